This design comes from an exercise in tuning for small area and a short achievable clock period on the open sky130 flow, not from production work. Where RTL was checked, it was by simulation tests only, not by an equivalence proof against the original. Order is by start time. A run may have started before the one above it ended, and the first run may already hold edits. Not every run is shown, and edits may drop behaviour that the tests do not exercise. For runs 1, 3 to 8, 11, 12, 18 and 22, only the layout was checked, not whether the RTL still works. No activity file was given, so power comes from the tool's default toggle rates.

==> design/flow/design.v <==
module dfbridge (
    input  wire        clk,
    input  wire        rst,           
    input  wire        cmd_valid,
    input  wire [15:0] cmd,
    output wire        cmd_ready,
    output reg         rsp_valid,
    output reg  [15:0] rsp,
    input  wire        evt_valid,
    input  wire [15:0] evt,
    output reg         miso_valid,
    output reg  [7:0]  miso,
    output reg         utx_valid,
    output reg  [7:0]  utx,
    output reg         busy
);
    localparam CAP0   = 64;
    localparam CAP1   = 64;
    localparam FILLER = 8'hFF;
    localparam HWM    = 48;
    localparam LWM    = 16;
    localparam [5:0] LAST0 = 6'd63;      
    localparam [5:0] LAST1 = 6'd63;
    localparam [7:0] ST_OK       = 8'h00;
    localparam [7:0] ST_NONE     = 8'h01;
    localparam [7:0] ST_NOTREADY = 8'h02;
    localparam [7:0] ST_ILLEGAL  = 8'hFF;
    reg [7:0] mem0 [0:CAP0-1];
    reg [7:0] mem1 [0:CAP1-1];
    reg [5:0] head0, tail0, head1, tail1;
    reg [6:0] count0, count1;
    reg [7:0] spi_rxd, spi_txd;
    reg       spi_rxavail, spi_txv, spi_reqpend;
    reg       spi_en, spi_cpol, spi_cpha, spi_lsbf, spi_rxie, spi_reqie;
    reg [7:0] uart_rxd, uart_txd;
    reg       uart_rxavail, uart_fe_cur, uart_or_cur, uart_txfull;
    reg       uart_en, uart_stop2, uart_rxie, uart_txrdy_ie;
    reg [3:0] uart_baudsel;
    reg [1:0] uart_par;
    reg       gie;
    reg [2:0] clpc;
    reg [6:0] flg;
    reg [55:0] cnt;                 
    reg [5:0] n_head0, n_tail0, n_head1, n_tail1;
    reg [6:0] n_count0, n_count1;
    reg [7:0] n_spi_rxd, n_spi_txd;
    reg       n_spi_rxavail, n_spi_txv, n_spi_reqpend;
    reg       n_spi_en, n_spi_cpol, n_spi_cpha, n_spi_lsbf, n_spi_rxie, n_spi_reqie;
    reg [7:0] n_uart_rxd, n_uart_txd;
    reg       n_uart_rxavail, n_uart_fe_cur, n_uart_or_cur, n_uart_txfull;
    reg       n_uart_en, n_uart_stop2, n_uart_rxie, n_uart_txrdy_ie;
    reg [3:0] n_uart_baudsel;
    reg [1:0] n_uart_par;
    reg       n_gie, n_busy;
    reg [2:0] n_clpc;
    reg [6:0] n_flg;
    reg [6:0] cnt_inc;              
    reg       we0, we1;
    reg [5:0] wa0, wa1;
    reg [7:0] wd0, wd1;
    reg        n_rsp_valid;
    reg [15:0] n_rsp;
    reg        n_miso_valid;
    reg [7:0]  n_miso;
    reg        n_utx_valid;
    reg [7:0]  n_utx;
    reg        ok;
    reg        got;
    reg [7:0]  v;
    reg [7:0]  b;
    reg        fe, orr;
    reg [15:0] r;
    reg        legal;
    integer    i;
    wire [3:0] pend = {uart_en & ~uart_txfull, uart_rxavail, spi_reqpend, spi_rxavail};
    wire [3:0] ie   = {uart_txrdy_ie, uart_rxie, spi_reqie, spi_rxie};
    wire [3:0] rdy  = pend & ie;
    wire       irq_ready = gie & (|rdy);
    wire [1:0] irq_vec = rdy[0] ? 2'd0 : rdy[1] ? 2'd1 : rdy[2] ? 2'd2 : 2'd3;
    assign cmd_ready = ~irq_ready;
    function [15:0] rom;
        input [2:0] pc;
        case (pc)
            3'd0: rom = 16'h3000;    
            3'd1: rom = 16'h3100;    
            3'd2: rom = 16'h3200;    
            3'd3: rom = 16'h3201;    
            3'd4: rom = 16'h3202;    
            default: rom = 16'h3203;  
        endcase
    endfunction
    task push0;
        input [7:0] pb;
        output      pok;
        begin
            if (n_count0 < CAP0) begin
                we0 = 1'b1; wa0 = n_head0; wd0 = pb;
                n_head0  = (n_head0 == LAST0) ? 6'd0 : n_head0 + 6'd1;
                n_count0 = n_count0 + 7'd1;
                pok = 1'b1;
            end else begin
                n_flg[0] = 1'b1;
                pok = 1'b0;
            end
        end
    endtask
    task push1;
        input [7:0] pb;
        output      pok;
        begin
            if (n_count1 < CAP1) begin
                we1 = 1'b1; wa1 = n_head1; wd1 = pb;
                n_head1  = (n_head1 == LAST1) ? 6'd0 : n_head1 + 6'd1;
                n_count1 = n_count1 + 7'd1;
                pok = 1'b1;
            end else begin
                n_flg[2] = 1'b1;
                pok = 1'b0;
            end
        end
    endtask
    task pop0;
        output       pgot;
        output [7:0] pv;
        begin
            if (n_count0 == 7'd0) begin
                n_flg[1] = 1'b1;
                pgot = 1'b0;
                pv = 8'h00;
            end else begin
                pv = (we0 && wa0 == n_tail0) ? wd0 : mem0[n_tail0];
                n_tail0  = (n_tail0 == LAST0) ? 6'd0 : n_tail0 + 6'd1;
                n_count0 = n_count0 - 7'd1;
                pgot = 1'b1;
            end
        end
    endtask
    task pop1;
        output       pgot;
        output [7:0] pv;
        begin
            if (n_count1 == 7'd0) begin
                n_flg[3] = 1'b1;
                pgot = 1'b0;
                pv = 8'h00;
            end else begin
                pv = (we1 && wa1 == n_tail1) ? wd1 : mem1[n_tail1];
                n_tail1  = (n_tail1 == LAST1) ? 6'd0 : n_tail1 + 6'd1;
                n_count1 = n_count1 - 7'd1;
                pgot = 1'b1;
            end
        end
    endtask
    task isr;
        input [1:0] vec;
        begin
            case (vec)
                2'd0: begin  
                    b = n_spi_rxd;
                    n_spi_rxavail = 1'b0;
                    push0(b, ok);
                    if (ok) n_uart_txrdy_ie = 1'b1;
                    if (n_uart_en && !n_uart_txfull && n_count0 != 7'd0) begin
                        pop0(got, v);
                        n_uart_txd = v;
                        n_uart_txfull = 1'b1;
                    end
                end
                2'd1: begin  
                    n_spi_reqpend = 1'b0;
                    if (!n_spi_txv) begin
                        if (n_count1 != 7'd0) begin
                            pop1(got, v);
                            n_spi_txd = v;
                            n_spi_txv = 1'b1;
                        end else begin
                            n_spi_txd = FILLER;
                            n_spi_txv = 1'b1;
                            n_flg[3] = 1'b1;
                        end
                    end
                end
                2'd2: begin  
                    b   = n_uart_rxd;
                    fe  = n_uart_fe_cur;
                    orr = n_uart_or_cur;
                    n_uart_rxavail = 1'b0;
                    n_uart_fe_cur  = 1'b0;
                    n_uart_or_cur  = 1'b0;
                    if (!fe && !orr) push1(b, ok);
                end
                default: begin  
                    if (n_count0 != 7'd0) begin
                        pop0(got, v);
                        n_uart_txd = v;
                        n_uart_txfull = 1'b1;
                    end else begin
                        n_uart_txrdy_ie = 1'b0;
                    end
                end
            endcase
        end
    endtask
    task exec_op;
        input  [15:0] ow;
        begin
            r = 16'h0000;
            legal = 1'b1;
            case (ow[15:8])
                8'h00: if (ow[7:0] != 0) legal = 1'b0;                       
                8'h01: if (ow[7:0] != 0) legal = 1'b0; else n_gie = 1'b1;    
                8'h02: if (ow[7:0] != 0) legal = 1'b0; else n_gie = 1'b0;    
                8'h10: begin push0(ow[7:0], ok); r = {ST_OK, 7'd0, ok}; end   
                8'h18: begin push1(ow[7:0], ok); r = {ST_OK, 7'd0, ok}; end   
                8'h11: if (ow[7:0] != 0) legal = 1'b0;                        
                       else begin
                           pop0(got, v);
                           r = got ? {ST_OK, v} : {ST_NONE, 8'h00};
                       end
                8'h19: if (ow[7:0] != 0) legal = 1'b0;                        
                       else begin
                           pop1(got, v);
                           r = got ? {ST_OK, v} : {ST_NONE, 8'h00};
                       end
                8'h12: if (ow[7:0] != 0) legal = 1'b0; else r = {ST_OK, 1'b0, n_count0};
                8'h1A: if (ow[7:0] != 0) legal = 1'b0; else r = {ST_OK, 1'b0, n_count1};
                8'h13: if (ow[7:0] != 0) legal = 1'b0; else r = {ST_OK, 8'd64};
                8'h1B: if (ow[7:0] != 0) legal = 1'b0; else r = {ST_OK, 8'd64};
                8'h14: if (ow[7:0] != 0) legal = 1'b0; else r = {ST_OK, 7'd0, n_count0 == CAP0};
                8'h1C: if (ow[7:0] != 0) legal = 1'b0; else r = {ST_OK, 7'd0, n_count1 == CAP1};
                8'h15: if (ow[7:0] != 0) legal = 1'b0; else r = {ST_OK, 7'd0, n_count0 == 7'd0};
                8'h1D: if (ow[7:0] != 0) legal = 1'b0; else r = {ST_OK, 7'd0, n_count1 == 7'd0};
                8'h20: if (ow[7:3] != 0) legal = 1'b0;                        
                       else begin
                           n_spi_cpol = ow[0]; n_spi_cpha = ow[1]; n_spi_lsbf = ow[2];
                           n_spi_en = 1'b1;
                       end
                8'h21: if (ow[7:0] != 0) legal = 1'b0;                        
                       else if (!n_spi_en) r = {ST_NOTREADY, 8'h00};
                       else begin n_spi_rxie = 1'b1; n_spi_reqie = 1'b1; end
                8'h22: if (!n_spi_en || n_spi_txv) r = {ST_NOTREADY, 8'h00};  
                       else begin n_spi_txd = ow[7:0]; n_spi_txv = 1'b1; end
                8'h23: if (ow[7:0] != 0) legal = 1'b0;                        
                       else r = {ST_OK, 7'd0, n_spi_rxavail};
                8'h24: if (ow[7:0] != 0) legal = 1'b0;                        
                       else r = {ST_OK, 2'b00, n_flg[6], 5'b00000};
                8'h25: if (ow[7:0] != 0) legal = 1'b0;                        
                       else if (!n_spi_rxavail) r = {ST_NOTREADY, 8'h00};
                       else begin r = {ST_OK, n_spi_rxd}; n_spi_rxavail = 1'b0; end
                8'h28: if (ow[7] || ow[5:4] == 2'b11) legal = 1'b0;           
                       else begin
                           n_uart_baudsel = ow[3:0]; n_uart_par = ow[5:4]; n_uart_stop2 = ow[6];
                           n_uart_en = 1'b1;
                       end
                8'h29: if (ow[7:0] != 0) legal = 1'b0;                        
                       else if (!n_uart_en) r = {ST_NOTREADY, 8'h00};
                       else n_uart_rxie = 1'b1;
                8'h2A: if (!n_uart_en || n_uart_txfull) r = {ST_NOTREADY, 8'h00};  
                       else begin n_uart_txd = ow[7:0]; n_uart_txfull = 1'b1; end
                8'h2B: if (ow[7:0] != 0) legal = 1'b0;                        
                       else r = {ST_OK, 7'd0, n_uart_rxavail};
                8'h2C: if (ow[7:0] != 0) legal = 1'b0;                        
                       else r = {ST_OK, 2'b00, n_flg[5], n_flg[4], 2'b00, n_uart_or_cur, n_uart_fe_cur};
                8'h2D: if (ow[7:0] != 0) legal = 1'b0;                        
                       else if (!n_uart_rxavail) r = {ST_NOTREADY, 8'h00};
                       else begin
                           r = {ST_OK, n_uart_rxd};
                           n_uart_rxavail = 1'b0; n_uart_fe_cur = 1'b0; n_uart_or_cur = 1'b0;
                       end
                8'h30: if (ow[7:0] != 0) legal = 1'b0;                        
                       else begin
                           if (n_count0 > HWM)      n_busy = 1'b1;
                           else if (n_count0 < LWM) n_busy = 1'b0;
                           r = {ST_OK, 7'd0, n_busy};
                       end
                8'h31: if (ow[7:0] != 0) legal = 1'b0;                        
                       else begin
                           r = {ST_OK, 1'b0, n_flg};
                           cnt_inc = n_flg;
                           n_flg = 7'd0;
                       end
                8'h32: if (ow[7:2] != 0) legal = 1'b0;                        
                       else begin
                           case (ow[1:0])
                               2'd0: got = n_spi_rxavail & ~n_spi_rxie;
                               2'd1: got = n_spi_reqpend & ~n_spi_reqie;
                               2'd2: got = n_uart_rxavail & ~n_uart_rxie;
                               default: got = n_uart_en & ~n_uart_txfull & ~n_uart_txrdy_ie;
                           endcase
                           if (got) begin
                               isr(ow[1:0]);
                               r = {ST_OK, 8'h01};
                           end else begin
                               r = {ST_OK, 8'h00};
                           end
                       end
                8'h40: if (ow[7:3] != 0 || ow[2:0] == 3'd7) legal = 1'b0;    
                       else r = {ST_OK, cnt[8*ow[2:0] +: 8]};
                8'h41: if (ow[7:0] != 0) legal = 1'b0;                        
                       else r = {ST_OK, 1'b0, n_flg};
                8'h42: if (ow[7:0] != 0) legal = 1'b0;                        
                       else r = {ST_OK, n_uart_en, n_spi_en, n_spi_txv, n_uart_txfull,
                                 n_count1 != 7'd0, n_uart_txrdy_ie, n_busy, n_gie};
                8'h43: if (ow[7:0] != 0) legal = 1'b0;                        
                       else r = {ST_OK, n_uart_txrdy_ie, n_uart_rxie, n_spi_reqie, n_spi_rxie,
                                 n_uart_en & ~n_uart_txfull, n_uart_rxavail, n_spi_reqpend,
                                 n_spi_rxavail};
                default: legal = 1'b0;
            endcase
            if (!legal) r = {ST_ILLEGAL, 8'h00};
        end
    endtask
    task wire_evt;
        input [15:0] ew;
        begin
            case (ew[15:8])
                8'h80: if (ew[7:0] == 0 && n_spi_en && !n_spi_txv)         
                           n_spi_reqpend = 1'b1;
                8'h81: if (n_spi_en) begin                                 
                           if (n_spi_txv) n_miso = n_spi_txd;
                           else begin n_miso = FILLER; n_flg[3] = 1'b1; end
                           n_miso_valid = 1'b1;
                           n_spi_txv = 1'b0;
                           if (n_spi_rxavail) n_flg[6] = 1'b1;
                           n_spi_rxd = ew[7:0];
                           n_spi_rxavail = 1'b1;
                           n_spi_reqpend = 1'b1;
                       end
                8'h82, 8'h83: if (n_uart_en) begin                         
                           if (n_uart_rxavail) begin n_uart_or_cur = 1'b1; n_flg[5] = 1'b1; end
                           n_uart_rxd = ew[7:0];
                           n_uart_fe_cur = ew[8];
                           if (ew[8]) n_flg[4] = 1'b1;
                           n_uart_rxavail = 1'b1;
                       end
                8'h84: if (ew[7:0] == 0 && n_uart_en && n_uart_txfull) begin  
                           n_utx = n_uart_txd;
                           n_utx_valid = 1'b1;
                           n_uart_txfull = 1'b0;
                       end
                default: ;
            endcase
        end
    endtask
    always @(*) begin
        n_head0 = head0; n_tail0 = tail0; n_count0 = count0;
        n_head1 = head1; n_tail1 = tail1; n_count1 = count1;
        n_spi_rxd = spi_rxd; n_spi_txd = spi_txd;
        n_spi_rxavail = spi_rxavail; n_spi_txv = spi_txv; n_spi_reqpend = spi_reqpend;
        n_spi_en = spi_en; n_spi_cpol = spi_cpol; n_spi_cpha = spi_cpha; n_spi_lsbf = spi_lsbf;
        n_spi_rxie = spi_rxie; n_spi_reqie = spi_reqie;
        n_uart_rxd = uart_rxd; n_uart_txd = uart_txd;
        n_uart_rxavail = uart_rxavail; n_uart_fe_cur = uart_fe_cur; n_uart_or_cur = uart_or_cur;
        n_uart_txfull = uart_txfull;
        n_uart_en = uart_en; n_uart_baudsel = uart_baudsel; n_uart_par = uart_par;
        n_uart_stop2 = uart_stop2; n_uart_rxie = uart_rxie; n_uart_txrdy_ie = uart_txrdy_ie;
        n_gie = gie; n_busy = busy; n_clpc = clpc; n_flg = flg;
        cnt_inc = 7'd0;
        we0 = 1'b0; wa0 = head0; wd0 = 8'h00;
        we1 = 1'b0; wa1 = head1; wd1 = 8'h00;
        n_rsp_valid = 1'b0; n_rsp = rsp;
        n_miso_valid = 1'b0; n_miso = miso;
        n_utx_valid = 1'b0; n_utx = utx;
        ok = 1'b0; got = 1'b0; v = 8'h00; b = 8'h00; fe = 1'b0; orr = 1'b0;
        r = 16'h0000; legal = 1'b0;
        if (irq_ready) begin
            isr(irq_vec);
        end else if (cmd_valid) begin
            exec_op(cmd);
            n_rsp_valid = 1'b1;
            n_rsp = r;
        end else begin
            exec_op(rom(clpc));
            n_clpc = (clpc == 3'd5) ? 3'd0 : clpc + 3'd1;
        end
        if (evt_valid) wire_evt(evt);
    end
    always @(posedge clk) begin
        if (we0) mem0[wa0] <= wd0;
        if (we1) mem1[wa1] <= wd1;
        spi_rxd  <= n_spi_rxd;
        spi_txd  <= n_spi_txd;
        uart_rxd <= n_uart_rxd;
        uart_txd <= n_uart_txd;
        rsp  <= n_rsp;
        miso <= n_miso;
        utx  <= n_utx;
    end
    always @(posedge clk) begin
        if (rst) begin
            head0 <= 6'd0; tail0 <= 6'd0; count0 <= 7'd0;
            head1 <= 6'd0; tail1 <= 6'd0; count1 <= 7'd0;
            spi_rxavail <= 1'b0; spi_txv <= 1'b0; spi_reqpend <= 1'b0;
            spi_en <= 1'b0; spi_cpol <= 1'b0; spi_cpha <= 1'b0; spi_lsbf <= 1'b0;
            spi_rxie <= 1'b0; spi_reqie <= 1'b0;
            uart_rxavail <= 1'b0; uart_fe_cur <= 1'b0; uart_or_cur <= 1'b0; uart_txfull <= 1'b0;
            uart_en <= 1'b0; uart_baudsel <= 4'd0; uart_par <= 2'd0; uart_stop2 <= 1'b0;
            uart_rxie <= 1'b0; uart_txrdy_ie <= 1'b0;
            gie <= 1'b0; busy <= 1'b0; clpc <= 3'd0; flg <= 7'd0;
            cnt <= 56'd0;
            rsp_valid <= 1'b0; miso_valid <= 1'b0; utx_valid <= 1'b0;
        end else begin
            head0 <= n_head0; tail0 <= n_tail0; count0 <= n_count0;
            head1 <= n_head1; tail1 <= n_tail1; count1 <= n_count1;
            spi_rxavail <= n_spi_rxavail; spi_txv <= n_spi_txv; spi_reqpend <= n_spi_reqpend;
            spi_en <= n_spi_en; spi_cpol <= n_spi_cpol; spi_cpha <= n_spi_cpha; spi_lsbf <= n_spi_lsbf;
            spi_rxie <= n_spi_rxie; spi_reqie <= n_spi_reqie;
            uart_rxavail <= n_uart_rxavail; uart_fe_cur <= n_uart_fe_cur;
            uart_or_cur <= n_uart_or_cur; uart_txfull <= n_uart_txfull;
            uart_en <= n_uart_en; uart_baudsel <= n_uart_baudsel; uart_par <= n_uart_par;
            uart_stop2 <= n_uart_stop2; uart_rxie <= n_uart_rxie; uart_txrdy_ie <= n_uart_txrdy_ie;
            gie <= n_gie; busy <= n_busy; clpc <= n_clpc; flg <= n_flg;
            for (i = 0; i < 7; i = i + 1)
                if (cnt_inc[i] && cnt[8*i +: 8] != 8'hFF) cnt[8*i +: 8] <= cnt[8*i +: 8] + 8'd1;
            rsp_valid <= n_rsp_valid; miso_valid <= n_miso_valid; utx_valid <= n_utx_valid;
        end
    end
endmodule
==> design/flow/run.sh <==
#!/bin/bash
# synth_recipe.tcl (not shown) runs the flow's synth.tcl, then flattens the netlist and writes it again
# the make line also repeats each setting of config.mk as NAME=value (left out here)
make -C /OpenROAD-flow-scripts/flow DESIGN_CONFIG=/design/flow/config.mk WORK_HOME=/design/flow/orfs CLKGATE_MAP_FILE= SYNTH_SCRIPT=/design/flow/synth_recipe.tcl finish
==> design/flow/config.mk <==
export PLATFORM = sky130hd
export DESIGN_NAME = dfbridge
export DESIGN_NICKNAME = dfbridge
export VERILOG_FILES = /design/flow/design.v
export SDC_FILE = /design/flow/constraint.sdc
export NUM_CORES = 4
export LEC_CHECK = 0
export CAP_MARGIN = 20
export CORE_MARGIN = 2
export CORE_UTILIZATION = 45
export SLEW_MARGIN = 20
==> design/flow/constraint.sdc <==
create_clock -name core_clock -period 10.0 [get_ports {clk}]
set_input_delay 2.0000 -clock core_clock [delete_from_list [all_inputs] [get_ports {clk}]]
set_output_delay 2.0000 -clock core_clock [all_outputs]
set_load 0.01 [all_outputs]
==> results.yml, run 1 <==
synthesis:
  mappedNetlistNets: 3519
  syn_area_per_cell_um2: 15.3
  syn_area_um2: 53000
  synth_cell_type_count: 96
  synth-edff-count: 1067
  synth_ff_type: "edfxtp_1"
  ys_ff_latch: 1217
  seq_area_frac_synth_pct: 66.1
  yosysWarnings: 1
  synth_cells: 3459
  synthArstFlopShare_pct: 0
place:
  globalplace.congestion: 1.02
  post-dp-hpwl_um: 97300
  port-buffer-count: 72
critical_path:
  crit_type: "primary input to flip-flop"
  crit_required_ns: 10.37
  timing.critical_path.arrival_ns: 7.05
  ff2ff_setup_slack_ns: 4.08
  r2r_end: "mem0[22][3]$_DFFE_PP_"
  crit_fanout: 25
  worstSetupEndpointType: "flip-flop"
  worstSetupStartpoint: "cmd[0]"
  reg2regPathDepth: 11
  crit-reg2reg-launch: "clpc[0]$_SDFFE_PP0P_"
  endpoint: "mem0[22][3]$_DFFE_PP_"
  worstSetupStartpointType: "primary input"
floorplan:
  row_count: 125
  initial_core_util_pct: 45.5
  die-area_um2: 121000
  die_h_um: 347
  coreArea_um2: 117000
  dieWidth_um: 347
  num_io_pins: 73
clocking:
  clk_pin_slew_ns: 0.06
  post_cts_buffers: 0
  cts_root_buffer: "clkbuf_16"
  cts.sinks: 1217
  htree_levels: 4
  tritoncts: "done"
  cts-hold-fix-buffers: 0
  clkLatencyLatePin_ns: 0.76
  cts_buffer_depth: 3
  cts-buffers-inserted: 132
  ctsResizeCount: 0
finish:
  finish.utilization_pct: 51.2
  drive_above_1_share_pct: 17.5
  nets: 3546
  final_common_cell: "edfxtp_1"
  area_delta_synth_final_pct: 12.5
  final_cell_mix: "1,067 x edfxtp_1, 311 x nor2_1, 279 x mux4_2"
global_routing:
  antenna_found_initial: 1
  grt_start_max_net_pins: 103
  gr-total-overflow: 0
  grt_pass1_vias: 31200
  grt_pass1_wl_um: 220000
  track_usage_pct: 24.9
detailed_routing:
  route.detailed.drc: 0
  drtPass1Iterations: 10
  routed_via_density: 6.34
  ant_nets: 0
  drt-initial-drc-count: 3919
  wl_per_cell_um: 29.5
  via_count: 32400
  wirelength_um: 151000
timing:
  clock-skew-final_ns: 0.0469
  max_freq_ghz: 0.150
  maxSlewHeadroom_pct: 25.4
  worstMarginPinSlew_ns: 1.11
  period_minus_slack_ns: 6.68
  final-setup-viol-count: 0
  rsz0062_at_grt: "no"
  final.setup.tns_ns: 0
  hold_violations: 0
  period_share_pct: 66.8
  drv_slew: 0
hold_path:
  hp-class: "flip-flop to flip-flop"
pwr:
  irDropWorstVdd_v: 0.000181
  p_per_area_nw_per_um2: 181
  leakage_nw: 17.8
run_status:
  outcome: "complete, no violations"
flow_run:
  maxCapViolCount: 0
[worst min path at each step]
| stage | startpoint | end | depth (start not counted) |
|---|---|---|---|
| 2_1_floorplan | spi_txd[4]$_DFF_P_ | spi_txd[4]$_DFF_P_ | 2 |
| 3_3_place_gp | cnt[47]$_SDFFE_PP0P_ | cnt[47]$_SDFFE_PP0P_ | 2 |
| 3_5_place_dp | cnt[47]$_SDFFE_PP0P_ | cnt[47]$_SDFFE_PP0P_ | 2 |
| 4_1_cts | cnt[47]$_SDFFE_PP0P_ | cnt[47]$_SDFFE_PP0P_ | 2 |
| 5_1_grt | tail1[1]$_SDFFE_PP0P_ | flip-flop | 2 |
| 6_report | cnt[47]$_SDFFE_PP0P_ | cnt[47]$_SDFFE_PP0P_ | 2 |
[power by group]
part / internal [mW] / switching [mW]
Clock: 2.85 / 2.08
Sequential: 5.46 / 0.0284
Combinational: 0.139 / 0.236
Total: 8.45 / 2.34
[cells in the mapped netlist, drive strengths merged (38+ instances only)]
master	n	share of area [%]
a21oi	132	1.3
buf	72	0.69
clkbuf	162	1.1
dfxtp	150	5.7
edfxtp	1067	60
inv	41	0.29
mux2i	123	2.3
mux4	279	12
nand2	169	1.2
nand3	89	0.85
nand4	38	0.45
nor2	313	2.2
nor3	62	0.59
o21ai	107	1.0
o22ai	38	0.45
xor2	45	0.74
[sequential cells by signal, indices dropped and copies added (netlist names), 3 cells and up, named ones only]
register	count
spi_txd	8
clpc	3
cnt	56
rsp	11
mem0	512
uart_txd	8
head0	6
tail1	6
miso	8
tail0	6
flg	7
utx	8
head1	6
count1	7
mem1	512
count0	7
uart_rxd	8
spi_rxd	8
[critical path, stage by stage]
cell	delay, ns
clkdlybuf4s50_1	0.46
buf_4	0.38
ha_1	0.54
inv_1	0.38
and4_1	0.33
nor3_1	0.18
o21ai_0	0.11
a21o_1	0.30
a21oi_2	0.42
nand4b_1	0.91
nor2_1	1.00
[metrics by stage]
step / area (um^2) / instances / hold slack (ns) / setup WS (ns) / total power, mW
final: 59600 / 5118 / 0.505 / 3.32 / 10.8
after floorplan: 53000 / 3459 / 0.435 / 3.94 / 5.83
after global routing: 59600 / 5117 / 0.540 / 3.08 / 11.1
after detailed placement: 55300 / 4876 / 0.502 / 2.69 / 5.96
after CTS: 59600 / 5117 / 0.510 / 3.47 / 10.9
after global placement: 55200 / 4876 / 0.498 / 2.75 / 5.96
[metal layers]
metal  GRT usage (%)  wire length, um
met2            36.6            66900
met1            37.3            66200
met5               0                0
met3            4.79            13000
met4            8.17             5000
[final cells by class]
cell class	count	area, um^2
well taps	1524	1910
multi-input cells	1965	17000
clock inverters	84	943
inverters	43	161
flip-flops and latches	1217	35100
repair buffers	127	1140
diodes	1	2.50
clock buffers	157	3440
fillers	9676	56900
[kinds of logic after synthesis]
kind of cell | after synthesis | synth area share, %
AOI/OAI and AO/OA | 559 | 7.23
adders and majority gates | 25 | 0.585
muxes | 414 | 14.4
and+or+nand+nor | 898 | 8.38
buffers and inverters | 277 | 2.14
DFF | 1217 | 66.1
xor gates and xnor gates | 69 | 1.14
==> run 2, diff against run 1 <==
==> design/flow/design.v (replaced) <==
module dfbridge (
    input  wire        clk,
    input  wire        rst,           
    input  wire        cmd_valid,
    input  wire [15:0] cmd,
    output wire        cmd_ready,
    output reg         rsp_valid,
    output reg  [15:0] rsp,
    input  wire        evt_valid,
    input  wire [15:0] evt,
    output reg         miso_valid,
    output reg  [7:0]  miso,
    output reg         utx_valid,
    output reg  [7:0]  utx,
    output reg         busy
);
    reg [7:0] mem0 [0:63];
    reg [7:0] mem1 [0:63];
    reg [6:0] head0, tail0, head1, tail1;     
    reg       wv0, wv1;               
    reg [7:0] wdat0, wdat1;           
    reg [7:0] spi_rxd, spi_txd;
    reg       spi_rxavail, spi_txv, spi_reqpend;
    reg       spi_en, spi_rxie, spi_reqie;
    reg [7:0] uart_rxd, uart_txd;
    reg       uart_rxavail, uart_fe_cur, uart_or_cur, uart_txfull;
    reg       uart_en, uart_rxie, uart_txrdy_ie;
    reg       gie;
    reg [2:0] clpc;
    reg [6:0] flg;
    reg [7:0] cnt [0:6];
    function [7:0] inc8;
        input [7:0] a;
        integer k;
        reg c;
        begin
            c = 1'b1;
            for (k = 0; k < 8; k = k + 1) begin
                inc8[k] = a[k] ^ c;
                c = c & a[k];
            end
        end
    endfunction
    function [7:0] dec8;
        input [7:0] a;
        integer k;
        reg c;
        begin
            c = 1'b1;
            for (k = 0; k < 8; k = k + 1) begin
                dec8[k] = a[k] ^ c;
                c = c & ~a[k];
            end
        end
    endfunction
    wire [6:0] head0_i = inc8({1'b0, head0});
    wire [6:0] head1_i = inc8({1'b0, head1});
    wire [6:0] tail0_i = inc8({1'b0, tail0});
    wire [6:0] tail1_i = inc8({1'b0, tail1});
    wire [6:0] count0 = head0 - tail0;
    wire [6:0] count1 = head1 - tail1;
    wire       nz0   = head0 != tail0;
    wire       nz1   = head1 != tail1;
    wire       full0 = head0 == {~tail0[6], tail0[5:0]};
    wire       full1 = head1 == {~tail1[6], tail1[5:0]};
    wire [5:0] wa0   = dec8({2'b00, head0[5:0]});
    wire [5:0] wa1   = dec8({2'b00, head1[5:0]});
    wire [7:0] rd0   = (wv0 && head0 == tail0_i) ? wdat0 : mem0[tail0[5:0]];
    wire [7:0] rd1   = (wv1 && head1 == tail1_i) ? wdat1 : mem1[tail1[5:0]];
    wire [3:0] pend = {uart_en & ~uart_txfull, uart_rxavail, spi_reqpend, spi_rxavail};
    wire [3:0] ie   = {uart_txrdy_ie, uart_rxie, spi_reqie, spi_rxie};
    wire [3:0] rdy  = pend & ie;
    wire       irq  = gie & (|rdy);
    wire [3:0] ivec = {rdy[3] & ~rdy[2] & ~rdy[1] & ~rdy[0],
                       rdy[2] & ~rdy[1] & ~rdy[0],
                       rdy[1] & ~rdy[0],
                       rdy[0]};
    wire [3:0] pollc = pend & ~ie;
    assign cmd_ready = ~irq;
    wire host = cmd_valid & ~irq;
    wire tick = ~cmd_valid & ~irq;
    wire [7:0] op  = cmd[15:8];
    wire [7:0] imm = cmd[7:0];
    wire       z   = imm == 8'h00;
    wire c_sei   = op == 8'h01 && z;
    wire c_cli   = op == 8'h02 && z;
    wire c_push0 = op == 8'h10;
    wire c_push1 = op == 8'h18;
    wire c_pop0  = op == 8'h11 && z;
    wire c_pop1  = op == 8'h19 && z;
    wire c_len0  = op == 8'h12 && z;
    wire c_len1  = op == 8'h1A && z;
    wire c_cap   = (op == 8'h13 || op == 8'h1B) && z;
    wire c_full0 = op == 8'h14 && z;
    wire c_full1 = op == 8'h1C && z;
    wire c_emp0  = op == 8'h15 && z;
    wire c_emp1  = op == 8'h1D && z;
    wire c_sinit = op == 8'h20 && imm[7:3] == 5'd0;
    wire c_sei_s = op == 8'h21 && z;
    wire c_ssend = op == 8'h22;
    wire c_savl  = op == 8'h23 && z;
    wire c_serr  = op == 8'h24 && z;
    wire c_srecv = op == 8'h25 && z;
    wire c_uinit = op == 8'h28 && !imm[7] && imm[5:4] != 2'b11;
    wire c_uei   = op == 8'h29 && z;
    wire c_usend = op == 8'h2A;
    wire c_uavl  = op == 8'h2B && z;
    wire c_uerr  = op == 8'h2C && z;
    wire c_urecv = op == 8'h2D && z;
    wire c_flow  = op == 8'h30 && z;
    wire c_scan  = op == 8'h31 && z;
    wire c_poll  = op == 8'h32 && imm[7:2] == 6'd0;
    wire c_dcnt  = op == 8'h40 && imm[7:3] == 5'd0 && imm[2:0] != 3'd7;
    wire c_dflg  = op == 8'h41 && z;
    wire c_dstat = op == 8'h42 && z;
    wire c_dpend = op == 8'h43 && z;
    wire c_nop   = op == 8'h00 && z;
    wire c_legal = c_nop | c_sei | c_cli | c_push0 | c_push1 | c_pop0 | c_pop1 |
                   c_len0 | c_len1 | c_cap | c_full0 | c_full1 | c_emp0 | c_emp1 |
                   c_sinit | c_sei_s | c_ssend | c_savl | c_serr | c_srecv |
                   c_uinit | c_uei | c_usend | c_uavl | c_uerr | c_urecv |
                   c_flow | c_scan | c_poll | c_dcnt | c_dflg | c_dstat | c_dpend;
    wire tk0 = clpc == 3'd0;
    wire tk1 = clpc == 3'd1;
    wire tkp = clpc[2] | clpc[1];                  
    wire [3:0] tk_pv = {clpc[2] & clpc[0], clpc[2] & ~clpc[0],
                        ~clpc[2] & clpc[0], ~clpc[2] & ~clpc[0]};
    wire [3:0] c_pv  = {imm[1] & imm[0], imm[1] & ~imm[0], ~imm[1] & imm[0], ~imm[1] & ~imm[0]};
    wire do_flow = (host & c_flow) | (tick & tk0);
    wire do_scan = (host & c_scan) | (tick & tk1);
    wire [3:0] run = ({4{irq}} & ivec) |
                     ({4{tick & tkp}} & tk_pv & pollc) |
                     ({4{host & c_poll}} & c_pv & pollc);
    wire push0_req = run[0] | (host & c_push0);
    wire [7:0] push0_d = run[0] ? spi_rxd : imm;
    wire push0 = push0_req & ~full0;
    wire pop0_isr0 = run[0] & uart_en & ~uart_txfull;
    wire pop0_isr3 = run[3] & nz0;
    wire pop0_host = host & c_pop0 & nz0;
    wire pop0 = pop0_isr0 | pop0_isr3 | pop0_host;
    wire [7:0] pv0 = (run[0] & ~nz0) ? spi_rxd : rd0;
    wire push1_req = (run[2] & ~uart_fe_cur & ~uart_or_cur) | (host & c_push1);
    wire [7:0] push1_d = run[2] ? uart_rxd : imm;
    wire push1 = push1_req & ~full1;
    wire isr1_load = run[1] & ~spi_txv;
    wire pop1 = (isr1_load | (host & c_pop1)) & nz1;
    wire s_ssend_ok = host & c_ssend & spi_en & ~spi_txv;
    wire s_usend_ok = host & c_usend & uart_en & ~uart_txfull;
    wire       m_spi_en   = spi_en | (host & c_sinit);
    wire       m_spi_txv  = spi_txv | run[1] | s_ssend_ok;
    wire [7:0] m_spi_txd  = s_ssend_ok ? imm : isr1_load ? (nz1 ? rd1 : 8'hFF) : spi_txd;
    wire       m_spi_rxav = spi_rxavail & ~run[0] & ~(host & c_srecv);
    wire       m_uart_en  = uart_en | (host & c_uinit);
    wire       m_txfull   = uart_txfull | pop0_isr0 | pop0_isr3 | s_usend_ok;
    wire [7:0] m_uart_txd = s_usend_ok ? imm : (pop0_isr0 | pop0_isr3) ? pv0 : uart_txd;
    wire       urx_clr    = run[2] | (host & c_urecv);
    wire       m_urxav    = uart_rxavail & ~urx_clr;
    wire       m_fe       = uart_fe_cur & ~urx_clr;
    wire       m_or       = uart_or_cur & ~urx_clr;
    wire [6:0] m_flg_set = {1'b0, 1'b0, 1'b0,
                            (host & c_pop1 & ~nz1) | (isr1_load & ~nz1),
                            push1_req & full1,
                            host & c_pop0 & ~nz0,
                            push0_req & full0};
    wire [6:0] m_flg = do_scan ? 7'd0 : (flg | m_flg_set);
    wire [7:0] eop = evt[15:8];
    wire e_sel   = evt_valid && eop == 8'h80 && evt[7:0] == 8'h00 && m_spi_en && !m_spi_txv;
    wire e_xfer  = evt_valid && eop == 8'h81 && m_spi_en;
    wire e_rx    = evt_valid && eop[7:1] == 7'b1000001 && m_uart_en;
    wire e_txd   = evt_valid && eop == 8'h84 && evt[7:0] == 8'h00 && m_uart_en && m_txfull;
    wire flow_hi = count0 > 7'd48;
    wire flow_lo = count0 < 7'd16;
    wire m_busy  = flow_hi ? 1'b1 : flow_lo ? 1'b0 : busy;
    reg [15:0] r;
    always @(*) begin
        r = 16'h0000;
        if (!c_legal) r = 16'hFF00;
        if (c_push0) r[0] = ~full0;
        if (c_push1) r[0] = ~full1;
        if (c_pop0)  r = nz0 ? {8'h00, rd0} : 16'h0100;
        if (c_pop1)  r = nz1 ? {8'h00, rd1} : 16'h0100;
        if (c_len0)  r[6:0] = count0;
        if (c_len1)  r[6:0] = count1;
        if (c_cap)   r[6] = 1'b1;
        if (c_full0) r[0] = full0;
        if (c_full1) r[0] = full1;
        if (c_emp0)  r[0] = ~nz0;
        if (c_emp1)  r[0] = ~nz1;
        if (c_sei_s && !spi_en) r = 16'h0200;
        if (c_ssend && (!spi_en || spi_txv)) r = 16'h0200;
        if (c_savl)  r[0] = spi_rxavail;
        if (c_serr)  r[5] = flg[6];
        if (c_srecv) r = spi_rxavail ? {8'h00, spi_rxd} : 16'h0200;
        if (c_uei && !uart_en) r = 16'h0200;
        if (c_usend && (!uart_en || uart_txfull)) r = 16'h0200;
        if (c_uavl)  r[0] = uart_rxavail;
        if (c_uerr)  r[7:0] = {2'b00, flg[5], flg[4], 2'b00, uart_or_cur, uart_fe_cur};
        if (c_urecv) r = uart_rxavail ? {8'h00, uart_rxd} : 16'h0200;
        if (c_flow)  r[0] = m_busy;
        if (c_scan)  r[6:0] = flg;
        if (c_poll)  r[0] = |(c_pv & pollc);
        if (c_dcnt)  r[7:0] = cnt[imm[2:0]];
        if (c_dflg)  r[6:0] = flg;
        if (c_dstat) r[7:0] = {uart_en, spi_en, spi_txv, uart_txfull, nz1,
                               uart_txrdy_ie, busy, gie};
        if (c_dpend) r[7:0] = {ie, pend};
    end
    always @(posedge clk) begin
        if (wv0) mem0[wa0] <= wdat0;
        if (wv1) mem1[wa1] <= wdat1;
        wdat0 <= push0_d;
        wdat1 <= push1_d;
        rsp   <= r;
        miso  <= m_spi_txv ? m_spi_txd : 8'hFF;
        utx   <= m_uart_txd;
        if (e_xfer) spi_rxd <= evt[7:0];
        spi_txd  <= m_spi_txd;
        if (e_rx) uart_rxd <= evt[7:0];
        uart_txd <= m_uart_txd;
    end
    integer i;
    always @(posedge clk) begin
        if (rst) begin
            head0 <= 7'd0; tail0 <= 7'd0; wv0 <= 1'b0;
            head1 <= 7'd0; tail1 <= 7'd0; wv1 <= 1'b0;
            spi_rxavail <= 1'b0; spi_txv <= 1'b0; spi_reqpend <= 1'b0;
            spi_en <= 1'b0; spi_rxie <= 1'b0; spi_reqie <= 1'b0;
            uart_rxavail <= 1'b0; uart_fe_cur <= 1'b0; uart_or_cur <= 1'b0; uart_txfull <= 1'b0;
            uart_en <= 1'b0; uart_rxie <= 1'b0; uart_txrdy_ie <= 1'b0;
            gie <= 1'b0; busy <= 1'b0; clpc <= 3'd0; flg <= 7'd0;
            for (i = 0; i < 7; i = i + 1) cnt[i] <= 8'd0;
            rsp_valid <= 1'b0; miso_valid <= 1'b0; utx_valid <= 1'b0;
        end else begin
            wv0 <= push0;
            if (push0) head0 <= head0_i;
            if (pop0)  tail0 <= tail0_i;
            wv1 <= push1;
            if (push1) head1 <= head1_i;
            if (pop1)  tail1 <= tail1_i;
            if (c_sei & host) gie <= 1'b1;
            else if (c_cli & host) gie <= 1'b0;
            if (do_flow) busy <= m_busy;
            if (tick) clpc <= (clpc == 3'd5) ? 3'd0 : clpc + 3'd1;
            spi_en <= m_spi_en;
            if (host & c_sei_s & spi_en) begin spi_rxie <= 1'b1; spi_reqie <= 1'b1; end
            spi_txv <= m_spi_txv & ~e_xfer;
            spi_rxavail <= m_spi_rxav | e_xfer;
            spi_reqpend <= (spi_reqpend & ~run[1]) | e_sel | e_xfer;
            uart_en <= m_uart_en;
            if (host & c_uei & uart_en) uart_rxie <= 1'b1;
            uart_txfull <= m_txfull & ~e_txd;
            uart_rxavail <= m_urxav | e_rx;
            uart_fe_cur <= e_rx ? evt[8] : m_fe;
            uart_or_cur <= m_or | (e_rx & m_urxav);
            if (run[0] & push0) uart_txrdy_ie <= 1'b1;
            else if (run[3] & ~nz0) uart_txrdy_ie <= 1'b0;
            flg <= m_flg | {e_xfer & m_spi_rxav, e_rx & m_urxav, e_rx & evt[8], 1'b0, 1'b0, 1'b0, 1'b0}
                         | {3'b000, e_xfer & ~m_spi_txv, 3'b000};
            for (i = 0; i < 7; i = i + 1)
                if (do_scan && flg[i] && cnt[i] != 8'hFF) cnt[i] <= inc8(cnt[i]);
            rsp_valid  <= host;
            miso_valid <= e_xfer;
            utx_valid  <= e_txd;
        end
    end
endmodule
==> results.yml, run 2 <==
run_status:
  outcome: "complete, no violations"
detailed_routing:
  drt-initial-drc-count: 2946
  wirelength_um: 141000
  drtPass1Iterations: 5
  routed_via_density: 6.11
  route.detailed.drc: 0
  ant_nets: 0
  via_count: 29700
  wl_per_cell_um: 29.0
critical_path:
  cpMostUsedCell: "or4_1"
  path_cells: "clkdlybuf4s50_1, inv_1, nor3_1, nor4_4, or4_1, nor4_1, o2111ai_1, or4_1, a31oi_1"
  cp_num_buf_inv: 2
  timing.critical_path.arrival_ns: 6.06
  reg2regPathDepth: 8
  crit_fanout: 20
  slowest_delay_ns: 1.15
  crit_family: "simple AND/OR/NAND/NOR gates"
  r2r_end: "rsp[2]$_DFF_P_"
  worstSetupStartpoint: "cmd[2]"
  endpoint: "rsp[9]$_DFF_P_"
  crit_required_ns: 10.66
  ff2ff_setup_slack_ns: 5.08
  path_depth: 9
  worstSetupEndpointType: "flip-flop"
  critPathSlowestCell: "clkdlybuf4s50_1"
  crit_type: "primary input to flip-flop"
  worstSetupStartpointType: "primary input"
finish:
  final_common_cell: "edfxtp_1"
  antenna_cells: 0
  top_regs: "mem0 x512, mem1 x512, cnt x56"
  drive_above_1_share_pct: 15.9
  area_delta_synth_final_pct: 12.6
  final_cell_mix: "1,048 x edfxtp_1, 300 x nor2_1, 215 x mux4_2"
  nets: 3373
  fin_cells: 4859
  final_cell_area_um2: 57300
  finish.utilization_pct: 51.0
clocking:
  cts-buffers-inserted: 132
  clkLatencyLatePin_ns: 0.75
  cts_buffer_depth: 3
  tritoncts: "done"
  clk_pin_slew_ns: 0.06
  post_cts_buffers: 0
  cts_root_buffer: "clkbuf_16"
  cts-hold-fix-buffers: 0
  cts.sinks: 1216
  ctsResizeCount: 0
  htree_levels: 4
place:
  dp_cells: 4619
  globalplace.congestion: 0.992
  placed_area_um2: 53000
  post-dp-hpwl_um: 94000
  dpl_worst_slack_ns: 3.92
  port-buffer-count: 72
pwr:
  seqPwrFrac_pct: 52.6
  p_sw_mw: 2.18
  pwr-share-clk_pct: 45.8
  irDropWorstVdd_v: 0.000152
  leakage_nw: 18.2
  combPwrFrac_pct: 1.6
  p_per_area_nw_per_um2: 183
  finalPower_mw: 10.5
  sw_frac_of_total_pct: 20.8
  power.internal_mw: 8.30
flow_run:
  maxCapViolCount: 0
synthesis:
  syn_area_um2: 50900
  yosysWarnings: 2
  yosysTopAreaCellShare_pct: 61.9
  yosysMostFrequentCell: "edfxtp_1"
  seq_area_frac_synth_pct: 68.5
  synth_cells: 3152
  synthArstFlopShare_pct: 0
  yosys-top-cells-area: "edfxtp_1 62%, mux4_2 9.5%, dfxtp_1 6.6%"
  ys_ff_latch: 1216
  synth_cell_type_count: 93
  syn_area_per_cell_um2: 16.1
  synth_top_area_cell: "edfxtp_1"
  mappedNetlistNets: 3272
  synth-edff-count: 1048
  synth_ff_type: "edfxtp_1"
  synth_commonest_cells: "1,048 x edfxtp_1, 302 x nor2_1, 215 x mux4_2"
floorplan:
  die_h_um: 340
  coreArea_um2: 112000
  num_io_pins: 73
  die-area_um2: 116000
  row_count: 123
  dieWidth_um: 340
  initial_core_util_pct: 45.3
timing:
  hold_ws_ns: 0.515
  period_share_pct: 53.9
  hold_violations: 0
  final-setup-viol-count: 0
  period_minus_slack_ns: 5.39
  layout_setup_ws_ns: 4.61
  worstMarginPinSlew_ns: 1.15
  maxSlewHeadroom_pct: 23.0
  rsz0062_at_grt: "no"
  drv_slew: 0
  max_freq_ghz: 0.185
  clock-skew-final_ns: 0.0208
  final.setup.tns_ns: 0
global_routing:
  track_usage_pct: 24.3
  antenna_found_initial: 1
  gr-total-overflow: 0
  grt_start_max_net_pins: 105
  grt_pass1_vias: 29600
  grt_pass1_wl_um: 205000
hold_path:
  hp-class: "flip-flop to flip-flop"
[run 2: changes by cell type after synthesis, moves of 26 or more]
cell,delta
a21oi_1,-27
buf_4,+27
clkbuf_1,-99
o21ai_0,-28
mux4_2,-64
ha_1,+58
a22oi_1,+26
[run 2: worst min-delay path: cells and delay by family, from the launching register on]
family | cells | cell delay, ns
DFF | 1 | 0.33
and+or+nand+nor | 1 | 0.06
AOI/OAI and AO/OA | 1 | 0.07
[run 2: power by group through the flow]
| stage | clock network [mW] | logic [mW] | registers (mW) |
|---|---|---|---|
| after floorplan | 0 | 0.0446 | 5.65 |
| after global placement | 0 | 0.158 | 5.62 |
| after detailed placement | 0 | 0.164 | 5.62 |
| after CTS | 4.88 | 0.164 | 5.51 |
| after global routing | 5.09 | 0.174 | 5.51 |
| final | 4.80 | 0.163 | 5.51 |
[run 2: cells by family (layout without fill, tap and decap cells)]
group | count (synthesis) | in the layout | share of synthesized area (%)
buf+inv | 223 | 430 | 2.31
simple gates | 745 | 745 | 6.96
mux | 359 | 359 | 13.0
compound gates | 475 | 475 | 6.35
xor+xnor | 50 | 50 | 0.861
fa+ha+maj | 84 | 84 | 2.10
flops | 1216 | 1216 | 68.5
[run 2: worst min path at each step]
stage	startpoint	end	cells past startpoint	slack [ns]
floorplan	uart_rxd[1]$_DFFE_PP_	wdat1[1]$_DFF_P_	2	0.44
global placement	tail0[4]$_SDFFE_PP0N_	tail0[4]$_SDFFE_PP0N_	2	0.49
detailed placement	tail0[5]$_SDFFE_PP0N_	tail0[5]$_SDFFE_PP0N_	2	0.50
CTS	tail0[5]$_SDFFE_PP0N_	tail0[5]$_SDFFE_PP0N_	2	0.51
global route	tail0[1]$_SDFFE_PP0N_	flip-flop	2	0.53
finish	tail0[3]$_SDFFE_PP0N_	tail0[3]$_SDFFE_PP0N_	2	0.52
[run 2: area by class of cell]
| type | count | area [um^2] |
|---|---|---|
| repair buffers | 125 | 1130 |
| inverters | 65 | 244 |
| well taps | 1500 | 1880 |
| multi-input cells | 1713 | 14900 |
| fillers | 9180 | 55000 |
| flip-flops and latches | 1216 | 34900 |
| clock buffers | 163 | 3550 |
| clock inverters | 77 | 746 |
[run 2: metal layers]
metal	wire [um]	track usage, %	part of all wire (%)	up-vias
met5	13	0	0.0092	-
met2	65600	38.0	47	1319
li1	-	-	-	12700
met3	10900	4.75	7.7	219
met4	4310	8.16	3.1	2
met1	60200	34.2	43	15400
==> run 3, diff against run 2 <==
--- a/design/flow/design.v
+++ b/design/flow/design.v
@@ -65,8 +65,20 @@
     wire       full1 = head1 == {~tail1[6], tail1[5:0]};
     wire [5:0] wa0   = dec8({2'b00, head0[5:0]});
     wire [5:0] wa1   = dec8({2'b00, head1[5:0]});
-    wire [7:0] rd0   = (wv0 && head0 == tail0_i) ? wdat0 : mem0[tail0[5:0]];
-    wire [7:0] rd1   = (wv1 && head1 == tail1_i) ? wdat1 : mem1[tail1[5:0]];
+    wire [63:0] tsel0 = 64'd1 << tail0[5:0];
+    wire [63:0] tsel1 = 64'd1 << tail1[5:0];
+    reg  [7:0]  mrd0, mrd1;
+    integer j;
+    always @(*) begin
+        mrd0 = 8'h00;
+        mrd1 = 8'h00;
+        for (j = 0; j < 64; j = j + 1) begin
+            mrd0 = mrd0 | (mem0[j] & {8{tsel0[j]}});
+            mrd1 = mrd1 | (mem1[j] & {8{tsel1[j]}});
+        end
+    end
+    wire [7:0] rd0   = (wv0 && head0 == tail0_i) ? wdat0 : mrd0;
+    wire [7:0] rd1   = (wv1 && head1 == tail1_i) ? wdat1 : mrd1;
     wire [3:0] pend = {uart_en & ~uart_txfull, uart_rxavail, spi_reqpend, spi_rxavail};
     wire [3:0] ie   = {uart_txrdy_ie, uart_rxie, spi_reqie, spi_rxie};
     wire [3:0] rdy  = pend & ie;
--- a/design/flow/config.mk
+++ b/design/flow/config.mk
@@ -8,4 +8,5 @@
 export CAP_MARGIN = 20
 export CORE_MARGIN = 2
 export CORE_UTILIZATION = 45
+export SETUP_SLACK_MARGIN = 5
 export SLEW_MARGIN = 20
==> results.yml, run 3 <==
synthesis:
  synth.area.mux_share_pct: 3.71
  yosysWarnings: 2
  synthXorXnorAreaFrac_pct: 0.853
  synth_comb_area_leader: "simple AND/OR/NAND/NOR gates"
  yosysTopAreaCellShare_pct: 62.6
  yosys.area_share.simple_pct: 12.8
  syn_area_per_cell_um2: 13.7
  synth_top_area_cell: "edfxtp_1"
  synth_cell_type_count: 95
  syn_area_um2: 50300
  synth_cells: 3671
  ys_ff_latch: 1204
  synth_ff_type: "edfxtp_1"
  mappedNetlistNets: 3805
  synth_compound_area_share_pct: 9.40
  synthAdderAreaFrac_pct: 2.47
  synth-edff-count: 1048
  yosys-top-cells-area: "edfxtp_1 63%, dfxtp_1 6.2%, nand3_1 3.1%"
  seq_area_frac_synth_pct: 68.8
  synthArstFlopShare_pct: 0
  synth_commonest_cells: "1,048 x edfxtp_1, 362 x nor2_1, 316 x nand3_1"
  yosysMostFrequentCell: "edfxtp_1"
floorplan:
  coreArea_um2: 111000
  dieWidth_um: 338
  die_h_um: 338
  initial_core_util_pct: 45.4
  num_io_pins: 73
  row_count: 122
  die-area_um2: 114000
finish:
  final_common_cell: "edfxtp_1"
  fillers: 9448
  fin_cells: 5391
  top_regs: "mem0 x512, mem1 x512, cnt x56"
  regArea_um2: 34600
  area_delta_synth_final_pct: 14.0
  multi_input_area_um2: 14900
  final_cell_mix: "1,048 x edfxtp_1, 346 x nor2_1, 315 x nand3_1"
  final_cell_area_um2: 57300
  finish.utilization_pct: 51.7
  drive_above_1_share_pct: 11.7
  nets: 3930
place:
  dp_cells: 5145
  placed_area_um2: 53000
  post-dp-hpwl_um: 112000
  dpl_worst_slack_ns: 3.85
  globalplace.congestion: 0.952
  port-buffer-count: 72
pwr:
  irDropWorstVdd_v: 0.000146
  power.internal_mw: 8.21
  pwr-share-clk_pct: 45.6
  seqPwrFrac_pct: 52.8
  finalPower_mw: 10.4
  leakage_nw: 18.9
  p_sw_mw: 2.15
  combPwrFrac_pct: 1.6
  sw_frac_of_total_pct: 20.7
  p_per_area_nw_per_um2: 181
global_routing:
  gr-total-overflow: 0
  antenna_found_initial: 3
  track_usage_pct: 29.5
  grt_pass1_wl_um: 245000
  grt_start_max_net_pins: 91
  grt_pass1_vias: 32700
detailed_routing:
  drt-initial-drc-count: 4936
  ant_nets: 0
  route.detailed.drc: 0
  wirelength_um: 172000
  routed_via_density: 6.44
  via_count: 34700
  drtPass1Iterations: 9
  wl_per_cell_um: 31.9
clocking:
  cts_buffer_depth: 3
  tritoncts: "done"
  clk_pin_slew_ns: 0.06
  cts-buffers-inserted: 131
  cts.sinks: 1204
  htree_levels: 4
  cts_root_buffer: "clkbuf_16"
  clkLatencyLatePin_ns: 0.76
critical_path:
  crit-reg2reg-launch: "tail1[5]$_SDFFE_PP0P_"
  endpoint: "miso[2]$_SDFF_PP1_"
  path_cells: "buf_4, clkinv_1, ha_1, a221oi_1, nand4_1, nor4b_1, a41o_1, a21oi_1, a21o_1, nand2b_1"
  critPathSlowestCell: "nor4b_1"
  ff2ff_setup_slack_ns: 5.09
  crit_fanout: 49
  timing.critical_path.arrival_ns: 5.51
  reg2regPathDepth: 10
  worstSetupStartpoint: "tail1[5]$_SDFFE_PP0P_"
  slowest_delay_ns: 0.82
  worstSetupEndpointType: "flip-flop"
  crit_required_ns: 10.60
  r2r_end: "miso[2]$_SDFF_PP1_"
  crit_type: "flip-flop to flip-flop"
  worstSetupStartpointType: "flip-flop"
timing:
  layout_setup_ws_ns: 5.09
  drv_slew: 0
  hold_ws_ns: 0.511
  rsz0062_at_grt: "yes"
  clock-skew-final_ns: 0.0216
  max_freq_ghz: 0.204
  final-setup-viol-count: 0
  period_minus_slack_ns: 4.91
  worstMarginPinSlew_ns: 1.23
  final.setup.tns_ns: 0
  maxSlewHeadroom_pct: 17.5
  hold_violations: 0
  period_share_pct: 49.1
flow_run:
  maxCapViolCount: 0
run_status:
  outcome: "complete, no violations"
hold_path:
  hp-class: "flip-flop to flip-flop"
==> run 3: logic make-up (layout without fill, tap and decap cells) <==
| kind of cell | after synthesis | after routing |
|---|---|---|
| other | 0 | 2 |
| muxes | 162 | 162 |
| xor gates and xnor gates | 49 | 49 |
| AOI/OAI and AO/OA | 642 | 642 |
| adders and majority gates | 98 | 98 |
| and+or+nand+nor | 1269 | 1269 |
| DFF | 1204 | 1204 |
| buffers and inverters | 247 | 477 |
==> run 3: power by group through the flow <==
stage | registers [mW] | logic (mW) | clock network [mW]
2_1_floorplan | 5.60 | 0.0458 | 0
6_report | 5.46 | 0.168 | 4.72
4_1_cts | 5.46 | 0.165 | 4.75
3_5_place_dp | 5.57 | 0.164 | 0
3_3_place_gp | 5.57 | 0.163 | 0
5_1_grt | 5.46 | 0.176 | 4.94
==> run 3: cell type report <==
class	instances	area share, %
Tap cell	1488	3.25
Clock buffer	169	6.11
Multi-Input combinational cell	2220	26.0
Sequential cell	1204	60.4
Antenna cell	2	0.00873
Clock inverter	69	1.09
Timing Repair Buffer	195	2.91
Inverter	44	0.288
==> run 3: worst max-delay path: cells and delay by family (launching register included) <==
kind | cells | cell delay (ns)
AOI/OAI and AO/OA | 4 | 1.51
buffers and inverters | 2 | 1.14
and+or+nand+nor | 3 | 1.13
adders and majority gates | 1 | 0.54
DFF | 1 | 0.43
==> run 3: metal layers <==
metal  track usage, %  part of all wire [%]  vias up
li1                 -                     -    14700
met5                0                 0.016        -
met4             11.9                   4.2        4
met2             45.6                    46     2242
met1             40.8                    39    17400
met3             6.02                    11      381
==> run 3: repair_timing <==
action	CTS	global route
hold buffers	0	0
endpoints found under the setup margin	50	70
pin swaps	1	1
resized for setup	8	13
setup buffers	2	2
==> run 3: worst min-delay path by stage <==
stage | start | endpoint | slack, ns | cells after the start
detailed placement | spi_txd[3]$_DFF_P_ | spi_txd[3]$_DFF_P_ | 0.49 | 2
global route | spi_txd[3]$_DFF_P_ | spi_txd[3]$_DFF_P_ | 0.53 | 2
floorplan | flg[2]$_SDFF_PP0_ | flg[2]$_SDFF_PP0_ | 0.45 | 2
global placement | spi_txd[7]$_DFF_P_ | spi_txd[7]$_DFF_P_ | 0.49 | 2
finish | spi_txd[3]$_DFF_P_ | spi_txd[3]$_DFF_P_ | 0.51 | 2
CTS | spi_txd[3]$_DFF_P_ | spi_txd[3]$_DFF_P_ | 0.51 | 2
==> run 4, diff against run 3 <==
==> design/flow/flow/run.sh (new file) <==
#!/bin/bash
set -euo pipefail
bash standard.sh SETUP_SLACK_MARGIN=6.5 finish > flow_make.log 2>&1
==> design/flow/standard.sh (new file) <==
#!/bin/bash
# synth_recipe.tcl (not shown) runs the flow's synth.tcl, then flattens the netlist and writes it again
# the make line also repeats each setting of config.mk as NAME=value (left out here)
make -C /OpenROAD-flow-scripts/flow DESIGN_CONFIG=/design/flow/config.mk WORK_HOME=/design/flow/orfs CLKGATE_MAP_FILE= SYNTH_SCRIPT=/design/flow/synth_recipe.tcl "${@:-finish}"
--- a/design/flow/config.mk
+++ b/design/flow/config.mk
@@ -8,5 +8,4 @@
 export CAP_MARGIN = 20
 export CORE_MARGIN = 2
 export CORE_UTILIZATION = 45
-export SETUP_SLACK_MARGIN = 5
 export SLEW_MARGIN = 20
removed: design/flow/run.sh
==> results.yml, run 4 <==
run_status:
  outcome: "complete, no violations"
synthesis:
  synthArstFlopShare_pct: 0
  syn_area_um2: 50300
  seq_area_frac_synth_pct: 68.8
  synth_ff_type: "edfxtp_1"
  synth_commonest_cells: "1,048 x edfxtp_1, 362 x nor2_1, 316 x nand3_1"
  mappedNetlistNets: 3805
  yosysTopAreaCellShare_pct: 62.6
  synth_cell_type_count: 95
  synth_cells: 3671
  yosys-top-cells-area: "edfxtp_1 63%, dfxtp_1 6.2%, nand3_1 3.1%"
  yosysWarnings: 2
  synth-edff-count: 1048
  synth_top_area_cell: "edfxtp_1"
  yosysMostFrequentCell: "edfxtp_1"
  syn_area_per_cell_um2: 13.7
  ys_ff_latch: 1204
timing:
  hold_violations: 0
  worstMarginPinSlew_ns: 1.14
  period_minus_slack_ns: 3.83
  maxSlewHeadroom_pct: 23.4
  hold_ws_ns: 0.517
  period_share_pct: 38.3
  final.setup.tns_ns: 0
  layout_setup_ws_ns: 6.17
  rsz0062_at_grt: "yes"
  final-setup-viol-count: 0
  clock-skew-final_ns: 0.0310
  drv_slew: 0
  max_freq_ghz: 0.261
critical_path:
  crit_fanout: 3
  timing.critical_path.arrival_ns: 1.83
  crit_type: "flip-flop to primary output"
  worstSetupStartpointType: "flip-flop"
  crit_required_ns: 8.00
  reg2regPathDepth: 11
  ff2ff_setup_slack_ns: 6.28
  worstSetupEndpointType: "primary output"
clocking:
  clk_pin_slew_ns: 0.06
  cts_buffer_depth: 3
  cts.sinks: 1204
  cts_root_buffer: "clkbuf_16"
  cts-buffers-inserted: 132
  clkLatencyLatePin_ns: 0.77
  cts-hold-fix-buffers: 0
  htree_levels: 4
  tritoncts: "done"
floorplan:
  coreArea_um2: 111000
  num_io_pins: 73
  row_count: 122
  initial_core_util_pct: 45.4
  die_h_um: 338
  die-area_um2: 114000
  dieWidth_um: 338
finish:
  fillers: 9020
  antenna_cells: 0
  final_cell_mix: "1,048 x edfxtp_1, 303 x nand3_1, 255 x nor2_1"
  drive_above_1_share_pct: 24.5
  regArea_um2: 34700
  top_regs: "mem0 x512, mem1 x512, cnt x56"
  final_cell_area_um2: 61500
  area_delta_synth_final_pct: 22.4
  nets: 4104
  multi_input_area_um2: 16800
  fin_cells: 5555
  final_common_cell: "edfxtp_1"
flow_run:
  maxCapViolCount: 0
detailed_routing:
  via_count: 36200
  wirelength_um: 179000
  wl_per_cell_um: 32.2
  drt-initial-drc-count: 5431
  drtPass1Iterations: 6
  ant_nets: 0
  routed_via_density: 6.51
  route.detailed.drc: 0
global_routing:
  grt_pass1_wl_um: 253000
  grt_start_max_net_pins: 77
  track_usage_pct: 30.5
  grt_pass1_vias: 34200
  gr-total-overflow: 0
  antenna_found_initial: 2
place:
  dp_cells: 5146
  globalplace.congestion: 0.962
  port-buffer-count: 72
  dpl_worst_slack_ns: 3.96
  placed_area_um2: 53400
  post-dp-hpwl_um: 113000
pwr:
  leakage_nw: 20.7
  p_per_area_nw_per_um2: 171
  irDropWorstVdd_v: 0.000148
hold_path:
  hp-class: "flip-flop to flip-flop"
  hold_depth: 2
run 4: cell counts after synthesis:
No cell type changed its count.
run 4: per-stage QoR:
step           util, %  total power [mW]
2_1_floorplan        -              5.65
3_3_place_gp      48.1              5.74
3_5_place_dp      48.2              5.74
4_1_cts           54.2              10.5
5_1_grt           55.5              10.7
6_report          55.5              10.5
run 4: power by group:
group	switching (mW)	internal, mW	leakage, nW
Combinational	0.151	0.0617	7.91
Clock	2.06	2.77	2.06
Sequential	0.00332	5.46	10.7
run 4: cell type report:
class                      instances  share of cell area, %
sequential                      1204                   56.4
multi-input combinational       2220                   27.3
timing repair buffer             368                   6.16
clock buffer                     161                   5.63
tap                             1488                   3.03
clock inverter                    70                   1.27
inverter                          44                  0.291
run 4: worst max-delay path, stage by stage, from the launching register on:
cell	delay, ns
dfxtp_4	0.34
o21a_1	0.20
o31a_1	0.36
inv_4	0.08
buf_6	0.09
run 4: path summary, 6_finish.rpt:
kind / startpoint / endpoint
max: spi_reqpend$_SDFF_PP0_ / cmd_ready
min: spi_txd[7]$_DFF_P_ / spi_txd[7]$_DFF_P_
max reg2reg: tail0[1]$_SDFFE_PP0P_ / rsp[4]$_DFF_P_
min reg2reg: spi_txd[7]$_DFF_P_ / spi_txd[7]$_DFF_P_
run 4: repair_timing:
item / CTS / global route
pin swaps: 94 / 100
setup endpoints to repair: 282 / 577
gates cloned: 7 / 3
setup buffers: 113 / 55
gates resized for setup: 460 / 246
run 4: metal layers:
metal | vias to the layer above | global-route usage (%) | routed length (um)
li1 | 15100 | - | -
met1 | 18100 | 40.8 | 67600
met2 | 2478 | 47.8 | 82100
met3 | 541 | 6.01 | 19000
met4 | 2 | 15.2 | 10300
met5 | - | 0 | 12
run 4: logic make-up after synthesis:
kind of cell	count (synthesis)	share of synthesized area [%]
adders and majority gates	98	2.47
buffers and inverters	247	1.96
AOI/OAI and AO/OA	642	9.40
muxes	162	3.71
xor gates and xnor gates	49	0.853
and+or+nand+nor	1269	12.8
DFF	1204	68.8
==> run 5, diff against run 4 <==
--- a/design/flow/design.v
+++ b/design/flow/design.v
@@ -21,7 +21,8 @@
     reg [7:0] wdat0, wdat1;           
     reg [7:0] spi_rxd, spi_txd;
     reg       spi_rxavail, spi_txv, spi_reqpend;
-    reg       spi_en, spi_rxie, spi_reqie;
+    reg       spi_en, spi_rxie;              
+    wire      spi_reqie = spi_rxie;
     reg [7:0] uart_rxd, uart_txd;
     reg       uart_rxavail, uart_fe_cur, uart_or_cur, uart_txfull;
     reg       uart_en, uart_rxie, uart_txrdy_ie;
@@ -82,13 +83,14 @@
     wire [3:0] pend = {uart_en & ~uart_txfull, uart_rxavail, spi_reqpend, spi_rxavail};
     wire [3:0] ie   = {uart_txrdy_ie, uart_rxie, spi_reqie, spi_rxie};
     wire [3:0] rdy  = pend & ie;
-    wire       irq  = gie & (|rdy);
+    reg        irq;                           
     wire [3:0] ivec = {rdy[3] & ~rdy[2] & ~rdy[1] & ~rdy[0],
                        rdy[2] & ~rdy[1] & ~rdy[0],
                        rdy[1] & ~rdy[0],
                        rdy[0]};
     wire [3:0] pollc = pend & ~ie;
-    assign cmd_ready = ~irq;
+    reg        ready_r;                       
+    assign cmd_ready = ready_r;
     wire host = cmd_valid & ~irq;
     wire tick = ~cmd_valid & ~irq;
     wire [7:0] op  = cmd[15:8];
@@ -180,6 +182,16 @@
     wire e_xfer  = evt_valid && eop == 8'h81 && m_spi_en;
     wire e_rx    = evt_valid && eop[7:1] == 7'b1000001 && m_uart_en;
     wire e_txd   = evt_valid && eop == 8'h84 && evt[7:0] == 8'h00 && m_uart_en && m_txfull;
+    wire n_gie         = (gie | (host & c_sei)) & ~(host & c_cli);
+    wire n_spi_rxie    = spi_rxie | (host & c_sei_s & spi_en);
+    wire n_uart_rxie   = uart_rxie | (host & c_uei & uart_en);
+    wire n_txrdy_ie    = (uart_txrdy_ie | (run[0] & push0)) & ~(run[3] & ~nz0);
+    wire n_spi_rxav    = m_spi_rxav | e_xfer;
+    wire n_spi_reqpend = (spi_reqpend & ~run[1]) | e_sel | e_xfer;
+    wire n_txfull      = m_txfull & ~e_txd;
+    wire n_urxav       = m_urxav | e_rx;
+    wire n_irq = n_gie & ((n_spi_rxav & n_spi_rxie) | (n_spi_reqpend & n_spi_rxie) |
+                          (n_urxav & n_uart_rxie) | (m_uart_en & ~n_txfull & n_txrdy_ie));
     wire flow_hi = count0 > 7'd48;
     wire flow_lo = count0 < 7'd16;
     wire m_busy  = flow_hi ? 1'b1 : flow_lo ? 1'b0 : busy;
@@ -236,10 +248,10 @@
             head0 <= 7'd0; tail0 <= 7'd0; wv0 <= 1'b0;
             head1 <= 7'd0; tail1 <= 7'd0; wv1 <= 1'b0;
             spi_rxavail <= 1'b0; spi_txv <= 1'b0; spi_reqpend <= 1'b0;
-            spi_en <= 1'b0; spi_rxie <= 1'b0; spi_reqie <= 1'b0;
+            spi_en <= 1'b0; spi_rxie <= 1'b0;
             uart_rxavail <= 1'b0; uart_fe_cur <= 1'b0; uart_or_cur <= 1'b0; uart_txfull <= 1'b0;
             uart_en <= 1'b0; uart_rxie <= 1'b0; uart_txrdy_ie <= 1'b0;
-            gie <= 1'b0; busy <= 1'b0; clpc <= 3'd0; flg <= 7'd0;
+            gie <= 1'b0; irq <= 1'b0; ready_r <= 1'b1; busy <= 1'b0; clpc <= 3'd0; flg <= 7'd0;
             for (i = 0; i < 7; i = i + 1) cnt[i] <= 8'd0;
             rsp_valid <= 1'b0; miso_valid <= 1'b0; utx_valid <= 1'b0;
         end else begin
@@ -249,23 +261,23 @@
             wv1 <= push1;
             if (push1) head1 <= head1_i;
             if (pop1)  tail1 <= tail1_i;
-            if (c_sei & host) gie <= 1'b1;
-            else if (c_cli & host) gie <= 1'b0;
+            gie <= n_gie;
+            irq <= n_irq;
+            ready_r <= ~n_irq;
             if (do_flow) busy <= m_busy;
             if (tick) clpc <= (clpc == 3'd5) ? 3'd0 : clpc + 3'd1;
             spi_en <= m_spi_en;
-            if (host & c_sei_s & spi_en) begin spi_rxie <= 1'b1; spi_reqie <= 1'b1; end
+            spi_rxie <= n_spi_rxie;
             spi_txv <= m_spi_txv & ~e_xfer;
-            spi_rxavail <= m_spi_rxav | e_xfer;
-            spi_reqpend <= (spi_reqpend & ~run[1]) | e_sel | e_xfer;
+            spi_rxavail <= n_spi_rxav;
+            spi_reqpend <= n_spi_reqpend;
             uart_en <= m_uart_en;
-            if (host & c_uei & uart_en) uart_rxie <= 1'b1;
-            uart_txfull <= m_txfull & ~e_txd;
-            uart_rxavail <= m_urxav | e_rx;
+            uart_rxie <= n_uart_rxie;
+            uart_txfull <= n_txfull;
+            uart_rxavail <= n_urxav;
             uart_fe_cur <= e_rx ? evt[8] : m_fe;
             uart_or_cur <= m_or | (e_rx & m_urxav);
-            if (run[0] & push0) uart_txrdy_ie <= 1'b1;
-            else if (run[3] & ~nz0) uart_txrdy_ie <= 1'b0;
+            uart_txrdy_ie <= n_txrdy_ie;
             flg <= m_flg | {e_xfer & m_spi_rxav, e_rx & m_urxav, e_rx & evt[8], 1'b0, 1'b0, 1'b0, 1'b0}
                          | {3'b000, e_xfer & ~m_spi_txv, 3'b000};
             for (i = 0; i < 7; i = i + 1)
==> design/flow/flow/run.sh (replaced) <==
#!/bin/bash
set -euo pipefail
bash standard.sh SETUP_SLACK_MARGIN=6.8 finish > flow_make.log 2>&1
==> results.yml, run 5 <==
run_status:
  outcome: "complete, no violations"
floorplan:
  row_count: 123
  die_h_um: 340
  die-area_um2: 116000
  dieWidth_um: 340
  initial_core_util_pct: 45.3
  coreArea_um2: 112000
  num_io_pins: 73
place:
  globalplace.congestion: 1.01
  post-dp-hpwl_um: 114000
  dp_cells: 5192
  port-buffer-count: 72
  dpl_worst_slack_ns: 3.93
detailed_routing:
  via_count: 36800
  routed_via_density: 6.53
  wirelength_um: 184000
  ant_nets: 0
  drt-initial-drc-count: 5303
  drtPass1Iterations: 6
  wl_per_cell_um: 32.6
  route.detailed.drc: 0
finish:
  antenna_cells: 0
  fin_cells: 5636
  top_regs: "mem0 x512, mem1 x512, cnt x56"
  area_delta_synth_final_pct: 23.5
  nets: 4166
  multi_input_area_um2: 17800
  final_common_cell: "edfxtp_1"
  final_cell_mix: "1,048 x edfxtp_1, 288 x nand3_1, 255 x buf_4"
  drive_above_1_share_pct: 27.4
  regArea_um2: 34700
  fillers: 9171
synthesis:
  yosys-top-cells-area: "edfxtp_1 62%, dfxtp_1 6.2%, nand3_1 2.9%"
  syn_area_per_cell_um2: 13.7
  synth-edff-count: 1048
  ys_ff_latch: 1206
  syn_area_um2: 50800
  synth_ff_type: "edfxtp_1"
  synth_commonest_cells: "1,048 x edfxtp_1, 330 x nor2_1, 299 x nand3_1"
  seq_area_frac_synth_pct: 68.1
  synth_cells: 3720
  yosysMostFrequentCell: "edfxtp_1"
  mappedNetlistNets: 3854
  yosysWarnings: 2
  synth_top_area_cell: "edfxtp_1"
  synth_cell_type_count: 95
  yosysTopAreaCellShare_pct: 61.9
  synthArstFlopShare_pct: 0
flow_run:
  maxCapViolCount: 0
critical_path:
  path_cells: "buf_12, or4_4, or4_4, o31ai_4, nand2_1, o21ai_2, a311o_1, a211oi_2, buf_4, o31a_1"
  crit_required_ns: 10.64
  endpoint: "irq$_SDFF_PP0_"
  worstSetupEndpointType: "flip-flop"
  worstSetupStartpointType: "primary input"
  crit_fanout: 3
  ff2ff_setup_slack_ns: 6.24
  slowest_delay_ns: 0.57
  cpMostUsedCell: "or4_4"
  reg2regPathDepth: 11
  worstSetupStartpoint: "cmd[7]"
  critPathSlowestCell: "or4_4"
  timing.critical_path.arrival_ns: 4.49
  crit_type: "primary input to flip-flop"
  crit-reg2reg-launch: "tail0[3]$_SDFFE_PP0P_"
  r2r_end: "utx[0]$_DFFE_PP_"
global_routing:
  grt_busiest_layer: "met2"
  gr-total-overflow: 0
  grt_pass1_vias: 34800
  grt_pass1_wl_um: 258000
  use_met1_pct: 42.8
  grt_start_max_net_pins: 67
  track_usage_pct: 30.9
  use_met2_pct: 47.1
  antenna_found_initial: 3
  met3_usage_pct: 6.21
timing:
  maxSlewHeadroom_pct: 32.0
  final-setup-viol-count: 0
  final.setup.tns_ns: 0
  period_minus_slack_ns: 3.85
  clock-skew-final_ns: 0.0506
  worstMarginPinSlew_ns: 1.02
  layout_setup_ws_ns: 6.15
  drv_slew: 0
  period_share_pct: 38.5
  hold_ws_ns: 0.519
  rsz0062_at_grt: "yes"
  hold_violations: 0
  max_freq_ghz: 0.260
pwr:
  leakage_nw: 21.1
  finalPower_mw: 10.2
  irDropWorstVdd_v: 0.000148
  p_per_area_nw_per_um2: 162
clocking:
  cts-buffers-inserted: 121
  cts.sinks: 1206
  tritoncts: "done"
  cts_buffer_depth: 3
  cts_root_buffer: "clkbuf_16"
  clkLatencyLatePin_ns: 0.75
  clk_pin_slew_ns: 0.06
  cts-hold-fix-buffers: 0
  htree_levels: 3
hold_path:
  hp-class: "flip-flop to flip-flop"
run 5: changes by cell type after synthesis, sizes merged, moves of 9 or more:
cell	change
a2111oi	+13
a21oi	-10
a22o	-17
a22oi	-84
a31oi	+17
a32o	+17
a32oi	+45
and3	+44
clkbuf	+42
mux2i	-9
nand3	-17
nor2	-34
or4	+12
run 5: cells by family (layout without fill, tap and decap cells):
kind of cell,after synthesis,in the layout,synth area share [%]
DFF,1206,1206,68.1
and+or+nand+nor,1274,1277,13.1
AOI/OAI and AO/OA,635,635,9.31
adders and majority gates,98,98,2.44
muxes,161,161,3.82
buffers and inverters,297,710,2.35
xor gates and xnor gates,49,49,0.844
run 5: worst min path at each step:
stage                              to  cells after the start  slack, ns              startpoint
5_1_grt         head0[6]$_SDFFE_PP0P_                      2       0.55   head0[6]$_SDFFE_PP0P_
4_1_cts        uart_or_cur$_SDFF_PP0_                      2       0.52  uart_or_cur$_SDFF_PP0_
3_5_place_dp   uart_or_cur$_SDFF_PP0_                      2       0.49  uart_or_cur$_SDFF_PP0_
2_1_floorplan       flg[4]$_SDFF_PP0_                      2       0.44       flg[4]$_SDFF_PP0_
3_3_place_gp   uart_or_cur$_SDFF_PP0_                      2       0.50  uart_or_cur$_SDFF_PP0_
6_report        head1[6]$_SDFFE_PP0P_                      2       0.52   head1[6]$_SDFFE_PP0P_
run 5: through the flow:
step / instance area [um^2] / utilization, %
after floorplan: 51300 / -
after global placement: 54000 / 48.0
after detailed placement: 54000 / 48.1
after CTS: 60900 / 54.2
after global routing: 62800 / 55.9
final: 62800 / 55.9
run 5: layout make-up:
type	count	share of cell area, %
clock inverter	85	1.19
tap	1500	2.99
timing repair buffer	430	6.76
clock buffer	142	4.98
multi-input combinational	2220	28.4
inverter	53	0.347
sequential	1206	55.3
run 5: what timing repair did:
item                       4_1_cts  5_1_grt
gates cloned                     6        3
setup buffers                  130       78
gates resized for setup        685      260
pin swaps                       79       98
setup endpoints to repair      759      868
hold endpoints to repair         0        0
run 5: per-layer routing:
layer	wire [um]	vias to the layer above	share of wire, %
met5	21	-	0.011
li1	-	15300	-
met1	71100	18400	39
met2	81600	2536	44
met4	10400	4	5.7
met3	20600	535	11
run 5: critical path: cells and delay by family:
family | cells | cell delay (ns)
buffers and inverters | 2 | 0.27
and+or+nand+nor | 3 | 1.19
AOI/OAI and AO/OA | 5 | 1.01
run 5: where the power goes:
| group | total (mW) | internal, mW | switching [mW] | leakage, nW |
|---|---|---|---|---|
| clock | 4.49 | 2.49 | 2.00 | 1.89 |
| combinational | 0.218 | 0.0636 | 0.154 | 8.47 |
| sequential | 5.46 | 5.46 | 0.00365 | 10.7 |
| total | 10.2 | 8.02 | 2.16 | 21.1 |
==> run 6, diff against run 5 <==
--- a/design/flow/config.mk
+++ b/design/flow/config.mk
@@ -8,4 +8,6 @@
 export CAP_MARGIN = 20
 export CORE_MARGIN = 2
 export CORE_UTILIZATION = 45
+export CTS_BUF_LIST = sky130_fd_sc_hd__clkbuf_8
+export CTS_CLUSTER_SIZE = 30
 export SLEW_MARGIN = 20
==> results.yml, run 6 <==
run_status:
  outcome: "complete, no violations"
detailed_routing:
  drt-initial-drc-count: 4889
  routed_via_density: 6.49
  wl_per_cell_um: 32.2
  via_count: 37500
  wirelength_um: 186000
  route.detailed.drc: 0
  ant_nets: 0
  drtPass1Iterations: 6
critical_path:
  path_cells: "buf_12, or4_4, or4_4, o31ai_4, buf_6, buf_6, and3_4, o31ai_2, mux2_4"
  worstSetupEndpointType: "flip-flop"
  crit_type: "primary input to flip-flop"
  critPathSlowestCell: "or4_4"
  crit_fanout: 7
  crit_required_ns: 10.64
  timing.critical_path.arrival_ns: 4.34
  slowest_delay_ns: 0.56
  worstSetupStartpointType: "primary input"
place:
  port-buffer-count: 72
  globalplace.congestion: 1.01
  post-dp-hpwl_um: 114000
  placed_area_um2: 54000
  dp_cells: 5192
pwr:
  leakage_nw: 21.3
  p_per_area_nw_per_um2: 155
  irDropWorstVdd_v: 0.000120
synthesis:
  synth_commonest_cells: "1,048 x edfxtp_1, 330 x nor2_1, 299 x nand3_1"
  yosysTopAreaCellShare_pct: 61.9
  yosysWarnings: 2
  yosysMostFrequentCell: "edfxtp_1"
  synth_top_area_cell: "edfxtp_1"
  synth_cell_type_count: 95
  yosys-top-cells-area: "edfxtp_1 62%, dfxtp_1 6.2%, nand3_1 2.9%"
  synth-edff-count: 1048
  synth_cells: 3720
  synth_ff_type: "edfxtp_1"
  synthArstFlopShare_pct: 0
  mappedNetlistNets: 3854
  syn_area_per_cell_um2: 13.7
  seq_area_frac_synth_pct: 68.1
  syn_area_um2: 50800
  ys_ff_latch: 1206
clocking:
  cts_buffer_depth: 3
  cts.sinks: 1206
  cts_root_buffer: "clkbuf_8"
  cts-hold-fix-buffers: 0
  clk_pin_slew_ns: 0.06
  htree_levels: 4
  clkLatencyLatePin_ns: 0.89
  tritoncts: "done"
  cts-buffers-inserted: 195
global_routing:
  grt_pass1_vias: 35900
  track_usage_pct: 31.4
  antenna_found_initial: 5
  gr-total-overflow: 0
  grt_pass1_wl_um: 262000
  grt_start_max_net_pins: 67
floorplan:
  num_io_pins: 73
  die_h_um: 340
  row_count: 123
  initial_core_util_pct: 45.3
  die-area_um2: 116000
  coreArea_um2: 112000
  dieWidth_um: 340
finish:
  final_common_cell: "edfxtp_1"
  fin_cells: 5769
  fillers: 9245
  top_regs: "mem0 x512, mem1 x512, cnt x56"
  final_cell_area_um2: 62700
  multi_input_area_um2: 17900
  drive_above_1_share_pct: 29.0
  nets: 4238
  final_cell_mix: "1,048 x edfxtp_1, 285 x nand3_1, 250 x buf_4"
  area_delta_synth_final_pct: 23.4
  regArea_um2: 34700
timing:
  worstMarginPinSlew_ns: 1.03
  drv_slew: 0
  maxSlewHeadroom_pct: 31.3
  period_share_pct: 37.0
  hold_violations: 0
  clock-skew-final_ns: 0.0757
  period_minus_slack_ns: 3.70
  rsz0062_at_grt: "yes"
  max_freq_ghz: 0.270
  final.setup.tns_ns: 0
  final-setup-viol-count: 0
hold_path:
  hp-class: "flip-flop to flip-flop"
flow_run:
  maxCapViolCount: 0
==> run 6: cell counts after synthesis <==
No cell type changed its count.
==> run 6: final timing paths <==
path	startpoint	end	slack (ns)	depth (start not counted)
worst max register to register	tail0[0]$_SDFFE_PP0P_	utx[1]$_DFFE_PP_	6.32	13
worst min-delay path	head1[6]$_SDFFE_PP0P_	head1[6]$_SDFFE_PP0P_	0.52	2
worst min register to register	head1[6]$_SDFFE_PP0P_	head1[6]$_SDFFE_PP0P_	0.52	2
worst max-delay path	cmd[7]	utx[3]$_DFFE_PP_	6.30	9
==> run 6: worst max-delay path, delay by kind of cell <==
kind,cells,cell delay [ns]
AOI/OAI and AO/OA,2,0.35
and+or+nand+nor,3,1.32
buffers and inverters,3,0.40
muxes,1,0.26
==> run 6: through the flow <==
step	power [mW]	setup WS [ns]	utilization, %	hold slack [ns]
6_report	9.72	6.30	55.8	0.524
5_1_grt	9.98	6.27	55.8	0.547
4_1_cts	9.74	6.34	54.6	0.515
3_5_place_dp	5.75	3.93	48.1	0.492
3_3_place_gp	5.75	3.92	48.0	0.504
2_1_floorplan	5.66	5.59	-	0.441
==> run 6: what timing repair did <==
| action | 4_1_cts | 5_1_grt |
|---|---|---|
| setup endpoints to repair | 750 | 870 |
| gates resized for setup | 785 | 208 |
| setup buffers | 152 | 52 |
| gates cloned | 9 | 2 |
| pin swaps | 124 | 85 |
==> run 6: kinds of logic (layout without fill, tap and decap cells) <==
family,Yosys count,in the layout,share of synthesized area (%)
AO/OA/AOI/OAI,635,636,9.31
XOR/XNOR,49,49,0.844
adder cells (fa/ha/maj),98,98,2.44
buffers and inverters,297,842,2.35
flip-flops,1206,1206,68.1
multiplexers,161,161,3.82
other,0,2,0
AND/OR/NAND/NOR,1274,1275,13.1
==> run 6: layout make-up <==
cell class              count  share of cell area [%]
flip-flops and latches   1206                    55.4
multi-input cells        2219                    28.6
repair buffers            429                    6.84
clock buffers             212                    4.65
well taps                1500                    2.99
clock inverters           148                    1.16
inverters                  53                   0.347
diodes                      2                 0.00798
==> run 6: layer usage <==
| metal | vias to the layer above | track usage [%] | part of all wire (%) |
|---|---|---|---|
| met5 | - | 0 | 0.018 |
| met4 | 6 | 14.3 | 5.3 |
| met3 | 550 | 7.45 | 12 |
| met2 | 2624 | 47.7 | 45 |
| met1 | 18800 | 43.1 | 38 |
| li1 | 15500 | - | - |
==> run 6: where the power goes <==
group	leakage, nW	internal [mW]	total (mW)	switching, mW
combinational	8.46	0.0601	0.213	0.153
sequential	10.7	5.46	5.47	0.00367
clock	2.15	2.01	4.04	2.03
total	21.3	7.53	9.72	2.19
==> run 7, diff against run 6 <==
--- a/design/flow/design.v
+++ b/design/flow/design.v
@@ -11,7 +11,7 @@
     output reg         miso_valid,
     output reg  [7:0]  miso,
     output reg         utx_valid,
-    output reg  [7:0]  utx,
+    output wire [7:0]  utx,
     output reg         busy
 );
     reg [7:0] mem0 [0:63];
@@ -27,9 +27,18 @@
     reg       uart_rxavail, uart_fe_cur, uart_or_cur, uart_txfull;
     reg       uart_en, uart_rxie, uart_txrdy_ie;
     reg       gie;
+    assign utx = uart_txd;                
     reg [2:0] clpc;
     reg [6:0] flg;
     reg [7:0] cnt [0:6];
+    reg [6:0] cinc;                   
+    wire [7:0] cnt_eff [0:6];
+    genvar gc;
+    generate
+        for (gc = 0; gc < 7; gc = gc + 1) begin : ceff
+            assign cnt_eff[gc] = (cinc[gc] && cnt[gc] != 8'hFF) ? inc8(cnt[gc]) : cnt[gc];
+        end
+    endgenerate
     function [7:0] inc8;
         input [7:0] a;
         integer k;
@@ -64,8 +73,6 @@
     wire       nz1   = head1 != tail1;
     wire       full0 = head0 == {~tail0[6], tail0[5:0]};
     wire       full1 = head1 == {~tail1[6], tail1[5:0]};
-    wire [5:0] wa0   = dec8({2'b00, head0[5:0]});
-    wire [5:0] wa1   = dec8({2'b00, head1[5:0]});
     wire [63:0] tsel0 = 64'd1 << tail0[5:0];
     wire [63:0] tsel1 = 64'd1 << tail1[5:0];
     reg  [7:0]  mrd0, mrd1;
@@ -195,48 +202,49 @@
     wire flow_hi = count0 > 7'd48;
     wire flow_lo = count0 < 7'd16;
     wire m_busy  = flow_hi ? 1'b1 : flow_lo ? 1'b0 : busy;
-    reg [15:0] r;
-    always @(*) begin
-        r = 16'h0000;
-        if (!c_legal) r = 16'hFF00;
-        if (c_push0) r[0] = ~full0;
-        if (c_push1) r[0] = ~full1;
-        if (c_pop0)  r = nz0 ? {8'h00, rd0} : 16'h0100;
-        if (c_pop1)  r = nz1 ? {8'h00, rd1} : 16'h0100;
-        if (c_len0)  r[6:0] = count0;
-        if (c_len1)  r[6:0] = count1;
-        if (c_cap)   r[6] = 1'b1;
-        if (c_full0) r[0] = full0;
-        if (c_full1) r[0] = full1;
-        if (c_emp0)  r[0] = ~nz0;
-        if (c_emp1)  r[0] = ~nz1;
-        if (c_sei_s && !spi_en) r = 16'h0200;
-        if (c_ssend && (!spi_en || spi_txv)) r = 16'h0200;
-        if (c_savl)  r[0] = spi_rxavail;
-        if (c_serr)  r[5] = flg[6];
-        if (c_srecv) r = spi_rxavail ? {8'h00, spi_rxd} : 16'h0200;
-        if (c_uei && !uart_en) r = 16'h0200;
-        if (c_usend && (!uart_en || uart_txfull)) r = 16'h0200;
-        if (c_uavl)  r[0] = uart_rxavail;
-        if (c_uerr)  r[7:0] = {2'b00, flg[5], flg[4], 2'b00, uart_or_cur, uart_fe_cur};
-        if (c_urecv) r = uart_rxavail ? {8'h00, uart_rxd} : 16'h0200;
-        if (c_flow)  r[0] = m_busy;
-        if (c_scan)  r[6:0] = flg;
-        if (c_poll)  r[0] = |(c_pv & pollc);
-        if (c_dcnt)  r[7:0] = cnt[imm[2:0]];
-        if (c_dflg)  r[6:0] = flg;
-        if (c_dstat) r[7:0] = {uart_en, spi_en, spi_txv, uart_txfull, nz1,
-                               uart_txrdy_ie, busy, gie};
-        if (c_dpend) r[7:0] = {ie, pend};
-    end
+    wire notready = (c_sei_s & ~spi_en) | (c_ssend & (~spi_en | spi_txv)) |
+                    (c_srecv & ~spi_rxavail) | (c_uei & ~uart_en) |
+                    (c_usend & (~uart_en | uart_txfull)) | (c_urecv & ~uart_rxavail);
+    wire popnone  = (c_pop0 & ~nz0) | (c_pop1 & ~nz1);
+    wire [7:0] r_data =
+        ({8{c_push0}} & {7'd0, ~full0}) |
+        ({8{c_push1}} & {7'd0, ~full1}) |
+        ({8{c_pop0 & nz0}} & rd0) |
+        ({8{c_pop1 & nz1}} & rd1) |
+        ({8{c_len0}} & {1'b0, count0}) |
+        ({8{c_len1}} & {1'b0, count1}) |
+        ({8{c_cap}} & 8'h40) |
+        ({8{c_full0}} & {7'd0, full0}) |
+        ({8{c_full1}} & {7'd0, full1}) |
+        ({8{c_emp0}} & {7'd0, ~nz0}) |
+        ({8{c_emp1}} & {7'd0, ~nz1}) |
+        ({8{c_savl}} & {7'd0, spi_rxavail}) |
+        ({8{c_serr}} & {2'b00, flg[6], 5'd0}) |
+        ({8{c_srecv & spi_rxavail}} & spi_rxd) |
+        ({8{c_uavl}} & {7'd0, uart_rxavail}) |
+        ({8{c_uerr}} & {2'b00, flg[5], flg[4], 2'b00, uart_or_cur, uart_fe_cur}) |
+        ({8{c_urecv & uart_rxavail}} & uart_rxd) |
+        ({8{c_flow}} & {7'd0, m_busy}) |
+        ({8{c_scan | c_dflg}} & {1'b0, flg}) |
+        ({8{c_poll}} & {7'd0, |(c_pv & pollc)}) |
+        ({8{c_dcnt}} & cnt_eff[imm[2:0]]) |
+        ({8{c_dstat}} & {uart_en, spi_en, spi_txv, uart_txfull, nz1, uart_txrdy_ie, busy, gie}) |
+        ({8{c_dpend}} & {ie, pend});
+    wire [15:0] r = {{6{~c_legal}}, ~c_legal | notready, ~c_legal | popnone, r_data};
+    genvar g;
+    generate
+        for (g = 0; g < 64; g = g + 1) begin : row
+            always @(posedge clk) begin
+                if (wv0 && head0[5:0] == ((g + 1) % 64)) mem0[g] <= wdat0;
+                if (wv1 && head1[5:0] == ((g + 1) % 64)) mem1[g] <= wdat1;
+            end
+        end
+    endgenerate
     always @(posedge clk) begin
-        if (wv0) mem0[wa0] <= wdat0;
-        if (wv1) mem1[wa1] <= wdat1;
         wdat0 <= push0_d;
         wdat1 <= push1_d;
         rsp   <= r;
         miso  <= m_spi_txv ? m_spi_txd : 8'hFF;
-        utx   <= m_uart_txd;
         if (e_xfer) spi_rxd <= evt[7:0];
         spi_txd  <= m_spi_txd;
         if (e_rx) uart_rxd <= evt[7:0];
@@ -253,6 +261,7 @@
             uart_en <= 1'b0; uart_rxie <= 1'b0; uart_txrdy_ie <= 1'b0;
             gie <= 1'b0; irq <= 1'b0; ready_r <= 1'b1; busy <= 1'b0; clpc <= 3'd0; flg <= 7'd0;
             for (i = 0; i < 7; i = i + 1) cnt[i] <= 8'd0;
+            cinc <= 7'd0;
             rsp_valid <= 1'b0; miso_valid <= 1'b0; utx_valid <= 1'b0;
         end else begin
             wv0 <= push0;
@@ -280,8 +289,8 @@
             uart_txrdy_ie <= n_txrdy_ie;
             flg <= m_flg | {e_xfer & m_spi_rxav, e_rx & m_urxav, e_rx & evt[8], 1'b0, 1'b0, 1'b0, 1'b0}
                          | {3'b000, e_xfer & ~m_spi_txv, 3'b000};
-            for (i = 0; i < 7; i = i + 1)
-                if (do_scan && flg[i] && cnt[i] != 8'hFF) cnt[i] <= inc8(cnt[i]);
+            for (i = 0; i < 7; i = i + 1) cnt[i] <= cnt_eff[i];
+            cinc <= do_scan ? flg : 7'd0;
             rsp_valid  <= host;
             miso_valid <= e_xfer;
             utx_valid  <= e_txd;
==> design/flow/flow/run.sh (replaced) <==
#!/bin/bash
set -euo pipefail
bash standard.sh SETUP_SLACK_MARGIN=6.6 finish > flow_make.log 2>&1
--- a/design/flow/config.mk
+++ b/design/flow/config.mk
@@ -8,6 +8,7 @@
 export CAP_MARGIN = 20
 export CORE_MARGIN = 2
 export CORE_UTILIZATION = 45
-export CTS_BUF_LIST = sky130_fd_sc_hd__clkbuf_8
+export CTS_BUF_LIST = sky130_fd_sc_hd__clkbuf_16
+export CTS_CLUSTER_DIAMETER = 100
 export CTS_CLUSTER_SIZE = 30
 export SLEW_MARGIN = 20
==> results.yml, run 7 <==
run_status:
  outcome: "complete, no violations"
critical_path:
  crit_fanout: 6
  slowest_delay_ns: 0.63
  crit_type: "primary input to flip-flop"
  crit_required_ns: 10.59
  timing.critical_path.arrival_ns: 4.20
  worstSetupStartpointType: "primary input"
  path_cells: "buf_8, or4_4, buf_12, nor4_4, buf_4, nand2_4, nor2_4, o21a_4, nor2_1, a211oi_1"
  worstSetupEndpointType: "flip-flop"
  critPathSlowestCell: "or4_4"
  cp_num_buf_inv: 3
  crit_family: "simple AND/OR/NAND/NOR gates"
synthesis:
  yosys-top-cells-area: "edfxtp_1 63%, dfxtp_1 6.6%, nor2_1 2.7%"
  synth-edff-count: 1048
  yosysTopAreaCellShare_pct: 62.8
  ys_ff_latch: 1213
  synth_commonest_cells: "1,048 x edfxtp_1, 356 x nor2_1, 190 x nand3_1"
  yosysWarnings: 4
  syn_area_um2: 50100
  synth_cells: 3624
  synthArstFlopShare_pct: 0
  synth_ff_type: "edfxtp_1"
  synth_cell_type_count: 88
  seq_area_frac_synth_pct: 69.4
  mappedNetlistNets: 3756
  yosysMostFrequentCell: "edfxtp_1"
  syn_area_per_cell_um2: 13.8
  synth_top_area_cell: "edfxtp_1"
timing:
  drv_slew: 0
  rsz0062_at_grt: "yes"
  hold_violations: 0
  maxSlewHeadroom_pct: 20.6
  period_minus_slack_ns: 3.62
  final.setup.tns_ns: 0
  final-setup-viol-count: 0
  period_share_pct: 36.2
  clock-skew-final_ns: 0.0306
  worstMarginPinSlew_ns: 1.19
  max_freq_ghz: 0.277
  layout_setup_ws_ns: 6.38
clocking:
  htree_levels: 2
  cts_root_buffer: "clkbuf_16"
  clkLatencyLatePin_ns: 0.70
  tritoncts: "done"
  cts_buffer_depth: 3
  clk_pin_slew_ns: 0.12
  cts.sinks: 1213
  cts-buffers-inserted: 48
floorplan:
  num_io_pins: 73
  dieWidth_um: 338
  row_count: 122
  die-area_um2: 114000
  coreArea_um2: 111000
  initial_core_util_pct: 45.4
  die_h_um: 338
finish:
  final_common_cell: "edfxtp_1"
  final_cell_area_um2: 57500
  finish.utilization_pct: 52.1
  nets: 3964
  area_delta_synth_final_pct: 14.8
  top_regs: "mem0 x512, mem1 x512, cnt x56"
  fillers: 9462
  fin_cells: 5346
  drive_above_1_share_pct: 19.2
  final_cell_mix: "1,048 x edfxtp_1, 306 x nor2_1, 227 x buf_4"
detailed_routing:
  drtPass1Iterations: 8
  via_count: 35200
  wirelength_um: 180000
  ant_nets: 0
  route.detailed.drc: 0
  wl_per_cell_um: 33.7
  drt-initial-drc-count: 5260
  routed_via_density: 6.58
pwr:
  leakage_nw: 18.9
  p_per_area_nw_per_um2: 142
  irDropWorstVdd_v: 0.000148
global_routing:
  gr-total-overflow: 0
  grt_start_max_net_pins: 72
  grt_pass1_wl_um: 250000
  antenna_found_initial: 4
  grt_pass1_vias: 32700
  track_usage_pct: 31.0
place:
  placed_area_um2: 53200
  post-dp-hpwl_um: 117000
  dp_cells: 5122
  port-buffer-count: 72
  globalplace.congestion: 0.982
  dpl_worst_slack_ns: 4.30
flow_run:
  maxCapViolCount: 0
hold_path:
  hp-class: "flip-flop to flip-flop"
run 7: cell count changes after synthesis, moves of 13 or more:
cell	before	now
clkbuf_1	180	136
nand3b_1	13	39
a32o_1	26	10
and3_1	109	68
nand3_1	299	190
nand2_1	146	183
a22oi_1	51	151
nor2b_1	33	46
nor2_1	330	356
a22o_1	23	38
a32oi_1	104	74
run 7: path summary, 6_finish.rpt:
kind	slack [ns]	cells past startpoint	endpoint	start
setup reg to reg	6.43	9	uart_txd[5]$_DFFE_PP_	tail0[0]$_SDFFE_PP0P_
setup / recovery	6.38	10	tail1[4]$_SDFFE_PP0P_	cmd[6]
hold reg to reg	0.51	2	clpc[0]$_SDFFE_PP0P_	clpc[0]$_SDFFE_PP0P_
hold / removal	0.51	2	clpc[0]$_SDFFE_PP0P_	clpc[0]$_SDFFE_PP0P_
run 7: power by group:
group | internal [mW] | switching [mW]
clock | 0.919 | 1.60
sequential | 5.49 | 0.00713
combinational | 0.0445 | 0.144
run 7: routing by layer:
layer | global-route usage, % | routed length (um) | up-vias
met4 | 14.5 | 10000 | 6
met5 | 0 | 80 | -
met1 | 41.9 | 69500 | 17700
met3 | 7.06 | 20000 | 454
met2 | 47.8 | 80600 | 2364
li1 | - | - | 14600
run 7: cell families (layout without fill, tap and decap cells):
family | Yosys count | in the layout | share of synthesized area, %
buffers and inverters | 245 | 472 | 2.02
multiplexers | 133 | 133 | 3.11
AO/OA/AOI/OAI | 700 | 702 | 10.2
adder cells (fa/ha/maj) | 96 | 96 | 2.43
AND/OR/NAND/NOR | 1199 | 1200 | 12.2
other | 0 | 4 | 0
XOR/XNOR | 38 | 38 | 0.664
flip-flops | 1213 | 1213 | 69.4
run 7: timing repair:
action	CTS	global route
setup endpoints to repair	172	112
pin swaps	84	52
hold endpoints to repair	0	0
cloned	9	1
gates resized for setup	456	90
setup buffers	107	31
hold buffers	0	0
run 7: cell type report:
cell class	instances	area, um^2	share of cell area, %
Clock buffer	49	1230	2.13
Sequential cell	1213	34800	60.6
Multi-Input combinational cell	2169	16000	27.7
Antenna cell	4	10.0	0.0174
Inverter	47	190	0.331
Timing Repair Buffer	353	3280	5.70
Clock inverter	23	168	0.291
Tap cell	1488	1860	3.24
run 7: per-stage QoR:
step,power (mW),hold WS [ns]
after detailed placement,5.77,0.487
after CTS,8.20,0.507
after global placement,5.77,0.482
final,8.20,0.513
after global routing,8.37,0.532
after floorplan,5.68,0.442
run 7: worst reg2reg max path: cells and delay by family, from the launching register on:
kind	cells	cell delay, ns
AO/OA/AOI/OAI	3	0.89
adder cells (fa/ha/maj)	1	0.46
buffers and inverters	1	0.11
flip-flops	1	0.37
AND/OR/NAND/NOR	4	1.56
==> run 8, diff against run 7 <==
--- a/design/flow/config.mk
+++ b/design/flow/config.mk
@@ -8,7 +8,7 @@
 export CAP_MARGIN = 20
 export CORE_MARGIN = 2
 export CORE_UTILIZATION = 45
-export CTS_BUF_LIST = sky130_fd_sc_hd__clkbuf_16
-export CTS_CLUSTER_DIAMETER = 100
-export CTS_CLUSTER_SIZE = 30
+export CTS_BUF_LIST = sky130_fd_sc_hd__clkbuf_8
+export CTS_CLUSTER_DIAMETER = 60
+export CTS_CLUSTER_SIZE = 16
 export SLEW_MARGIN = 20
==> results.yml, run 8 <==
detailed_routing:
  wl_per_cell_um: 33.3
  wirelength_um: 181000
  via_count: 35600
  drtPass1Iterations: 7
  route.detailed.drc: 0
  drt-initial-drc-count: 5158
  ant_nets: 0
  routed_via_density: 6.54
critical_path:
  path_cells: "buf_6"
  crit_type: "flip-flop to primary output"
  worstSetupEndpointType: "primary output"
  cp_num_buf_inv: 1
  timing.critical_path.arrival_ns: 1.58
  crit_required_ns: 8.00
  crit_family: "flip-flops"
  slowest_delay_ns: 0.57
  crit_fanout: 1
  worstSetupStartpointType: "flip-flop"
  worstSetupStartpoint: "uart_txd[4]$_DFFE_PP_"
  critPathSlowestCell: "edfxtp_1"
  crit-reg2reg-launch: "tail0[1]$_SDFFE_PP0P_"
timing:
  worstMarginPinSlew_ns: 1.23
  hold_violations: 0
  rsz0062_at_grt: "yes"
  drv_slew: 0
  max_freq_ghz: 0.279
  maxSlewHeadroom_pct: 17.9
  clock-skew-final_ns: 0.0620
  hold_ws_ns: 0.497
  final-setup-viol-count: 0
  period_minus_slack_ns: 3.58
  final.setup.tns_ns: 0
  period_share_pct: 35.8
finish:
  final_common_cell: "edfxtp_1"
  finish.utilization_pct: 52.7
  final_cell_mix: "1,048 x edfxtp_1, 309 x nor2_1, 236 x buf_4"
  drive_above_1_share_pct: 22.0
  top_regs: "mem0 x512, mem1 x512, cnt x56"
  area_delta_synth_final_pct: 16.2
  fillers: 9398
  multi_input_area_um2: 15900
  regArea_um2: 34900
  nets: 4014
global_routing:
  grt_pass1_vias: 33000
  grt_start_max_net_pins: 72
  track_usage_pct: 31.0
  antenna_found_initial: 6
  grt_pass1_wl_um: 250000
  gr-total-overflow: 0
clocking:
  clk_pin_slew_ns: 0.09
  tritoncts: "done"
  cts_root_buffer: "clkbuf_8"
  htree_levels: 3
  cts-buffers-inserted: 105
  cts.sinks: 1213
  clkLatencyLatePin_ns: 0.85
  cts_buffer_depth: 3
pwr:
  leakage_nw: 19.4
  irDropWorstVdd_v: 0.000122
  finalPower_mw: 8.80
  p_per_area_nw_per_um2: 151
flow_run:
  maxCapViolCount: 0
synthesis:
  synth_cell_type_count: 88
  syn_area_um2: 50100
  ys_ff_latch: 1213
  synth_top_area_cell: "edfxtp_1"
  yosysWarnings: 4
  syn_area_per_cell_um2: 13.8
  seq_area_frac_synth_pct: 69.4
  synth_commonest_cells: "1,048 x edfxtp_1, 356 x nor2_1, 190 x nand3_1"
  yosysTopAreaCellShare_pct: 62.8
  synth-edff-count: 1048
  synth_cells: 3624
  mappedNetlistNets: 3756
  synth_ff_type: "edfxtp_1"
  synthArstFlopShare_pct: 0
  yosysMostFrequentCell: "edfxtp_1"
  yosys-top-cells-area: "edfxtp_1 63%, dfxtp_1 6.6%, nor2_1 2.7%"
floorplan:
  row_count: 122
  dieWidth_um: 338
  die-area_um2: 114000
  die_h_um: 338
  coreArea_um2: 111000
  num_io_pins: 73
  initial_core_util_pct: 45.4
place:
  port-buffer-count: 72
  post-dp-hpwl_um: 117000
  globalplace.congestion: 0.982
hold_path:
  hp-start: "clpc[0]$_SDFFE_PP0P_"
  hp-class: "flip-flop to flip-flop"
run_status:
  outcome: "complete, no violations"
[run 8: cell counts after synthesis]
No cell type changed its count.
[run 8: final timing paths]
path	endpoint	slack, ns	depth (start not counted)
max reg2reg	rsp[3]$_DFF_P_	6.56	11
max	utx[4]	6.42	1
min	clpc[0]$_SDFFE_PP0P_	0.50	2
min reg2reg	clpc[0]$_SDFFE_PP0P_	0.50	2
[run 8: power by group]
group          leakage [nW]  internal, mW  total, mW  switching [mW]
Combinational          7.44        0.0460      0.188           0.142
Sequential             10.8          5.48       5.49         0.00714
Clock                  1.17          1.29       3.12            1.83
[run 8: routing by layer]
layer	part of all wire, %	up-vias	GRT usage [%]	routed length [um]
met5	0.085	-	0	154
met4	5.6	6	14.7	10200
met3	11	497	7.29	20800
met2	45	2474	47.5	81100
met1	38	17900	41.9	69200
li1	-	14800	-	-
[run 8: timing repair]
item	4_1_cts	5_1_grt
cloned	6	6
pin swaps	53	67
resized for setup	500	137
hold buffers	0	0
endpoints found under the setup margin	172	95
setup buffers	77	52
[run 8: cells by family (layout without fill, tap and decap cells)]
kind of cell | Yosys count | count (layout) | synth area share, %
simple gates | 1199 | 1200 | 12.2
xor+xnor | 38 | 38 | 0.664
mux | 133 | 133 | 3.11
other cells | 0 | 4 | 0
buf+inv | 245 | 573 | 2.02
compound gates | 700 | 701 | 10.2
flops | 1213 | 1213 | 69.4
fa+ha+maj | 96 | 96 | 2.43
[run 8: layout make-up]
cell class / instances / area share, %
tap: 1488 / 3.20
clock buffer: 107 / 2.53
inverter: 47 / 0.329
sequential: 1213 / 59.8
multi-input combinational: 2168 / 27.3
clock inverter: 72 / 1.25
timing repair buffer: 347 / 5.50
antenna: 4 / 0.0172
[run 8: worst reg2reg max path, delay by kind of cell (launching register included)]
family                   cells  cell delay [ns]
AND/OR/NAND/NOR              4             1.69
AO/OA/AOI/OAI                4             0.75
buffers and inverters        2             0.44
flip-flops                   1             0.35
adder cells (fa/ha/maj)      1             0.18
[run 8: per-stage QoR]
step                std cells  area [um^2]  worst slack (ns)
CTS                      5384        57100              6.42
floorplan                3624        50400              5.97
finish                   5446        58200              6.42
detailed placement       5122        53200              4.30
global placement         5120        53200              4.33
global route             5444        58200              6.38
==> run 9, diff against run 8 <==
--- a/design/flow/design.v
+++ b/design/flow/design.v
@@ -11,7 +11,7 @@
     output reg         miso_valid,
     output reg  [7:0]  miso,
     output reg         utx_valid,
-    output wire [7:0]  utx,
+    output reg  [7:0]  utx,
     output reg         busy
 );
     reg [7:0] mem0 [0:63];
@@ -27,7 +27,6 @@
     reg       uart_rxavail, uart_fe_cur, uart_or_cur, uart_txfull;
     reg       uart_en, uart_rxie, uart_txrdy_ie;
     reg       gie;
-    assign utx = uart_txd;                
     reg [2:0] clpc;
     reg [6:0] flg;
     reg [7:0] cnt [0:6];
@@ -249,6 +248,7 @@
         spi_txd  <= m_spi_txd;
         if (e_rx) uart_rxd <= evt[7:0];
         uart_txd <= m_uart_txd;
+        if (e_txd) utx <= m_uart_txd;       
     end
     integer i;
     always @(posedge clk) begin
==> results.yml, run 9 <==
timing:
  max_freq_ghz: 0.287
  period_share_pct: 34.8
  worstMarginPinSlew_ns: 1.19
  rsz0062_at_grt: "yes"
  hold_violations: 0
  period_minus_slack_ns: 3.48
  final-setup-viol-count: 0
  maxSlewHeadroom_pct: 20.5
  layout_setup_ws_ns: 6.52
  drv_slew: 0
  final.setup.tns_ns: 0
  clock-skew-final_ns: 0.0643
detailed_routing:
  drtPass1Iterations: 8
  drt-initial-drc-count: 5202
  route.detailed.drc: 0
  wirelength_um: 182000
  wl_per_cell_um: 33.9
  routed_via_density: 6.54
  via_count: 35200
  ant_nets: 0
clocking:
  cts-buffers-inserted: 106
  cts.sinks: 1221
  cts-hold-fix-buffers: 0
  clkLatencyLatePin_ns: 0.86
  tritoncts: "done"
  cts_root_buffer: "clkbuf_8"
  htree_levels: 3
  cts_buffer_depth: 3
  clk_pin_slew_ns: 0.10
synthesis:
  ys_ff_latch: 1221
  yosys-top-cells-area: "edfxtp_1 63%, dfxtp_1 6.9%, nor2_1 2.7%"
  syn_area_um2: 50100
  yosysTopAreaCellShare_pct: 62.8
  synth_cell_type_count: 95
  synth-edff-count: 1048
  yosysMostFrequentCell: "edfxtp_1"
  syn_area_per_cell_um2: 14.1
  synth_cells: 3545
  synth_commonest_cells: "1,048 x edfxtp_1, 363 x nor2_1, 193 x nand2_1"
  synthArstFlopShare_pct: 0
  synth_top_area_cell: "edfxtp_1"
  synth_ff_type: "edfxtp_1"
  mappedNetlistNets: 3677
  yosysWarnings: 4
  seq_area_frac_synth_pct: 69.7
global_routing:
  antenna_found_initial: 3
  track_usage_pct: 31.3
  grt_pass1_wl_um: 251000
  gr-total-overflow: 0
  grt_pass1_vias: 32800
  grt_start_max_net_pins: 86
flow_run:
  maxCapViolCount: 0
place:
  dpl_worst_slack_ns: 4.50
  port-buffer-count: 72
  post-dp-hpwl_um: 117000
  dp_cells: 5057
  globalplace.congestion: 0.974
floorplan:
  num_io_pins: 73
  dieWidth_um: 338
  coreArea_um2: 111000
  row_count: 122
  initial_core_util_pct: 45.3
  die-area_um2: 114000
  die_h_um: 338
critical_path:
  crit_fanout: 12
  worstSetupStartpointType: "flip-flop"
  worstSetupEndpointType: "flip-flop"
  crit_type: "flip-flop to flip-flop"
  crit_required_ns: 10.70
  timing.critical_path.arrival_ns: 4.18
finish:
  area_delta_synth_final_pct: 16.7
  drive_above_1_share_pct: 22.8
  fin_cells: 5375
  final_cell_mix: "1,048 x edfxtp_1, 297 x nor2_1, 217 x buf_4"
  top_regs: "mem0 x512, mem1 x512, cnt x56"
  multi_input_area_um2: 16000
  nets: 3948
  final_common_cell: "edfxtp_1"
  regArea_um2: 35000
  fillers: 9339
  finish.utilization_pct: 52.9
hold_path:
  hp-class: "flip-flop to flip-flop"
run_status:
  outcome: "complete, no violations"
pwr:
  p_per_area_nw_per_um2: 151
  leakage_nw: 19.2
  finalPower_mw: 8.83
  irDropWorstVdd_v: 0.000107
==> run 9: cell types whose count changed in the layout (fill, tap and decap cells not counted), sizes merged, moves of 13 or more <==
cell | previous run | this run
inv | 78 | 50
mux2i | 73 | 89
o21ai | 90 | 57
and3 | 68 | 53
a22oi | 151 | 164
nand3 | 190 | 172
==> run 9: worst paths after layout <==
check	from	slack, ns	end	depth (start not counted)
max	tail1[2]$_SDFFE_PP0P_	6.52	rsp[1]$_DFF_P_	10
min	clpc[0]$_SDFFE_PP0P_	0.50	clpc[0]$_SDFFE_PP0P_	2
max reg2reg	tail1[2]$_SDFFE_PP0P_	6.52	rsp[1]$_DFF_P_	10
min reg2reg	clpc[0]$_SDFFE_PP0P_	0.50	clpc[0]$_SDFFE_PP0P_	2
==> run 9: cell type report <==
cell class,instances,area share (%)
Inverter,34,0.289
Tap cell,1488,3.19
Clock inverter,67,1.19
Antenna cell,1,0.00428
Clock buffer,111,2.61
Sequential cell,1221,59.9
Timing Repair Buffer,339,5.48
Multi-Input combinational cell,2114,27.3
==> run 9: stage by stage <==
step,area [um^2],hold slack [ns]
final,58400,0.502
after global routing,58400,0.518
after CTS,57500,0.503
after detailed placement,53100,0.489
after global placement,53100,0.479
after floorplan,50400,0.444
==> run 9: cells by family (layout without fill, tap and decap cells) <==
group	after synthesis	count (layout)	share of synthesized area (%)
adders and majority gates	96	96	2.43
xor gates and xnor gates	43	43	0.752
buffers and inverters	211	551	1.88
AOI/OAI and AO/OA	645	646	9.59
and+or+nand+nor	1180	1180	12.0
DFF	1221	1221	69.7
other	0	1	0
muxes	149	149	3.60
==> run 9: what timing repair did <==
action | CTS | global route
gates cloned | 7 | 6
endpoints found under the setup margin | 180 | 109
gates resized for setup | 536 | 133
pin swaps | 60 | 62
setup buffers | 92 | 34
==> run 9: critical path, cell delays in order, from the launching register on <==
cell	delay [ns]
dfxtp_4	0.38
buf_12	0.18
nand2b_1	0.55
nor3_1	0.15
a2111o_1	0.53
nor4_4	0.46
nand4_1	0.22
o32ai_4	0.33
buf_12	0.18
o32ai_2	0.09
a311o_1	0.28
==> run 9: routing by layer <==
metal	wire length, um	GRT usage (%)	up-vias
met5	22	0	-
met3	22200	7.26	447
met1	72500	44.5	17700
met4	7750	11.7	4
li1	-	-	14500
met2	79600	46.7	2478
==> run 9: power by group <==
part,switching (mW),internal [mW]
Sequential,0.00506,5.51
Combinational,0.138,0.0382
Clock,1.84,1.29
==> run 10, diff against run 9 <==
--- a/design/flow/config.mk
+++ b/design/flow/config.mk
@@ -5,6 +5,7 @@
 export SDC_FILE = /design/flow/constraint.sdc
 export NUM_CORES = 4
 export LEC_CHECK = 0
+export ABC_AREA = 1
 export CAP_MARGIN = 20
 export CORE_MARGIN = 2
 export CORE_UTILIZATION = 45
==> results.yml, run 10 <==
critical_path:
  cp_num_buf_inv: 1
  worstSetupStartpointType: "flip-flop"
  crit_fanout: 1
  timing.critical_path.arrival_ns: 1.51
  worstSetupEndpointType: "primary output"
  crit_type: "flip-flop to primary output"
  critPathSlowestCell: "edfxtp_1"
  path_cells: "buf_6"
  crit_required_ns: 8.00
  crit_family: "flip-flops"
  slowest_delay_ns: 0.51
floorplan:
  initial_core_util_pct: 45.2
  num_io_pins: 73
  coreArea_um2: 116000
  die-area_um2: 119000
  die_h_um: 345
  row_count: 125
  dieWidth_um: 345
finish:
  final_cell_mix: "1,506 x nand2_1, 1,048 x edfxtp_1, 619 x nor2_1"
  final_common_cell: "nand2_1"
  drive_above_1_share_pct: 9.98
  area_delta_synth_final_pct: 10.3
  fillers: 10600
  top_regs: "mem0 x512, mem1 x512, cnt x56"
  regArea_um2: 35000
  multi_input_area_um2: 15600
  finish.utilization_pct: 49.8
  nets: 5292
  final_cell_area_um2: 57600
place:
  port-buffer-count: 72
  globalplace.congestion: 0.946
  post-dp-hpwl_um: 98500
  placed_area_um2: 54600
run_status:
  outcome: "complete, no violations"
synthesis:
  ys_ff_latch: 1221
  syn_area_um2: 52300
  yosysWarnings: 4
  yosysTopAreaCellShare_pct: 60.2
  synth_top_area_cell: "edfxtp_1"
  synth_commonest_cells: "1,521 x nand2_1, 1,048 x edfxtp_1, 645 x nor2_1"
  synthArstFlopShare_pct: 0
  synth_cells: 5031
  yosys-top-cells-area: "edfxtp_1 60%, nand2_1 11%, dfxtp_1 6.6%"
  synth-edff-count: 1048
  syn_area_per_cell_um2: 10.4
  synth_cell_type_count: 50
  seq_area_frac_synth_pct: 66.8
  synth_ff_type: "edfxtp_1"
  yosysMostFrequentCell: "nand2_1"
  mappedNetlistNets: 5163
detailed_routing:
  drtPass1Iterations: 5
  drt-initial-drc-count: 3398
  ant_nets: 0
  wl_per_cell_um: 21.6
  route.detailed.drc: 0
  routed_via_density: 5.38
  via_count: 36400
  wirelength_um: 146000
timing:
  max_freq_ghz: 0.285
  clock-skew-final_ns: 0.0644
  period_share_pct: 35.1
  final-setup-viol-count: 0
  final.setup.tns_ns: 0
  period_minus_slack_ns: 3.51
  drv_slew: 0
  worstMarginPinSlew_ns: 1.12
  rsz0062_at_grt: "yes"
  maxSlewHeadroom_pct: 25.4
  hold_violations: 0
clocking:
  cts-hold-fix-buffers: 0
  clk_pin_slew_ns: 0.10
  cts.sinks: 1221
  tritoncts: "done"
  cts_buffer_depth: 3
  cts-buffers-inserted: 108
  clkLatencyLatePin_ns: 0.84
  htree_levels: 3
  cts_root_buffer: "clkbuf_8"
global_routing:
  grt_pass1_wl_um: 218000
  grt_pass1_vias: 34700
  track_usage_pct: 24.4
  gr-total-overflow: 0
  antenna_found_initial: 4
  grt_start_max_net_pins: 72
hold_path:
  hp-class: "flip-flop to flip-flop"
pwr:
  leakage_nw: 21.8
  irDropWorstVdd_v: 0.000113
  p_per_area_nw_per_um2: 154
flow_run:
  maxCapViolCount: 0
[run 10: repair_timing]
action                     CTS  global route
setup endpoints to repair  159           119
setup buffers               15            18
gates resized for setup    235            96
cloned                       2             1
pin swaps                    9            18
[run 10: area by class of cell]
class | instances | area share, %
antenna | 3 | 0.0130
clock buffer | 111 | 2.65
clock inverter | 80 | 1.42
inverter | 424 | 2.78
multi-input combinational | 3267 | 27.1
sequential | 1221 | 60.7
tap | 1524 | 3.31
timing repair buffer | 138 | 2.01
[run 10: worst paths after layout]
| kind | end | cells after the start | slack [ns] | start |
|---|---|---|---|---|
| hold / removal | clpc[2]$_SDFFE_PP0P_ | 2 | 0.51 | clpc[2]$_SDFFE_PP0P_ |
| setup / recovery | utx[6] | 1 | 6.49 | utx[6]$_DFFE_PP_ |
| hold reg to reg | clpc[2]$_SDFFE_PP0P_ | 2 | 0.51 | clpc[2]$_SDFFE_PP0P_ |
| setup reg to reg | miso[1]$_SDFF_PN1_ | 16 | 6.71 | tail1[1]$_SDFFE_PP0P_ |
[run 10: routing by layer]
layer / global-route usage [%] / wire length, um / up-vias
met4: 8.26 / 5000 / 2
met1: 34.6 / 64000 / 17600
met3: 3.56 / 10000 / 268
met2: 38.5 / 67100 / 1218
li1: - / - / 17300
met5: 0 / 13 / -
[run 10: power breakdown]
| part | switching [mW] | leakage [nW] | total [mW] | internal, mW |
|---|---|---|---|---|
| clock | 1.86 | 1.22 | 3.20 | 1.33 |
| combinational | 0.134 | 9.75 | 0.165 | 0.0314 |
| sequential | 0.0103 | 10.8 | 5.53 | 5.52 |
[run 10: kinds of logic after synthesis]
| logic type | after synthesis | synth area share (%) |
|---|---|---|
| compound gates | 283 | 2.92 |
| xor+xnor | 19 | 0.318 |
| fa+ha+maj | 96 | 2.33 |
| buf+inv | 546 | 4.17 |
| flops | 1221 | 66.8 |
| mux | 1 | 0.0191 |
| simple gates | 2865 | 23.4 |
[run 10: stage by stage]
stage	total power, mW	std cells	worst slack, ns	hold slack, ns
final	8.89	6768	6.49	0.514
after global routing	9.14	6768	6.45	0.539
after CTS	8.94	6745	6.42	0.500
after detailed placement	5.81	6537	5.10	0.498
after global placement	5.81	6536	5.09	0.484
after floorplan	5.71	5031	6.47	0.421
==> run 11, diff against run 10 <==
--- a/design/flow/design.v
+++ b/design/flow/design.v
@@ -248,7 +248,7 @@
         spi_txd  <= m_spi_txd;
         if (e_rx) uart_rxd <= evt[7:0];
         uart_txd <= m_uart_txd;
-        if (e_txd) utx <= m_uart_txd;       
+        utx   <= m_uart_txd & {8{e_txd}};   
     end
     integer i;
     always @(posedge clk) begin
==> design/flow/flow/run.sh (replaced) <==
#!/bin/bash
set -euo pipefail
bash standard.sh SETUP_SLACK_MARGIN=6.6 \
  "CTS_ARGS=-sink_clustering_enable -repair_clock_nets -sink_clustering_size 16 -sink_clustering_max_diameter 60 -buf_list sky130_fd_sc_hd__clkbuf_8 -dont_use_dummy_load" \
  finish > flow_make.log 2>&1
--- a/design/flow/config.mk
+++ b/design/flow/config.mk
@@ -9,7 +9,4 @@
 export CAP_MARGIN = 20
 export CORE_MARGIN = 2
 export CORE_UTILIZATION = 45
-export CTS_BUF_LIST = sky130_fd_sc_hd__clkbuf_8
-export CTS_CLUSTER_DIAMETER = 60
-export CTS_CLUSTER_SIZE = 16
 export SLEW_MARGIN = 20
==> results.yml, run 11 <==
run_status:
  outcome: "complete, no violations"
synthesis:
  synthArstFlopShare_pct: 0
  mappedNetlistNets: 5309
  synth_cell_type_count: 54
  yosys-top-cells-area: "edfxtp_1 58%, nand2_1 8.8%, dfxtp_1 6.8%"
  syn_area_um2: 53400
  syn_area_per_cell_um2: 10.3
  seq_area_frac_synth_pct: 65.3
  synth_cells: 5177
  synth_top_area_cell: "edfxtp_1"
  synth-edff-count: 1040
  yosysWarnings: 4
  yosysTopAreaCellShare_pct: 58.5
  synth_ff_type: "edfxtp_1"
  ys_ff_latch: 1221
  yosysMostFrequentCell: "nand2_1"
  synth_commonest_cells: "1,247 x nand2_1, 1,040 x edfxtp_1, 735 x nor2_1"
global_routing:
  grt_pass1_wl_um: 248000
  grt_pass1_vias: 36300
  grt_start_max_net_pins: 177
  track_usage_pct: 27.7
  antenna_found_initial: 3
  gr-total-overflow: 0
floorplan:
  die_h_um: 348
  dieWidth_um: 348
  coreArea_um2: 118000
  row_count: 126
  initial_core_util_pct: 45.3
  num_io_pins: 73
  die-area_um2: 121000
critical_path:
  crit_type: "primary input to flip-flop"
  crit_fanout: 15
  worstSetupStartpointType: "primary input"
  ff2ff_setup_slack_ns: 6.64
  worstSetupEndpointType: "flip-flop"
  crit_required_ns: 10.67
  timing.critical_path.arrival_ns: 4.05
  endpoint: "wdat0[3]$_DFF_P_"
  reg2regPathDepth: 14
  crit-reg2reg-launch: "tail0[0]$_SDFFE_PP0P_"
  worstSetupStartpoint: "cmd_valid"
  r2r_end: "rsp[7]$_DFF_P_"
clocking:
  tritoncts: "done"
  cts_root_buffer: "clkbuf_8"
  clk_pin_slew_ns: 0.10
  cts.sinks: 1221
  htree_levels: 3
  cts-buffers-inserted: 105
  cts-hold-fix-buffers: 0
  clkLatencyLatePin_ns: 0.83
  cts_buffer_depth: 3
place:
  dpl_worst_slack_ns: 4.63
  post-dp-hpwl_um: 113000
  placed_area_um2: 55700
  globalplace.congestion: 0.987
  port-buffer-count: 72
pwr:
  irDropWorstVdd_v: 0.000133
  finalPower_mw: 8.22
  leakage_nw: 22.3
  p_per_area_nw_per_um2: 142
timing:
  drv_slew: 0
  clock-skew-final_ns: 0.121
  hold_violations: 0
  final-setup-viol-count: 0
  final.setup.tns_ns: 0
  period_share_pct: 33.8
  max_freq_ghz: 0.296
  maxSlewHeadroom_pct: 20.2
  period_minus_slack_ns: 3.38
  layout_setup_ws_ns: 6.62
  worstMarginPinSlew_ns: 1.19
  rsz0062_at_grt: "yes"
detailed_routing:
  route.detailed.drc: 0
  ant_nets: 0
  via_count: 39200
  routed_via_density: 5.76
  drt-initial-drc-count: 4877
  wirelength_um: 172000
  wl_per_cell_um: 25.2
  drtPass1Iterations: 9
finish:
  top_regs: "mem0 x512, mem1 x512, cnt x56"
  final_cell_mix: "1,233 x nand2_1, 1,040 x edfxtp_1, 699 x nor2_1"
  area_delta_synth_final_pct: 8.74
  nets: 5399
  final_cell_area_um2: 58100
  final_common_cell: "nand2_1"
  drive_above_1_share_pct: 9.50
hold_path:
  hp-class: "flip-flop to flip-flop"
flow_run:
  maxCapViolCount: 0
[run 11: cell types whose count changed in the layout (fill, tap and decap cells not counted), moves of 11 or more]
cell	change
nor2_1	+80
o22ai_1	+12
or2_2	-11
buf_4	+30
dfxtp_4	+11
o21ai_0	-12
nand4_1	+177
buf_2	+12
clkinv_1	-14
buf_6	-16
nand2_2	-11
inv_1	+40
nand2_1	-273
[run 11: worst max-delay path, cell delays in order]
cell	delay, ns
clkdlybuf4s50_1	0.56
nor3_2	0.10
a22oi_1	0.40
nand2_4	0.13
buf_4	0.15
buf_4	0.14
bufbuf_16	0.28
o21ai_0	0.28
[run 11: through the flow]
step           hold slack [ns]  instances  util (%)
2_1_floorplan            0.421       5177         -
3_3_place_gp             0.455       6643      47.2
3_5_place_dp             0.464       6643      47.2
4_1_cts                  0.479       6769      48.7
5_1_grt                  0.480       6803      49.2
6_report                 0.481       6803      49.2
[run 11: kinds of logic (layout without fill, tap and decap cells)]
group,Yosys count,in the layout,synth area share (%)
fa+ha+maj,96,96,2.28
buf+inv,686,771,5.21
xor+xnor,25,25,0.424
mux,2,2,0.0375
flops,1221,1221,65.3
compound gates,298,298,3.07
other cells,0,2,0
simple gates,2849,2852,23.7
[run 11: worst min path at each step]
| stage | slack, ns | depth (start not counted) | to | start |
|---|---|---|---|---|
| final | 0.48 | 2 | clpc[1]$_SDFFE_PP0P_ | clpc[1]$_SDFFE_PP0P_ |
| after global routing | 0.48 | 2 | cinc[3]$_SDFF_PP0_ | flg[3]$_SDFF_PP0_ |
| after CTS | 0.48 | 2 | clpc[1]$_SDFFE_PP0P_ | clpc[1]$_SDFFE_PP0P_ |
| after detailed placement | 0.46 | 2 | clpc[1]$_SDFFE_PP0P_ | clpc[1]$_SDFFE_PP0P_ |
| after global placement | 0.46 | 2 | clpc[1]$_SDFFE_PP0P_ | clpc[1]$_SDFFE_PP0P_ |
| after floorplan | 0.42 | 2 | cinc[3]$_SDFF_PP0_ | flg[3]$_SDFF_PP0_ |
[run 11: layout make-up]
class | instances | area [um^2]
repair buffers | 181 | 1550
flip-flops and latches | 1221 | 35000
clock buffers | 105 | 1450
inverters | 485 | 1840
well taps | 1536 | 1920
multi-input cells | 3273 | 16300
diodes | 2 | 5.00
fillers | 10800 | 59900
[run 11: power breakdown]
group	total (mW)	internal [mW]	switching (mW)	leakage [nW]
combinational	0.173	0.0313	0.141	10.7
clock	2.54	0.932	1.60	0.755
sequential	5.52	5.51	0.00406	10.8
[run 11: per-layer routing]
metal | global-route usage [%] | vias up | wire length (um)
li1 | - | 17900 | -
met1 | 40.4 | 18900 | 73300
met2 | 41.6 | 2030 | 75000
met3 | 5.42 | 327 | 17400
met4 | 8.94 | 2 | 6060
met5 | 0 | - | 12
[run 11: repair_timing]
action	CTS	global route
pin swaps	13	19
resized for setup	268	91
gates cloned	2	3
setup endpoints to repair	171	105
setup buffers	19	26
==> run 12, diff against run 11 <==
==> design/flow/flow/run.sh (replaced) <==
#!/bin/bash
set -euo pipefail
bash standard.sh SETUP_SLACK_MARGIN=6.6 \
  "CTS_ARGS=-sink_clustering_enable -repair_clock_nets -sink_clustering_size 24 -sink_clustering_max_diameter 80 -buf_list sky130_fd_sc_hd__clkbuf_16 -dont_use_dummy_load" \
  finish > flow_make.log 2>&1
==> results.yml, run 12 <==
timing:
  final.setup.tns_ns: 0
  final-setup-viol-count: 0
  max_freq_ghz: 0.296
  period_minus_slack_ns: 3.38
  maxSlewHeadroom_pct: 19.1
  clock-skew-final_ns: 0.101
  drv_slew: 0
  hold_ws_ns: 0.476
  rsz0062_at_grt: "yes"
  hold_violations: 0
  period_share_pct: 33.8
  worstMarginPinSlew_ns: 1.21
pwr:
  power.internal_mw: 6.73
  leakage_nw: 22.4
  seqPwrFrac_pct: 65.0
  pwr-share-clk_pct: 33.0
  combPwrFrac_pct: 2.0
  p_per_area_nw_per_um2: 146
  sw_frac_of_total_pct: 20.8
  p_sw_mw: 1.76
  irDropWorstVdd_v: 0.000123
synthesis:
  synth-edff-count: 1040
  ys_ff_latch: 1221
  yosys.area_share.simple_pct: 23.7
  synthArstFlopShare_pct: 0
  yosysMostFrequentCell: "nand2_1"
  synth.area.mux_share_pct: 0.0375
  yosysTopAreaCellShare_pct: 58.5
  syn_area_um2: 53400
  synthAdderAreaFrac_pct: 2.28
  syn_area_per_cell_um2: 10.3
  synth_top_area_cell: "edfxtp_1"
  synthXorXnorAreaFrac_pct: 0.424
  synth_comb_area_leader: "simple AND/OR/NAND/NOR gates"
  synth_cell_type_count: 54
  seq_area_frac_synth_pct: 65.3
  synth_cells: 5177
  yosys-top-cells-area: "edfxtp_1 58%, nand2_1 8.8%, dfxtp_1 6.8%"
  mappedNetlistNets: 5309
  yosysWarnings: 4
  synth_compound_area_share_pct: 3.07
  synth_ff_type: "edfxtp_1"
  synth_commonest_cells: "1,247 x nand2_1, 1,040 x edfxtp_1, 735 x nor2_1"
place:
  placed_area_um2: 55700
  post-dp-hpwl_um: 113000
  port-buffer-count: 72
  globalplace.congestion: 0.987
  dp_cells: 6643
clocking:
  cts_buffer_depth: 3
  cts-buffers-inserted: 66
  clkLatencyLatePin_ns: 0.69
  htree_levels: 3
  cts.sinks: 1221
  cts-hold-fix-buffers: 0
  cts_root_buffer: "clkbuf_16"
  tritoncts: "done"
  clk_pin_slew_ns: 0.10
critical_path:
  worstSetupEndpointType: "flip-flop"
  worstSetupStartpointType: "flip-flop"
  crit_fanout: 32
  crit-reg2reg-launch: "tail1[4]$_SDFFE_PP0P_"
  crit_required_ns: 10.54
  timing.critical_path.arrival_ns: 3.93
  worstSetupStartpoint: "tail1[4]$_SDFFE_PP0P_"
  crit_type: "flip-flop to flip-flop"
detailed_routing:
  via_count: 38900
  drt-initial-drc-count: 4905
  wirelength_um: 171000
  drtPass1Iterations: 6
  wl_per_cell_um: 25.3
  routed_via_density: 5.76
  route.detailed.drc: 0
  ant_nets: 0
finish:
  final_common_cell: "nand2_1"
  final_cell_mix: "1,232 x nand2_1, 1,040 x edfxtp_1, 697 x nor2_1"
  finish.utilization_pct: 49.4
  nets: 5356
  drive_above_1_share_pct: 8.08
  top_regs: "mem0 x512, mem1 x512, cnt x56"
  final_cell_area_um2: 58300
  area_delta_synth_final_pct: 9.22
  fin_cells: 6759
run_status:
  outcome: "complete, no violations"
hold_path:
  hp-start: "clpc[1]$_SDFFE_PP0P_"
  hp-class: "flip-flop to flip-flop"
global_routing:
  grt_pass1_vias: 36000
  grt_start_max_net_pins: 177
  track_usage_pct: 27.7
  grt_pass1_wl_um: 248000
  antenna_found_initial: 1
  gr-total-overflow: 0
floorplan:
  die-area_um2: 121000
  initial_core_util_pct: 45.3
  coreArea_um2: 118000
  row_count: 126
  dieWidth_um: 348
  num_io_pins: 73
  die_h_um: 348
flow_run:
  maxCapViolCount: 0
==> run 12: critical path, cell delays in order, from the launching register on <==
cell and delay (ns):
dfxtp_4 0.64, inv_6 0.24, buf_6 0.29, nand3_2 0.21
nor2_1 0.07, nor2_1 0.15, nand3_1 0.15, nor3_1 0.27
nand2_1 0.09, nor2_1 0.25, nand2_1 0.25, o211ai_1 0.39
nand3_1 0.14
==> run 12: final cells by class <==
cell class	instances	area, um^2
Antenna cell	1	2.50
Tap cell	1536	1920
Sequential cell	1221	34900
Inverter	485	1840
Clock buffer	66	1650
Multi-Input combinational cell	3273	16300
Fill cell	10800	59600
Timing Repair Buffer	177	1630
==> run 12: layer usage <==
metal  track usage (%)  routed length, um  part of all wire [%]  vias to the layer above
met5                 0                 15                0.0088                        -
met4              8.70               5760                   3.4                        2
met3              5.44              17600                    10                      284
met2              41.6              74800                    44                     1997
met1              40.4              72800                    43                    18800
li1                  -                  -                     -                    17800
==> run 12: metrics by stage <==
step	worst slack (ns)	total power [mW]
2_1_floorplan	6.52	5.71
3_3_place_gp	4.58	5.80
3_5_place_dp	4.63	5.80
4_1_cts	6.55	8.51
5_1_grt	6.57	8.67
6_report	6.62	8.49
==> run 12: timing repair <==
action                     CTS  global route
gates resized for setup    173            97
pin swaps                   22            17
cloned                       3             2
setup buffers               24            19
setup endpoints to repair  173           109
==> run 12: logic make-up (layout without fill, tap and decap cells) <==
| logic type | Yosys count | count (layout) |
|---|---|---|
| other cells | 0 | 1 |
| simple gates | 2849 | 2852 |
| fa+ha+maj | 96 | 96 |
| mux | 2 | 2 |
| compound gates | 298 | 298 |
| flops | 1221 | 1221 |
| buf+inv | 686 | 728 |
| xor+xnor | 25 | 25 |
==> run 12: power by group through the flow <==
stage / Combinational (mW) / Sequential, mW / Clock (mW)
4_1_cts: 0.169 / 5.52 / 2.83
3_3_place_gp: 0.165 / 5.64 / 0
2_1_floorplan: 0.0404 / 5.67 / 0
3_5_place_dp: 0.166 / 5.64 / 0
5_1_grt: 0.183 / 5.52 / 2.97
6_report: 0.173 / 5.52 / 2.80
==> run 12: final timing paths <==
kind / slack [ns] / end / cells after the start
worst max-delay path: 6.62 / rsp[7]$_DFF_P_ / 12
worst min-delay path: 0.48 / clpc[1]$_SDFFE_PP0P_ / 2
worst max register to register: 6.62 / rsp[7]$_DFF_P_ / 12
worst min register to register: 0.48 / clpc[1]$_SDFFE_PP0P_ / 2
==> run 13, diff against run 12 <==
--- a/design/flow/design.v
+++ b/design/flow/design.v
@@ -18,7 +18,7 @@
     reg [7:0] mem1 [0:63];
     reg [6:0] head0, tail0, head1, tail1;     
     reg       wv0, wv1;               
-    reg [7:0] wdat0, wdat1;           
+    reg [7:0] wdat;                   
     reg [7:0] spi_rxd, spi_txd;
     reg       spi_rxavail, spi_txv, spi_reqpend;
     reg       spi_en, spi_rxie;              
@@ -72,20 +72,10 @@
     wire       nz1   = head1 != tail1;
     wire       full0 = head0 == {~tail0[6], tail0[5:0]};
     wire       full1 = head1 == {~tail1[6], tail1[5:0]};
-    wire [63:0] tsel0 = 64'd1 << tail0[5:0];
-    wire [63:0] tsel1 = 64'd1 << tail1[5:0];
-    reg  [7:0]  mrd0, mrd1;
-    integer j;
-    always @(*) begin
-        mrd0 = 8'h00;
-        mrd1 = 8'h00;
-        for (j = 0; j < 64; j = j + 1) begin
-            mrd0 = mrd0 | (mem0[j] & {8{tsel0[j]}});
-            mrd1 = mrd1 | (mem1[j] & {8{tsel1[j]}});
-        end
-    end
-    wire [7:0] rd0   = (wv0 && head0 == tail0_i) ? wdat0 : mrd0;
-    wire [7:0] rd1   = (wv1 && head1 == tail1_i) ? wdat1 : mrd1;
+    wire [7:0] mrd0 = mem0[tail0[5:0]];
+    wire [7:0] mrd1 = mem1[tail1[5:0]];
+    wire [7:0] rd0   = (wv0 && head0 == tail0_i) ? wdat : mrd0;
+    wire [7:0] rd1   = (wv1 && head1 == tail1_i) ? wdat : mrd1;
     wire [3:0] pend = {uart_en & ~uart_txfull, uart_rxavail, spi_reqpend, spi_rxavail};
     wire [3:0] ie   = {uart_txrdy_ie, uart_rxie, spi_reqie, spi_rxie};
     wire [3:0] rdy  = pend & ie;
@@ -152,7 +142,6 @@
                      ({4{tick & tkp}} & tk_pv & pollc) |
                      ({4{host & c_poll}} & c_pv & pollc);
     wire push0_req = run[0] | (host & c_push0);
-    wire [7:0] push0_d = run[0] ? spi_rxd : imm;
     wire push0 = push0_req & ~full0;
     wire pop0_isr0 = run[0] & uart_en & ~uart_txfull;
     wire pop0_isr3 = run[3] & nz0;
@@ -160,7 +149,6 @@
     wire pop0 = pop0_isr0 | pop0_isr3 | pop0_host;
     wire [7:0] pv0 = (run[0] & ~nz0) ? spi_rxd : rd0;
     wire push1_req = (run[2] & ~uart_fe_cur & ~uart_or_cur) | (host & c_push1);
-    wire [7:0] push1_d = run[2] ? uart_rxd : imm;
     wire push1 = push1_req & ~full1;
     wire isr1_load = run[1] & ~spi_txv;
     wire pop1 = (isr1_load | (host & c_pop1)) & nz1;
@@ -234,14 +222,13 @@
     generate
         for (g = 0; g < 64; g = g + 1) begin : row
             always @(posedge clk) begin
-                if (wv0 && head0[5:0] == ((g + 1) % 64)) mem0[g] <= wdat0;
-                if (wv1 && head1[5:0] == ((g + 1) % 64)) mem1[g] <= wdat1;
+                if (wv0 && head0[5:0] == ((g + 1) % 64)) mem0[g] <= wdat;
+                if (wv1 && head1[5:0] == ((g + 1) % 64)) mem1[g] <= wdat;
             end
         end
     endgenerate
     always @(posedge clk) begin
-        wdat0 <= push0_d;
-        wdat1 <= push1_d;
+        wdat  <= run[0] ? spi_rxd : run[2] ? uart_rxd : imm;
         rsp   <= r;
         miso  <= m_spi_txv ? m_spi_txd : 8'hFF;
         if (e_xfer) spi_rxd <= evt[7:0];
==> design/flow/flow/run.sh (replaced) <==
#!/bin/bash
set -euo pipefail
bash standard.sh SETUP_SLACK_MARGIN=6.5 \
  "CTS_ARGS=-sink_clustering_enable -repair_clock_nets -sink_clustering_size 16 -sink_clustering_max_diameter 60 -buf_list sky130_fd_sc_hd__clkbuf_8 -dont_use_dummy_load" \
  finish > flow_make.log 2>&1
==> results.yml, run 13 <==
run_status:
  outcome: "complete, no violations"
pwr:
  finalPower_mw: 8.22
  leakage_nw: 22.2
  p_per_area_nw_per_um2: 145
  irDropWorstVdd_v: 0.000133
place:
  globalplace.congestion: 1.02
  post-dp-hpwl_um: 120000
  dp_cells: 6535
  port-buffer-count: 72
finish:
  fin_cells: 6688
  final_common_cell: "nand2_1"
  area_delta_synth_final_pct: 10.0
  finish.utilization_pct: 49.8
  top_regs: "mem0 x512, mem1 x512, cnt x56"
  final_cell_mix: "1,487 x nand2_1, 1,040 x edfxtp_1, 667 x nor2_1"
  drive_above_1_share_pct: 8.70
  nets: 5301
detailed_routing:
  route.detailed.drc: 0
  drt-initial-drc-count: 5184
  drtPass1Iterations: 6
  ant_nets: 0
  via_count: 37900
  routed_via_density: 5.67
  wirelength_um: 178000
  wl_per_cell_um: 26.6
clocking:
  tritoncts: "done"
  cts-buffers-inserted: 109
  cts_root_buffer: "clkbuf_8"
  cts_buffer_depth: 3
  cts-hold-fix-buffers: 0
  clk_pin_slew_ns: 0.09
  htree_levels: 3
  cts.sinks: 1213
  clkLatencyLatePin_ns: 0.83
synthesis:
  synth_ff_type: "edfxtp_1"
  yosys-top-cells-area: "edfxtp_1 60%, nand2_1 11%, dfxtp_1 6.7%"
  synthArstFlopShare_pct: 0
  synth_commonest_cells: "1,502 x nand2_1, 1,040 x edfxtp_1, 738 x nor2_1"
  yosysMostFrequentCell: "nand2_1"
  mappedNetlistNets: 5133
  ys_ff_latch: 1213
  synth-edff-count: 1040
  synth_top_area_cell: "edfxtp_1"
  syn_area_per_cell_um2: 10.3
  yosysTopAreaCellShare_pct: 60.4
  syn_area_um2: 51700
  seq_area_frac_synth_pct: 67.1
  synth_cells: 5009
  synth_cell_type_count: 54
  yosysWarnings: 4
timing:
  max_freq_ghz: 0.288
  period_share_pct: 34.8
  hold_violations: 0
  clock-skew-final_ns: 0.102
  period_minus_slack_ns: 3.48
  final-setup-viol-count: 0
  maxSlewHeadroom_pct: 21.0
  drv_slew: 0
  final.setup.tns_ns: 0
  rsz0062_at_grt: "yes"
  worstMarginPinSlew_ns: 1.18
critical_path:
  crit_fanout: 12
  crit_type: "flip-flop to flip-flop"
  crit_required_ns: 10.65
  worstSetupStartpointType: "flip-flop"
  worstSetupEndpointType: "flip-flop"
  timing.critical_path.arrival_ns: 4.12
floorplan:
  die_h_um: 343
  dieWidth_um: 343
  row_count: 124
  num_io_pins: 73
  initial_core_util_pct: 45.3
  coreArea_um2: 114000
  die-area_um2: 118000
global_routing:
  grt_pass1_vias: 35400
  grt_pass1_wl_um: 250000
  track_usage_pct: 29.8
  gr-total-overflow: 0
  antenna_found_initial: 2
  grt_start_max_net_pins: 87
hold_path:
  hp-class: "flip-flop to flip-flop"
flow_run:
  maxCapViolCount: 0
[run 13: changes by cell type after synthesis, sizes merged, moves of 8 or more]
cell	previous run	this run
o21ai	150	186
clkbuf	61	51
nor2	756	772
o22ai	28	36
o2bb2ai	0	16
nand2	1252	1507
buf	140	57
inv	481	389
ha	94	86
a21oi	80	96
nor3	63	26
nand4	441	109
dfxtp	181	173
nand3	282	320
[run 13: critical path, stage by stage (launching register included)]
cell and delay [ns]:
dfxtp_2 0.36, ha_4 0.24, inv_1 0.08, nor2_1 0.11, buf_4 0.25, nand2_1 0.23, clkinvlp_4 0.31, nand2_1 0.13
nand2_1 0.08, nor2_1 0.12, nand4_1 0.31, nor2_4 0.31, nand2_1 0.14, nor2_4 0.16, nand3_1 0.14, nand2_1 0.16
nand2_1 0.07, nand2_1 0.08, nand3_1 0.07
[run 13: kinds of logic after synthesis]
| group | count (synthesis) | share of synthesized area (%) |
|---|---|---|
| simple gates | 2799 | 22.3 |
| fa+ha+maj | 88 | 2.16 |
| flops | 1213 | 67.1 |
| xor+xnor | 22 | 0.373 |
| buf+inv | 499 | 3.82 |
| mux | 9 | 0.174 |
| compound gates | 379 | 4.12 |
[run 13: what timing repair did]
item / 4_1_cts / 5_1_grt
resized for setup: 131 / 134
cloned: 1 / 2
hold endpoints to repair: 0 / 0
setup buffers: 23 / 15
pin swaps: 10 / 18
setup endpoints to repair: 150 / 109
[run 13: path summary, 6_finish.rpt]
kind / startpoint / end / slack [ns] / cells past startpoint
min reg2reg: flg[0]$_SDFF_PP0_ / cinc[0]$_SDFF_PP0_ / 0.49 / 2
min: flg[0]$_SDFF_PP0_ / cinc[0]$_SDFF_PP0_ / 0.49 / 2
max: tail1[0]$_SDFFE_PP0P_ / miso[2]$_SDFF_PN1_ / 6.52 / 18
max reg2reg: tail1[0]$_SDFFE_PP0P_ / miso[2]$_SDFF_PN1_ / 6.52 / 18
[run 13: layout make-up]
class / count / area [um^2]
diodes: 1 / 2.50
well taps: 1512 / 1890
clock buffers: 109 / 1500
fillers: 10500 / 57300
repair buffers: 162 / 1420
inverters: 391 / 1540
flip-flops and latches: 1213 / 34700
multi-input cells: 3300 / 15800
[run 13: stage by stage]
stage | setup WS [ns] | area (um^2) | hold slack, ns
2_1_floorplan | 6.47 | 51900 | 0.421
3_3_place_gp | 4.88 | 54400 | 0.477
3_5_place_dp | 4.90 | 54400 | 0.478
4_1_cts | 6.46 | 56300 | 0.492
5_1_grt | 6.45 | 56900 | 0.524
6_report | 6.52 | 56900 | 0.492
[run 13: metal layers]
metal	vias to the layer above	wire length (um)	global-route usage [%]
met5	-	0	0
met4	0	9880	14.0
met3	444	17900	5.71
met2	2122	80600	46.7
met1	18200	69400	40.0
li1	17200	-	-
[run 13: power breakdown]
part | leakage, nW | total (mW) | switching (mW) | internal, mW
Sequential | 10.7 | 5.52 | 0.0427 | 5.48
Combinational | 10.7 | 0.122 | 0.0949 | 0.0268
Clock | 0.784 | 2.58 | 1.61 | 0.965
Total | 22.2 | 8.22 | 1.75 | 6.47
==> run 14, diff against run 13 <==
==> design/flow/flow/run.sh (replaced) <==
#!/bin/bash
set -euo pipefail
bash standard.sh SETUP_SLACK_MARGIN=6.6 \
  "CTS_ARGS=-sink_clustering_enable -repair_clock_nets -sink_clustering_size 16 -sink_clustering_max_diameter 60 -buf_list sky130_fd_sc_hd__clkbuf_8 -dont_use_dummy_load" \
  finish > flow_make.log 2>&1
==> results.yml, run 14 <==
timing:
  rsz0062_at_grt: "yes"
  period_minus_slack_ns: 3.36
  final.setup.tns_ns: 0
  worstMarginPinSlew_ns: 1.22
  drv_slew: 0
  clock-skew-final_ns: 0.0959
  hold_violations: 0
  max_freq_ghz: 0.298
  period_share_pct: 33.6
  final-setup-viol-count: 0
  maxSlewHeadroom_pct: 18.3
  hold_ws_ns: 0.433
critical_path:
  worstSetupStartpoint: "tail0[4]$_SDFFE_PP0P_"
  timing.critical_path.arrival_ns: 4.02
  crit-reg2reg-launch: "tail0[4]$_SDFFE_PP0P_"
  ff2ff_setup_slack_ns: 6.64
  endpoint: "utx[7]$_DFF_P_"
  crit_fanout: 43
  crit_required_ns: 10.66
  reg2regPathDepth: 16
  r2r_end: "utx[7]$_DFF_P_"
  worstSetupEndpointType: "flip-flop"
  worstSetupStartpointType: "flip-flop"
  crit_type: "flip-flop to flip-flop"
synthesis:
  synth_top_area_cell: "edfxtp_1"
  yosysWarnings: 4
  synth_ff_type: "edfxtp_1"
  seq_area_frac_synth_pct: 67.1
  yosysMostFrequentCell: "nand2_1"
  ys_ff_latch: 1213
  synth_commonest_cells: "1,502 x nand2_1, 1,040 x edfxtp_1, 738 x nor2_1"
  synth-edff-count: 1040
  yosys-top-cells-area: "edfxtp_1 60%, nand2_1 11%, dfxtp_1 6.7%"
  yosysTopAreaCellShare_pct: 60.4
  mappedNetlistNets: 5133
  synth_cell_type_count: 54
  syn_area_um2: 51700
  syn_area_per_cell_um2: 10.3
  synth_cells: 5009
  synthArstFlopShare_pct: 0
finish:
  top_regs: "mem0 x512, mem1 x512, cnt x56"
  nets: 5331
  final_cell_area_um2: 57400
  drive_above_1_share_pct: 10.8
  fillers: 10400
  final_common_cell: "nand2_1"
  area_delta_synth_final_pct: 10.9
  final_cell_mix: "1,478 x nand2_1, 1,040 x edfxtp_1, 655 x nor2_1"
floorplan:
  initial_core_util_pct: 45.3
  num_io_pins: 73
  dieWidth_um: 343
  die-area_um2: 118000
  die_h_um: 343
  row_count: 124
  coreArea_um2: 114000
global_routing:
  antenna_found_initial: 1
  grt_pass1_vias: 35200
  track_usage_pct: 29.4
  gr-total-overflow: 0
  grt_start_max_net_pins: 91
  grt_pass1_wl_um: 248000
detailed_routing:
  ant_nets: 0
  drt-initial-drc-count: 5689
  wl_per_cell_um: 26.3
  route.detailed.drc: 0
  wirelength_um: 177000
  routed_via_density: 5.70
  drtPass1Iterations: 7
  via_count: 38300
pwr:
  leakage_nw: 22.3
  irDropWorstVdd_v: 0.000120
  p_per_area_nw_per_um2: 142
place:
  placed_area_um2: 54500
  port-buffer-count: 72
  globalplace.congestion: 1.02
  post-dp-hpwl_um: 118000
clocking:
  tritoncts: "done"
  clkLatencyLatePin_ns: 0.82
  htree_levels: 3
  cts-hold-fix-buffers: 0
  cts-buffers-inserted: 106
  cts_buffer_depth: 3
  cts.sinks: 1213
  clk_pin_slew_ns: 0.09
  cts_root_buffer: "clkbuf_8"
hold_path:
  hp-class: "flip-flop to flip-flop"
run_status:
  outcome: "complete, no violations"
flow_run:
  maxCapViolCount: 0
## run 14: cell counts after synthesis
Identical to the previous run, type by type.
## run 14: power breakdown
part,internal [mW],switching [mW]
sequential,5.48,0.0406
clock,0.940,1.59
combinational,0.0271,0.0950
## run 14: layout make-up
cell class | instances | area, um^2 | share of cell area, %
diodes | 3 | 7.51 | 0.0131
clock buffers | 106 | 1460 | 2.54
inverters | 391 | 1560 | 2.72
multi-input cells | 3302 | 16000 | 27.8
flip-flops and latches | 1213 | 34800 | 60.6
well taps | 1512 | 1890 | 3.30
repair buffers | 193 | 1730 | 3.01
## run 14: kinds of logic (layout without fill, tap and decap cells)
kind of cell	count (synthesis)	after routing	share of synthesized area [%]
buffers and inverters	499	690	3.82
AND/OR/NAND/NOR	2799	2803	22.3
XOR/XNOR	22	22	0.373
multiplexers	9	9	0.174
adder cells (fa/ha/maj)	88	88	2.16
other	0	3	0
flip-flops	1213	1213	67.1
AO/OA/AOI/OAI	379	380	4.12
## run 14: critical path: stages (launching register included)
cell,delay [ns]
dfxtp_1,0.57
nor2_4,0.06
buf_4,0.32
inv_4,0.32
nor2_4,0.15
nand2_1,0.09
nand2_1,0.07
nor2_1,0.30
nand2_1,0.09
nor2_1,0.29
nand2_1,0.09
nor2_1,0.33
nand3_2,0.17
nand3_1,0.12
nand2_1,0.08
nand2_1,0.08
a21oi_1,0.06
## run 14: what timing repair did
item                       in CTS  in global routing
cloned                          2                  4
setup endpoints to repair     152                110
pin swaps                      14                 21
setup buffers                  33                 27
gates resized for setup       235                145
## run 14: per-layer routing
metal	part of all wire (%)	routed length, um	vias up	GRT usage [%]
li1	-	-	17200	-
met1	39	69000	18400	39.7
met2	45	79600	2175	46.2
met3	10	18200	483	5.58
met4	5.6	9960	0	13.5
met5	0	0	-	0
## run 14: through the flow
step / total power, mW / worst slack, ns / utilization (%) / instances
finish: 8.17 / 6.64 / 50.2 / 6720
global route: 8.35 / 6.58 / 50.2 / 6719
CTS: 8.19 / 6.57 / 49.6 / 6685
detailed placement: 5.75 / 4.97 / 47.8 / 6544
global placement: 5.75 / 5.00 / 47.7 / 6543
floorplan: 5.67 / 6.47 / - / 5009
## run 14: worst min path at each step
stage                                     from                    to  slack, ns  depth (start not counted)
after floorplan              flg[4]$_SDFF_PP0_    cinc[4]$_SDFF_PP0_       0.42                          2
final                        flg[2]$_SDFF_PP0_    cinc[2]$_SDFF_PP0_       0.43                          2
after global placement    clpc[1]$_SDFFE_PP0P_  clpc[1]$_SDFFE_PP0P_       0.47                          2
after global routing         flg[2]$_SDFF_PP0_    cinc[2]$_SDFF_PP0_       0.43                          2
after detailed placement  clpc[1]$_SDFFE_PP0P_  clpc[1]$_SDFFE_PP0P_       0.48                          2
after CTS                    flg[2]$_SDFF_PP0_    cinc[2]$_SDFF_PP0_       0.41                          2
==> run 15, diff against run 14 <==
==> design/flow/flow/run.sh (replaced) <==
#!/bin/bash
set -euo pipefail
bash standard.sh SETUP_SLACK_MARGIN=6.7 \
  "CTS_ARGS=-sink_clustering_enable -repair_clock_nets -sink_clustering_size 16 -sink_clustering_max_diameter 60 -buf_list sky130_fd_sc_hd__clkbuf_8 -dont_use_dummy_load" \
  finish > flow_make.log 2>&1
==> results.yml, run 15 <==
run_status:
  outcome: "complete, no violations"
place:
  port-buffer-count: 72
  post-dp-hpwl_um: 122000
  dpl_worst_slack_ns: 5.03
  globalplace.congestion: 0.982
synthesis:
  synth_top_area_cell: "edfxtp_1"
  synth_cell_type_count: 54
  yosysMostFrequentCell: "nand2_1"
  yosys-top-cells-area: "edfxtp_1 60%, nand2_1 11%, dfxtp_1 6.7%"
  mappedNetlistNets: 5133
  yosysTopAreaCellShare_pct: 60.4
  syn_area_per_cell_um2: 10.3
  ys_ff_latch: 1213
  synthArstFlopShare_pct: 0
  synth_ff_type: "edfxtp_1"
  seq_area_frac_synth_pct: 67.1
  synth-edff-count: 1040
  synth_cells: 5009
  synth_commonest_cells: "1,502 x nand2_1, 1,040 x edfxtp_1, 738 x nor2_1"
  yosysWarnings: 4
  syn_area_um2: 51700
detailed_routing:
  ant_nets: 0
  route.detailed.drc: 0
  routed_via_density: 5.72
  drtPass1Iterations: 7
  wl_met3_um: 17300
  wirelength_um: 182000
  drt-initial-drc-count: 5103
  routed.top_layer: "met4"
  via_count: 38600
  wl_met2_um: 82900
  wl_met1_um: 71200
  wl_per_cell_um: 27.0
floorplan:
  die-area_um2: 118000
  row_count: 124
  coreArea_um2: 114000
  dieWidth_um: 343
  initial_core_util_pct: 45.3
  die_h_um: 343
  num_io_pins: 73
global_routing:
  gr-total-overflow: 0
  grt_pass1_wl_um: 252000
  track_usage_pct: 30.0
  grt_start_max_net_pins: 95
  antenna_found_initial: 1
  grt_pass1_vias: 35500
timing:
  hold_violations: 0
  clock-skew-final_ns: 0.0846
  period_share_pct: 33.3
  final-setup-viol-count: 0
  worstMarginPinSlew_ns: 1.32
  period_minus_slack_ns: 3.33
  drv_slew: 0
  rsz0062_at_grt: "yes"
  final.setup.tns_ns: 0
  max_freq_ghz: 0.300
  maxSlewHeadroom_pct: 11.9
  layout_setup_ws_ns: 6.67
finish:
  final_cell_mix: "1,467 x nand2_1, 1,040 x edfxtp_1, 651 x nor2_1"
  nets: 5365
  multi_input_area_um2: 16200
  regArea_um2: 34800
  final_common_cell: "nand2_1"
  drive_above_1_share_pct: 12.7
  top_regs: "mem0 x512, mem1 x512, cnt x56"
  fillers: 10400
  area_delta_synth_final_pct: 12.1
clocking:
  clkLatencyLatePin_ns: 0.83
  clk_pin_slew_ns: 0.11
  tritoncts: "done"
  cts_root_buffer: "clkbuf_8"
  cts.sinks: 1213
  cts-buffers-inserted: 109
  cts-hold-fix-buffers: 0
  cts_buffer_depth: 3
  htree_levels: 3
pwr:
  leakage_nw: 22.5
  irDropWorstVdd_v: 0.000140
  p_per_area_nw_per_um2: 142
critical_path:
  critPathSlowestCell: "dfxtp_4"
  crit_fanout: 1
  worstSetupStartpointType: "flip-flop"
  timing.critical_path.arrival_ns: 1.33
  slowest_delay_ns: 0.38
  ff2ff_setup_slack_ns: 6.71
  worstSetupEndpointType: "primary output"
  crit_family: "flip-flops"
  cp_num_buf_inv: 1
  path_cells: "buf_6"
  crit_type: "flip-flop to primary output"
  crit_required_ns: 8.00
hold_path:
  hp-class: "flip-flop to flip-flop"
flow_run:
  maxCapViolCount: 0
-- run 15: stage by stage --
| step | instances | total power [mW] | hold slack [ns] | util, % | cell area (um^2) |
|---|---|---|---|---|---|
| after detailed placement | 6542 | 5.76 | 0.473 | 47.8 | 54600 |
| final | 6753 | 8.24 | 0.490 | 50.8 | 58000 |
| after global routing | 6753 | 8.41 | 0.502 | 50.8 | 58000 |
| after floorplan | 5009 | 5.67 | 0.421 | - | 52000 |
| after CTS | 6682 | 8.25 | 0.485 | 49.7 | 56800 |
| after global placement | 6542 | 5.76 | 0.465 | 47.8 | 54600 |
-- run 15: what timing repair did --
item	in CTS	in global routing
gates cloned	2	5
pin swaps	18	38
endpoints found under the hold margin	0	0
setup buffers	29	63
gates resized for setup	360	203
endpoints found under the setup margin	154	126
-- run 15: cell families (layout without fill, tap and decap cells) --
| group | count (synthesis) | in the layout | share of synthesized area (%) |
|---|---|---|---|
| AOI/OAI and AO/OA | 379 | 380 | 4.12 |
| xor gates and xnor gates | 22 | 22 | 0.373 |
| adders and majority gates | 88 | 88 | 2.16 |
| buffers and inverters | 499 | 724 | 3.82 |
| DFF | 1213 | 1213 | 67.1 |
| muxes | 9 | 9 | 0.174 |
| other | 0 | 2 | 0 |
| and+or+nand+nor | 2799 | 2803 | 22.3 |
-- run 15: area by class of cell --
| cell class | instances | area share [%] |
|---|---|---|
| multi-input combinational | 3302 | 28.0 |
| inverter | 391 | 2.72 |
| sequential | 1213 | 60.0 |
| timing repair buffer | 224 | 3.41 |
| tap | 1512 | 3.26 |
| antenna | 2 | 0.00864 |
| clock buffer | 109 | 2.59 |
-- run 15: routing by layer --
| layer | vias up | track usage [%] |
|---|---|---|
| li1 | 17300 | - |
| met1 | 18600 | 40.5 |
| met2 | 2179 | 47.5 |
| met3 | 483 | 4.89 |
| met4 | 0 | 14.4 |
| met5 | - | 0 |
-- run 15: worst paths after layout --
| check | start | end | cells past startpoint |
|---|---|---|---|
| worst min-delay path | flg[1]$_SDFF_PP0_ | flg[1]$_SDFF_PP0_ | 2 |
| worst max-delay path | utx[0]$_DFF_P_ | utx[0] | 1 |
| worst max register to register | tail0[1]$_SDFFE_PP0P_ | utx[7]$_DFF_P_ | 17 |
| worst min register to register | flg[1]$_SDFF_PP0_ | flg[1]$_SDFF_PP0_ | 2 |
-- run 15: power by group --
part	internal (mW)	total, mW	leakage (nW)	switching [mW]
logic	0.0309	0.132	11.0	0.102
clock network	0.965	2.58	0.784	1.62
registers	5.48	5.52	10.8	0.0402
total	6.47	8.24	22.5	1.76
==> run 16, diff against run 15 <==
--- a/design/flow/design.v
+++ b/design/flow/design.v
@@ -18,6 +18,7 @@
     reg [7:0] mem1 [0:63];
     reg [6:0] head0, tail0, head1, tail1;     
     reg       wv0, wv1;               
+    reg       byp0, byp1;             
     reg [7:0] wdat;                   
     reg [7:0] spi_rxd, spi_txd;
     reg       spi_rxavail, spi_txv, spi_reqpend;
@@ -74,8 +75,8 @@
     wire       full1 = head1 == {~tail1[6], tail1[5:0]};
     wire [7:0] mrd0 = mem0[tail0[5:0]];
     wire [7:0] mrd1 = mem1[tail1[5:0]];
-    wire [7:0] rd0   = (wv0 && head0 == tail0_i) ? wdat : mrd0;
-    wire [7:0] rd1   = (wv1 && head1 == tail1_i) ? wdat : mrd1;
+    wire [7:0] rd0   = byp0 ? wdat : mrd0;
+    wire [7:0] rd1   = byp1 ? wdat : mrd1;
     wire [3:0] pend = {uart_en & ~uart_txfull, uart_rxavail, spi_reqpend, spi_rxavail};
     wire [3:0] ie   = {uart_txrdy_ie, uart_rxie, spi_reqie, spi_rxie};
     wire [3:0] rdy  = pend & ie;
@@ -240,8 +241,8 @@
     integer i;
     always @(posedge clk) begin
         if (rst) begin
-            head0 <= 7'd0; tail0 <= 7'd0; wv0 <= 1'b0;
-            head1 <= 7'd0; tail1 <= 7'd0; wv1 <= 1'b0;
+            head0 <= 7'd0; tail0 <= 7'd0; wv0 <= 1'b0; byp0 <= 1'b0;
+            head1 <= 7'd0; tail1 <= 7'd0; wv1 <= 1'b0; byp1 <= 1'b0;
             spi_rxavail <= 1'b0; spi_txv <= 1'b0; spi_reqpend <= 1'b0;
             spi_en <= 1'b0; spi_rxie <= 1'b0;
             uart_rxavail <= 1'b0; uart_fe_cur <= 1'b0; uart_or_cur <= 1'b0; uart_txfull <= 1'b0;
@@ -252,9 +253,11 @@
             rsp_valid <= 1'b0; miso_valid <= 1'b0; utx_valid <= 1'b0;
         end else begin
             wv0 <= push0;
+            byp0 <= push0 & (pop0 ? count0 == 7'd1 : !nz0);
             if (push0) head0 <= head0_i;
             if (pop0)  tail0 <= tail0_i;
             wv1 <= push1;
+            byp1 <= push1 & !nz1;
             if (push1) head1 <= head1_i;
             if (pop1)  tail1 <= tail1_i;
             gie <= n_gie;
==> results.yml, run 16 <==
run_status:
  outcome: "complete, no violations"
detailed_routing:
  drt-initial-drc-count: 5327
  wirelength_um: 185000
  drtPass1Iterations: 8
  via_count: 38200
  routed_via_density: 5.66
  route.detailed.drc: 0
  wl_per_cell_um: 27.4
  ant_nets: 0
timing:
  worstMarginPinSlew_ns: 1.25
  period_minus_slack_ns: 3.31
  final.setup.tns_ns: 0
  max_freq_ghz: 0.303
  hold_ws_ns: 0.477
  clock-skew-final_ns: 0.152
  period_share_pct: 33.1
  drv_slew: 0
  hold_violations: 0
  rsz0062_at_grt: "yes"
  maxSlewHeadroom_pct: 16.3
  final-setup-viol-count: 0
global_routing:
  gr-total-overflow: 0
  grt_pass1_vias: 35200
  track_usage_pct: 30.9
  antenna_found_initial: 4
  grt_start_max_net_pins: 86
  grt_pass1_wl_um: 257000
critical_path:
  path_cells: "buf_6"
  path_depth: 1
  slowest_delay_ns: 0.41
  worstSetupEndpointType: "primary output"
  worstSetupStartpoint: "rsp[10]$_DFF_P_"
  crit_fanout: 6
  cp_num_buf_inv: 1
  critPathSlowestCell: "dfxtp_4"
  r2r_end: "miso[7]$_SDFF_PN1_"
  reg2regPathDepth: 17
  timing.critical_path.arrival_ns: 1.31
  crit_type: "flip-flop to primary output"
  crit_family: "flip-flops"
  endpoint: "rsp[15]"
  crit_required_ns: 8.00
  crit-reg2reg-launch: "tail1[4]$_SDFFE_PP0P_"
  worstSetupStartpointType: "flip-flop"
  ff2ff_setup_slack_ns: 6.70
synthesis:
  yosysWarnings: 4
  yosysTopAreaCellShare_pct: 60.4
  synth-edff-count: 1040
  yosys-top-cells-area: "edfxtp_1 60%, nand2_1 12%, dfxtp_1 6.8%"
  syn_area_um2: 51700
  synth_top_area_cell: "edfxtp_1"
  seq_area_frac_synth_pct: 67.2
  synth_cell_type_count: 60
  mappedNetlistNets: 5127
  synth_ff_type: "edfxtp_1"
  synthArstFlopShare_pct: 0
  synth_commonest_cells: "1,631 x nand2_1, 1,040 x edfxtp_1, 738 x nor2_1"
  syn_area_per_cell_um2: 10.3
  yosysMostFrequentCell: "nand2_1"
  ys_ff_latch: 1215
  synth_cells: 5003
finish:
  top_regs: "mem0 x512, mem1 x512, cnt x56"
  drive_above_1_share_pct: 12.0
  finish.utilization_pct: 50.3
  final_cell_mix: "1,603 x nand2_1, 1,040 x edfxtp_1, 642 x nor2_1"
  area_delta_synth_final_pct: 11.1
  nets: 5351
  final_common_cell: "nand2_1"
  fillers: 10600
clocking:
  clkLatencyLatePin_ns: 0.85
  cts_buffer_depth: 3
  clk_pin_slew_ns: 0.08
  cts.sinks: 1215
  cts-hold-fix-buffers: 0
  htree_levels: 3
  cts-buffers-inserted: 104
  tritoncts: "done"
  cts_root_buffer: "clkbuf_8"
floorplan:
  die-area_um2: 118000
  dieWidth_um: 343
  die_h_um: 343
  row_count: 124
  num_io_pins: 73
  coreArea_um2: 114000
  initial_core_util_pct: 45.3
place:
  post-dp-hpwl_um: 128000
  globalplace.congestion: 0.968
  port-buffer-count: 72
flow_run:
  maxCapViolCount: 0
pwr:
  p_per_area_nw_per_um2: 143
  irDropWorstVdd_v: 0.000119
  leakage_nw: 22.6
hold_path:
  hp-class: "flip-flop to flip-flop"
## run 16: changes by cell type after synthesis, moves of 9 or more
cell,delta
buf_2,-14
nand3_1,-83
o22ai_1,-14
clkbuf_1,-12
nor2_2,+9
nand4_1,-21
nand2_1,+129
a21oi_1,-11
o21ai_0,-20
## run 16: layout make-up
| cell class | instances | area [um^2] | share of cell area (%) |
|---|---|---|---|
| diodes | 3 | 7.51 | 0.0131 |
| clock buffers | 104 | 1430 | 2.49 |
| multi-input cells | 3311 | 16100 | 28.0 |
| inverters | 397 | 1590 | 2.76 |
| flip-flops and latches | 1215 | 34800 | 60.6 |
| well taps | 1512 | 1890 | 3.29 |
| repair buffers | 198 | 1630 | 2.84 |
## run 16: cell families after synthesis
| logic type | after synthesis | share of synthesized area, % |
|---|---|---|
| xor+xnor | 21 | 0.356 |
| compound gates | 341 | 3.78 |
| simple gates | 2847 | 22.6 |
| buf+inv | 480 | 3.71 |
| mux | 11 | 0.213 |
| flops | 1215 | 67.2 |
| fa+ha+maj | 88 | 2.16 |
## run 16: worst min path at each step
stage / to / slack (ns) / cells after the start / start
after CTS: cinc[4]$_SDFF_PP0_ / 0.48 / 2 / flg[4]$_SDFF_PP0_
after global placement: clpc[0]$_SDFFE_PP0P_ / 0.45 / 2 / clpc[0]$_SDFFE_PP0P_
final: clpc[1]$_SDFFE_PP0P_ / 0.48 / 2 / clpc[1]$_SDFFE_PP0P_
after global routing: cinc[4]$_SDFF_PP0_ / 0.49 / 2 / flg[4]$_SDFF_PP0_
after floorplan: cinc[3]$_SDFF_PP0_ / 0.42 / 2 / flg[3]$_SDFF_PP0_
after detailed placement: flg[0]$_SDFF_PP0_ / 0.47 / 2 / flg[0]$_SDFF_PP0_
## run 16: what timing repair did
action	4_1_cts	5_1_grt
cloned	2	1
endpoints found under the setup margin	165	102
hold endpoints to repair	0	0
setup buffers	41	33
pin swaps	26	32
gates resized for setup	360	178
## run 16: through the flow
stage,instance area (um^2),instances,power (mW),setup slack (ns)
6_report,57400,6740,8.21,6.69
5_1_grt,57400,6738,8.39,6.63
4_1_cts,56700,6702,8.22,6.63
3_5_place_dp,54500,6555,5.77,4.75
3_3_place_gp,54400,6554,5.77,4.76
2_1_floorplan,51900,5003,5.68,6.37
## run 16: report_power, final
part	internal, mW	leakage, nW	switching, mW
combinational	0.0319	11.1	0.105
sequential	5.49	10.8	0.0452
clock	0.923	0.748	1.62
## run 16: metal layers
metal,up-vias,GRT usage (%),wire length [um]
met5,-,0,25
met4,4,13.4,9330
met3,426,6.18,19100
met2,2098,46.0,80100
met1,18500,44.2,76300
li1,17100,-,-
==> run 17, diff against run 16 <==
--- a/design/flow/config.mk
+++ b/design/flow/config.mk
@@ -9,4 +9,5 @@
 export CAP_MARGIN = 20
 export CORE_MARGIN = 2
 export CORE_UTILIZATION = 45
+export PLACE_DENSITY = 0.8
 export SLEW_MARGIN = 20
==> results.yml, run 17 <==
pwr:
  finalPower_mw: 8.15
  irDropWorstVdd_v: 0.000148
  p_per_area_nw_per_um2: 142
  leakage_nw: 22.5
synthesis:
  synth-edff-count: 1040
  syn_area_per_cell_um2: 10.3
  ys_ff_latch: 1215
  synth_ff_type: "edfxtp_1"
  synth_commonest_cells: "1,631 x nand2_1, 1,040 x edfxtp_1, 738 x nor2_1"
  synth_cell_type_count: 60
  syn_area_um2: 51700
  yosys-top-cells-area: "edfxtp_1 60%, nand2_1 12%, dfxtp_1 6.8%"
  synth_top_area_cell: "edfxtp_1"
  yosysWarnings: 4
  yosysTopAreaCellShare_pct: 60.4
  mappedNetlistNets: 5127
  synthArstFlopShare_pct: 0
  seq_area_frac_synth_pct: 67.2
  synth_cells: 5003
  yosysMostFrequentCell: "nand2_1"
critical_path:
  critPathSlowestCell: "dfxtp_1"
  cpMostUsedCell: "nand2_1"
  slowest_delay_ns: 0.50
  worstSetupStartpointType: "flip-flop"
  timing.critical_path.arrival_ns: 4.09
  path_cells: "nor2_1, buf_4, nand3_1, inv_1, nand2_1, o21ai_0, nor2_1, nand3b_1, nor2_2, nand2_1, nor2_2, nand3_1, nand2_1, nand2_1, nand2_1, nand3_1"
  crit_fanout: 21
  crit_type: "flip-flop to flip-flop"
  ff2ff_setup_slack_ns: 6.59
  worstSetupStartpoint: "tail1[2]$_SDFFE_PP0P_"
  crit-reg2reg-launch: "tail1[2]$_SDFFE_PP0P_"
  r2r_end: "miso[4]$_SDFF_PN1_"
  worstSetupEndpointType: "flip-flop"
  reg2regPathDepth: 16
  crit_required_ns: 10.67
clocking:
  cts_root_buffer: "clkbuf_8"
  cts_buffer_depth: 3
  cts.sinks: 1215
  clk_pin_slew_ns: 0.10
  clkLatencyLatePin_ns: 0.84
  cts-buffers-inserted: 102
  tritoncts: "done"
  cts-hold-fix-buffers: 0
  htree_levels: 3
hold_path:
  hold_end: "cinc[3]$_SDFF_PP0_"
  hold_depth: 2
  hp-start: "flg[3]$_SDFF_PP0_"
  hp-class: "flip-flop to flip-flop"
place:
  dp_cells: 6543
  globalplace.congestion: 1.04
  port-buffer-count: 72
  dpl_worst_slack_ns: 5.04
  post-dp-hpwl_um: 122000
  placed_area_um2: 54400
floorplan:
  die_h_um: 343
  row_count: 124
  initial_core_util_pct: 45.3
  num_io_pins: 73
  dieWidth_um: 343
  coreArea_um2: 114000
  die-area_um2: 118000
finish:
  area_delta_synth_final_pct: 10.9
  final_cell_area_um2: 57300
  final_common_cell: "nand2_1"
  fin_cells: 6726
  nets: 5337
  top_regs: "mem0 x512, mem1 x512, cnt x56"
  drive_above_1_share_pct: 11.6
  final_cell_mix: "1,600 x nand2_1, 1,040 x edfxtp_1, 662 x nor2_1"
  finish.utilization_pct: 50.2
  fillers: 10100
timing:
  clock-skew-final_ns: 0.157
  final-setup-viol-count: 0
  drv_slew: 0
  layout_setup_ws_ns: 6.59
  worstMarginPinSlew_ns: 1.26
  max_freq_ghz: 0.293
  period_minus_slack_ns: 3.41
  rsz0062_at_grt: "yes"
  maxSlewHeadroom_pct: 15.6
  final.setup.tns_ns: 0
  hold_ws_ns: 0.466
  hold_violations: 0
  period_share_pct: 34.1
detailed_routing:
  ant_nets: 0
  drt-initial-drc-count: 6097
  wl_per_cell_um: 26.2
  drtPass1Iterations: 8
  via_count: 38900
  route.detailed.drc: 0
  wirelength_um: 176000
  routed_via_density: 5.79
global_routing:
  grt_pass1_vias: 36000
  track_usage_pct: 29.4
  grt_start_max_net_pins: 88
  gr-total-overflow: 0
  antenna_found_initial: 5
  grt_pass1_wl_um: 248000
run_status:
  outcome: "complete, no violations"
flow_run:
  maxCapViolCount: 0
-- run 17: what timing repair did --
| item | 4_1_cts | 5_1_grt |
|---|---|---|
| setup endpoints to repair | 164 | 113 |
| pin swaps | 17 | 31 |
| cloned | 2 | 2 |
| setup buffers | 46 | 28 |
| gates resized for setup | 370 | 174 |
-- run 17: worst max path at each step --
stage / depth (start not counted) / endpoint
3_5_place_dp: 12 / ready_r$_SDFF_PP1_
2_1_floorplan: 13 / tail1[3]$_SDFFE_PP0P_
5_1_grt: 1 / rsp[10]
6_report: 16 / miso[4]$_SDFF_PN1_
3_3_place_gp: 12 / ready_r$_SDFF_PP1_
4_1_cts: 1 / rsp[15]
-- run 17: kinds of logic after synthesis --
family          count (synthesis)  synth area share (%)
buf+inv                       480                  3.71
flops                        1215                  67.2
compound gates                341                  3.78
xor+xnor                       21                 0.356
mux                            11                 0.213
simple gates                 2847                  22.6
fa+ha+maj                      88                  2.16
-- run 17: worst max-delay path: cells and delay by family, from the launching register on --
kind / cells / cell delay, ns
AOI/OAI and AO/OA: 1 / 0.09
buffers and inverters: 2 / 0.59
DFF: 1 / 0.50
and+or+nand+nor: 13 / 2.06
-- run 17: final cells by class --
cell class / instances / area (um^2) / area share, %
Tap cell: 1512 / 1890 / 3.30
Clock buffer: 102 / 1400 / 2.45
Sequential cell: 1215 / 34800 / 60.8
Timing Repair inverter: 1 / 7.51 / 0.0131
Antenna cell: 3 / 7.51 / 0.0131
Multi-Input combinational cell: 3309 / 16000 / 27.9
Inverter: 397 / 1580 / 2.76
Timing Repair Buffer: 187 / 1600 / 2.79
-- run 17: metal layers --
metal | vias up | track usage (%) | wire (um)
li1 | 17100 | - | -
met1 | 18600 | 39.4 | 65500
met2 | 2731 | 45.4 | 79200
met3 | 528 | 6.97 | 22000
met4 | 2 | 13.4 | 9790
met5 | - | 0 | 12
-- run 17: power by group --
part / internal (mW) / leakage [nW] / switching, mW / total, mW
Combinational: 0.0323 / 11.0 / 0.103 / 0.136
Sequential: 5.49 / 10.8 / 0.0400 / 5.53
Clock: 0.906 / 0.733 / 1.58 / 2.49
Total: 6.43 / 22.5 / 1.73 / 8.15
==> run 18, diff against run 17 <==
--- a/design/flow/design.v
+++ b/design/flow/design.v
@@ -73,8 +73,18 @@
     wire       nz1   = head1 != tail1;
     wire       full0 = head0 == {~tail0[6], tail0[5:0]};
     wire       full1 = head1 == {~tail1[6], tail1[5:0]};
-    wire [7:0] mrd0 = mem0[tail0[5:0]];
-    wire [7:0] mrd1 = mem1[tail1[5:0]];
+    wire [63:0] tsel0 = 64'd1 << tail0[5:0];
+    wire [63:0] tsel1 = 64'd1 << tail1[5:0];
+    reg  [7:0]  mrd0, mrd1;
+    integer j;
+    always @(*) begin
+        mrd0 = 8'h00;
+        mrd1 = 8'h00;
+        for (j = 0; j < 64; j = j + 1) begin
+            mrd0 = mrd0 | (mem0[j] & {8{tsel0[j]}});
+            mrd1 = mrd1 | (mem1[j] & {8{tsel1[j]}});
+        end
+    end
     wire [7:0] rd0   = byp0 ? wdat : mrd0;
     wire [7:0] rd1   = byp1 ? wdat : mrd1;
     wire [3:0] pend = {uart_en & ~uart_txfull, uart_rxavail, spi_reqpend, spi_rxavail};
--- a/design/flow/config.mk
+++ b/design/flow/config.mk
@@ -9,5 +9,4 @@
 export CAP_MARGIN = 20
 export CORE_MARGIN = 2
 export CORE_UTILIZATION = 45
-export PLACE_DENSITY = 0.8
 export SLEW_MARGIN = 20
==> results.yml, run 18 <==
synthesis:
  synth_compound_area_share_pct: 3.23
  ys_ff_latch: 1215
  yosys-top-cells-area: "edfxtp_1 59%, nand2_1 8.9%, dfxtp_1 6.6%"
  yosysMostFrequentCell: "nand2_1"
  mappedNetlistNets: 5223
  yosys.area_share.simple_pct: 23.5
  synth.area.mux_share_pct: 0.0190
  synth_ff_type: "edfxtp_1"
  synthAdderAreaFrac_pct: 2.30
  syn_area_um2: 52800
  synthArstFlopShare_pct: 0
  synth-edff-count: 1040
  synth_comb_area_leader: "simple AND/OR/NAND/NOR gates"
  seq_area_frac_synth_pct: 65.8
  synth_cells: 5091
  syn_area_per_cell_um2: 10.4
  synth_cell_type_count: 55
  yosysWarnings: 4
  synthXorXnorAreaFrac_pct: 0.298
  yosysTopAreaCellShare_pct: 59.1
  synth_commonest_cells: "1,253 x nand2_1, 1,040 x edfxtp_1, 719 x nor2_1"
  synth_top_area_cell: "edfxtp_1"
global_routing:
  grt_start_max_net_pins: 147
  track_usage_pct: 28.5
  grt_pass1_wl_um: 251000
  antenna_found_initial: 8
  grt_pass1_vias: 36000
  gr-total-overflow: 0
floorplan:
  coreArea_um2: 116000
  die-area_um2: 120000
  initial_core_util_pct: 45.4
  die_h_um: 347
  dieWidth_um: 347
  num_io_pins: 73
  row_count: 125
finish:
  area_delta_synth_final_pct: 9.54
  fin_cells: 6712
  drive_above_1_share_pct: 10.2
  regArea_um2: 34800
  final_common_cell: "nand2_1"
  nets: 5320
  final_cell_area_um2: 57900
  top_regs: "mem0 x512, mem1 x512, cnt x56"
  multi_input_area_um2: 16300
  final_cell_mix: "1,228 x nand2_1, 1,040 x edfxtp_1, 648 x nor2_1"
  fillers: 10600
place:
  placed_area_um2: 55200
  dp_cells: 6554
  port-buffer-count: 72
  globalplace.congestion: 1.01
  post-dp-hpwl_um: 117000
pwr:
  irDropWorstVdd_v: 0.000118
  p_per_area_nw_per_um2: 142
  leakage_nw: 22.1
  finalPower_mw: 8.19
detailed_routing:
  via_count: 38800
  route.detailed.drc: 0
  wl_per_cell_um: 26.2
  wirelength_um: 176000
  ant_nets: 0
  routed_via_density: 5.78
  drt-initial-drc-count: 4552
  drtPass1Iterations: 6
run_status:
  outcome: "complete, no violations"
clocking:
  cts_root_buffer: "clkbuf_8"
  cts-buffers-inserted: 104
  htree_levels: 3
  clk_pin_slew_ns: 0.11
  cts.sinks: 1215
  cts_buffer_depth: 3
  tritoncts: "done"
  clkLatencyLatePin_ns: 0.84
  cts-hold-fix-buffers: 0
critical_path:
  worstSetupEndpointType: "primary output"
  crit_fanout: 1
  r2r_end: "rsp[2]$_DFF_P_"
  worstSetupStartpointType: "flip-flop"
  timing.critical_path.arrival_ns: 1.35
  crit_family: "flip-flops"
  slowest_delay_ns: 0.38
  reg2regPathDepth: 13
  crit-reg2reg-launch: "tail0[1]$_SDFFE_PP0N_"
  critPathSlowestCell: "dfxtp_2"
  crit_type: "flip-flop to primary output"
  worstSetupStartpoint: "utx[2]$_DFF_P_"
  path_cells: "buf_6"
  cp_num_buf_inv: 1
  crit_required_ns: 8.00
  ff2ff_setup_slack_ns: 6.72
flow_run:
  maxCapViolCount: 0
timing:
  maxSlewHeadroom_pct: 19.1
  final.setup.tns_ns: 0
  final-setup-viol-count: 0
  max_freq_ghz: 0.298
  clock-skew-final_ns: 0.132
  period_minus_slack_ns: 3.35
  worstMarginPinSlew_ns: 1.21
  hold_violations: 0
  period_share_pct: 33.5
  rsz0062_at_grt: "yes"
  drv_slew: 0
hold_path:
  hold_end: "clpc[1]$_SDFFE_PP0P_"
  hp-class: "flip-flop to flip-flop"
  hold_depth: 2
  hp-start: "clpc[1]$_SDFFE_PP0P_"
## run 18: cell count changes in the layout (fill, tap and decap cells not counted), sizes merged, moves of 14 or more
| cell | previous run | this run |
|---|---|---|
| o2bb2ai | 18 | 2 |
| or2 | 26 | 8 |
| nand2 | 1639 | 1258 |
| nand3 | 240 | 294 |
| a21oi | 85 | 106 |
| inv | 389 | 439 |
| nand4 | 88 | 423 |
| nor2 | 785 | 735 |
| nor3 | 35 | 66 |
| o21ai | 166 | 134 |
| a22oi | 19 | 5 |
## run 18: through the flow
stage               worst slack [ns]  hold slack, ns  util, %
floorplan                       6.53           0.430        -
global placement                4.74           0.453     47.5
detailed placement              4.79           0.466     47.5
CTS                             6.58           0.478     49.3
global route                    6.58           0.509     49.7
finish                          6.65           0.476     49.7
## run 18: worst max-delay path by stage
stage                                        to  depth (start not counted)
after CTS                                utx[2]                          1
after global placement           irq$_SDFF_PP0_                         14
after floorplan           tail0[6]$_SDFFE_PP0N_                         13
final                                    utx[2]                          1
after detailed placement         irq$_SDFF_PP0_                         14
after global routing                    miso[6]                          1
## run 18: kinds of logic after synthesis
logic type                 count (synthesis)
and+or+nand+nor                         2812
DFF                                     1215
buffers and inverters                    643
AOI/OAI and AO/OA                        306
adders and majority gates                 96
xor gates and xnor gates                  18
muxes                                      1
## run 18: repair_timing
action / 4_1_cts / 5_1_grt
gates resized for setup: 339 / 120
endpoints found under the setup margin: 165 / 108
gates cloned: 1 / 1
setup buffers: 30 / 19
pin swaps: 17 / 30
## run 18: cell type report
cell class                 instances  share of cell area, %
sequential                      1215                   60.2
multi-input combinational       3235                   28.1
tap                             1524                   3.30
inverter                         444                   2.98
timing repair buffer             188                   2.90
clock buffer                     104                   2.47
antenna                            2                0.00865
## run 18: routing by layer
| layer | GRT usage [%] | up-vias | share of wire, % |
|---|---|---|---|
| li1 | - | 17700 | - |
| met1 | 38.5 | 18700 | 40 |
| met2 | 45.0 | 2035 | 46 |
| met3 | 5.04 | 433 | 9.1 |
| met4 | 13.4 | 8 | 5.5 |
| met5 | 0 | - | 0.030 |
## run 18: report_power, final
| group | switching [mW] | total (mW) | leakage, nW | internal, mW |
|---|---|---|---|---|
| logic | 0.103 | 0.132 | 10.6 | 0.0286 |
| registers | 0.0401 | 5.52 | 10.8 | 5.48 |
| clock network | 1.61 | 2.54 | 0.748 | 0.925 |
| total | 1.76 | 8.19 | 22.1 | 6.44 |
==> run 19, diff against run 18 <==
--- a/design/flow/design.v
+++ b/design/flow/design.v
@@ -73,18 +73,8 @@
     wire       nz1   = head1 != tail1;
     wire       full0 = head0 == {~tail0[6], tail0[5:0]};
     wire       full1 = head1 == {~tail1[6], tail1[5:0]};
-    wire [63:0] tsel0 = 64'd1 << tail0[5:0];
-    wire [63:0] tsel1 = 64'd1 << tail1[5:0];
-    reg  [7:0]  mrd0, mrd1;
-    integer j;
-    always @(*) begin
-        mrd0 = 8'h00;
-        mrd1 = 8'h00;
-        for (j = 0; j < 64; j = j + 1) begin
-            mrd0 = mrd0 | (mem0[j] & {8{tsel0[j]}});
-            mrd1 = mrd1 | (mem1[j] & {8{tsel1[j]}});
-        end
-    end
+    wire [7:0] mrd0 = mem0[tail0[5:0]];
+    wire [7:0] mrd1 = mem1[tail1[5:0]];
     wire [7:0] rd0   = byp0 ? wdat : mrd0;
     wire [7:0] rd1   = byp1 ? wdat : mrd1;
     wire [3:0] pend = {uart_en & ~uart_txfull, uart_rxavail, spi_reqpend, spi_rxavail};
==> design/flow/flow/run.sh (replaced) <==
#!/bin/bash
set -euo pipefail
bash standard.sh SETUP_SLACK_MARGIN=6.9 \
  "CTS_ARGS=-sink_clustering_enable -repair_clock_nets -sink_clustering_size 16 -sink_clustering_max_diameter 60 -buf_list sky130_fd_sc_hd__clkbuf_8 -dont_use_dummy_load" \
  finish > flow_make.log 2>&1
==> results.yml, run 19 <==
place:
  port-buffer-count: 72
  dp_cells: 6554
  globalplace.congestion: 0.993
  post-dp-hpwl_um: 127000
  placed_area_um2: 54500
  dpl_worst_slack_ns: 4.62
synthesis:
  synth_top_area_cell: "edfxtp_1"
  yosysTopAreaCellShare_pct: 60.4
  synthArstFlopShare_pct: 0
  seq_area_frac_synth_pct: 67.2
  mappedNetlistNets: 5127
  yosys-top-cells-area: "edfxtp_1 60%, nand2_1 12%, dfxtp_1 6.8%"
  ys_ff_latch: 1215
  yosysMostFrequentCell: "nand2_1"
  synth_ff_type: "edfxtp_1"
  syn_area_um2: 51700
  synth_cells: 5003
  syn_area_per_cell_um2: 10.3
  yosysWarnings: 4
  synth_cell_type_count: 60
  synth-edff-count: 1040
  synth_commonest_cells: "1,631 x nand2_1, 1,040 x edfxtp_1, 738 x nor2_1"
finish:
  fin_cells: 6833
  final_cell_mix: "1,556 x nand2_1, 1,040 x edfxtp_1, 622 x nor2_1"
  top_regs: "mem0 x512, mem1 x512, cnt x56"
  drive_above_1_share_pct: 16.7
  fillers: 10400
  final_common_cell: "nand2_1"
  final_cell_area_um2: 59200
  nets: 5443
  area_delta_synth_final_pct: 14.6
  finish.utilization_pct: 51.9
clocking:
  tritoncts: "done"
  cts_root_buffer: "clkbuf_8"
  htree_levels: 3
  cts-buffers-inserted: 109
  clk_pin_slew_ns: 0.10
  cts_buffer_depth: 3
  clkLatencyLatePin_ns: 0.84
  cts.sinks: 1215
detailed_routing:
  route.detailed.drc: 0
  routed_via_density: 5.63
  ant_nets: 0
  drtPass1Iterations: 6
  wirelength_um: 185000
  drt-initial-drc-count: 5619
  wl_per_cell_um: 27.1
  via_count: 38400
floorplan:
  die-area_um2: 118000
  dieWidth_um: 343
  initial_core_util_pct: 45.3
  num_io_pins: 73
  row_count: 124
  die_h_um: 343
  coreArea_um2: 114000
timing:
  period_minus_slack_ns: 3.34
  drv_slew: 0
  layout_setup_ws_ns: 6.66
  maxSlewHeadroom_pct: 18.2
  rsz0062_at_grt: "yes"
  hold_violations: 0
  final.setup.tns_ns: 0
  clock-skew-final_ns: 0.104
  worstMarginPinSlew_ns: 1.22
  max_freq_ghz: 0.299
  final-setup-viol-count: 0
  period_share_pct: 33.4
critical_path:
  endpoint: "rsp[10]"
  cp_num_buf_inv: 1
  crit-reg2reg-launch: "tail1[5]$_SDFFE_PP0P_"
  reg2regPathDepth: 16
  path_cells: "buf_2"
  path_depth: 1
  critPathSlowestCell: "dfxtp_4"
  r2r_end: "miso[4]$_SDFF_PN1_"
  timing.critical_path.arrival_ns: 1.34
  worstSetupStartpoint: "rsp[10]$_DFF_P_"
  crit_type: "flip-flop to primary output"
  ff2ff_setup_slack_ns: 6.89
  crit_fanout: 6
  slowest_delay_ns: 0.37
  worstSetupStartpointType: "flip-flop"
  crit_required_ns: 8.00
  worstSetupEndpointType: "primary output"
  crit_family: "flip-flops"
global_routing:
  gr-total-overflow: 0
  track_usage_pct: 30.9
  grt_start_max_net_pins: 84
  grt_pass1_vias: 35300
  antenna_found_initial: 5
  grt_pass1_wl_um: 257000
flow_run:
  maxCapViolCount: 0
run_status:
  outcome: "complete, no violations"
pwr:
  leakage_nw: 23.2
  p_per_area_nw_per_um2: 140
  irDropWorstVdd_v: 0.000122
hold_path:
  hp-class: "flip-flop to flip-flop"
==> run 19: changes by cell type after synthesis, sizes merged, moves of 20 or more <==
cell / previous run / this run
a21oi: 106 / 85
buf: 140 / 44
clkbuf: 59 / 39
inv: 444 / 396
nand2: 1258 / 1638
nand3: 293 / 240
nand4: 423 / 88
nor2: 734 / 785
nor3: 66 / 35
o21ai: 134 / 166
==> run 19: worst min path at each step <==
stage	startpoint	endpoint	slack [ns]	cells after the start
floorplan	flg[3]$_SDFF_PP0_	cinc[3]$_SDFF_PP0_	0.42	2
global placement	clpc[0]$_SDFFE_PP0P_	clpc[0]$_SDFFE_PP0P_	0.46	2
detailed placement	clpc[0]$_SDFFE_PP0P_	clpc[0]$_SDFFE_PP0P_	0.47	2
CTS	flg[4]$_SDFF_PP0_	cinc[4]$_SDFF_PP0_	0.43	2
global route	flg[4]$_SDFF_PP0_	cinc[4]$_SDFF_PP0_	0.45	2
finish	flg[4]$_SDFF_PP0_	cinc[4]$_SDFF_PP0_	0.46	2
==> run 19: what timing repair did <==
item / 4_1_cts / 5_1_grt
hold buffers: 0 / 0
gates resized for setup: 490 / 317
setup buffers: 84 / 75
gates cloned: 3 / 2
pin swaps: 46 / 108
endpoints found under the setup margin: 166 / 144
==> run 19: cells by family (layout without fill, tap and decap cells) <==
logic type,after synthesis,after routing,share of synthesized area (%)
xor gates and xnor gates,21,21,0.356
muxes,11,11,0.213
other,0,4,0
adders and majority gates,88,88,2.16
AOI/OAI and AO/OA,341,341,3.78
DFF,1215,1215,67.2
and+or+nand+nor,2847,2852,22.6
buffers and inverters,480,789,3.71
==> run 19: where the power goes <==
| part | switching [mW] | leakage [nW] | internal [mW] |
|---|---|---|---|
| Sequential | 0.0377 | 10.8 | 5.49 |
| Combinational | 0.115 | 11.6 | 0.0367 |
| Clock | 1.63 | 0.784 | 0.965 |
==> run 19: area by class of cell <==
class / count / area, um^2 / share of cell area, %
antenna: 4 / 10.0 / 0.0169
clock buffer: 109 / 1500 / 2.53
inverter: 397 / 1630 / 2.75
multi-input combinational: 3313 / 16900 / 28.5
sequential: 1215 / 34800 / 58.8
tap: 1512 / 1890 / 3.19
timing repair buffer: 283 / 2480 / 4.19
==> run 19: per-layer routing <==
metal / GRT usage [%] / wire [um] / up-vias
met3: 6.39 / 19500 / 419
met1: 44.1 / 76600 / 18600
met2: 46.3 / 80700 / 2098
met4: 12.3 / 8490 / 4
li1: - / - / 17300
met5: 0 / 22 / -
==> run 19: stage by stage <==
stage	hold WS, ns	total power [mW]
2_1_floorplan	0.421	5.68
3_3_place_gp	0.456	5.77
3_5_place_dp	0.466	5.77
4_1_cts	0.430	8.28
5_1_grt	0.455	8.47
6_report	0.456	8.28
==> run 20, diff against run 19 <==
==> design/flow/flow/run.sh (replaced) <==
#!/bin/bash
set -euo pipefail
bash standard.sh SETUP_SLACK_MARGIN=7.0 \
  "CTS_ARGS=-sink_clustering_enable -repair_clock_nets -sink_clustering_size 16 -sink_clustering_max_diameter 60 -buf_list sky130_fd_sc_hd__clkbuf_8 -dont_use_dummy_load" \
  finish > flow_make.log 2>&1
==> results.yml, run 20 <==
synthesis:
  synth_cells: 5003
  synth_compound_area_share_pct: 3.78
  mappedNetlistNets: 5127
  synth_commonest_cells: "1,631 x nand2_1, 1,040 x edfxtp_1, 738 x nor2_1"
  synth_top_area_cell: "edfxtp_1"
  ys_ff_latch: 1215
  seq_area_frac_synth_pct: 67.2
  syn_area_per_cell_um2: 10.3
  syn_area_um2: 51700
  synthXorXnorAreaFrac_pct: 0.356
  synth.area.mux_share_pct: 0.213
  synth_ff_type: "edfxtp_1"
  synth-edff-count: 1040
  yosys-top-cells-area: "edfxtp_1 60%, nand2_1 12%, dfxtp_1 6.8%"
  yosysMostFrequentCell: "nand2_1"
  synth_comb_area_leader: "simple AND/OR/NAND/NOR gates"
  yosysTopAreaCellShare_pct: 60.4
  yosys.area_share.simple_pct: 22.6
  synthArstFlopShare_pct: 0
  synthAdderAreaFrac_pct: 2.16
  synth_cell_type_count: 60
  yosysWarnings: 4
timing:
  drv_slew: 0
  max_freq_ghz: 0.297
  layout_setup_ws_ns: 6.63
  hold_violations: 0
  maxSlewHeadroom_pct: 17.5
  worstMarginPinSlew_ns: 1.23
  period_share_pct: 33.7
  clock-skew-final_ns: 0.0966
  period_minus_slack_ns: 3.37
  final-setup-viol-count: 0
  rsz0062_at_grt: "yes"
  final.setup.tns_ns: 0
floorplan:
  num_io_pins: 73
  row_count: 124
  coreArea_um2: 114000
  die_h_um: 343
  dieWidth_um: 343
  initial_core_util_pct: 45.3
  die-area_um2: 118000
global_routing:
  grt_pass1_vias: 35900
  grt_start_max_net_pins: 87
  grt_pass1_wl_um: 260000
  gr-total-overflow: 0
  antenna_found_initial: 3
  track_usage_pct: 31.2
pwr:
  leakage_nw: 23.3
  irDropWorstVdd_v: 0.000105
  p_per_area_nw_per_um2: 140
hold_path:
  hp-class: "flip-flop to flip-flop"
place:
  globalplace.congestion: 0.992
  dpl_worst_slack_ns: 4.77
  port-buffer-count: 72
  post-dp-hpwl_um: 128000
clocking:
  cts-hold-fix-buffers: 0
  cts-buffers-inserted: 111
  clkLatencyLatePin_ns: 0.86
  cts.sinks: 1215
  clk_pin_slew_ns: 0.10
  cts_root_buffer: "clkbuf_8"
  tritoncts: "done"
  cts_buffer_depth: 3
  htree_levels: 3
critical_path:
  worstSetupEndpointType: "primary output"
  worstSetupStartpointType: "flip-flop"
  path_cells: "buf_2"
  crit_family: "flip-flops"
  timing.critical_path.arrival_ns: 1.37
  crit_fanout: 6
  cp_num_buf_inv: 1
  crit_type: "flip-flop to primary output"
  slowest_delay_ns: 0.39
  crit_required_ns: 8.00
  critPathSlowestCell: "dfxtp_4"
detailed_routing:
  wirelength_um: 187000
  drtPass1Iterations: 6
  drt-initial-drc-count: 5585
  via_count: 38700
  wl_per_cell_um: 27.4
  ant_nets: 0
  route.detailed.drc: 0
  routed_via_density: 5.67
finish:
  final_cell_mix: "1,559 x nand2_1, 1,040 x edfxtp_1, 620 x nor2_1"
  drive_above_1_share_pct: 16.9
  area_delta_synth_final_pct: 15.2
  top_regs: "mem0 x512, mem1 x512, cnt x56"
  final_common_cell: "nand2_1"
  fillers: 10400
  nets: 5439
flow_run:
  maxCapViolCount: 0
run_status:
  outcome: "complete, no violations"
-- run 20: area by class of cell --
type	count	area [um^2]	share of cell area (%)
Multi-Input combinational cell	3313	17000	28.6
Sequential cell	1215	34800	58.5
Clock buffer	111	1530	2.57
Antenna cell	2	5.00	0.00841
Timing Repair Buffer	276	2620	4.40
Tap cell	1512	1890	3.18
Inverter	397	1650	2.76
Timing Repair inverter	1	7.51	0.0126
-- run 20: metal layers --
layer	GRT usage (%)	part of all wire [%]
met2	46.6	43
met3	5.89	11
met4	13.8	5.0
met1	44.7	41
met5	0	0
-- run 20: power by group --
group	switching (mW)	internal (mW)	total [mW]
Clock	1.64	0.982	2.63
Sequential	0.0371	5.49	5.52
Combinational	0.115	0.0394	0.155
-- run 20: logic make-up (layout without fill, tap and decap cells) --
| group | Yosys count | in the layout |
|---|---|---|
| flops | 1215 | 1215 |
| compound gates | 341 | 341 |
| xor+xnor | 21 | 21 |
| simple gates | 2847 | 2852 |
| mux | 11 | 11 |
| other cells | 0 | 2 |
| fa+ha+maj | 88 | 88 |
| buf+inv | 480 | 785 |
-- run 20: timing repair --
action                     CTS  global route
cloned                       4             5
resized for setup          567           280
setup endpoints to repair  168           146
pin swaps                   54            87
setup buffers              102            47
-- run 20: stage by stage --
step	cells	utilization (%)	hold WS (ns)	power (mW)	area (um^2)
2_1_floorplan	5003	-	0.421	5.68	51900
3_3_place_gp	6555	47.7	0.453	5.77	54500
3_5_place_dp	6556	47.7	0.463	5.77	54500
4_1_cts	6773	50.8	0.438	8.31	58000
5_1_grt	6827	52.1	0.499	8.51	59500
6_report	6827	52.1	0.458	8.31	59500
-- run 20: path summary, 6_finish.rpt --
check	from	endpoint	slack [ns]	cells past startpoint
min	flg[4]$_SDFF_PP0_	cinc[4]$_SDFF_PP0_	0.46	2
max reg2reg	tail1[3]$_SDFFE_PP0P_	miso[4]$_SDFF_PN1_	6.84	16
min reg2reg	flg[4]$_SDFF_PP0_	cinc[4]$_SDFF_PP0_	0.46	2
max	rsp[10]$_DFF_P_	rsp[13]	6.63	1
==> run 21, diff against run 20 <==
==> design/flow/flow/run.sh (replaced) <==
#!/bin/bash
set -euo pipefail
bash standard.sh SETUP_SLACK_MARGIN=6.8 \
  "CTS_ARGS=-sink_clustering_enable -repair_clock_nets -sink_clustering_size 16 -sink_clustering_max_diameter 60 -buf_list sky130_fd_sc_hd__clkbuf_8 -dont_use_dummy_load" \
  finish > flow_make.log 2>&1
==> results.yml, run 21 <==
clocking:
  htree_levels: 3
  clk_pin_slew_ns: 0.10
  clkLatencyLatePin_ns: 0.83
  tritoncts: "done"
  cts_root_buffer: "clkbuf_8"
  cts-buffers-inserted: 105
  cts-hold-fix-buffers: 0
  cts_buffer_depth: 3
  cts.sinks: 1215
floorplan:
  coreArea_um2: 114000
  initial_core_util_pct: 45.3
  num_io_pins: 73
  die-area_um2: 118000
  dieWidth_um: 343
  die_h_um: 343
  row_count: 124
critical_path:
  slowest_delay_ns: 0.37
  critPathSlowestCell: "dfxtp_2"
  crit_required_ns: 8.00
  crit_fanout: 1
  worstSetupStartpointType: "flip-flop"
  path_cells: "buf_6"
  cp_num_buf_inv: 1
  timing.critical_path.arrival_ns: 1.31
  crit_family: "flip-flops"
  worstSetupEndpointType: "primary output"
  reg2regPathDepth: 16
  r2r_end: "utx[7]$_DFF_P_"
  crit-reg2reg-launch: "tail0[0]$_SDFFE_PP0N_"
  crit_type: "flip-flop to primary output"
  ff2ff_setup_slack_ns: 6.79
finish:
  drive_above_1_share_pct: 12.7
  nets: 5356
  fin_cells: 6745
  final_common_cell: "nand2_1"
  final_cell_area_um2: 57800
  area_delta_synth_final_pct: 11.8
  final_cell_mix: "1,592 x nand2_1, 1,040 x edfxtp_1, 648 x nor2_1"
  top_regs: "mem0 x512, mem1 x512, cnt x56"
  regArea_um2: 34800
  finish.utilization_pct: 50.6
  fillers: 10400
  multi_input_area_um2: 16300
synthesis:
  ys_ff_latch: 1215
  yosysWarnings: 4
  mappedNetlistNets: 5127
  yosysTopAreaCellShare_pct: 60.4
  synth_cells: 5003
  synth-edff-count: 1040
  synth_cell_type_count: 60
  syn_area_per_cell_um2: 10.3
  synth_ff_type: "edfxtp_1"
  synth_top_area_cell: "edfxtp_1"
  synth_commonest_cells: "1,631 x nand2_1, 1,040 x edfxtp_1, 738 x nor2_1"
  yosys-top-cells-area: "edfxtp_1 60%, nand2_1 12%, dfxtp_1 6.8%"
  yosysMostFrequentCell: "nand2_1"
  syn_area_um2: 51700
  synthArstFlopShare_pct: 0
  seq_area_frac_synth_pct: 67.2
timing:
  final.setup.tns_ns: 0
  drv_slew: 0
  period_share_pct: 33.1
  period_minus_slack_ns: 3.31
  clock-skew-final_ns: 0.100
  max_freq_ghz: 0.302
  worstMarginPinSlew_ns: 1.21
  maxSlewHeadroom_pct: 19.3
  final-setup-viol-count: 0
  hold_violations: 0
  rsz0062_at_grt: "yes"
place:
  placed_area_um2: 54500
  globalplace.congestion: 0.982
  dp_cells: 6556
  port-buffer-count: 72
  post-dp-hpwl_um: 127000
detailed_routing:
  routed_via_density: 5.62
  wl_met1_um: 75500
  wirelength_um: 183000
  drtPass1Iterations: 5
  drt-initial-drc-count: 5104
  routed.top_layer: "met5"
  route.detailed.drc: 0
  wl_met3_um: 19200
  wl_per_cell_um: 27.1
  via_count: 37900
  ant_nets: 0
  wl_met2_um: 78700
pwr:
  leakage_nw: 22.6
  finalPower_mw: 8.22
  irDropWorstVdd_v: 0.000130
  p_per_area_nw_per_um2: 142
global_routing:
  grt_pass1_wl_um: 256000
  grt_pass1_vias: 35200
  track_usage_pct: 30.7
  antenna_found_initial: 7
  gr-total-overflow: 0
  grt_start_max_net_pins: 89
flow_run:
  maxCapViolCount: 0
hold_path:
  hold_end: "flg[0]$_SDFF_PP0_"
  hp-class: "flip-flop to flip-flop"
  hp-start: "flg[0]$_SDFF_PP0_"
  hold_depth: 2
run_status:
  outcome: "complete, no violations"
## run 21: cell counts after synthesis
Identical to the previous run, type by type.
## run 21: final cells by class
cell class                 instances  area share (%)
antenna                            3          0.0130
clock buffer                     105            2.50
inverter                         397            2.73
multi-input combinational       3315            28.1
sequential                      1215            60.3
tap                             1512            3.27
timing repair buffer             197            3.05
timing repair inverter             1          0.0130
## run 21: worst max path at each step
stage,end,cells past startpoint,start,slack [ns]
final,rsp[2],1,rsp[2]$_DFF_P_,6.69
after global routing,rsp[2],1,rsp[2]$_DFF_P_,6.62
after CTS,rsp[2],1,rsp[2]$_DFF_P_,6.61
after detailed placement,byp0$_SDFF_PP0_,13,cmd_valid,5.17
after global placement,tail0[6]$_SDFFE_PP0N_,13,cmd[4],5.16
after floorplan,tail1[3]$_SDFFE_PP0P_,13,cmd[4],6.37
## run 21: timing repair
action	in CTS	in global routing
resized for setup	411	176
setup endpoints to repair	165	139
cloned	5	3
pin swaps	23	35
setup buffers	42	30
## run 21: routing by layer
metal  up-vias  GRT usage [%]
met5         -              0
met4         6           13.9
met3       435           6.62
met2      2117           45.3
met1     18200           43.6
li1      17100              -
## run 21: where the power goes
group	total (mW)	switching, mW	internal (mW)
Clock	2.56	1.62	0.932
Sequential	5.53	0.0408	5.49
Combinational	0.140	0.108	0.0323
## run 21: kinds of logic after synthesis
| group | after synthesis | synth area share, % |
|---|---|---|
| mux | 11 | 0.213 |
| fa+ha+maj | 88 | 2.16 |
| simple gates | 2847 | 22.6 |
| compound gates | 341 | 3.78 |
| xor+xnor | 21 | 0.356 |
| flops | 1215 | 67.2 |
| buf+inv | 480 | 3.71 |
## run 21: per-stage QoR
| stage | setup slack (ns) | hold slack [ns] |
|---|---|---|
| 5_1_grt | 6.62 | 0.517 |
| 4_1_cts | 6.61 | 0.487 |
| 3_3_place_gp | 5.16 | 0.455 |
| 3_5_place_dp | 5.17 | 0.463 |
| 2_1_floorplan | 6.37 | 0.421 |
| 6_report | 6.69 | 0.490 |
==> run 22, diff against run 21 <==
--- a/design/flow/design.v
+++ b/design/flow/design.v
@@ -73,8 +73,18 @@
     wire       nz1   = head1 != tail1;
     wire       full0 = head0 == {~tail0[6], tail0[5:0]};
     wire       full1 = head1 == {~tail1[6], tail1[5:0]};
-    wire [7:0] mrd0 = mem0[tail0[5:0]];
-    wire [7:0] mrd1 = mem1[tail1[5:0]];
+    wire [63:0] tsel0 = 64'd1 << tail0[5:0];
+    wire [63:0] tsel1 = 64'd1 << tail1[5:0];
+    reg  [7:0]  mrd0, mrd1;
+    integer j;
+    always @(*) begin
+        mrd0 = 8'h00;
+        mrd1 = 8'h00;
+        for (j = 0; j < 64; j = j + 1) begin
+            mrd0 = mrd0 | (mem0[j] & {8{tsel0[j]}});
+            mrd1 = mrd1 | (mem1[j] & {8{tsel1[j]}});
+        end
+    end
     wire [7:0] rd0   = byp0 ? wdat : mrd0;
     wire [7:0] rd1   = byp1 ? wdat : mrd1;
     wire [3:0] pend = {uart_en & ~uart_txfull, uart_rxavail, spi_reqpend, spi_rxavail};
==> results.yml, run 22 <==
run_status:
  outcome: "complete, no violations"
critical_path:
  critPathSlowestCell: "dfxtp_4"
  slowest_delay_ns: 0.46
  crit_fanout: 1
  path_cells: "buf_6"
  timing.critical_path.arrival_ns: 1.39
  cp_num_buf_inv: 1
  crit-reg2reg-launch: "tail1[4]$_SDFFE_PP0P_"
  worstSetupStartpoint: "miso[4]$_SDFF_PN1_"
  crit_type: "flip-flop to primary output"
  ff2ff_setup_slack_ns: 6.81
  crit_required_ns: 8.00
  worstSetupEndpointType: "primary output"
  crit_family: "flip-flops"
  worstSetupStartpointType: "flip-flop"
pwr:
  p_per_area_nw_per_um2: 140
  irDropWorstVdd_v: 0.000121
  leakage_nw: 22.3
  finalPower_mw: 8.18
finish:
  top_regs: "mem0 x512, mem1 x512, cnt x56"
  nets: 5344
  regArea_um2: 34800
  area_delta_synth_final_pct: 10.6
  drive_above_1_share_pct: 12.2
  multi_input_area_um2: 16600
  final_cell_area_um2: 58400
  fillers: 10400
  final_common_cell: "nand2_1"
  final_cell_mix: "1,210 x nand2_1, 1,040 x edfxtp_1, 623 x nor2_1"
timing:
  period_share_pct: 33.9
  maxSlewHeadroom_pct: 19.6
  final.setup.tns_ns: 0
  worstMarginPinSlew_ns: 1.20
  period_minus_slack_ns: 3.39
  max_freq_ghz: 0.295
  final-setup-viol-count: 0
  hold_violations: 0
  clock-skew-final_ns: 0.105
  rsz0062_at_grt: "yes"
  drv_slew: 0
detailed_routing:
  ant_nets: 0
  drtPass1Iterations: 6
  wl_per_cell_um: 26.4
  route.detailed.drc: 0
  wirelength_um: 178000
  via_count: 38900
  routed_via_density: 5.78
  drt-initial-drc-count: 5279
floorplan:
  dieWidth_um: 347
  initial_core_util_pct: 45.4
  num_io_pins: 73
  coreArea_um2: 116000
  die_h_um: 347
  row_count: 125
  die-area_um2: 120000
global_routing:
  track_usage_pct: 29.1
  grt_start_max_net_pins: 81
  grt_pass1_vias: 36700
  gr-total-overflow: 0
  antenna_found_initial: 6
  grt_pass1_wl_um: 256000
place:
  port-buffer-count: 72
  post-dp-hpwl_um: 118000
  placed_area_um2: 55400
  globalplace.congestion: 0.981
clocking:
  clk_pin_slew_ns: 0.09
  cts_root_buffer: "clkbuf_8"
  cts-hold-fix-buffers: 0
  cts_buffer_depth: 3
  htree_levels: 3
  cts-buffers-inserted: 104
  cts.sinks: 1215
  clkLatencyLatePin_ns: 0.81
  tritoncts: "done"
synthesis:
  yosysTopAreaCellShare_pct: 59.1
  ys_ff_latch: 1215
  synth_commonest_cells: "1,253 x nand2_1, 1,040 x edfxtp_1, 719 x nor2_1"
  syn_area_um2: 52800
  seq_area_frac_synth_pct: 65.8
  synth-edff-count: 1040
  synthArstFlopShare_pct: 0
  yosysWarnings: 4
  yosys-top-cells-area: "edfxtp_1 59%, nand2_1 8.9%, dfxtp_1 6.6%"
  yosysMostFrequentCell: "nand2_1"
  synth_cells: 5091
  synth_ff_type: "edfxtp_1"
  synth_cell_type_count: 55
  syn_area_per_cell_um2: 10.4
  mappedNetlistNets: 5223
  synth_top_area_cell: "edfxtp_1"
hold_path:
  hp-class: "flip-flop to flip-flop"
  hp-start: "head0[6]$_SDFFE_PP0P_"
flow_run:
  maxCapViolCount: 0
==> run 22: cell types whose count changed after synthesis, sizes merged, moves of 31 or more <==
cell	previous run	this run
nand2	1638	1258
nand4	88	423
buf	44	140
nand3	240	293
nor2	785	734
inv	396	444
o21ai	166	134
nor3	35	66
==> run 22: repair_timing <==
| item | 4_1_cts | 5_1_grt |
|---|---|---|
| cloned | 2 | 1 |
| pin swaps | 28 | 41 |
| gates resized for setup | 403 | 169 |
| endpoints found under the setup margin | 163 | 105 |
| setup buffers | 38 | 33 |
| hold endpoints to repair | 0 | 0 |
==> run 22: cell type report <==
| class | instances | area share (%) |
|---|---|---|
| inverter | 444 | 2.97 |
| tap | 1524 | 3.26 |
| sequential | 1215 | 59.6 |
| antenna | 3 | 0.0128 |
| timing repair buffer | 211 | 3.22 |
| multi-input combinational | 3236 | 28.5 |
| clock buffer | 104 | 2.45 |
==> run 22: final timing paths <==
path | cells past startpoint | endpoint
hold / removal | 1 | head0[6]$_SDFFE_PP0P_
setup / recovery | 1 | miso[4]
hold reg to reg | 1 | head0[6]$_SDFFE_PP0P_
setup reg to reg | 15 | rsp[2]$_DFF_P_
==> run 22: layer usage <==
metal	up-vias	routed length [um]	track usage (%)
li1	17700	-	-
met1	18800	71800	40.9
met2	2065	80400	45.1
met3	362	18300	5.61
met4	4	7180	10.7
met5	-	34	0
==> run 22: kinds of logic (layout without fill, tap and decap cells) <==
logic type,count (synthesis),in the layout,share of synthesized area [%]
flops,1215,1215,65.8
simple gates,2812,2815,23.5
mux,1,1,0.0190
compound gates,306,306,3.23
xor+xnor,18,18,0.298
fa+ha+maj,96,96,2.30
other cells,0,3,0
buf+inv,643,759,4.92
==> run 22: report_power, final <==
group	leakage, nW	total, mW	switching (mW)	internal (mW)
Combinational	10.8	0.141	0.111	0.0303
Sequential	10.8	5.52	0.0354	5.48
Clock	0.748	2.52	1.60	0.924
==> run 22: metrics by stage <==
| stage | setup WS (ns) | util, % | std cells | hold slack (ns) |
|---|---|---|---|---|
| 4_1_cts | 6.56 | 49.6 | 6700 | 0.474 |
| 6_report | 6.61 | 50.2 | 6737 | 0.474 |
| 3_3_place_gp | 5.04 | 47.6 | 6556 | 0.454 |
| 3_5_place_dp | 4.98 | 47.6 | 6556 | 0.463 |
| 5_1_grt | 6.54 | 50.2 | 6736 | 0.499 |
| 2_1_floorplan | 6.53 | - | 5091 | 0.430 |
==> run 23, diff against run 22 <==
--- a/design/flow/design.v
+++ b/design/flow/design.v
@@ -73,18 +73,8 @@
     wire       nz1   = head1 != tail1;
     wire       full0 = head0 == {~tail0[6], tail0[5:0]};
     wire       full1 = head1 == {~tail1[6], tail1[5:0]};
-    wire [63:0] tsel0 = 64'd1 << tail0[5:0];
-    wire [63:0] tsel1 = 64'd1 << tail1[5:0];
-    reg  [7:0]  mrd0, mrd1;
-    integer j;
-    always @(*) begin
-        mrd0 = 8'h00;
-        mrd1 = 8'h00;
-        for (j = 0; j < 64; j = j + 1) begin
-            mrd0 = mrd0 | (mem0[j] & {8{tsel0[j]}});
-            mrd1 = mrd1 | (mem1[j] & {8{tsel1[j]}});
-        end
-    end
+    wire [7:0] mrd0 = mem0[tail0[5:0]];
+    wire [7:0] mrd1 = mem1[tail1[5:0]];
     wire [7:0] rd0   = byp0 ? wdat : mrd0;
     wire [7:0] rd1   = byp1 ? wdat : mrd1;
     wire [3:0] pend = {uart_en & ~uart_txfull, uart_rxavail, spi_reqpend, spi_rxavail};
==> design/flow/flow/run.sh (replaced) <==
#!/bin/bash
set -euo pipefail
bash standard.sh SETUP_SLACK_MARGIN=6.8 finish > flow_make.log 2>&1
--- a/design/flow/config.mk
+++ b/design/flow/config.mk
@@ -9,4 +9,7 @@
 export CAP_MARGIN = 20
 export CORE_MARGIN = 2
 export CORE_UTILIZATION = 45
+export CTS_BUF_LIST = sky130_fd_sc_hd__clkbuf_8
+export CTS_CLUSTER_DIAMETER = 60
+export CTS_CLUSTER_SIZE = 16
 export SLEW_MARGIN = 20
==> results.yml, run 23 <==
run_status:
  outcome: "complete, no violations"
global_routing:
  antenna_found_initial: 6
  gr-total-overflow: 0
  track_usage_pct: 30.7
  grt_pass1_vias: 35200
  grt_start_max_net_pins: 89
  grt_pass1_wl_um: 256000
finish:
  top_regs: "mem0 x512, mem1 x512, cnt x56"
  regArea_um2: 34800
  area_delta_synth_final_pct: 13.4
  fillers: 10300
  multi_input_area_um2: 16300
  drive_above_1_share_pct: 13.8
  final_cell_mix: "1,588 x nand2_1, 1,040 x edfxtp_1, 651 x nor2_1"
  final_common_cell: "nand2_1"
  nets: 5359
synthesis:
  synth_top_area_cell: "edfxtp_1"
  synth_cells: 5003
  synth-edff-count: 1040
  synth_cell_type_count: 60
  synth_commonest_cells: "1,631 x nand2_1, 1,040 x edfxtp_1, 738 x nor2_1"
  synth_ff_type: "edfxtp_1"
  ys_ff_latch: 1215
  mappedNetlistNets: 5127
  yosys-top-cells-area: "edfxtp_1 60%, nand2_1 12%, dfxtp_1 6.8%"
  seq_area_frac_synth_pct: 67.2
  syn_area_um2: 51700
  yosysMostFrequentCell: "nand2_1"
  synthArstFlopShare_pct: 0
  yosysTopAreaCellShare_pct: 60.4
  syn_area_per_cell_um2: 10.3
  yosysWarnings: 4
pwr:
  finalPower_mw: 8.80
  p_sw_mw: 1.99
  leakage_nw: 23.1
  seqPwrFrac_pct: 62.8
  sw_frac_of_total_pct: 22.6
  combPwrFrac_pct: 1.6
  p_per_area_nw_per_um2: 150
  power.internal_mw: 6.81
  irDropWorstVdd_v: 0.000130
  pwr-share-clk_pct: 35.6
detailed_routing:
  drt-initial-drc-count: 5160
  wl_per_cell_um: 26.9
  via_count: 38200
  routed_via_density: 5.60
  route.detailed.drc: 0
  drtPass1Iterations: 8
  ant_nets: 0
  wirelength_um: 183000
clocking:
  htree_levels: 3
  tritoncts: "done"
  cts-hold-fix-buffers: 0
  cts.sinks: 1215
  cts_root_buffer: "clkbuf_8"
  clk_pin_slew_ns: 0.09
  cts-buffers-inserted: 105
  cts_buffer_depth: 3
  clkLatencyLatePin_ns: 0.83
hold_path:
  hp-class: "flip-flop to flip-flop"
timing:
  worstMarginPinSlew_ns: 1.20
  hold_violations: 0
  period_minus_slack_ns: 3.32
  period_share_pct: 33.2
  final.setup.tns_ns: 0
  max_freq_ghz: 0.301
  layout_setup_ws_ns: 6.68
  drv_slew: 0
  maxSlewHeadroom_pct: 19.7
  final-setup-viol-count: 0
  rsz0062_at_grt: "yes"
  clock-skew-final_ns: 0.0476
floorplan:
  num_io_pins: 73
  coreArea_um2: 114000
  row_count: 124
  die-area_um2: 118000
  dieWidth_um: 343
  initial_core_util_pct: 45.3
  die_h_um: 343
place:
  dpl_worst_slack_ns: 5.17
  post-dp-hpwl_um: 127000
  port-buffer-count: 72
  globalplace.congestion: 0.982
critical_path:
  timing.critical_path.arrival_ns: 1.32
  ff2ff_setup_slack_ns: 6.76
  critPathSlowestCell: "dfxtp_4"
  worstSetupEndpointType: "primary output"
  crit_fanout: 6
  path_depth: 1
  cp_num_buf_inv: 1
  worstSetupStartpointType: "flip-flop"
  crit_type: "flip-flop to primary output"
  crit_required_ns: 8.00
  worstSetupStartpoint: "rsp[10]$_DFF_P_"
  crit-reg2reg-launch: "tail1[0]$_SDFFE_PP0P_"
  slowest_delay_ns: 0.38
  endpoint: "rsp[13]"
  path_cells: "buf_2"
  reg2regPathDepth: 17
  crit_family: "flip-flops"
  r2r_end: "miso[7]$_SDFF_PN1_"
flow_run:
  maxCapViolCount: 0
run 23: how the worst min path moves through the flow:
stage | endpoint | startpoint | cells after the start | slack, ns
global placement | clpc[0]$_SDFFE_PP0P_ | clpc[0]$_SDFFE_PP0P_ | 2 | 0.45
floorplan | cinc[3]$_SDFF_PP0_ | flg[3]$_SDFF_PP0_ | 2 | 0.42
finish | clpc[1]$_SDFFE_PP0P_ | clpc[1]$_SDFFE_PP0P_ | 2 | 0.49
detailed placement | clpc[0]$_SDFFE_PP0P_ | clpc[0]$_SDFFE_PP0P_ | 2 | 0.46
global route | clpc[1]$_SDFFE_PP0P_ | clpc[1]$_SDFFE_PP0P_ | 2 | 0.52
CTS | clpc[1]$_SDFFE_PP0P_ | clpc[1]$_SDFFE_PP0P_ | 2 | 0.49
run 23: logic make-up after synthesis:
family	Yosys count	share of synthesized area [%]
AOI/OAI and AO/OA	341	3.78
xor gates and xnor gates	21	0.356
muxes	11	0.213
adders and majority gates	88	2.16
DFF	1215	67.2
buffers and inverters	480	3.71
and+or+nand+nor	2847	22.6
run 23: layer usage:
layer | track usage [%] | routed length, um
met1 | 43.9 | 74700
met3 | 6.02 | 20000
met5 | 0 | 32
met2 | 45.9 | 79100
met4 | 13.0 | 9250
run 23: area by class of cell:
| cell class | instances | area share, % |
|---|---|---|
| diodes | 4 | 0.0171 |
| clock buffers | 110 | 2.58 |
| clock inverters | 65 | 1.17 |
| inverters | 397 | 2.70 |
| multi-input cells | 3315 | 27.9 |
| flip-flops and latches | 1215 | 59.4 |
| well taps | 1512 | 3.23 |
| repair buffers | 201 | 2.99 |
run 23: power by group through the flow:
stage | combinational (mW) | clock, mW | sequential (mW)
3_3_place_gp | 0.125 | 0 | 5.65
5_1_grt | 0.148 | 3.33 | 5.53
6_report | 0.141 | 3.13 | 5.53
3_5_place_dp | 0.124 | 0 | 5.65
2_1_floorplan | 0.0382 | 0 | 5.64
4_1_cts | 0.129 | 3.15 | 5.53
run 23: through the flow:
step | area [um^2] | hold WS (ns) | util (%) | std cells
CTS | 57800 | 0.491 | 50.6 | 6780
finish | 58600 | 0.494 | 51.3 | 6819
floorplan | 51900 | 0.421 | - | 5003
global route | 58600 | 0.520 | 51.3 | 6818
detailed placement | 54500 | 0.463 | 47.7 | 6556
global placement | 54500 | 0.455 | 47.7 | 6555
run 23: worst min-delay path: cells and delay by family (launching register included):
family	cells	cell delay (ns)
compound gates	1	0.05
flops	1	0.33
simple gates	1	0.06
run 23: timing repair:
action                                  CTS  global route
setup buffers                            46            30
resized for setup                       421           192
endpoints found under the setup margin  165           137
cloned                                    3             4
pin swaps                                25            50
endpoints found under the hold margin     0             0

==> static timing again, ports no longer ideal <==
How much do the figures lean on ideal ports? The routed layouts below were timed once more, with nothing changed but the port constraints. Step 1 sets driving cells, clkbuf_16 on the clock port and buf_2 on the other inputs (assumed; they add their load-dependent delay and slew). Step 2 moves the port delays by t, midway between the first and last clock arrival at a register: inputs arrive t later, outputs are due t later. That takes back most of the time a late clock gives input paths. a / b / c = ideal ports / drivers / drivers and shift; a / b = the first two.
| run | t, ns | setup slack, ns | hold slack, ns | worst data-port slew with drivers (ns) |
|---|---|---|---|---|
| run 1 | 0.806 | 3.322 / 3.366 / 2.559 | 0.505 / 0.505 / 0.505 | 0.05 |
| run 2 | 0.802 | 4.607 / 4.638 / 3.835 | 0.515 / 0.515 / 0.515 | 0.06 |
| run 3 | 0.820 | 5.091 / 5.091 / 4.373 | 0.511 / 0.511 / 0.511 | 0.04 |
| run 4 | 0.832 | 6.166 / 6.089 / 5.399 | 0.517 / 0.517 / 0.517 | 0.13 |
| run 5 | 0.803 | 6.147 / 6.175 / 5.372 | 0.519 / 0.519 / 0.519 | 0.14 |
| run 6 | 0.924 | 6.299 / 6.318 / 5.396 | 0.524 / 0.524 / 0.524 | 0.09 |
| run 7 | 0.767 | 6.385 / 6.320 / 5.553 | 0.513 / 0.513 / 0.513 | 0.22 |
| run 8 | 0.892 | 6.418 / 6.346 / 5.573 | 0.497 / 0.497 / 0.497 | 0.20 |
| run 9 | 0.879 | 6.516 / 6.516 / 5.696 | 0.502 / 0.502 / 0.502 | 0.07 |
| run 10 | 0.872 | 6.487 / 6.422 / 5.784 | 0.514 / 0.514 / 0.514 | 0.18 |
| run 11 | 0.828 | 6.619 / 6.591 / 5.815 | 0.481 / 0.481 / 0.481 | 0.05 |
| run 12 | 0.723 | 6.617 / 6.543 / 5.962 | 0.476 / 0.476 / 0.476 | 0.05 |
| run 13 | 0.858 | 6.524 / 6.486 / 5.744 | 0.492 / 0.492 / 0.492 | 0.05 |
| run 14 | 0.835 | 6.642 / 6.591 / 5.927 | 0.433 / 0.433 / 0.433 | 0.04 |
| run 15 | 0.865 | 6.670 / 6.598 / 5.920 | 0.490 / 0.490 / 0.490 | 0.08 |
| run 16 | 0.843 | 6.694 / 6.625 / 5.944 | 0.477 / 0.477 / 0.477 | 0.05 |
| run 17 | 0.838 | 6.586 / 6.586 / 5.964 | 0.466 / 0.466 / 0.466 | 0.10 |
| run 18 | 0.852 | 6.645 / 6.572 / 5.846 | 0.476 / 0.476 / 0.476 | 0.17 |
| run 19 | 0.863 | 6.661 / 6.592 / 5.903 | 0.456 / 0.456 / 0.456 | 0.06 |
| run 20 | 0.880 | 6.629 / 6.557 / 5.856 | 0.458 / 0.458 / 0.458 | 0.08 |
| run 21 | 0.850 | 6.687 / 6.620 / 6.028 | 0.490 / 0.490 / 0.490 | 0.06 |
| run 22 | 0.836 | 6.611 / 6.536 / 6.041 | 0.474 / 0.474 / 0.474 | 0.22 |
| run 23 | 0.871 | 6.679 / 6.612 / 5.909 | 0.494 / 0.494 / 0.494 | 0.07 |
After both steps every run listed still meets setup and hold. The setup slack of run 6, which loses most, moves by +0.019 ns with the drivers and by -0.903 ns with both steps.
